This is an optimization exercise on Yosys and OpenROAD, whose aim is small area, a short achievable clock period and few clock cycles, not a production implementation.
Where RTL was checked, it was by simulation tests only, not by an equivalence proof against the original.
Runs are listed by start time; runs that overlapped did not see each other's results, and the first one shown may already differ from the original design.
Some runs may be left out. An edit can pass the tests and still lose a function that they never use.
Only the layout flow was run in runs 3 to 8; the RTL was not checked for function there.
Power figures rest on the tool's default switching activity, not on a simulated workload.

`flow/design.v`:
```
module ww_asc_rom (
    input  wire [7:0] idx,
    output reg  [7:0] sym
);
    always @(*) begin
        case (idx)
            8'd0: sym = 8'd120;    
            8'd1: sym = 8'd121;    
            8'd2: sym = 8'd122;    
            8'd3: sym = 8'd65;    
            8'd4: sym = 8'd66;    
            8'd5: sym = 8'd67;    
            8'd6: sym = 8'd68;    
            8'd7: sym = 8'd69;    
            8'd8: sym = 8'd70;    
            8'd9: sym = 8'd71;    
            8'd10: sym = 8'd72;    
            8'd11: sym = 8'd73;    
            8'd12: sym = 8'd74;    
            8'd13: sym = 8'd75;    
            8'd14: sym = 8'd76;    
            8'd15: sym = 8'd77;    
            8'd16: sym = 8'd78;    
            8'd17: sym = 8'd79;    
            8'd18: sym = 8'd80;    
            8'd19: sym = 8'd81;    
            8'd20: sym = 8'd82;    
            8'd21: sym = 8'd83;    
            8'd22: sym = 8'd84;    
            8'd23: sym = 8'd85;    
            8'd24: sym = 8'd86;    
            8'd25: sym = 8'd87;    
            8'd26: sym = 8'd88;    
            8'd27: sym = 8'd89;    
            8'd28: sym = 8'd90;    
            8'd29: sym = 8'd97;    
            8'd30: sym = 8'd98;    
            8'd31: sym = 8'd99;    
            8'd32: sym = 8'd100;    
            8'd33: sym = 8'd101;    
            8'd34: sym = 8'd102;    
            8'd35: sym = 8'd103;    
            8'd36: sym = 8'd104;    
            8'd37: sym = 8'd105;    
            8'd38: sym = 8'd106;    
            8'd39: sym = 8'd107;    
            8'd40: sym = 8'd108;    
            8'd41: sym = 8'd109;    
            8'd42: sym = 8'd110;    
            8'd43: sym = 8'd111;    
            8'd44: sym = 8'd112;    
            8'd45: sym = 8'd113;    
            8'd46: sym = 8'd114;    
            8'd47: sym = 8'd115;    
            8'd48: sym = 8'd116;    
            8'd49: sym = 8'd117;    
            8'd50: sym = 8'd118;    
            8'd51: sym = 8'd119;    
            8'd52: sym = 8'd48;    
            8'd53: sym = 8'd49;    
            8'd54: sym = 8'd50;    
            8'd55: sym = 8'd51;    
            8'd56: sym = 8'd52;    
            8'd57: sym = 8'd53;    
            8'd58: sym = 8'd54;    
            8'd59: sym = 8'd55;    
            8'd60: sym = 8'd56;    
            8'd61: sym = 8'd57;    
            8'd62: sym = 8'd6;    
            8'd63: sym = 8'd7;    
            8'd64: sym = 8'd8;    
            8'd65: sym = 8'd9;    
            8'd66: sym = 8'd10;    
            8'd67: sym = 8'd11;    
            8'd68: sym = 8'd12;    
            8'd69: sym = 8'd13;    
            8'd70: sym = 8'd14;    
            8'd71: sym = 8'd15;    
            8'd72: sym = 8'd16;    
            8'd73: sym = 8'd17;    
            8'd74: sym = 8'd18;    
            8'd75: sym = 8'd19;    
            8'd76: sym = 8'd20;    
            8'd77: sym = 8'd21;    
            8'd78: sym = 8'd22;    
            8'd79: sym = 8'd23;    
            8'd80: sym = 8'd24;    
            8'd81: sym = 8'd25;    
            8'd82: sym = 8'd26;    
            8'd83: sym = 8'd27;    
            8'd84: sym = 8'd28;    
            8'd85: sym = 8'd29;    
            8'd86: sym = 8'd30;    
            8'd87: sym = 8'd31;    
            8'd88: sym = 8'd32;    
            8'd89: sym = 8'd33;    
            8'd90: sym = 8'd34;    
            8'd91: sym = 8'd35;    
            8'd92: sym = 8'd36;    
            8'd93: sym = 8'd37;    
            8'd94: sym = 8'd38;    
            8'd95: sym = 8'd39;    
            8'd96: sym = 8'd40;    
            8'd97: sym = 8'd41;    
            8'd98: sym = 8'd42;    
            8'd99: sym = 8'd43;    
            8'd100: sym = 8'd44;    
            8'd101: sym = 8'd45;    
            8'd102: sym = 8'd46;    
            8'd103: sym = 8'd47;    
            8'd104: sym = 8'd58;    
            8'd105: sym = 8'd59;    
            8'd106: sym = 8'd60;    
            8'd107: sym = 8'd61;    
            8'd108: sym = 8'd62;    
            8'd109: sym = 8'd63;    
            8'd110: sym = 8'd64;    
            8'd111: sym = 8'd91;    
            8'd112: sym = 8'd92;    
            8'd113: sym = 8'd93;    
            8'd114: sym = 8'd94;    
            8'd115: sym = 8'd95;    
            8'd116: sym = 8'd96;    
            8'd117: sym = 8'd123;    
            8'd118: sym = 8'd124;    
            8'd119: sym = 8'd125;    
            8'd120: sym = 8'd126;    
            8'd121: sym = 8'd127;    
            8'd122: sym = 8'd128;    
            8'd123: sym = 8'd0;    
            8'd124: sym = 8'd1;    
            8'd125: sym = 8'd2;    
            8'd126: sym = 8'd3;    
            8'd127: sym = 8'd4;    
            8'd128: sym = 8'd5;    
            default: sym = 8'd0;
        endcase
    end
endmodule
module ww_fbc_rom (
    input  wire [8:0] idx,
    output reg  [8:0] sym
);
    always @(*) begin
        case (idx)
            9'd0: sym = 9'd97;    
            9'd1: sym = 9'd98;    
            9'd2: sym = 9'd99;    
            9'd3: sym = 9'd100;    
            9'd4: sym = 9'd101;    
            9'd5: sym = 9'd102;    
            9'd6: sym = 9'd103;    
            9'd7: sym = 9'd104;    
            9'd8: sym = 9'd105;    
            9'd9: sym = 9'd106;    
            9'd10: sym = 9'd107;    
            9'd11: sym = 9'd108;    
            9'd12: sym = 9'd109;    
            9'd13: sym = 9'd110;    
            9'd14: sym = 9'd111;    
            9'd15: sym = 9'd112;    
            9'd16: sym = 9'd113;    
            9'd17: sym = 9'd114;    
            9'd18: sym = 9'd115;    
            9'd19: sym = 9'd116;    
            9'd20: sym = 9'd117;    
            9'd21: sym = 9'd118;    
            9'd22: sym = 9'd119;    
            9'd23: sym = 9'd120;    
            9'd24: sym = 9'd121;    
            9'd25: sym = 9'd122;    
            9'd26: sym = 9'd65;    
            9'd27: sym = 9'd66;    
            9'd28: sym = 9'd67;    
            9'd29: sym = 9'd68;    
            9'd30: sym = 9'd69;    
            9'd31: sym = 9'd70;    
            9'd32: sym = 9'd71;    
            9'd33: sym = 9'd72;    
            9'd34: sym = 9'd73;    
            9'd35: sym = 9'd74;    
            9'd36: sym = 9'd75;    
            9'd37: sym = 9'd76;    
            9'd38: sym = 9'd77;    
            9'd39: sym = 9'd78;    
            9'd40: sym = 9'd79;    
            9'd41: sym = 9'd80;    
            9'd42: sym = 9'd81;    
            9'd43: sym = 9'd82;    
            9'd44: sym = 9'd83;    
            9'd45: sym = 9'd84;    
            9'd46: sym = 9'd85;    
            9'd47: sym = 9'd86;    
            9'd48: sym = 9'd87;    
            9'd49: sym = 9'd88;    
            9'd50: sym = 9'd89;    
            9'd51: sym = 9'd90;    
            9'd52: sym = 9'd48;    
            9'd53: sym = 9'd49;    
            9'd54: sym = 9'd50;    
            9'd55: sym = 9'd51;    
            9'd56: sym = 9'd52;    
            9'd57: sym = 9'd53;    
            9'd58: sym = 9'd54;    
            9'd59: sym = 9'd55;    
            9'd60: sym = 9'd56;    
            9'd61: sym = 9'd57;    
            9'd62: sym = 9'd221;    
            9'd63: sym = 9'd222;    
            9'd64: sym = 9'd223;    
            9'd65: sym = 9'd224;    
            9'd66: sym = 9'd225;    
            9'd67: sym = 9'd226;    
            9'd68: sym = 9'd227;    
            9'd69: sym = 9'd228;    
            9'd70: sym = 9'd229;    
            9'd71: sym = 9'd230;    
            9'd72: sym = 9'd231;    
            9'd73: sym = 9'd232;    
            9'd74: sym = 9'd233;    
            9'd75: sym = 9'd234;    
            9'd76: sym = 9'd235;    
            9'd77: sym = 9'd236;    
            9'd78: sym = 9'd237;    
            9'd79: sym = 9'd238;    
            9'd80: sym = 9'd239;    
            9'd81: sym = 9'd240;    
            9'd82: sym = 9'd241;    
            9'd83: sym = 9'd242;    
            9'd84: sym = 9'd243;    
            9'd85: sym = 9'd244;    
            9'd86: sym = 9'd245;    
            9'd87: sym = 9'd246;    
            9'd88: sym = 9'd247;    
            9'd89: sym = 9'd248;    
            9'd90: sym = 9'd249;    
            9'd91: sym = 9'd250;    
            9'd92: sym = 9'd251;    
            9'd93: sym = 9'd252;    
            9'd94: sym = 9'd253;    
            9'd95: sym = 9'd254;    
            9'd96: sym = 9'd255;    
            9'd97: sym = 9'd128;    
            9'd98: sym = 9'd129;    
            9'd99: sym = 9'd130;    
            9'd100: sym = 9'd131;    
            9'd101: sym = 9'd132;    
            9'd102: sym = 9'd133;    
            9'd103: sym = 9'd134;    
            9'd104: sym = 9'd135;    
            9'd105: sym = 9'd136;    
            9'd106: sym = 9'd137;    
            9'd107: sym = 9'd138;    
            9'd108: sym = 9'd139;    
            9'd109: sym = 9'd140;    
            9'd110: sym = 9'd141;    
            9'd111: sym = 9'd142;    
            9'd112: sym = 9'd143;    
            9'd113: sym = 9'd144;    
            9'd114: sym = 9'd145;    
            9'd115: sym = 9'd146;    
            9'd116: sym = 9'd147;    
            9'd117: sym = 9'd148;    
            9'd118: sym = 9'd149;    
            9'd119: sym = 9'd150;    
            9'd120: sym = 9'd151;    
            9'd121: sym = 9'd152;    
            9'd122: sym = 9'd153;    
            9'd123: sym = 9'd154;    
            9'd124: sym = 9'd155;    
            9'd125: sym = 9'd156;    
            9'd126: sym = 9'd157;    
            9'd127: sym = 9'd158;    
            9'd128: sym = 9'd159;    
            9'd129: sym = 9'd160;    
            9'd130: sym = 9'd161;    
            9'd131: sym = 9'd162;    
            9'd132: sym = 9'd163;    
            9'd133: sym = 9'd164;    
            9'd134: sym = 9'd165;    
            9'd135: sym = 9'd166;    
            9'd136: sym = 9'd167;    
            9'd137: sym = 9'd168;    
            9'd138: sym = 9'd169;    
            9'd139: sym = 9'd170;    
            9'd140: sym = 9'd171;    
            9'd141: sym = 9'd172;    
            9'd142: sym = 9'd173;    
            9'd143: sym = 9'd174;    
            9'd144: sym = 9'd175;    
            9'd145: sym = 9'd176;    
            9'd146: sym = 9'd177;    
            9'd147: sym = 9'd178;    
            9'd148: sym = 9'd179;    
            9'd149: sym = 9'd180;    
            9'd150: sym = 9'd181;    
            9'd151: sym = 9'd182;    
            9'd152: sym = 9'd183;    
            9'd153: sym = 9'd184;    
            9'd154: sym = 9'd185;    
            9'd155: sym = 9'd186;    
            9'd156: sym = 9'd187;    
            9'd157: sym = 9'd188;    
            9'd158: sym = 9'd189;    
            9'd159: sym = 9'd190;    
            9'd160: sym = 9'd191;    
            9'd161: sym = 9'd192;    
            9'd162: sym = 9'd193;    
            9'd163: sym = 9'd194;    
            9'd164: sym = 9'd195;    
            9'd165: sym = 9'd196;    
            9'd166: sym = 9'd197;    
            9'd167: sym = 9'd198;    
            9'd168: sym = 9'd199;    
            9'd169: sym = 9'd200;    
            9'd170: sym = 9'd201;    
            9'd171: sym = 9'd202;    
            9'd172: sym = 9'd203;    
            9'd173: sym = 9'd204;    
            9'd174: sym = 9'd205;    
            9'd175: sym = 9'd206;    
            9'd176: sym = 9'd207;    
            9'd177: sym = 9'd208;    
            9'd178: sym = 9'd209;    
            9'd179: sym = 9'd210;    
            9'd180: sym = 9'd211;    
            9'd181: sym = 9'd212;    
            9'd182: sym = 9'd213;    
            9'd183: sym = 9'd214;    
            9'd184: sym = 9'd215;    
            9'd185: sym = 9'd216;    
            9'd186: sym = 9'd217;    
            9'd187: sym = 9'd218;    
            9'd188: sym = 9'd219;    
            9'd189: sym = 9'd220;    
            9'd190: sym = 9'd256;    
            9'd191: sym = 9'd0;    
            9'd192: sym = 9'd1;    
            9'd193: sym = 9'd2;    
            9'd194: sym = 9'd3;    
            9'd195: sym = 9'd4;    
            9'd196: sym = 9'd5;    
            9'd197: sym = 9'd6;    
            9'd198: sym = 9'd7;    
            9'd199: sym = 9'd8;    
            9'd200: sym = 9'd9;    
            9'd201: sym = 9'd10;    
            9'd202: sym = 9'd11;    
            9'd203: sym = 9'd12;    
            9'd204: sym = 9'd13;    
            9'd205: sym = 9'd14;    
            9'd206: sym = 9'd15;    
            9'd207: sym = 9'd16;    
            9'd208: sym = 9'd17;    
            9'd209: sym = 9'd18;    
            9'd210: sym = 9'd19;    
            9'd211: sym = 9'd20;    
            9'd212: sym = 9'd21;    
            9'd213: sym = 9'd22;    
            9'd214: sym = 9'd23;    
            9'd215: sym = 9'd24;    
            9'd216: sym = 9'd25;    
            9'd217: sym = 9'd26;    
            9'd218: sym = 9'd27;    
            9'd219: sym = 9'd28;    
            9'd220: sym = 9'd29;    
            9'd221: sym = 9'd30;    
            9'd222: sym = 9'd31;    
            9'd223: sym = 9'd32;    
            9'd224: sym = 9'd33;    
            9'd225: sym = 9'd34;    
            9'd226: sym = 9'd35;    
            9'd227: sym = 9'd36;    
            9'd228: sym = 9'd37;    
            9'd229: sym = 9'd38;    
            9'd230: sym = 9'd39;    
            9'd231: sym = 9'd40;    
            9'd232: sym = 9'd41;    
            9'd233: sym = 9'd42;    
            9'd234: sym = 9'd43;    
            9'd235: sym = 9'd44;    
            9'd236: sym = 9'd45;    
            9'd237: sym = 9'd46;    
            9'd238: sym = 9'd47;    
            9'd239: sym = 9'd58;    
            9'd240: sym = 9'd59;    
            9'd241: sym = 9'd60;    
            9'd242: sym = 9'd61;    
            9'd243: sym = 9'd62;    
            9'd244: sym = 9'd63;    
            9'd245: sym = 9'd64;    
            9'd246: sym = 9'd91;    
            9'd247: sym = 9'd92;    
            9'd248: sym = 9'd93;    
            9'd249: sym = 9'd94;    
            9'd250: sym = 9'd95;    
            9'd251: sym = 9'd96;    
            9'd252: sym = 9'd123;    
            9'd253: sym = 9'd124;    
            9'd254: sym = 9'd125;    
            9'd255: sym = 9'd126;    
            9'd256: sym = 9'd127;    
            default: sym = 9'd0;
        endcase
    end
endmodule
module ww_dec (
    input  wire        clk,
    input  wire        rst,
    input  wire        in_valid,
    input  wire [7:0]  in_data,
    output wire        in_ready,
    output wire        out_valid,
    input  wire        out_ready,
    output wire [1:0]  out_kind,
    output wire        out_end,
    output wire [31:0] out_data
);
    localparam [2:0] S_TAG  = 3'd0,    
                     S_ASC  = 3'd1,    
                     S_UTF  = 3'd2,    
                     S_RAW  = 3'd3,    
                     S_IPFX = 3'd4,    
                     S_IPAY = 3'd5;    
    reg  [7:0] hold_byte;
    reg        hold_valid;
    reg  [7:0] sh;
    reg  [3:0] sh_n;               
    assign in_ready = !hold_valid;
    reg  [2:0]  state;
    reg  [1:0]  kind;              
    reg  [31:0] acc;               
    reg  [5:0]  nacc_bits;         
    reg  [1:0]  pfx;               
    reg  [5:0]  pay_w;             
    reg  [31:0] count;             
    reg         ov;
    reg  [1:0]  okind;
    reg         oend;
    reg  [31:0] odata;
    assign out_valid = ov;
    assign out_kind  = okind;
    assign out_end   = oend;
    assign out_data  = odata;
    wire        bit_in = sh[7];
    wire        step   = (sh_n != 4'd0) && (!ov || out_ready);
    wire [31:0] acc_nx  = {acc[30:0], bit_in};
    wire [5:0]  bits_nx = nacc_bits + 6'd1;
    wire [10:0] code    = acc_nx[10:0];
    reg         asc_hit;
    reg  [7:0]  asc_idx;
    always @(*) begin
        asc_hit = 1'b0;
        asc_idx = 8'd0;
        case (bits_nx)
            6'd5:  if (code < 11'd3)                       begin asc_hit = 1'b1; asc_idx = code[7:0]; end
            6'd6:  if (code >= 11'd6    && code < 11'd55)   begin asc_hit = 1'b1; asc_idx = 8'd3   + (code[7:0] - 8'd6); end
            6'd7:  if (code >= 11'd110  && code < 11'd120)  begin asc_hit = 1'b1; asc_idx = 8'd52  + (code[7:0] - 8'd110); end
            6'd10: if (code >= 11'd960  && code < 11'd1021) begin asc_hit = 1'b1; asc_idx = 8'd62  + (code[7:0] - 8'd192); end
            6'd11: if (code >= 11'd2042)                    begin asc_hit = 1'b1; asc_idx = 8'd123 + (code[7:0] - 8'd250); end
            default: ;
        endcase
    end
    reg         fbc_hit;
    reg  [8:0]  fbc_idx;
    always @(*) begin
        fbc_hit = 1'b0;
        fbc_idx = 9'd0;
        case (bits_nx)
            6'd6:  if (code < 11'd26)                       begin fbc_hit = 1'b1; fbc_idx = code[8:0]; end
            6'd7:  if (code >= 11'd52   && code < 11'd78)   begin fbc_hit = 1'b1; fbc_idx = 9'd26  + (code[8:0] - 9'd52); end
            6'd8:  if (code >= 11'd156  && code < 11'd201)  begin fbc_hit = 1'b1; fbc_idx = 9'd52  + (code[8:0] - 9'd156); end
            6'd9:  if (code >= 11'd402  && code < 11'd495)  begin fbc_hit = 1'b1; fbc_idx = 9'd97  + (code[8:0] - 9'd402); end
            6'd10: if (code == 11'd990)                     begin fbc_hit = 1'b1; fbc_idx = 9'd190; end
            6'd11: if (code >= 11'd1982)                    begin fbc_hit = 1'b1; fbc_idx = 9'd191 + (code[8:0] - 9'd446); end
            default: ;
        endcase
    end
    wire [7:0] asc_sym;
    wire [8:0] fbc_sym;
    ww_asc_rom u_asc (.idx(asc_idx), .sym(asc_sym));
    ww_fbc_rom u_fbc (.idx(fbc_idx), .sym(fbc_sym));
    always @(posedge clk) begin
        if (rst) begin
            hold_valid <= 1'b0;
            sh_n       <= 4'd0;
            state      <= S_TAG;
            kind       <= 2'd0;
            acc        <= 32'd0;
            nacc_bits  <= 6'd0;
            pfx        <= 2'd0;
            pay_w      <= 6'd0;
            count      <= 32'd0;
            ov         <= 1'b0;
        end else begin
            if (step)
                sh <= {sh[6:0], 1'b0};
            if ((sh_n == 4'd0 || (step && sh_n == 4'd1)) && hold_valid) begin
                sh         <= hold_byte;
                sh_n       <= 4'd8;
                hold_valid <= 1'b0;
            end else if (step) begin
                sh_n <= sh_n - 4'd1;
            end
            if (in_valid && in_ready) begin
                hold_byte  <= in_data;
                hold_valid <= 1'b1;
            end
            if (ov && out_ready)
                ov <= 1'b0;
            if (step) begin
                acc       <= acc_nx;
                nacc_bits <= bits_nx;
                case (state)
                    S_TAG: begin
                        if (!bit_in || bits_nx == 6'd3) begin
                            acc       <= 32'd0;
                            nacc_bits <= 6'd0;
                            count     <= 32'd0;
                            case (bits_nx)
                                6'd1:    begin kind <= 2'd0; state <= S_ASC; end
                                6'd2:    begin kind <= 2'd1; state <= S_UTF; end
                                default: begin
                                    if (!bit_in) begin kind <= 2'd2; state <= S_RAW; end
                                    else begin kind <= 2'd3; state <= S_IPFX; pfx <= 2'd0; end
                                end
                            endcase
                        end
                    end
                    S_ASC: begin
                        if (asc_hit) begin
                            acc       <= 32'd0;
                            nacc_bits <= 6'd0;
                            ov        <= 1'b1;
                            okind     <= kind;
                            if (asc_sym == 8'd128) begin
                                oend  <= 1'b1;
                                odata <= count;
                                state <= S_TAG;
                            end else begin
                                oend  <= 1'b0;
                                odata <= {24'd0, asc_sym};
                                count <= count + 32'd1;
                            end
                        end
                    end
                    S_UTF: begin
                        if (fbc_hit) begin
                            acc       <= 32'd0;
                            nacc_bits <= 6'd0;
                            ov        <= 1'b1;
                            okind     <= kind;
                            if (fbc_sym == 9'd256) begin
                                oend  <= 1'b1;
                                odata <= count;
                                state <= S_TAG;
                            end else begin
                                oend  <= 1'b0;
                                odata <= {24'd0, fbc_sym[7:0]};
                                count <= count + 32'd1;
                            end
                        end
                    end
                    S_RAW: begin
                        if (bits_nx == 6'd8) begin
                            acc       <= 32'd0;
                            nacc_bits <= 6'd0;
                            ov        <= 1'b1;
                            okind     <= kind;
                            if (acc_nx[7:0] == 8'd0) begin
                                oend  <= 1'b1;
                                odata <= count;
                                state <= S_TAG;
                            end else begin
                                oend  <= 1'b0;
                                odata <= {24'd0, acc_nx[7:0]};
                                count <= count + 32'd1;
                            end
                        end
                    end
                    S_IPFX: begin
                        acc       <= 32'd0;
                        nacc_bits <= 6'd0;
                        if (!bit_in) begin
                            state <= S_IPAY;
                            case (pfx)
                                2'd0:    pay_w <= 6'd4;
                                2'd1:    pay_w <= 6'd8;
                                default: pay_w <= 6'd16;
                            endcase
                        end else if (pfx == 2'd2) begin
                            state <= S_IPAY;
                            pay_w <= 6'd32;
                        end else begin
                            pfx <= pfx + 2'd1;
                        end
                    end
                    S_IPAY: begin
                        if (bits_nx == pay_w) begin
                            acc       <= 32'd0;
                            nacc_bits <= 6'd0;
                            ov        <= 1'b1;
                            okind     <= kind;
                            oend      <= 1'b1;
                            odata     <= acc_nx;
                            state     <= S_TAG;
                        end
                    end
                    default: state <= S_TAG;
                endcase
            end
        end
    end
endmodule
```
`flow/config.mk`:
```
export PLATFORM = sky130hd
export DESIGN_NAME = ww_dec
export DESIGN_NICKNAME = ww_dec
export VERILOG_FILES = /design/flow/design.v
export SDC_FILE = /design/flow/constraint.sdc
export NUM_CORES = 4
export LEC_CHECK = 0
export CAP_MARGIN = 20
export CORE_MARGIN = 2
export CORE_UTILIZATION = 40
export SLEW_MARGIN = 20
export SYNTH_MEMORY_MAX_BITS = 16384
```
`flow/constraint.sdc`:
```
create_clock -name core_clock -period 6.0 [get_ports {clk}]
set_input_delay 1.2000 -clock core_clock [delete_from_list [all_inputs] [get_ports {clk}]]
set_output_delay 1.2000 -clock core_clock [all_outputs]
set_load 0.01 [all_outputs]
```
`flow/run.sh`:
```
#!/bin/bash
# synth_recipe.tcl (not shown) runs the flow's synth.tcl, then flattens the netlist and writes it again
# the make line also repeats each setting of config.mk as NAME=value (left out here)
make -C /OpenROAD-flow-scripts/flow DESIGN_CONFIG=/design/flow/config.mk WORK_HOME=/design/flow/orfs CLKGATE_MAP_FILE= SYNTH_SCRIPT=/design/flow/synth_recipe.tcl finish
```
==> results.yml, run 1 <==
drt:
  drc: 0
  wl_per_cell_um: 21.16
  drtIter0Drc: 1503
  viasPerCell: 6.472
  firstDrtPassIters: 8
  vias: 10640
  postRouteAntennaNets: 0
  drt-total-wl_um: 34790
yosys:
  synth_ff_type: "dfxtp_1"
  synth_xor_area_share_pct: 2.643
  synth_fa_ha_area_share_pct: 5.404
  synth_edf_count: 51
  yosys_warnings: 3
  synth_mux_area_share_pct: 1.746
  synth_compound_area_share_pct: 29.40
  netlist_area_sq_um: 10600
  synth_cells: 1290
  synth_cell_types: 109
  syn_avg_cell_area_sq_um: 8.220
  async_flop_share_pct: 0
  yosysSeqAreaShare_pct: 30.68
  synth_comb_area_leader: "compound AO/OA/AOI/OAI gates"
  synth_seq_cells: 137
  syn_nets: 1347
  synth_simple_gate_area_share_pct: 23.65
floorplan:
  die_w_um: 166.8
  start_util_pct: 40.69
  die_y_um: 166.8
  core-area_sq_um: 26060
  die_area_sq_um: 27830
  rows: 59
  ios: 49
clock_tree:
  cts_root_buf: "clkbuf_16"
  numClockSinks: 137
  cts_hold_buf: 0
  cts-resized-gates: 0
  cts_setup_buffers: 0
  cts_max_level: 4
  clockBufferDepth: 2
  clkLatencyLatePin_ns: 0.43
  cts_inserted_buffers: 17
  cts.clk_slew.worst_paths_ns: 0.07
  cts_tree: "built"
placed_design:
  hpwl_um: 24360
  preCtsSetupSlack_ns: 0.5302
  portBuffers: 48
  routabilityCongestion: 0.9685
final_layout:
  seqCellArea_sq_um: 3253
  nFillCells: 2613
  diodes: 0
  drive_above_1_share_pct: 11.31
  mostFrequentLayoutCells: "nor2_1, nand2_1, dfxtp_1"
  fin_nets: 1353
  area_delta_synth_final_pct: 12.58
  multi_input_area_sq_um: 6689
  layout_commonest_cell: "nor2_1"
grt:
  grt_max_degree: 55
  antenna_found_initial: 0
  first_global_vias: 9936
  grt_overflow: 0
  grtUsageTotal_pct: 24.77
  grt_pass1_wl_um: 55880
critical_path:
  worstPathArrival_ns: 5.83
  start_kind: "flip-flop"
  cp_max_fo: 27
  critPathCaptureType: "flip-flop"
  path_class: "flip-flop to flip-flop"
  cp.required_ns: 6.32
sta:
  finalWorstSetupSlack_ns: 0.4924
  tightest_slew_ns: 1.091
  fmax_mhz: 181.6
  slew_violations: 0
  finalClockSkew_ns: 0.01640
  slew_headroom_pct: 27.27
  period_needed_ns: 5.508
  tns_ns: 0
  setup_violations: 0
  hold_viol: 0
  grt_setup_unrepaired: "false"
  fin_crit_sh_pct: 91.79
pwr:
  cellLeakagePower_uw: 0.004180
  power_density_nw_per_um2: 317.3
  irDropWorstVdd_v: 0.0002275
run:
  max_cap_violations: 0
worst_hold_path:
  hold_path.class: "flip-flop to flip-flop"
run_status:
  status: "complete, no violations"
-- Yosys cell counts (20+ instances only) --
library cell	n	area, sq um
nor2_1	124	465.5
nand2_1	94	352.8
clkbuf_1	58	217.7
buf_2	31	155.2
o211ai_1	24	180.2
nor3_1	51	255.2
o21ai_0	45	225.2
edfxtp_1	51	1531
a22o_1	27	236.5
nand4_1	24	150.1
nand3_1	70	350.3
and3_1	22	137.6
dfxtp_1	86	1722
ha_1	45	563.0
a31oi_1	20	125.1
inv_1	48	180.2
a21oi_1	71	355.3
xnor2_1	26	227.7
a22oi_1	35	262.8
-- logic make-up (layout without fill, tap and decap cells) --
family,count (synthesis),after routing
flops,137,137
compound gates,412,412
fa+ha+maj,46,46
simple gates,489,489
mux,17,17
buf+inv,157,176
xor+xnor,32,32
-- final timing paths --
path | from | endpoint | slack, ns | cells past startpoint
max | acc[3] | count[2] | 0.49 | 16
min | kind[1] | okind[1] | 0.46 | 0
max reg2reg | acc[3] | count[2] | 0.49 | 16
min reg2reg | kind[1] | okind[1] | 0.46 | 0
-- final cells by class --
cell class                      instances  area share (%)
Multi-Input combinational cell        996           56.03
Sequential cell                       137           27.25
Timing Repair Buffer                   92           6.750
Clock buffer                           19           3.805
Tap cell                              335           3.511
Inverter                               52           1.656
Clock inverter                         13          0.9957
-- layer usage --
metal | track usage, % | part of all wire [%]
met3 | 4.515 | 7.5
met4 | 9.070 | 3.0
met1 | 34.58 | 45
met2 | 38.20 | 45
met5 | 0 | 0
-- worst max-delay path, stage by stage (launching register included) --
cell       delay (ns)
dfxtp_1          0.33
buf_4            0.29
ha_1             0.36
nand3_2          0.16
o211ai_1         0.59
o2bb2ai_1        0.15
a221oi_1         0.49
o32ai_2          0.25
nor2_2           0.51
clkinv_2         0.42
o21ai_1          0.34
a2111oi_4        0.10
o211ai_2         0.38
o311a_1          0.26
buf_4            0.31
o211ai_1         0.15
a32o_1           0.28
-- registers in the layout, summed over array words and instances, names as in the netlist --
signal,flops
sh_n,4
nacc_bits,6
hold_valid,1
kind,2
sh,8
ov,1
pfx,2
okind,2
oend,1
pay_w,4
odata,32
count,32
hold_byte,8
acc,31
state,3
-- metrics by stage --
stage               util (%)  cells  hold WS [ns]  total power (uW)  area [sq um]
floorplan                  -   1290        0.4076              2278         10610
global placement       43.61   1612        0.4379              2719         11360
detailed placement     43.61   1612        0.4347              2725         11360
CTS                    45.81   1644        0.4530              3773         11940
global route           45.81   1644        0.4665              4001         11940
finish                 45.81   1644        0.4575              3787         11940
-- power breakdown --
part / internal (uW) / leakage (uW) / total (uW) / switching [uW]
registers: 1060 / 0.00118 / 1140 / 75.9
clock network: 571 / 0.000270 / 1030 / 461
logic: 530 / 0.00273 / 1620 / 1080
total: 2170 / 0.00418 / 3790 / 1620
Testbench counts, summed over its fixed seeds: cycles 51,684.
==> inputs of run 2 (changes only) <==
==> flow/design.v (replaced) <==
module ww_asc_rom (
    input  wire [10:0] a,
    output wire        l5,
    output wire        l6,
    output wire        l7,
    output wire        l10,
    output wire        l11,
    output wire        term,
    output reg  [7:0]  sym
);
    assign l5   = (a[10:6] < 5'd3);
    assign l6   = (a[10:5] >= 6'd6)    && (a[10:5] < 6'd55);
    assign l7   = (a[10:4] >= 7'd110)  && (a[10:4] < 7'd120);
    assign l10  = (a[10:1] >= 10'd960) && (a[10:1] < 10'd1021);
    assign l11  = (a[10:0] >= 11'd2042);
    assign term = (a[10:1] == 10'd1020);
    wire [5:0] k6  = a[10:5] - 6'd6;
    wire [3:0] k7  = a[7:4] - 4'd14;          
    wire [5:0] k10 = a[6:1];                  
    wire [2:0] k11 = a[2:0] - 3'd2;           
    always @(*) begin
        if (l5)
            sym = 8'd120 + {6'd0, a[7:6]};
        else if (l6)
            sym = (k6 < 6'd26) ? 8'd65 + {2'd0, k6} : 8'd71 + {2'd0, k6};
        else if (l7)
            sym = 8'd48 + {4'd0, k7};
        else if (l10) begin
            if (k10 < 6'd42)      sym = 8'd6  + {2'd0, k10};
            else if (k10 < 6'd49) sym = 8'd16 + {2'd0, k10};
            else if (k10 < 6'd55) sym = 8'd42 + {2'd0, k10};
            else                  sym = 8'd68 + {2'd0, k10};
        end else
            sym = {5'd0, k11};
    end
endmodule
module ww_fbc_rom (
    input  wire [10:0] a,
    output wire        l6,
    output wire        l7,
    output wire        l8,
    output wire        l9,
    output wire        l10,
    output wire        l11,
    output reg  [7:0]  sym
);
    assign l6  = (a[10:5] < 6'd26);
    assign l7  = (a[10:4] >= 7'd52)   && (a[10:4] < 7'd78);
    assign l8  = (a[10:3] >= 8'd156)  && (a[10:3] < 8'd201);
    assign l9  = (a[10:2] >= 9'd402)  && (a[10:2] < 9'd495);
    assign l10 = (a[10:1] == 10'd990);
    assign l11 = (a[10:0] >= 11'd1982);
    wire [7:0] k8  = a[10:3] - 8'd156;
    wire [7:0] k9  = a[9:2] - 8'd146;        
    wire [6:0] k11 = a[6:0] - 7'd62;         
    always @(*) begin
        if (l6)
            sym = 8'd97 + {2'd0, a[10:5]};
        else if (l7)
            sym = 8'd13 + {1'd0, a[10:4]};   
        else if (l8)
            sym = (k8 < 8'd10) ? 8'd48 + k8 : 8'd211 + k8;
        else if (l9)
            sym = 8'd128 + k9;
        else begin
            if (k11 < 7'd48)      sym = {1'b0, k11};
            else if (k11 < 7'd55) sym = {1'b0, k11} + 8'd10;
            else if (k11 < 7'd61) sym = {1'b0, k11} + 8'd36;
            else                  sym = {1'b0, k11} + 8'd62;
        end
    end
endmodule
module ww_dec #(
    parameter N = 32                   
) (
    input  wire        clk,
    input  wire        rst,
    input  wire        in_valid,
    input  wire [7:0]  in_data,
    output wire        in_ready,
    output wire        out_valid,
    input  wire        out_ready,
    output wire [1:0]  out_kind,
    output wire        out_end,
    output wire [31:0] out_data
);
    localparam [2:0] S_TAG  = 3'd0,    
                     S_ASC  = 3'd1,    
                     S_UTF  = 3'd2,    
                     S_RAW  = 3'd3,    
                     S_INT  = 3'd4,    
                     S_INT2 = 3'd5;    
    reg  [N-1:0] buf_q;
    reg  [5:0]   nb;
    reg  [2:0]   state;
    reg          ov;
    reg  [1:0]   okind;
    reg          oend;
    reg          ozero;            
    reg  [7:0]   obyte;
    reg  [31:0]  count;            
    reg          fresh;            
    assign out_valid = ov;
    assign out_kind  = okind;
    assign out_end   = oend;
    assign out_data  = oend ? (ozero ? 32'd0 : count) : {24'd0, obyte};
    assign in_ready = (nb <= N - 8);
    wire take = in_valid && in_ready;
    wire go   = !ov || out_ready;
    wire [12:0] w = buf_q[N-1 -: 13];
    wire a_l5, a_l6, a_l7, a_l10, a_l11, a_term;
    wire [7:0] a_sym;
    ww_asc_rom u_asc (.a(w[12:2]), .l5(a_l5), .l6(a_l6), .l7(a_l7), .l10(a_l10),
                      .l11(a_l11), .term(a_term), .sym(a_sym));
    wire f_l6, f_l7, f_l8, f_l9, f_l10, f_l11;
    wire [7:0] f_sym;
    ww_fbc_rom u_fbc (.a(w[12:2]), .l6(f_l6), .l7(f_l7), .l8(f_l8), .l9(f_l9),
                      .l10(f_l10), .l11(f_l11), .sym(f_sym));
    function [5:0] tagdec(input [2:0] t);   
        if (!t[2])      tagdec = {3'd1, S_ASC};
        else if (!t[1]) tagdec = {3'd2, S_UTF};
        else if (!t[0]) tagdec = {3'd3, S_RAW};
        else            tagdec = {3'd3, S_INT};
    endfunction
    reg  [5:0]  c;             
    reg  [2:0]  nstate;
    reg         beat;          
    reg         bend;          
    reg  [7:0]  bbyte;
    reg         ld_int;        
    reg  [31:0] ival;
    reg         ld_hi;         
    wire [5:0] tg_h = tagdec(w[12:10]);    
    wire [5:0] tg_t = tagdec(w[2:0]);      
    wire [5:0] tg_r = tagdec(w[4:2]);      
    always @(*) begin
        c      = 6'd0;
        nstate = state;
        beat   = 1'b0;
        bend   = 1'b0;
        bbyte  = 8'd0;
        ld_int = 1'b0;
        ival   = 32'd0;
        ld_hi  = 1'b0;
        case (state)
            S_TAG: begin
                if (nb >= {3'd0, tg_h[5:3]}) begin
                    c = {3'd0, tg_h[5:3]};
                    nstate = tg_h[2:0];
                end
            end
            S_ASC: begin
                bbyte = a_sym;
                if (a_term) begin
                    if (nb >= 6'd10) begin
                        beat = 1'b1; bend = 1'b1;
                        if (nb >= 6'd10 + {3'd0, tg_t[5:3]}) begin
                            c = 6'd10 + {3'd0, tg_t[5:3]};
                            nstate = tg_t[2:0];
                        end else begin
                            c = 6'd10;
                            nstate = S_TAG;
                        end
                    end
                end else if (a_l5) begin
                    if (nb >= 6'd5 && !(fresh && ov && oend)) begin beat = 1'b1; c = 6'd5; end
                end else if (a_l6) begin
                    if (nb >= 6'd6) begin beat = 1'b1; c = 6'd6; end
                end else if (a_l7) begin
                    if (nb >= 6'd7) begin beat = 1'b1; c = 6'd7; end
                end else if (a_l10) begin
                    if (nb >= 6'd10) begin beat = 1'b1; c = 6'd10; end
                end else begin
                    if (nb >= 6'd11) begin beat = 1'b1; c = 6'd11; end
                end
            end
            S_UTF: begin
                bbyte = f_sym;
                if (f_l10) begin
                    if (nb >= 6'd10) begin
                        beat = 1'b1; bend = 1'b1;
                        if (nb >= 6'd10 + {3'd0, tg_t[5:3]}) begin
                            c = 6'd10 + {3'd0, tg_t[5:3]};
                            nstate = tg_t[2:0];
                        end else begin
                            c = 6'd10;
                            nstate = S_TAG;
                        end
                    end
                end else if (f_l6) begin
                    if (nb >= 6'd6) begin beat = 1'b1; c = 6'd6; end
                end else if (f_l7) begin
                    if (nb >= 6'd7) begin beat = 1'b1; c = 6'd7; end
                end else if (f_l8) begin
                    if (nb >= 6'd8) begin beat = 1'b1; c = 6'd8; end
                end else if (f_l9) begin
                    if (nb >= 6'd9) begin beat = 1'b1; c = 6'd9; end
                end else begin
                    if (nb >= 6'd11) begin beat = 1'b1; c = 6'd11; end
                end
            end
            S_RAW: begin
                bbyte = w[12:5];
                if (nb >= 6'd8) begin
                    beat = 1'b1;
                    if (w[12:5] == 8'd0) begin
                        bend = 1'b1;
                        if (nb >= 6'd8 + {3'd0, tg_r[5:3]}) begin
                            c = 6'd8 + {3'd0, tg_r[5:3]};
                            nstate = tg_r[2:0];
                        end else begin
                            c = 6'd8;
                            nstate = S_TAG;
                        end
                    end else begin
                        c = 6'd8;
                    end
                end
            end
            S_INT: begin
                if (!w[12]) begin
                    if (nb >= 6'd5) begin
                        c = 6'd5; beat = 1'b1; bend = 1'b1; ld_int = 1'b1;
                        ival = {28'd0, w[11:8]}; nstate = S_TAG;
                    end
                end else if (!w[11]) begin
                    if (nb >= 6'd10) begin
                        c = 6'd10; beat = 1'b1; bend = 1'b1; ld_int = 1'b1;
                        ival = {24'd0, buf_q[N-3 -: 8]}; nstate = S_TAG;
                    end
                end else if (nb >= 6'd19) begin
                    c = 6'd19;
                    if (!w[10]) begin
                        beat = 1'b1; bend = 1'b1; ld_int = 1'b1;
                        ival = {16'd0, buf_q[N-4 -: 16]}; nstate = S_TAG;
                    end else begin
                        ld_hi = 1'b1; nstate = S_INT2;
                    end
                end
            end
            default: begin   
                if (nb >= 6'd16) begin
                    c = 6'd16; beat = 1'b1; bend = 1'b1; ld_int = 1'b1;
                    ival = {count[15:0], buf_q[N-1 -: 16]}; nstate = S_TAG;
                end
            end
        endcase
    end
    reg [N-1:0] buf_in;
    integer i;
    always @(*) begin
        for (i = 0; i < N; i = i + 1) begin
            if (take && (N - 1 - i) >= nb && (N - 1 - i) < nb + 6'd8)
                buf_in[i] = in_data[7 - ((N - 1 - i - nb) & 7)];
            else
                buf_in[i] = buf_q[i];
        end
    end
    wire [5:0] cg = go ? c : 6'd0;
    always @(posedge clk) begin
        buf_q <= buf_in << cg;
        if (rst) begin
            nb    <= 6'd0;
            state <= S_TAG;
            ov    <= 1'b0;
            fresh <= 1'b1;
        end else begin
            nb <= nb + (take ? 6'd8 : 6'd0) - cg;
            if (go) begin
                state <= nstate;
                ov    <= beat;
                if (beat) begin
                    okind <= (state == S_ASC) ? 2'd0 :
                             (state == S_UTF) ? 2'd1 :
                             (state == S_RAW) ? 2'd2 : 2'd3;
                    oend  <= bend;
                    obyte <= bbyte;
                    ozero <= fresh;
                end
                if (beat && !bend) begin
                    count <= fresh ? 32'd1 : count + 32'd1;
                    fresh <= 1'b0;
                end
                if (beat && bend)
                    fresh <= 1'b1;
                if (ld_int) begin
                    count <= ival;
                    ozero <= 1'b0;
                end
                if (ld_hi)
                    count[15:0] <= buf_q[N-4 -: 16];
            end
        end
    end
endmodule
==> run 2 against run 1 <==
Net effect: wire length up 18%; global-route usage up 3.9 points; clock-buffer cell count down 10; non-clock buffer count down 2; first-iteration DRC count down 13%; maximum frequency up 9.8%; sequential share of layout area down 8.9 points; register-to-register slack better by 0.49 ns; via count up 6.1%; still clean on timing, DRC and antenna.
==> results.yml, run 2 <==
sta:
  period_needed_ns: 5.017
  slew_violations: 0
  slew_headroom_pct: 20.94
  finalClockSkew_ns: 0.01330
  setup_violations: 0
  fmax_mhz: 199.3
  tightest_slew_ns: 1.177
  tns_ns: 0
  whs_ns: 0.6311
  fin_crit_sh_pct: 83.61
  grt_setup_unrepaired: "false"
  hold_viol: 0
floorplan:
  ios: 49
  rows: 60
  start_util_pct: 40.49
  die_area_sq_um: 28390
  core-area_sq_um: 26730
  die_y_um: 168.5
  die_w_um: 168.5
critical_path:
  cp_max_fo: 28
  cp.required_ns: 6.29
  critPathCaptureType: "flip-flop"
  critical-path-slowest-cell: "o311ai_4"
  cpPeakStageDelay_ns: 0.67
  start_kind: "flip-flop"
  worst-r2r-cell-count: 14
  worstPathArrival_ns: 5.30
  path_class: "flip-flop to flip-flop"
  path_cells: "inv_1, ha_1, inv_1, ha_1, nand2b_1, a2111o_1, a41oi_1, nand4b_2, o311ai_4, buf_4, mux2i_1, mux2i_1, mux2_2, a211oi_2"
final_layout:
  fin_nets: 1503
  seqCellArea_sq_um: 2192
  mostFrequentLayoutCells: "nand2_1, nor2_1, o21ai_0"
  nFillCells: 2683
  drive_above_1_share_pct: 9.187
  area_delta_synth_final_pct: 10.58
  layout_commonest_cell: "nand2_1"
  final_area_sq_um: 11970
  diodes: 0
  largest_registers: "buf_q (32), count (32), obyte (8)"
  multi_input_area_sq_um: 8044
run:
  max_cap_violations: 0
drt:
  postRouteAntennaNets: 0
  drtIter0Drc: 1315
  firstDrtPassIters: 6
  drt-total-wl_um: 41070
  drc: 0
  vias: 11294
  viasPerCell: 6.392
  wl_per_cell_um: 23.24
grt:
  grt_max_degree: 42
  grt_overflow: 0
  grt_pass1_wl_um: 63380
  antenna_found_initial: 1
  grtUsageTotal_pct: 28.64
  first_global_vias: 10494
clock_tree:
  numClockSinks: 87
  cts_root_buf: "clkbuf_16"
  cts_tree: "built"
  cts.clk_slew.worst_paths_ns: 0.07
  cts_setup_buffers: 0
  clockBufferDepth: 2
  cts_max_level: 3
  cts-resized-gates: 0
  cts_inserted_buffers: 9
  cts_hold_buf: 0
  clkLatencyLatePin_ns: 0.37
yosys:
  synthTopCellsByArea: "edfxtp_1, dfxtp_1, ha_1, mux2i_1, nand2_1"
  synth_edf_count: 45
  synth_ff_type: "edfxtp_1"
  netlist_area_sq_um: 10820
  syn_avg_cell_area_sq_um: 7.653
  synth_cell_types: 93
  yosys.area.top_type: "edfxtp_1"
  synth_seq_cells: 87
  yosys-top-cells-count: "nand2_1, nor2_1, o21ai_0, mux2i_1, a21oi_1"
  syn_nets: 1496
  async_flop_share_pct: 0
  yosys_warnings: 3
  synth_cells: 1414
  yosys.area.top_type_share_pct: 12.49
  yosysSeqAreaShare_pct: 20.26
  yosysMostFrequentCell: "nand2_1"
placed_design:
  portBuffers: 48
  routabilityCongestion: 0.9699
  hpwl_um: 30920
  dpl_cell_area_sq_um: 11670
run_status:
  status: "complete, no violations"
worst_hold_path:
  hold-path-cell-count: 2
  hold_path.class: "flip-flop to flip-flop"
run 2: cell count changes after synthesis, sizes merged, moves of 26 or more:
cell / previous run / this run
and2: 6 / 43
dfxtp: 86 / 42
mux2i: 8 / 86
nand2: 94 / 157
nand3: 74 / 45
nor2: 126 / 152
o21ai: 50 / 101
run 2: critical path, delay by kind of cell, from the launching register on:
kind / cells / cell delay, ns
simple gates: 2 / 0.33
flops: 1 / 0.32
mux: 3 / 1.05
buf+inv: 3 / 0.89
fa+ha+maj: 2 / 0.69
compound gates: 4 / 1.65
run 2: per-stage QoR:
stage	worst slack [ns]	utilization, %	cells
after global placement	1.162	43.65	1751
after global routing	0.7494	44.78	1767
after floorplan	1.230	-	1414
after CTS	1.012	44.77	1767
after detailed placement	1.038	43.65	1751
final	0.9832	44.78	1767
run 2: cell families after synthesis:
group | after synthesis | synth area share, %
adder cells (fa/ha/maj) | 70 | 8.302
AND/OR/NAND/NOR | 525 | 22.82
multiplexers | 106 | 11.20
AO/OA/AOI/OAI | 410 | 26.33
buffers and inverters | 150 | 5.746
XOR/XNOR | 66 | 5.342
flip-flops | 87 | 20.26
run 2: final cells by class:
cell class	count	area share, %
inverter	56	1.757
sequential	87	18.32
clock buffer	9	1.882
clock inverter	7	0.6064
tap	341	3.565
timing repair buffer	90	6.650
multi-input combinational	1177	67.22
run 2: final timing paths:
path,from,endpoint,slack (ns)
worst min-delay path,count[9],count[25],0.63
worst max register to register,buf_q[22],buf_q[8],0.98
worst min register to register,count[9],count[25],0.63
worst max-delay path,buf_q[22],buf_q[8],0.98
run 2: layer usage:
layer  share of wire (%)  track usage (%)  vias to the layer above
met5                   0                0                        -
met4                 4.7            12.93                        0
met3                 7.6            4.325                      127
met2                  46            46.13                      593
met1                  42            38.01                     5345
li1                    -                -                     5229
Testbench counts for the RTL of run 2, summed over its fixed seeds: cycles 7,269.
Power of run 2 is not shown: the default activity estimate is doubtful for this run.
==> inputs of run 3 (changes only) <==
--- a/flow/design.v
+++ b/flow/design.v
@@ -246,12 +246,14 @@
             end
         endcase
     end
+    wire [7:0] rot = {in_data, in_data} >> nb[2:0];    
     reg [N-1:0] buf_in;
     integer i;
     always @(*) begin
         for (i = 0; i < N; i = i + 1) begin
-            if (take && (N - 1 - i) >= nb && (N - 1 - i) < nb + 6'd8)
-                buf_in[i] = in_data[7 - ((N - 1 - i - nb) & 7)];
+            if (take && ((((N - 1 - i) >> 3) == nb[5:3] && ((N - 1 - i) & 7) >= nb[2:0]) ||
+                         (((N - 1 - i) >> 3) == nb[5:3] + 3'd1 && ((N - 1 - i) & 7) < nb[2:0])))
+                buf_in[i] = rot[7 - ((N - 1 - i) & 7)];
             else
                 buf_in[i] = buf_q[i];
         end
--- a/flow/config.mk
+++ b/flow/config.mk
@@ -8,5 +8,6 @@
 export CAP_MARGIN = 20
 export CORE_MARGIN = 2
 export CORE_UTILIZATION = 40
+export SETUP_SLACK_MARGIN = 1.5
 export SLEW_MARGIN = 20
 export SYNTH_MEMORY_MAX_BITS = 16384
==> run 3 against run 2 <==
Net effect: maximum frequency increased by 12%; synthesized cell count decreased by 3.5%; register-to-register slack improved by 0.54 ns; clock-buffer cell count unchanged; still clean; utilization increased by 1.4 points.
==> results.yml, run 3 <==
sta:
  tns_ns: 0
  slew_headroom_pct: 33.34
  fmax_mhz: 223.3
  hold_viol: 0
  setup_violations: 0
  finalClockSkew_ns: 0.01256
  period_needed_ns: 4.478
  whs_ns: 0.5975
  tightest_slew_ns: 0.9970
  fin_crit_sh_pct: 74.63
  slew_violations: 0
  grt_setup_unrepaired: "true"
floorplan:
  core-area_sq_um: 25980
  ios: 49
  rows: 59
  die_w_um: 166.4
  die_area_sq_um: 27690
  start_util_pct: 40.60
  die_y_um: 166.4
yosys:
  synthTopCellsByArea: "edfxtp_1, dfxtp_1, ha_1, nand2_1, a21oi_1"
  synth_ff_type: "edfxtp_1"
  yosys_warnings: 3
  synth_cell_types: 96
  synth_seq_cells: 87
  syn_nets: 1434
  yosys-top-cells-count: "nand2_1, nor2_1, a21oi_1, o21ai_0, clkbuf_1"
  synth_simple_gate_area_share_pct: 21.92
  synth_fa_ha_area_share_pct: 6.974
  synth_xor_area_share_pct: 5.563
  syn_avg_cell_area_sq_um: 7.728
  yosys.area.top_type: "edfxtp_1"
  yosys.area.top_type_share_pct: 12.81
  synth_edf_count: 45
  synth_cells: 1365
  synth_mux_area_share_pct: 9.524
  yosysMostFrequentCell: "nand2_1"
  synth_comb_area_leader: "compound AO/OA/AOI/OAI gates"
  yosysSeqAreaShare_pct: 20.78
  netlist_area_sq_um: 10550
  async_flop_share_pct: 0
  synth_compound_area_share_pct: 29.25
critical_path:
  critical-path-slowest-cell: "o31ai_4"
  path_class: "flip-flop to flip-flop"
  path_cells: "buf_4, ha_2, inv_1, ha_1, nand2b_1, a2111oi_1, or3_1, buf_4, o311ai_4, buf_4, o31ai_4, a21oi_1, a211oi_1, a211oi_1, a2111oi_2, a221oi_2"
  startpoint: "buf_q[23]"
  cp.required_ns: 6.22
  cpPeakStageDelay_ns: 0.66
  cp_max_fo: 12
  critPathCaptureType: "flip-flop"
  rr_startpoint: "buf_q[23]"
  start_kind: "flip-flop"
  cp_common_cell: "buf_4"
  worstPathArrival_ns: 4.70
clock_tree:
  cts_root_buf: "clkbuf_16"
  cts_max_level: 3
  clkLatencyLatePin_ns: 0.36
  numClockSinks: 87
  clockBufferDepth: 2
  cts_inserted_buffers: 9
  cts_tree: "built"
  cts.clk_slew.worst_paths_ns: 0.07
grt:
  first_global_vias: 10360
  antenna_found_initial: 1
  grt_max_degree: 39
  grt_pass1_wl_um: 63360
  grt_overflow: 0
  grtUsageTotal_pct: 28.83
run:
  max_cap_violations: 0
drt:
  wl_per_cell_um: 23.97
  drc: 0
  firstDrtPassIters: 6
  drt-total-wl_um: 41400
  vias: 11257
  drtIter0Drc: 1470
  viasPerCell: 6.518
  postRouteAntennaNets: 0
placed_design:
  routabilityCongestion: 1.004
  hpwl_um: 30080
  portBuffers: 48
final_layout:
  largest_registers: "buf_q (32), count (32), obyte (8)"
  area_delta_synth_final_pct: 13.64
  nFillCells: 2647
  mostFrequentLayoutCells: "nand2_1, nor2_1, a21oi_1"
  drive_above_1_share_pct: 13.79
  fin_nets: 1456
  diodes: 0
  layout_commonest_cell: "nand2_1"
run_status:
  status: "complete, no violations"
worst_hold_path:
  min_from: "fresh"
  hold_path.class: "flip-flop to flip-flop"
==> run 3: path summary, 6_finish.rpt <==
path                     to  slack [ns]  cells after the start
setup / recovery  buf_q[27]        1.52                     16
setup reg to reg  buf_q[27]        1.52                     16
hold / removal        fresh        0.60                      1
hold reg to reg       fresh        0.60                      1
==> run 3: cell type report <==
type                            instances  area (sq um)  area share (%)
Sequential cell                        87          2211           18.44
Tap cell                              335         419.2           3.497
Clock inverter                          7         83.83          0.6993
Timing Repair Buffer                  108         942.2           7.859
Inverter                               42         187.7           1.566
Multi-Input combinational cell       1139          7919           66.06
Clock buffer                            9         225.2           1.879
==> run 3: metal layers <==
metal / vias up / wire length [um] / GRT usage, %
met5: - / 13 / 0
met4: 2 / 1475 / 9.895
met3: 101 / 4026 / 4.695
met2: 702 / 18310 / 45.06
met1: 5308 / 17580 / 40.37
li1: 5144 / - / -
==> run 3: worst max-delay path, delay by kind of cell, from the launching register on <==
family                   cells  cell delay (ns)
adder cells (fa/ha/maj)      2             0.55
flip-flops                   1             0.42
AO/OA/AOI/OAI                8             2.42
buffers and inverters        4             0.60
AND/OR/NAND/NOR              2             0.36
==> run 3: kinds of logic after synthesis <==
kind of cell,after synthesis
XOR/XNOR,67
AND/OR/NAND/NOR,481
AO/OA/AOI/OAI,446
multiplexers,85
adder cells (fa/ha/maj),57
flip-flops,87
buffers and inverters,142
==> run 3: per-stage QoR <==
step	utilization (%)	cells	instance area (sq um)	setup slack (ns)
final	46.13	1727	11990	1.522
after global routing	46.13	1727	11990	1.372
after CTS	45.18	1713	11740	1.521
after detailed placement	43.43	1685	11280	0.8901
after global placement	43.43	1685	11280	0.9302
after floorplan	-	1365	10580	1.510
==> run 3: what timing repair did <==
action / 4_1_cts / 5_1_grt
gates cloned: 1 / 2
setup buffers: 11 / 12
endpoints found under the setup margin: 47 / 40
pin swaps: 4 / 7
gates resized for setup: 17 / 32
hold buffers: 0 / 0
Power of run 3 is not shown: the default activity estimate is doubtful for this run.
==> inputs of run 4 (changes only) <==
--- a/flow/config.mk
+++ b/flow/config.mk
@@ -8,6 +8,6 @@
 export CAP_MARGIN = 20
 export CORE_MARGIN = 2
 export CORE_UTILIZATION = 40
-export SETUP_SLACK_MARGIN = 1.5
+export SETUP_SLACK_MARGIN = 3.0
 export SLEW_MARGIN = 20
 export SYNTH_MEMORY_MAX_BITS = 16384
==> run 4 against run 3 <==
Net effect: still clean on timing, DRC and antenna; critical path depth is 2 higher; clock skew down 0.0012 ns; worst hold slack improved by 0.016 ns; synthesized area did not move; highest routed layer unchanged; flip-flop and latch count unchanged; first-iteration DRC count rose by 14%; wire length rose by 10%.
==> results.yml, run 4 <==
critical_path:
  worstPathArrival_ns: 4.16
  start_kind: "flip-flop"
  critical-path-slowest-cell: "or4b_4"
  rr_startpoint: "buf_q[25]"
  critPathCaptureType: "flip-flop"
  path_cells: "clkinvlp_4, ha_4, and3b_1, or4b_4, buf_4, a21oi_4, a2111oi_4, buf_4, a2111oi_4, nor2_2, inv_4, buf_4, buf_12, buf_6, nor3_2, o31ai_2, a22oi_2, a221oi_2"
  cpPeakStageDelay_ns: 0.48
  path_class: "flip-flop to flip-flop"
  worst_path_dominant_cell_family: "compound AO/OA/AOI/OAI gates"
  cp_common_cell: "buf_4"
  cp.required_ns: 6.25
  cp_max_fo: 8
  path_buf_inv: 7
  startpoint: "buf_q[25]"
floorplan:
  start_util_pct: 40.60
  rows: 59
  die_area_sq_um: 27690
  ios: 49
  core-area_sq_um: 25980
  die_y_um: 166.4
  die_w_um: 166.4
drt:
  postRouteAntennaNets: 0
  drt-total-wl_um: 45670
  firstDrtPassIters: 6
  vias: 12157
  wl_per_cell_um: 24.59
  drc: 0
  drtIter0Drc: 1677
  viasPerCell: 6.547
yosys:
  synth_ff_type: "edfxtp_1"
  yosys.area.top_type: "edfxtp_1"
  yosys.area.top_type_share_pct: 12.81
  synth_seq_cells: 87
  yosys-top-cells-count: "nand2_1, nor2_1, a21oi_1, o21ai_0, clkbuf_1"
  yosysMostFrequentCell: "nand2_1"
  synth_cell_types: 96
  synth_comb_area_leader: "compound AO/OA/AOI/OAI gates"
  syn_avg_cell_area_sq_um: 7.728
  yosysSeqAreaShare_pct: 20.78
  async_flop_share_pct: 0
  synth_mux_area_share_pct: 9.524
  synth_compound_area_share_pct: 29.25
  synth_edf_count: 45
  synthTopCellsByArea: "edfxtp_1, dfxtp_1, ha_1, nand2_1, a21oi_1"
  synth_fa_ha_area_share_pct: 6.974
  syn_nets: 1434
  synth_xor_area_share_pct: 5.563
  synth_cells: 1365
  yosys_warnings: 3
  netlist_area_sq_um: 10550
  synth_simple_gate_area_share_pct: 21.92
clock_tree:
  cts_root_buf: "clkbuf_16"
  cts_tree: "built"
  cts.clk_slew.worst_paths_ns: 0.08
  clockBufferDepth: 2
  cts_inserted_buffers: 9
  numClockSinks: 87
  cts_max_level: 3
  clkLatencyLatePin_ns: 0.37
final_layout:
  layout_commonest_cell: "buf_4"
  fin_nets: 1586
  diodes: 0
  nFillCells: 2286
  area_delta_synth_final_pct: 40.24
  mostFrequentLayoutCells: "buf_4, nand2_1, nor2_1"
  drive_above_1_share_pct: 34.76
  largest_registers: "buf_q (32), count (32), obyte (8)"
grt:
  grt_overflow: 0
  first_global_vias: 11313
  grtUsageTotal_pct: 30.66
  antenna_found_initial: 1
  grt_max_degree: 39
  grt_pass1_wl_um: 66520
placed_design:
  portBuffers: 48
  hpwl_um: 30050
  routabilityCongestion: 1.029
sta:
  fin_crit_sh_pct: 65.11
  period_needed_ns: 3.907
  finalClockSkew_ns: 0.01136
  tns_ns: 0
  slew_violations: 0
  slew_headroom_pct: 42.26
  hold_viol: 0
  setup_violations: 0
  tightest_slew_ns: 0.8595
  fmax_mhz: 256.0
  grt_setup_unrepaired: "true"
worst_hold_path:
  min_from: "state[0]"
  hold_path.class: "flip-flop to flip-flop"
run:
  max_cap_violations: 0
run_status:
  status: "complete, no violations"
run 4: logic make-up after synthesis:
kind of cell	count (synthesis)
DFF	87
muxes	85
adders and majority gates	57
and+or+nand+nor	481
xor gates and xnor gates	67
buffers and inverters	142
AOI/OAI and AO/OA	446
run 4: per-layer routing:
metal  track usage [%]  vias up  part of all wire [%]
met3             7.841      220                    11
met1             39.07     5670                    38
li1                  -     5402                     -
met2             47.86      863                    45
met4             15.97        2                   6.1
met5                 0        -                 0.033
run 4: worst paths after layout:
check | to | slack [ns] | cells after the start
worst max-delay path | buf_q[25] | 2.09 | 18
worst min-delay path | state[0] | 0.61 | 2
worst max register to register | buf_q[25] | 2.09 | 18
worst min register to register | state[0] | 0.61 | 2
run 4: cell type report:
class	count	area [sq um]	area share [%]
Clock buffer	9	225.2	1.522
Clock inverter	7	70.07	0.4736
Inverter	42	193.9	1.311
Multi-Input combinational cell	1139	9380	63.40
Sequential cell	87	2237	15.12
Tap cell	335	419.2	2.833
Timing Repair Buffer	237	2257	15.26
Timing Repair inverter	1	11.26	0.07612
run 4: repair_timing:
item,CTS,global route
setup endpoints to repair,160,121
gates cloned,6,0
gates resized for setup,269,150
pin swaps,74,57
endpoints found under the hold margin,0,0
hold buffers,0,0
setup buffers,103,46
run 4: stage by stage:
stage / setup WS (ns) / instance area, sq um / instances / hold WS [ns] / util (%)
floorplan: 1.707 / 10910 / 1365 / 0.4997 / -
global placement: 1.082 / 11580 / 1686 / 0.5694 / 44.57
detailed placement: 0.9892 / 11580 / 1686 / 0.5581 / 44.57
CTS: 2.231 / 13760 / 1811 / 0.6366 / 52.97
global route: 2.025 / 14790 / 1857 / 0.6566 / 56.93
finish: 2.093 / 14790 / 1857 / 0.6134 / 56.93
run 4: tightest hold or removal path: cells and delay by family (launching register included):
family             cells  cell delay, ns
AOI/OAI and AO/OA      1            0.05
DFF                    1            0.40
and+or+nand+nor        1            0.12
Power of run 4 is not shown: default switching activity piles up to over one toggle a cycle in this logic, so the estimate is an artifact.
==> inputs of run 5 (changes only) <==
==> flow/design.v (replaced) <==
module ww_asc_rom (
    input  wire [10:0] a,
    output wire        l5,
    output wire        l6,
    output wire        l7,
    output wire        l10,
    output wire        l11,
    output wire        term,
    output reg  [7:0]  sym
);
    assign l5 = (!a[10] && !a[9] && !a[8] && !a[7]) ||
                  (!a[10] && !a[9] && !a[8] && a[7] && !a[6]);
    assign l6 = (!a[10] && !a[9] && !a[8] && a[7] && a[6]) ||
                  (!a[10] && !a[9] && a[8]) ||
                  (!a[10] && a[9]) ||
                  (a[10] && !a[9]) ||
                  (a[10] && a[9] && !a[8] && !a[7]) ||
                  (a[10] && a[9] && !a[8] && a[7] && !a[6]) ||
                  (a[10] && a[9] && !a[8] && a[7] && a[6] && !a[5]);
    assign l7 = (a[10] && a[9] && !a[8] && a[7] && a[6] && a[5]) ||
                  (a[10] && a[9] && a[8] && !a[7]);
    assign l10 = (a[10] && a[9] && a[8] && a[7] && !a[6]) ||
                  (a[10] && a[9] && a[8] && a[7] && a[6] && !a[5]) ||
                  (a[10] && a[9] && a[8] && a[7] && a[6] && a[5] && !a[4]) ||
                  (a[10] && a[9] && a[8] && a[7] && a[6] && a[5] && a[4] && !a[3]) ||
                  (a[10] && a[9] && a[8] && a[7] && a[6] && a[5] && a[4] && a[3] && !a[2] && !a[1]);
    assign l11 = (a[10] && a[9] && a[8] && a[7] && a[6] && a[5] && a[4] && a[3] && !a[2] && a[1]) ||
                  (a[10] && a[9] && a[8] && a[7] && a[6] && a[5] && a[4] && a[3] && a[2]);
    assign term = (a[10] && a[9] && a[8] && a[7] && a[6] && a[5] && a[4] && a[3] && !a[2] && !a[1]);
    wire [5:0] k6  = a[10:5] - 6'd6;
    wire [3:0] k7  = a[7:4] - 4'd14;          
    wire [5:0] k10 = a[6:1];                  
    wire [2:0] k11 = a[2:0] - 3'd2;           
    always @(*) begin
        if (l5)
            sym = 8'd120 + {6'd0, a[7:6]};
        else if (l6)
            sym = (k6 < 6'd26) ? 8'd65 + {2'd0, k6} : 8'd71 + {2'd0, k6};
        else if (l7)
            sym = 8'd48 + {4'd0, k7};
        else if (l10) begin
            if (k10 < 6'd42)      sym = 8'd6  + {2'd0, k10};
            else if (k10 < 6'd49) sym = 8'd16 + {2'd0, k10};
            else if (k10 < 6'd55) sym = 8'd42 + {2'd0, k10};
            else                  sym = 8'd68 + {2'd0, k10};
        end else
            sym = {5'd0, k11};
    end
endmodule
module ww_fbc_rom (
    input  wire [10:0] a,
    output wire        l6,
    output wire        l7,
    output wire        l8,
    output wire        l9,
    output wire        l10,
    output wire        l11,
    output wire        term,
    output reg  [7:0]  sym
);
    assign l6 = (!a[10] && !a[9]) ||
                  (!a[10] && a[9] && !a[8]) ||
                  (!a[10] && a[9] && a[8] && !a[7] && !a[6]);
    assign l7 = (!a[10] && a[9] && a[8] && !a[7] && a[6]) ||
                  (!a[10] && a[9] && a[8] && a[7]) ||
                  (a[10] && !a[9] && !a[8] && !a[7]) ||
                  (a[10] && !a[9] && !a[8] && a[7] && !a[6]) ||
                  (a[10] && !a[9] && !a[8] && a[7] && a[6] && !a[5]);
    assign l8 = (a[10] && !a[9] && !a[8] && a[7] && a[6] && a[5]) ||
                  (a[10] && !a[9] && a[8]) ||
                  (a[10] && a[9] && !a[8] && !a[7] && !a[6]) ||
                  (a[10] && a[9] && !a[8] && !a[7] && a[6] && !a[5] && !a[4] && !a[3]);
    assign l9 = (a[10] && a[9] && !a[8] && !a[7] && a[6] && !a[5] && !a[4] && a[3]) ||
                  (a[10] && a[9] && !a[8] && !a[7] && a[6] && !a[5] && a[4]) ||
                  (a[10] && a[9] && !a[8] && !a[7] && a[6] && a[5]) ||
                  (a[10] && a[9] && !a[8] && a[7]) ||
                  (a[10] && a[9] && a[8] && !a[7]) ||
                  (a[10] && a[9] && a[8] && a[7] && !a[6] && !a[5]) ||
                  (a[10] && a[9] && a[8] && a[7] && !a[6] && a[5] && !a[4]) ||
                  (a[10] && a[9] && a[8] && a[7] && !a[6] && a[5] && a[4] && !a[3]) ||
                  (a[10] && a[9] && a[8] && a[7] && !a[6] && a[5] && a[4] && a[3] && !a[2]);
    assign l10 = (a[10] && a[9] && a[8] && a[7] && !a[6] && a[5] && a[4] && a[3] && a[2] && !a[1]);
    assign term = l10;
    assign l11 = (a[10] && a[9] && a[8] && a[7] && !a[6] && a[5] && a[4] && a[3] && a[2] && a[1]) ||
                  (a[10] && a[9] && a[8] && a[7] && a[6]);
    wire [7:0] k8  = a[10:3] - 8'd156;
    wire [7:0] k9  = a[9:2] - 8'd146;        
    wire [6:0] k11 = a[6:0] - 7'd62;         
    always @(*) begin
        if (l6)
            sym = 8'd97 + {2'd0, a[10:5]};
        else if (l7)
            sym = 8'd13 + {1'd0, a[10:4]};   
        else if (l8)
            sym = (k8 < 8'd10) ? 8'd48 + k8 : 8'd211 + k8;
        else if (l9)
            sym = 8'd128 + k9;
        else begin
            if (k11 < 7'd48)      sym = {1'b0, k11};
            else if (k11 < 7'd55) sym = {1'b0, k11} + 8'd10;
            else if (k11 < 7'd61) sym = {1'b0, k11} + 8'd36;
            else                  sym = {1'b0, k11} + 8'd62;
        end
    end
endmodule
module ww_dec #(
    parameter N = 24                   
) (
    input  wire        clk,
    input  wire        rst,
    input  wire        in_valid,
    input  wire [7:0]  in_data,
    output wire        in_ready,
    output wire        out_valid,
    input  wire        out_ready,
    output wire [1:0]  out_kind,
    output wire        out_end,
    output wire [31:0] out_data
);
    localparam [2:0] S_TAG  = 3'd0,    
                     S_ASC  = 3'd1,    
                     S_UTF  = 3'd2,    
                     S_RAW  = 3'd3,    
                     S_PAY  = 3'd4,    
                     S_PAY2 = 3'd5;    
    reg  [N-1:0] buf_q;
    reg  [5:0]   nb;
    reg  [2:0]   state;
    reg  [1:0]   pw;               
    reg          ov;
    reg  [1:0]   okind;
    reg          oend;
    reg          ozero;            
    reg  [7:0]   obyte;
    reg  [31:0]  count;            
    reg          fresh;            
    assign out_valid = ov;
    assign out_kind  = okind;
    assign out_end   = oend;
    assign out_data  = oend ? (ozero ? 32'd0 : count) : {24'd0, obyte};
    assign in_ready = (nb <= N - 8);
    wire take = in_valid && in_ready;
    wire go   = !ov || out_ready;
    wire [16:0] ge;
    genvar g;
    generate for (g = 0; g < 17; g = g + 1) begin : g_ge
        assign ge[g] = (nb >= g);
    end endgenerate
    wire [15:0] w = buf_q[N-1 -: 16];
    wire a_l5, a_l6, a_l7, a_l10, a_l11, a_term;
    wire [7:0] a_sym;
    ww_asc_rom u_asc (.a(w[15:5]), .sym(a_sym), .term(a_term), .l5(a_l5), .l6(a_l6),
                      .l7(a_l7), .l10(a_l10), .l11(a_l11));
    wire f_l6, f_l7, f_l8, f_l9, f_l10, f_l11, f_term;
    wire [7:0] f_sym;
    ww_fbc_rom u_fbc (.a(w[15:5]), .sym(f_sym), .term(f_term), .l6(f_l6), .l7(f_l7),
                      .l8(f_l8), .l9(f_l9), .l10(f_l10), .l11(f_l11));
    function [5:0] tag_len(input [5:0] t);
        if (!t[5])      tag_len = 6'b000001;
        else if (!t[4]) tag_len = 6'b000010;
        else if (!t[3]) tag_len = 6'b000100;
        else if (!t[2]) tag_len = 6'b001000;
        else if (!t[1]) tag_len = 6'b010000;
        else            tag_len = 6'b100000;
    endfunction
    function [2:0] tag_st(input [5:0] t);
        tag_st = !t[5] ? S_ASC : !t[4] ? S_UTF : !t[3] ? S_RAW : S_PAY;
    endfunction
    function [1:0] tag_pw(input [5:0] t);
        tag_pw = !t[2] ? 2'd0 : !t[1] ? 2'd1 : !t[0] ? 2'd2 : 2'd3;
    endfunction
    wire [5:0] t_h = w[15:10];             
    wire [5:0] t_t = w[5:0];               
    wire [5:0] t_r = w[7:2];               
    wire       raw_end = (w[15:8] == 8'd0);
    reg  [16:0] sel;
    reg  [2:0]  st_full;       
    reg  [1:0]  pw_full;
    reg         beat;
    reg         bend;
    reg  [7:0]  bbyte;
    always @(*) begin
        sel     = 17'd0;
        st_full = state;
        pw_full = pw;
        beat    = 1'b0;
        bend    = 1'b0;
        bbyte   = 8'd0;
        case (state)
            S_TAG: begin
                sel[6:1] = tag_len(t_h);
                st_full  = tag_st(t_h);
                pw_full  = tag_pw(t_h);
            end
            S_ASC: begin
                beat  = 1'b1;
                bbyte = a_sym;
                bend  = a_term;
                if (a_term) begin
                    sel[16:11] = tag_len(t_t);
                    st_full    = tag_st(t_t);
                    pw_full    = tag_pw(t_t);
                end else begin
                    sel[5]  = a_l5 && !(fresh && ov && oend);
                    sel[6]  = a_l6;
                    sel[7]  = a_l7;
                    sel[10] = a_l10;
                    sel[11] = a_l11;
                end
            end
            S_UTF: begin
                beat  = 1'b1;
                bbyte = f_sym;
                bend  = f_term;
                if (f_term) begin
                    sel[16:11] = tag_len(t_t);
                    st_full    = tag_st(t_t);
                    pw_full    = tag_pw(t_t);
                end else begin
                    sel[6]  = f_l6;
                    sel[7]  = f_l7;
                    sel[8]  = f_l8;
                    sel[9]  = f_l9;
                    sel[11] = f_l11;
                end
            end
            S_RAW: begin
                beat  = 1'b1;
                bbyte = w[15:8];
                bend  = raw_end;
                if (raw_end) begin
                    sel[14:9] = tag_len(t_r);
                    st_full   = tag_st(t_r);
                    pw_full   = tag_pw(t_r);
                end else begin
                    sel[8] = 1'b1;
                end
            end
            S_PAY: begin
                beat = (pw != 2'd3);
                bend = 1'b1;
                sel[4]  = (pw == 2'd0);
                sel[8]  = (pw == 2'd1);
                sel[16] = pw[1];
                st_full = (pw == 2'd3) ? S_PAY2 : S_TAG;
            end
            default: begin   
                beat    = 1'b1;
                bend    = 1'b1;
                sel[16] = 1'b1;
                st_full = S_TAG;
            end
        endcase
    end
    wire text_st = (state == S_ASC) || (state == S_UTF) || (state == S_RAW);
    wire full = go && |(sel & ge);
    wire fb   = go && !full && text_st && bend && ((state == S_RAW) ? ge[8] : ge[10]);
    wire step = full || fb;
    reg  [4:0] amt;
    integer j;
    always @(*) begin
        amt = 5'd0;
        for (j = 0; j < 17; j = j + 1)
            if (sel[j]) amt = amt | j[4:0];
    end
    wire [31:0] ival = (state == S_PAY2) ? {count[15:0], w} :
                       (pw == 2'd0) ? {28'd0, w[15:12]} :
                       (pw == 2'd1) ? {24'd0, w[15:8]} : {16'd0, w};
    wire [7:0] rot = {in_data, in_data} >> nb[2:0];    
    reg  [N-1:0] buf_in;
    integer i, k;
    always @(*) begin
        for (i = 0; i < N; i = i + 1) begin
            k = N - 1 - i;         
            if (take && (((k >> 3) == nb[5:3] && (k & 7) >= nb[2:0]) ||
                         ((k >> 3) == nb[5:3] + 3'd1 && (k & 7) < nb[2:0])))
                buf_in[i] = rot[7 - (k & 7)];
            else
                buf_in[i] = buf_q[i];
        end
    end
    wire [N-1:0] buf_sh = buf_in << amt;
    wire [N-1:0] buf_fb = (state == S_RAW) ? (buf_in << 8) : (buf_in << 10);
    wire [4:0]   amt_fb = (state == S_RAW) ? 5'd8 : 5'd10;
    always @(posedge clk) begin
        buf_q <= full ? buf_sh : fb ? buf_fb : buf_in;
        if (rst) begin
            nb    <= 6'd0;
            state <= S_TAG;
            ov    <= 1'b0;
            fresh <= 1'b1;
        end else begin
            nb <= nb + (take ? 6'd8 : 6'd0) - (full ? {1'b0, amt} : fb ? {1'b0, amt_fb} : 6'd0);
            if (go)
                ov <= step && beat;
            if (step) begin
                state <= full ? st_full : S_TAG;
                pw    <= pw_full;
                if (beat) begin
                    okind <= (state == S_ASC) ? 2'd0 :
                             (state == S_UTF) ? 2'd1 :
                             (state == S_RAW) ? 2'd2 : 2'd3;
                    oend  <= bend;
                    obyte <= bbyte;
                    ozero <= fresh && text_st;
                    if (!bend) begin
                        count <= fresh ? 32'd1 : count + 32'd1;
                        fresh <= 1'b0;
                    end else begin
                        fresh <= 1'b1;
                    end
                    if (!text_st)
                        count <= ival;
                end else if (state == S_PAY)
                    count[15:0] <= w;
            end
        end
    end
endmodule
==> run 5 against run 4 <==
Net effect: utilization increased by 1.7 points; critical path depth decreased by 1; highest routed layer unchanged; critical path type unchanged; maximum frequency increased by 1.0%; clock skew about the same; wire length decreased by 7.1%; largest cell class unchanged; global-route usage increased by 1.1 points; sequential share of layout area about the same; via count decreased by 5.9%.
==> results.yml, run 5 <==
run_status:
  status: "complete, no violations"
critical_path:
  critical-path-slowest-cell: "fa_1"
  path_cells: "buf_4, inv_8, ha_1, and2_4, and2_1, and3_1, o21ai_1, nand4_1, nor2_2, nand2b_1, nand2_2, fa_1, ha_4, a21o_1, a21oi_2, xnor2_1, nor2_1"
  worstPathArrival_ns: 4.09
  cp_max_fo: 13
  cpPeakStageDelay_ns: 0.47
  worst_path_dominant_cell_family: "simple AND/OR/NAND/NOR gates"
  critPathCaptureType: "flip-flop"
  cp.required_ns: 6.22
  start_kind: "flip-flop"
  path_buf_inv: 2
  path_class: "flip-flop to flip-flop"
sta:
  period_needed_ns: 3.866
  tightest_slew_ns: 1.073
  finalClockSkew_ns: 0.01096
  slew_violations: 0
  slew_headroom_pct: 28.35
  tns_ns: 0
  grt_setup_unrepaired: "true"
  hold_viol: 0
  fmax_mhz: 258.6
  fin_crit_sh_pct: 64.44
  setup_violations: 0
grt:
  grt_overflow: 0
  antenna_found_initial: 4
  use_met1_pct: 40.92
  first_global_vias: 10979
  use_met3_pct: 7.325
  grt_busiest_layer: "met2"
  grtUsageTotal_pct: 31.78
  grt_pass1_wl_um: 63980
  grt_max_degree: 31
  use_met2_pct: 50.71
run:
  max_cap_violations: 0
floorplan:
  die_area_sq_um: 25660
  ios: 49
  die_y_um: 160.2
  die_w_um: 160.2
  rows: 57
  core-area_sq_um: 24110
  start_util_pct: 40.49
yosys:
  yosysSeqAreaShare_pct: 21.33
  syn_avg_cell_area_sq_um: 7.672
  synth_seq_cells: 81
  syn_nets: 1333
  yosys_warnings: 3
  yosysMostFrequentCell: "nand2_1"
  yosys.area.top_type_share_pct: 14.15
  synthTopCellsByArea: "edfxtp_1, dfxtp_1, ha_1, nand2_1, a21oi_1"
  synth_ff_type: "edfxtp_1"
  synth_cell_types: 97
  yosys.area.top_type: "edfxtp_1"
  synth_cells: 1272
  yosys-top-cells-count: "nand2_1, nor2_1, a21oi_1, o21ai_0, nor3_1"
  async_flop_share_pct: 0
  synth_edf_count: 46
  netlist_area_sq_um: 9759
final_layout:
  largest_reg_flops: 32
  nFillCells: 2158
  area_delta_synth_final_pct: 44.85
  mostFrequentLayoutCells: "nand2_1, buf_4, nor2_1"
  fin_nets: 1486
  largest_registers: "count (32), buf_q (24), obyte (8)"
  top_register: "count"
  finalNonFillerCells: 1754
  final_area_sq_um: 14140
  layout_commonest_cell: "nand2_1"
  drive_above_1_share_pct: 35.13
clock_tree:
  cts_hold_buf: 0
  numClockSinks: 81
  cts_root_buf: "clkbuf_16"
  cts_max_level: 3
  cts_inserted_buffers: 9
  clkLatencyLatePin_ns: 0.36
  cts_tree: "built"
  clockBufferDepth: 2
  cts.clk_slew.worst_paths_ns: 0.07
placed_design:
  portBuffers: 48
  routabilityCongestion: 0.9621
  dpl_cell_area_sq_um: 10620
  hpwl_um: 27150
  dp.cells: 1577
drt:
  drt-total-wl_um: 42440
  wl_per_cell_um: 24.19
  drc: 0
  vias: 11438
  postRouteAntennaNets: 0
  firstDrtPassIters: 7
  viasPerCell: 6.521
  drtIter0Drc: 1732
worst_hold_path:
  hold_path.class: "flip-flop to flip-flop"
==> run 5: what timing repair did <==
item,in CTS,in global routing
setup endpoints to repair,123,105
pin swaps,63,46
gates cloned,8,0
setup buffers,119,34
resized for setup,313,124
==> run 5: area by class of cell <==
cell class              instances  area [sq um]  area share [%]
clock inverters                 6         92.59          0.6550
clock buffers                   9         225.2           1.593
inverters                      37         168.9           1.195
diodes                          1         2.502         0.01770
flip-flops and latches         81          2136           15.11
repair buffers                232          2267           16.04
multi-input cells            1064          8838           62.52
well taps                     324         405.4           2.868
==> run 5: cell families after synthesis <==
group | count (synthesis) | synth area share (%)
AO/OA/AOI/OAI | 374 | 25.86
AND/OR/NAND/NOR | 500 | 26.21
buffers and inverters | 132 | 5.923
adder cells (fa/ha/maj) | 49 | 6.513
flip-flops | 81 | 21.33
XOR/XNOR | 74 | 6.641
multiplexers | 62 | 7.526
==> run 5: worst register-to-register path: cells and delay by family (launching register included) <==
kind	cells	cell delay, ns
AOI/OAI and AO/OA	3	0.62
DFF	1	0.41
and+or+nand+nor	8	1.36
adders and majority gates	3	0.95
xor gates and xnor gates	1	0.12
buffers and inverters	2	0.28
==> run 5: path summary, 6_finish.rpt <==
kind	from	cells after the start	end	slack (ns)
min reg2reg	count[11]	2	count[27]	0.63
min	count[11]	2	count[27]	0.63
max reg2reg	buf_q[19]	17	nb[5]	2.13
max	buf_q[19]	17	nb[5]	2.13
==> run 5: through the flow <==
step	worst slack (ns)	hold slack, ns	util [%]
after floorplan	2.081	0.5252	-
after global placement	1.380	0.6387	44.04
after detailed placement	1.277	0.6303	44.04
after CTS	2.194	0.6306	55.11
after global routing	2.009	0.6555	58.63
final	2.134	0.6347	58.64
==> run 5: routing by layer <==
metal | vias to the layer above | wire, um
met5 | - | 13
met4 | 2 | 2282
met2 | 756 | 19170
li1 | 5054 | -
met3 | 200 | 4397
met1 | 5426 | 16570
Power of run 5 is not shown: the default activity estimate is doubtful for this run.
==> inputs of run 6 (changes only) <==
--- a/flow/design.v
+++ b/flow/design.v
@@ -6,7 +6,7 @@
     output wire        l10,
     output wire        l11,
     output wire        term,
-    output reg  [7:0]  sym
+    output reg  [7:0]  base
 );
     assign l5 = (!a[10] && !a[9] && !a[8] && !a[7]) ||
                   (!a[10] && !a[9] && !a[8] && a[7] && !a[6]);
@@ -27,24 +27,24 @@
     assign l11 = (a[10] && a[9] && a[8] && a[7] && a[6] && a[5] && a[4] && a[3] && !a[2] && a[1]) ||
                   (a[10] && a[9] && a[8] && a[7] && a[6] && a[5] && a[4] && a[3] && a[2]);
     assign term = (a[10] && a[9] && a[8] && a[7] && a[6] && a[5] && a[4] && a[3] && !a[2] && !a[1]);
-    wire [5:0] k6  = a[10:5] - 6'd6;
-    wire [3:0] k7  = a[7:4] - 4'd14;          
-    wire [5:0] k10 = a[6:1];                  
-    wire [2:0] k11 = a[2:0] - 3'd2;           
+    wire k_lt42 = (!a[6]) ||
+               (a[6] && !a[5] && !a[4]) ||
+               (a[6] && !a[5] && a[4] && !a[3] && !a[2]);
+    wire k_lt49 = (!a[6]) ||
+               (a[6] && !a[5]) ||
+               (a[6] && a[5] && !a[4] && !a[3] && !a[2] && !a[1]);
+    wire k_lt55 = (!a[6]) ||
+               (a[6] && !a[5]) ||
+               (a[6] && a[5] && !a[4] && !a[3]) ||
+               (a[6] && a[5] && !a[4] && a[3] && !a[2]) ||
+               (a[6] && a[5] && !a[4] && a[3] && a[2] && !a[1]);
     always @(*) begin
-        if (l5)
-            sym = 8'd120 + {6'd0, a[7:6]};
-        else if (l6)
-            sym = (k6 < 6'd26) ? 8'd65 + {2'd0, k6} : 8'd71 + {2'd0, k6};
-        else if (l7)
-            sym = 8'd48 + {4'd0, k7};
-        else if (l10) begin
-            if (k10 < 6'd42)      sym = 8'd6  + {2'd0, k10};
-            else if (k10 < 6'd49) sym = 8'd16 + {2'd0, k10};
-            else if (k10 < 6'd55) sym = 8'd42 + {2'd0, k10};
-            else                  sym = 8'd68 + {2'd0, k10};
-        end else
-            sym = {5'd0, k11};
+        base = 8'd0;
+        if (l5)  base = 8'd120;
+        if (l6)  base = a[10] ? 8'd65 : 8'd59;        
+        if (l7)  base = 8'd194;                       
+        if (l10) base = k_lt42 ? 8'd70 : k_lt49 ? 8'd80 : k_lt55 ? 8'd106 : 8'd132;
+        if (l11) base = 8'd6;                         
     end
 endmodule
 module ww_fbc_rom (
@@ -56,7 +56,7 @@
     output wire        l10,
     output wire        l11,
     output wire        term,
-    output reg  [7:0]  sym
+    output reg  [7:0]  base
 );
     assign l6 = (!a[10] && !a[9]) ||
                   (!a[10] && a[9] && !a[8]) ||
@@ -80,27 +80,39 @@
                   (a[10] && a[9] && a[8] && a[7] && !a[6] && a[5] && a[4] && !a[3]) ||
                   (a[10] && a[9] && a[8] && a[7] && !a[6] && a[5] && a[4] && a[3] && !a[2]);
     assign l10 = (a[10] && a[9] && a[8] && a[7] && !a[6] && a[5] && a[4] && a[3] && a[2] && !a[1]);
-    assign term = l10;
     assign l11 = (a[10] && a[9] && a[8] && a[7] && !a[6] && a[5] && a[4] && a[3] && a[2] && a[1]) ||
                   (a[10] && a[9] && a[8] && a[7] && a[6]);
-    wire [7:0] k8  = a[10:3] - 8'd156;
-    wire [7:0] k9  = a[9:2] - 8'd146;        
-    wire [6:0] k11 = a[6:0] - 7'd62;         
+    assign term = l10;
+    wire c8_lt166 = (!a[10]) ||
+               (a[10] && !a[9] && !a[8]) ||
+               (a[10] && !a[9] && a[8] && !a[7] && !a[6] && !a[5]) ||
+               (a[10] && !a[9] && a[8] && !a[7] && !a[6] && a[5] && !a[4]);
+    wire k_lt238 = (!a[7]) ||
+               (a[7] && !a[6]) ||
+               (a[7] && a[6] && !a[5]) ||
+               (a[7] && a[6] && a[5] && !a[4] && !a[3]) ||
+               (a[7] && a[6] && a[5] && !a[4] && a[3] && !a[2]) ||
+               (a[7] && a[6] && a[5] && !a[4] && a[3] && a[2] && !a[1]);
+    wire k_lt245 = (!a[7]) ||
+               (a[7] && !a[6]) ||
+               (a[7] && a[6] && !a[5]) ||
+               (a[7] && a[6] && a[5] && !a[4]) ||
+               (a[7] && a[6] && a[5] && a[4] && !a[3] && !a[2]) ||
+               (a[7] && a[6] && a[5] && a[4] && !a[3] && a[2] && !a[1] && !a[0]);
+    wire k_lt251 = (!a[7]) ||
+               (a[7] && !a[6]) ||
+               (a[7] && a[6] && !a[5]) ||
+               (a[7] && a[6] && a[5] && !a[4]) ||
+               (a[7] && a[6] && a[5] && a[4] && !a[3]) ||
+               (a[7] && a[6] && a[5] && a[4] && a[3] && !a[2] && !a[1]) ||
+               (a[7] && a[6] && a[5] && a[4] && a[3] && !a[2] && a[1] && !a[0]);
     always @(*) begin
-        if (l6)
-            sym = 8'd97 + {2'd0, a[10:5]};
-        else if (l7)
-            sym = 8'd13 + {1'd0, a[10:4]};   
-        else if (l8)
-            sym = (k8 < 8'd10) ? 8'd48 + k8 : 8'd211 + k8;
-        else if (l9)
-            sym = 8'd128 + k9;
-        else begin
-            if (k11 < 7'd48)      sym = {1'b0, k11};
-            else if (k11 < 7'd55) sym = {1'b0, k11} + 8'd10;
-            else if (k11 < 7'd61) sym = {1'b0, k11} + 8'd36;
-            else                  sym = {1'b0, k11} + 8'd62;
-        end
+        base = 8'd0;
+        if (l6)  base = 8'd97;
+        if (l7)  base = 8'd13;                        
+        if (l8)  base = c8_lt166 ? 8'd148 : 8'd55;    
+        if (l9)  base = 8'd238;                       
+        if (l11) base = k_lt238 ? 8'd66 : k_lt245 ? 8'd76 : k_lt251 ? 8'd102 : 8'd128;
     end
 endmodule
 module ww_dec #(
@@ -130,14 +142,13 @@
     reg          ov;
     reg  [1:0]   okind;
     reg          oend;
-    reg          ozero;            
     reg  [7:0]   obyte;
     reg  [31:0]  count;            
     reg          fresh;            
     assign out_valid = ov;
     assign out_kind  = okind;
     assign out_end   = oend;
-    assign out_data  = oend ? (ozero ? 32'd0 : count) : {24'd0, obyte};
+    assign out_data  = oend ? count : {24'd0, obyte};
     assign in_ready = (nb <= N - 8);
     wire take = in_valid && in_ready;
     wire go   = !ov || out_ready;
@@ -148,13 +159,32 @@
     end endgenerate
     wire [15:0] w = buf_q[N-1 -: 16];
     wire a_l5, a_l6, a_l7, a_l10, a_l11, a_term;
-    wire [7:0] a_sym;
-    ww_asc_rom u_asc (.a(w[15:5]), .sym(a_sym), .term(a_term), .l5(a_l5), .l6(a_l6),
+    wire [7:0] a_base;
+    ww_asc_rom u_asc (.a(w[15:5]), .base(a_base), .term(a_term), .l5(a_l5), .l6(a_l6),
                       .l7(a_l7), .l10(a_l10), .l11(a_l11));
     wire f_l6, f_l7, f_l8, f_l9, f_l10, f_l11, f_term;
-    wire [7:0] f_sym;
-    ww_fbc_rom u_fbc (.a(w[15:5]), .sym(f_sym), .term(f_term), .l6(f_l6), .l7(f_l7),
+    wire [7:0] f_base;
+    ww_fbc_rom u_fbc (.a(w[15:5]), .base(f_base), .term(f_term), .l6(f_l6), .l7(f_l7),
                       .l8(f_l8), .l9(f_l9), .l10(f_l10), .l11(f_l11));
+    wire asc_st = (state == S_ASC);
+    wire utf_st = (state == S_UTF);
+    wire [6:0] lsel;           
+    assign lsel[0] = asc_st && a_l5;
+    assign lsel[1] = (asc_st && a_l6) || (utf_st && f_l6);
+    assign lsel[2] = (asc_st && a_l7) || (utf_st && f_l7);
+    assign lsel[3] = (utf_st && f_l8) || (state == S_RAW);
+    assign lsel[4] = utf_st && f_l9;
+    assign lsel[5] = asc_st && a_l10;
+    assign lsel[6] = (asc_st && a_l11) || (utf_st && f_l11);
+    wire [7:0] kfield = ({8{lsel[0]}} & {3'd0, w[15:11]}) |
+                        ({8{lsel[1]}} & {2'd0, w[15:10]}) |
+                        ({8{lsel[2]}} & {1'd0, w[15:9]})  |
+                        ({8{lsel[3]}} & w[15:8]) |
+                        ({8{lsel[4]}} & w[14:7]) |
+                        ({8{lsel[5]}} & w[13:6]) |
+                        ({8{lsel[6]}} & w[12:5]);
+    wire [7:0] sbase = asc_st ? a_base : utf_st ? f_base : 8'd0;
+    wire [7:0] sym = sbase + kfield;
     function [5:0] tag_len(input [5:0] t);
         if (!t[5])      tag_len = 6'b000001;
         else if (!t[4]) tag_len = 6'b000010;
@@ -194,7 +224,7 @@
             end
             S_ASC: begin
                 beat  = 1'b1;
-                bbyte = a_sym;
+                bbyte = sym;
                 bend  = a_term;
                 if (a_term) begin
                     sel[16:11] = tag_len(t_t);
@@ -210,7 +240,7 @@
             end
             S_UTF: begin
                 beat  = 1'b1;
-                bbyte = f_sym;
+                bbyte = sym;
                 bend  = f_term;
                 if (f_term) begin
                     sel[16:11] = tag_len(t_t);
@@ -226,7 +256,7 @@
             end
             S_RAW: begin
                 beat  = 1'b1;
-                bbyte = w[15:8];
+                bbyte = sym;
                 bend  = raw_end;
                 if (raw_end) begin
                     sel[14:9] = tag_len(t_r);
@@ -256,16 +286,30 @@
     wire full = go && |(sel & ge);
     wire fb   = go && !full && text_st && bend && ((state == S_RAW) ? ge[8] : ge[10]);
     wire step = full || fb;
-    reg  [4:0] amt;
-    integer j;
-    always @(*) begin
-        amt = 5'd0;
-        for (j = 0; j < 17; j = j + 1)
-            if (sel[j]) amt = amt | j[4:0];
-    end
-    wire [31:0] ival = (state == S_PAY2) ? {count[15:0], w} :
+    wire [3:0] sh_lo;
+    wire [4:0] sh_hi;
+    genvar h;
+    generate
+        for (g = 0; g < 4; g = g + 1) begin : g_lo
+            wire [16:0] m;
+            for (h = 0; h < 17; h = h + 1) begin : g_m
+                assign m[h] = (h % 4 == g) ? sel[h] : 1'b0;
+            end
+            assign sh_lo[g] = |m;
+        end
+        for (g = 0; g < 5; g = g + 1) begin : g_hi
+            wire [16:0] m;
+            for (h = 0; h < 17; h = h + 1) begin : g_m
+                assign m[h] = (h / 4 == g) ? sel[h] : 1'b0;
+            end
+            assign sh_hi[g] = |m;
+        end
+    endgenerate
+    wire [4:0] amt = {sh_hi[4], sh_hi[3] | sh_hi[2], sh_hi[3] | sh_hi[1], sh_lo[3] | sh_lo[2], sh_lo[3] | sh_lo[1]};
+    wire [31:0] ival = (state == S_PAY2) ? {count[31:16], w} :
                        (pw == 2'd0) ? {28'd0, w[15:12]} :
                        (pw == 2'd1) ? {24'd0, w[15:8]} : {16'd0, w};
+    wire [31:0] cbase = fresh ? 32'd0 : count;
     wire [7:0] rot = {in_data, in_data} >> nb[2:0];    
     reg  [N-1:0] buf_in;
     integer i, k;
@@ -279,8 +323,13 @@
                 buf_in[i] = buf_q[i];
         end
     end
-    wire [N-1:0] buf_sh = buf_in << amt;
+    wire [N-1:0] buf_s1 = ({N{sh_lo[0]}} & buf_in) | ({N{sh_lo[1]}} & (buf_in << 1)) |
+                          ({N{sh_lo[2]}} & (buf_in << 2)) | ({N{sh_lo[3]}} & (buf_in << 3));
+    wire [N-1:0] buf_sh = ({N{sh_hi[0]}} & buf_s1) | ({N{sh_hi[1]}} & (buf_s1 << 4)) |
+                          ({N{sh_hi[2]}} & (buf_s1 << 8)) | ({N{sh_hi[3]}} & (buf_s1 << 12)) |
+                          ({N{sh_hi[4]}} & (buf_s1 << 16));
     wire [N-1:0] buf_fb = (state == S_RAW) ? (buf_in << 8) : (buf_in << 10);
+    wire [5:0]   nb8    = nb + (take ? 6'd8 : 6'd0);
     wire [4:0]   amt_fb = (state == S_RAW) ? 5'd8 : 5'd10;
     always @(posedge clk) begin
         buf_q <= full ? buf_sh : fb ? buf_fb : buf_in;
@@ -290,7 +339,7 @@
             ov    <= 1'b0;
             fresh <= 1'b1;
         end else begin
-            nb <= nb + (take ? 6'd8 : 6'd0) - (full ? {1'b0, amt} : fb ? {1'b0, amt_fb} : 6'd0);
+            nb <= full ? nb8 - {1'b0, amt} : fb ? nb8 - {1'b0, amt_fb} : nb8;
             if (go)
                 ov <= step && beat;
             if (step) begin
@@ -302,17 +351,10 @@
                              (state == S_RAW) ? 2'd2 : 2'd3;
                     oend  <= bend;
                     obyte <= bbyte;
-                    ozero <= fresh && text_st;
-                    if (!bend) begin
-                        count <= fresh ? 32'd1 : count + 32'd1;
-                        fresh <= 1'b0;
-                    end else begin
-                        fresh <= 1'b1;
-                    end
-                    if (!text_st)
-                        count <= ival;
+                    fresh <= bend;
+                    count <= text_st ? cbase + {31'd0, !bend} : ival;
                 end else if (state == S_PAY)
-                    count[15:0] <= w;
+                    count[31:16] <= w;
             end
         end
     end
--- a/flow/config.mk
+++ b/flow/config.mk
@@ -8,6 +8,6 @@
 export CAP_MARGIN = 20
 export CORE_MARGIN = 2
 export CORE_UTILIZATION = 40
-export SETUP_SLACK_MARGIN = 3.0
+export SETUP_SLACK_MARGIN = 2.0
 export SLEW_MARGIN = 20
 export SYNTH_MEMORY_MAX_BITS = 16384
==> run 6 against run 5 <==
Net effect: still clean; cell count is 20% lower; die area down 9.6%; sequential share of layout area grew 5.8 points; via count shrank 17%; first-iteration DRC count fell by 11%; critical path depth shrank 8; wire length down 22%; worst hold slack worse by 0.035 ns; flip-flop and latch count shrank 1; maximum frequency fell by 0.53%; critical path type is now primary input to flip-flop; critical endpoint is now buf_q[11]; largest cell class unchanged.
==> results.yml, run 6 <==
sta:
  slew_headroom_pct: 29.30
  grt_setup_unrepaired: "true"
  period_needed_ns: 3.887
  slew_violations: 0
  fin_crit_sh_pct: 64.78
  tns_ns: 0
  setup_violations: 0
  hold_viol: 0
  tightest_slew_ns: 1.056
  finalClockSkew_ns: 0.01013
  fmax_mhz: 257.3
clock_tree:
  cts_inserted_buffers: 9
  cts_max_level: 3
  cts_hold_buf: 0
  cts_tree: "built"
  clkLatencyLatePin_ns: 0.36
  numClockSinks: 80
  cts.clk_slew.worst_paths_ns: 0.07
  cts_root_buf: "clkbuf_16"
  clockBufferDepth: 2
grt:
  grt_max_degree: 38
  grt_overflow: 0
  grtUsageTotal_pct: 27.33
  antenna_found_initial: 0
  first_global_vias: 8742
  grt_pass1_wl_um: 50940
yosys:
  yosysMostFrequentCell: "nand2_1"
  yosys.area.top_type: "edfxtp_1"
  syn_nets: 1144
  synth_ff_type: "edfxtp_1"
  yosysSeqAreaShare_pct: 23.33
  synthTopCellsByArea: "edfxtp_1, dfxtp_1, nand2_1, a21oi_1, mux2i_1"
  synth_cell_types: 101
  yosys.area.top_type_share_pct: 15.36
  yosys_warnings: 3
  syn_avg_cell_area_sq_um: 7.910
  synth_seq_cells: 80
  synth_cells: 1112
  yosys-top-cells-count: "nand2_1, nor2_1, a21oi_1, o21ai_0, clkbuf_1"
  async_flop_share_pct: 0
  synth_edf_count: 45
  netlist_area_sq_um: 8796
run:
  max_cap_violations: 0
placed_design:
  hpwl_um: 23020
  portBuffers: 48
  routabilityCongestion: 0.9809
floorplan:
  die_w_um: 152.3
  die_area_sq_um: 23190
  rows: 54
  ios: 49
  start_util_pct: 40.56
  core-area_sq_um: 21690
  die_y_um: 152.3
drt:
  drc: 0
  vias: 9500
  postRouteAntennaNets: 0
  drtIter0Drc: 1548
  drt-total-wl_um: 33240
  viasPerCell: 6.805
  wl_per_cell_um: 23.81
  firstDrtPassIters: 7
final_layout:
  fin_nets: 1143
  diodes: 0
  largest_registers: "count (32), buf_q (24), obyte (8)"
  top_register: "count"
  area_delta_synth_final_pct: 13.67
  mostFrequentLayoutCells: "nand2_1, nor2_1, o21ai_0"
  largest_reg_flops: 32
  layout_commonest_cell: "nand2_1"
  drive_above_1_share_pct: 14.16
critical_path:
  critPathCaptureType: "flip-flop"
  cp_max_fo: 9
  path_class: "primary input to flip-flop"
  worstPathArrival_ns: 4.08
  cp.required_ns: 6.19
  start_kind: "primary input"
run_status:
  status: "complete, no violations"
worst_hold_path:
  hold_path.class: "flip-flop to flip-flop"
run 6: cell types whose count changed after synthesis, moves of 16 or more:
cell,change
ha_1,-28
xor2_1,-16
o211ai_1,-27
a222oi_1,+17
xnor2_1,-16
nor3_1,-43
a22oi_1,+29
nand2_1,-19
a21oi_1,-21
run 6: logic make-up (layout without fill, tap and decap cells):
logic type               Yosys count  in the layout  synth area share (%)
AND/OR/NAND/NOR                  411            411                 24.35
buffers and inverters            120            123                 6.316
multiplexers                      65             65                 8.521
AO/OA/AOI/OAI                    374            375                 30.29
adder cells (fa/ha/maj)           20             20                 3.016
XOR/XNOR                          42             42                 4.182
flip-flops                        80             80                 23.33
run 6: repair_timing:
| action | CTS | global route |
|---|---|---|
| gates resized for setup | 29 | 48 |
| setup buffers | 0 | 2 |
| cloned | 0 | 1 |
| endpoints found under the setup margin | 97 | 82 |
| pin swaps | 0 | 4 |
run 6: final timing paths:
kind,from,to,slack [ns],cells after the start
setup / recovery,in_data[2],buf_q[11],2.11,9
hold / removal,buf_q[0],buf_q[0],0.60,2
setup reg to reg,buf_q[20],count[26],2.14,14
hold reg to reg,buf_q[0],buf_q[0],0.60,2
run 6: metrics by stage:
step | instances | hold WS, ns | util, % | area [sq um] | setup slack [ns]
6_report | 1396 | 0.5995 | 46.10 | 9998 | 2.113
5_1_grt | 1396 | 0.6671 | 46.10 | 9998 | 1.985
4_1_cts | 1393 | 0.6087 | 45.22 | 9807 | 1.982
3_5_place_dp | 1377 | 0.5899 | 43.31 | 9393 | 1.358
3_3_place_gp | 1377 | 0.6072 | 43.31 | 9393 | 1.350
2_1_floorplan | 1112 | 0.5306 | - | 8801 | 2.110
run 6: layout make-up:
class	instances	area (sq um)
fill	2102	11690
multi-input combinational	913	6384
sequential	80	2092
timing repair buffer	74	703.2
tap	280	350.3
clock buffer	11	254.0
inverter	33	130.1
clock inverter	5	85.08
run 6: per-layer routing:
| metal | global-route usage [%] | share of wire [%] | up-vias |
|---|---|---|---|
| met5 | 0 | 0 | - |
| met4 | 9.880 | 3.5 | 0 |
| met3 | 5.489 | 11 | 123 |
| met2 | 43.09 | 44 | 710 |
| met1 | 37.18 | 41 | 4428 |
| li1 | - | - | 4239 |
run 6: critical path: stages:
cell             delay, ns
clkdlybuf4s50_1       0.47
mux4_2                0.50
nand2_1               0.08
nand2_1               0.14
o31a_1                0.47
a222oi_1              0.46
nand2_1               0.18
a222oi_1              0.36
mux2i_1               0.21
Power of run 6 is not shown: the default activity estimate is doubtful for this run.
==> inputs of run 7 (changes only) <==
--- a/flow/config.mk
+++ b/flow/config.mk
@@ -5,9 +5,10 @@
 export SDC_FILE = /design/flow/constraint.sdc
 export NUM_CORES = 4
 export LEC_CHECK = 0
+export ABC_AREA = 1
 export CAP_MARGIN = 20
 export CORE_MARGIN = 2
 export CORE_UTILIZATION = 40
-export SETUP_SLACK_MARGIN = 2.0
+export SETUP_SLACK_MARGIN = 2.5
 export SLEW_MARGIN = 20
 export SYNTH_MEMORY_MAX_BITS = 16384
==> run 7 against run 6 <==
Net effect: first-iteration DRC count fell by 33%; clock-buffer cell count fell by 2; clock skew rose by 0.0050 ns; still clean on timing, DRC and antenna.
==> results.yml, run 7 <==
yosys:
  async_flop_share_pct: 0
  yosys_warnings: 3
  synth_seq_cells: 80
  synth_ff_type: "edfxtp_1"
  yosysSeqAreaShare_pct: 22.81
  yosys.area.top_type_share_pct: 19.78
  synth_edf_count: 45
  yosys.area.top_type: "nand2_1"
  syn_avg_cell_area_sq_um: 5.929
  yosys-top-cells-count: "nand2_1, inv_1, nor2_1, o21ai_0, nand3_1"
  synth_cells: 1517
  syn_nets: 1549
  yosysMostFrequentCell: "nand2_1"
  netlist_area_sq_um: 8995
  synth_cell_types: 62
  synthTopCellsByArea: "nand2_1, edfxtp_1, dfxtp_1, inv_1, nor2_1"
final_layout:
  seqCellArea_sq_um: 2105
  fin_nets: 1603
  diodes: 0
  multi_input_area_sq_um: 6236
  mostFrequentLayoutCells: "nand2_1, inv_1, nor2_1"
  top_register: "count"
  largest_reg_flops: 32
  layout_commonest_cell: "nand2_1"
  final_util_pct: 48.71
  largest_registers: "count (32), buf_q (24), obyte (8)"
  area_delta_synth_final_pct: 18.90
  drive_above_1_share_pct: 15.23
  nFillCells: 2385
sta:
  slew_violations: 0
  fmax_mhz: 291.8
  finalClockSkew_ns: 0.01516
  tightest_slew_ns: 1.189
  tns_ns: 0
  hold_viol: 0
  grt_setup_unrepaired: "true"
  period_needed_ns: 3.427
  fin_crit_sh_pct: 57.12
  setup_violations: 0
  slew_headroom_pct: 19.90
drt:
  drt-total-wl_um: 36780
  met3_length_um: 2845
  viasPerCell: 5.813
  wl_per_cell_um: 19.82
  drc: 0
  drt-met1-wl_um: 14790
  firstDrtPassIters: 6
  wl_met2_um: 16850
  postRouteAntennaNets: 0
  vias: 10789
  highest_layer: "met4"
  drtIter0Drc: 1036
grt:
  grt_overflow: 0
  antenna_found_initial: 0
  grt_pass1_wl_um: 56130
  grtUsageTotal_pct: 30.12
  grt_max_degree: 42
  first_global_vias: 9808
worst_hold_path:
  hold_path.class: "flip-flop to flip-flop"
critical_path:
  setup.worst_path.end: "obyte[7]"
  critical-path-slowest-cell: "dfxtp_4"
  worstPathArrival_ns: 3.54
  cp_common_cell: "nand2_1"
  cp.required_ns: 6.11
  path_cells: "inv_6, nor2_2, nand2_1, o21ai_1, nand2_2, nand2_8, inv_1, o22ai_1, a221oi_2, and2_4, inv_1, ha_1, nand2_1, nor2_1, a211oi_2, nor2_1, nor2_1, o21bai_1, nand2_1, nand2_1, a21oi_2, nand3_1, nand2_1, nor2_1"
  cp_max_fo: 12
  r2r_slack_ns: 2.57
  timing.rr.end: "obyte[7]"
  start_kind: "flip-flop"
  cpPeakStageDelay_ns: 0.43
  rr_startpoint: "buf_q[18]"
  path_class: "flip-flop to flip-flop"
  startpoint: "buf_q[18]"
  critPathCaptureType: "flip-flop"
  worst-r2r-cell-count: 24
clock_tree:
  clockBufferDepth: 2
  cts_inserted_buffers: 9
  cts_tree: "built"
  cts_max_level: 3
  clkLatencyLatePin_ns: 0.36
  cts_root_buf: "clkbuf_16"
  cts.clk_slew.worst_paths_ns: 0.07
  cts_hold_buf: 0
  numClockSinks: 80
floorplan:
  start_util_pct: 40.96
  die_w_um: 154.0
  die_y_um: 154.0
  die_area_sq_um: 23700
  ios: 49
  core-area_sq_um: 21960
  rows: 54
placed_design:
  hpwl_um: 26910
  routabilityCongestion: 1.013
  portBuffers: 48
run_status:
  status: "complete, no violations"
run:
  max_cap_violations: 0
[run 7: cell count changes after synthesis, moves of 22 or more]
cell | previous run | this run
mux2i_1 | 34 | 0
xnor2_1 | 28 | 6
a22oi_1 | 37 | 3
clkbuf_1 | 48 | 26
nand3_1 | 35 | 93
nand2b_1 | 22 | 0
and2_1 | 33 | 3
nand2_1 | 122 | 474
nor2_1 | 79 | 157
mux2_2 | 25 | 1
o21ai_0 | 68 | 96
inv_1 | 28 | 182
nand4_1 | 12 | 37
[run 7: cell families after synthesis]
| logic type | count (synthesis) | share of synthesized area (%) |
|---|---|---|
| fa+ha+maj | 20 | 2.949 |
| compound gates | 290 | 19.11 |
| simple gates | 852 | 41.31 |
| buf+inv | 259 | 12.23 |
| mux | 1 | 0.1252 |
| xor+xnor | 15 | 1.461 |
| flops | 80 | 22.81 |
[run 7: worst min path at each step]
stage                   from  endpoint  slack, ns  cells after the start
floorplan           state[0]  okind[0]       0.51                      1
global placement    state[0]  state[0]       0.55                      2
detailed placement  state[0]  state[0]       0.56                      2
CTS                 state[0]  state[0]       0.54                      2
global route        state[0]  state[0]       0.57                      2
finish              state[1]  state[1]       0.54                      2
[run 7: area by class of cell]
class	count	share of cell area, %
flip-flops and latches	80	19.68
clock buffers	9	2.106
inverters	200	7.522
repair buffers	99	8.236
well taps	280	3.276
multi-input cells	1179	58.31
repair inverters	2	0.09359
clock inverters	7	0.7838
[run 7: metrics by stage]
| step | hold slack [ns] | area (sq um) | cells | worst slack [ns] |
|---|---|---|---|---|
| finish | 0.5403 | 10700 | 1856 | 2.573 |
| global route | 0.5711 | 10700 | 1856 | 2.440 |
| CTS | 0.5394 | 10120 | 1822 | 2.508 |
| detailed placement | 0.5589 | 9534 | 1792 | 1.610 |
| global placement | 0.5509 | 9532 | 1792 | 1.645 |
| floorplan | 0.5138 | 9002 | 1517 | 2.743 |
[run 7: what timing repair did]
item	CTS	global route
pin swaps	6	21
setup endpoints to repair	100	91
cloned	3	0
setup buffers	11	34
gates resized for setup	57	101
[run 7: layer usage]
metal	up-vias	GRT usage (%)
li1	5146	-
met1	4913	37.93
met2	581	49.24
met3	149	3.861
met4	0	18.20
met5	-	0
[run 7: critical path, delay by kind of cell, from the launching register on]
kind / cells / cell delay [ns]
and+or+nand+nor: 14 / 1.35
AOI/OAI and AO/OA: 6 / 0.96
DFF: 1 / 0.43
buffers and inverters: 3 / 0.23
adders and majority gates: 1 / 0.22
Power of run 7 is not shown: the default activity estimate is doubtful for this run.
==> inputs of run 8 (changes only) <==
--- a/flow/config.mk
+++ b/flow/config.mk
@@ -9,6 +9,6 @@
 export CAP_MARGIN = 20
 export CORE_MARGIN = 2
 export CORE_UTILIZATION = 40
-export SETUP_SLACK_MARGIN = 2.5
+export SETUP_SLACK_MARGIN = 2.8
 export SLEW_MARGIN = 20
 export SYNTH_MEMORY_MAX_BITS = 16384
==> run 8 against run 7 <==
Net effect: still clean; non-clock buffer count rose by 69; clock-buffer cell count rose by 2; flip-flop and latch count did not move; clock skew fell by 0.0025 ns; synthesized cell count did not move; worst hold slack improved by 0.0067 ns; register-to-register slack improved by 0.10 ns; maximum frequency rose by 3.1%; utilization rose by 5.0 points; die area did not move; worst setup slack improved by 0.10 ns.
==> results.yml, run 8 <==
run_status:
  status: "complete, no violations"
final_layout:
  top_register: "count"
  diodes: 0
  drive_above_1_share_pct: 23.65
  seqCellArea_sq_um: 2110
  largest_registers: "count (32), buf_q (24), obyte (8)"
  largest_reg_flops: 32
  layout_commonest_cell: "nand2_1"
  mostFrequentLayoutCells: "nand2_1, inv_1, nor2_1"
  multi_input_area_sq_um: 6735
  area_delta_synth_final_pct: 31.05
  fin_nets: 1672
  nFillCells: 2194
critical_path:
  cp_max_fo: 7
  cp.required_ns: 6.12
  start_kind: "flip-flop"
  worst_path_dominant_cell_family: "simple AND/OR/NAND/NOR gates"
  cpPeakStageDelay_ns: 0.40
  path_buf_inv: 3
  worstPathArrival_ns: 3.44
  critical-path-slowest-cell: "dfxtp_4"
  path_class: "flip-flop to flip-flop"
  path_cells: "inv_2, nand2_1, o21ai_1, nand3_2, nand2_4, inv_1, o22ai_1, a221oi_2, and2_4, inv_1, ha_1, nand2_1, nor2_1, a211oi_2, nor2_1, nor2_1, o21bai_1, nand2_1, nand2_1, a21oi_2, nand3_1, nand2_1, nor2_1"
  critPathCaptureType: "flip-flop"
  cp_common_cell: "nand2_1"
clock_tree:
  clkLatencyLatePin_ns: 0.37
  clockBufferDepth: 2
  cts_max_level: 3
  cts_tree: "built"
  cts_root_buf: "clkbuf_16"
  numClockSinks: 80
  cts.clk_slew.worst_paths_ns: 0.07
  cts_inserted_buffers: 9
sta:
  slew_violations: 0
  finalClockSkew_ns: 0.01264
  period_needed_ns: 3.326
  tns_ns: 0
  fin_crit_sh_pct: 55.43
  slew_headroom_pct: 49.25
  fmax_mhz: 300.7
  setup_violations: 0
  tightest_slew_ns: 0.7554
  hold_viol: 0
  grt_setup_unrepaired: "true"
yosys:
  synth_mux_area_share_pct: 0.1252
  synth_seq_cells: 80
  async_flop_share_pct: 0
  synth_ff_type: "edfxtp_1"
  yosys.area.top_type: "nand2_1"
  synth_fa_ha_area_share_pct: 2.949
  yosys_warnings: 3
  synth_cells: 1517
  synth_simple_gate_area_share_pct: 41.31
  synth_xor_area_share_pct: 1.461
  synth_compound_area_share_pct: 19.11
  syn_avg_cell_area_sq_um: 5.929
  yosysMostFrequentCell: "nand2_1"
  synth_edf_count: 45
  yosys-top-cells-count: "nand2_1, inv_1, nor2_1, o21ai_0, nand3_1"
  netlist_area_sq_um: 8995
  synthTopCellsByArea: "nand2_1, edfxtp_1, dfxtp_1, inv_1, nor2_1"
  yosysSeqAreaShare_pct: 22.81
  yosys.area.top_type_share_pct: 19.78
  syn_nets: 1549
  synth_cell_types: 62
  synth_comb_area_leader: "simple AND/OR/NAND/NOR gates"
grt:
  grt_max_degree: 42
  first_global_vias: 10089
  grt_overflow: 0
  grtUsageTotal_pct: 30.69
  antenna_found_initial: 0
  grt_pass1_wl_um: 57110
floorplan:
  die_y_um: 154.0
  ios: 49
  start_util_pct: 40.96
  core-area_sq_um: 21960
  die_w_um: 154.0
  rows: 54
  die_area_sq_um: 23700
placed_design:
  routabilityCongestion: 1.054
  portBuffers: 48
  hpwl_um: 26570
drt:
  drtIter0Drc: 1222
  drc: 0
  vias: 11440
  wl_per_cell_um: 20.22
  postRouteAntennaNets: 0
  viasPerCell: 5.943
  drt-total-wl_um: 38930
  firstDrtPassIters: 7
run:
  max_cap_violations: 0
worst_hold_path:
  hold_path.class: "flip-flop to flip-flop"
## run 8: stage by stage
| stage | instance area (sq um) | setup slack, ns | hold slack [ns] | utilization, % | cells |
|---|---|---|---|---|---|
| after floorplan | 9006 | 2.853 | 0.5138 | - | 1517 |
| after global placement | 9550 | 1.888 | 0.5663 | 43.49 | 1794 |
| after detailed placement | 9550 | 1.885 | 0.5713 | 43.49 | 1794 |
| after CTS | 10640 | 2.737 | 0.5457 | 48.46 | 1856 |
| after global routing | 11790 | 2.465 | 0.5688 | 53.68 | 1925 |
| final | 11790 | 2.674 | 0.5470 | 53.68 | 1925 |
## run 8: final timing paths
kind / slack, ns / cells after the start / end / startpoint
setup / recovery: 2.67 / 23 / obyte[7] / buf_q[22]
hold / removal: 0.55 / 2 / state[1] / state[1]
setup reg to reg: 2.67 / 23 / obyte[7] / buf_q[22]
hold reg to reg: 0.55 / 2 / state[1] / state[1]
## run 8: area by class of cell
class / count / share of cell area [%]
sequential: 80 / 17.90
timing repair buffer: 168 / 12.48
timing repair inverter: 1 / 0.04246
multi-input combinational: 1180 / 57.14
clock inverter: 5 / 0.3291
tap: 280 / 2.972
inverter: 200 / 6.995
clock buffer: 11 / 2.144
## run 8: per-layer routing
metal	vias up	track usage (%)	share of wire (%)
met5	-	0	0
met3	247	4.791	9.0
met1	5179	37.37	38
met4	0	15.84	7.3
met2	721	52.40	46
li1	5293	-	-
## run 8: kinds of logic after synthesis
logic type	count (synthesis)
AO/OA/AOI/OAI	290
XOR/XNOR	15
adder cells (fa/ha/maj)	20
buffers and inverters	259
flip-flops	80
multiplexers	1
AND/OR/NAND/NOR	852
## run 8: tightest hold or removal path, cell delays in order, from the launching register on
cell	delay [ns]
dfxtp_4	0.37
nand3_1	0.08
a21oi_1	0.05
## run 8: what timing repair did
action | 4_1_cts | 5_1_grt
pin swaps | 19 | 70
setup endpoints to repair | 109 | 92
setup buffers | 44 | 67
gates resized for setup | 145 | 170
hold buffers | 0 | 0
gates cloned | 2 | 2
Power of run 8 is not shown: the default activity estimate is doubtful for this run.
==> inputs of run 9 (changes only) <==
--- a/flow/design.v
+++ b/flow/design.v
@@ -310,6 +310,7 @@
                        (pw == 2'd0) ? {28'd0, w[15:12]} :
                        (pw == 2'd1) ? {24'd0, w[15:8]} : {16'd0, w};
     wire [31:0] cbase = fresh ? 32'd0 : count;
+    wire [31:0] cinc  = cbase + 32'd1;
     wire [7:0] rot = {in_data, in_data} >> nb[2:0];    
     reg  [N-1:0] buf_in;
     integer i, k;
@@ -352,7 +353,7 @@
                     oend  <= bend;
                     obyte <= bbyte;
                     fresh <= bend;
-                    count <= text_st ? cbase + {31'd0, !bend} : ival;
+                    count <= !text_st ? ival : bend ? cbase : cinc;
                 end else if (state == S_PAY)
                     count[31:16] <= w;
             end
--- a/flow/config.mk
+++ b/flow/config.mk
@@ -9,6 +9,6 @@
 export CAP_MARGIN = 20
 export CORE_MARGIN = 2
 export CORE_UTILIZATION = 40
-export SETUP_SLACK_MARGIN = 2.8
+export SETUP_SLACK_MARGIN = 2.5
 export SLEW_MARGIN = 20
 export SYNTH_MEMORY_MAX_BITS = 16384
==> run 9 against run 8 <==
Net effect: still clean on timing, DRC and antenna; cell area down 7.1%; clock-buffer cell count down 2; via count down 0.34%; utilization down 6.7 points; worst setup slack worse by 0.079 ns; wire length up 1.7%; flip-flop and latch count unchanged; critical endpoint is now obyte[6]; largest cell class unchanged.
==> results.yml, run 9 <==
drt:
  postRouteAntennaNets: 0
  drtIter0Drc: 1005
  viasPerCell: 5.683
  firstDrtPassIters: 7
  vias: 11401
  wl_per_cell_um: 19.73
  drc: 0
  drt-total-wl_um: 39590
grt:
  first_global_vias: 10422
  antenna_found_initial: 1
  grt_max_degree: 45
  grt_overflow: 0
  grt_pass1_wl_um: 59430
  grtUsageTotal_pct: 31.76
pwr:
  power_switching_share_pct: 59.19
  clock_power_share_pct: 9.9
  power_density_nw_per_um2: 549.5
  irDropWorstVdd_v: 0.0002163
  cellLeakagePower_uw: 0.004857
  p_int_uw: 2456
  combPwrFrac_pct: 72.2
  seqPwrFrac_pct: 17.9
  total_power_uw: 6019
  netSwitchingPower_uw: 3563
worst_hold_path:
  hold_path.class: "flip-flop to flip-flop"
  hold-path-cell-count: 2
  min_from: "state[2]"
  worstHoldEndpoint: "state[2]"
sta:
  setup_violations: 0
  grt_setup_unrepaired: "true"
  slew_headroom_pct: 50.75
  tightest_slew_ns: 0.7319
  fin_crit_sh_pct: 56.74
  fmax_mhz: 293.7
  hold_viol: 0
  period_needed_ns: 3.404
  tns_ns: 0
  finalClockSkew_ns: 0.01164
  slew_violations: 0
yosys:
  yosys-top-cells-count: "nand2_1, nor2_1, inv_1, o21ai_0, nand3_1"
  synth_xor_area_share_pct: 1.022
  synth_edf_count: 45
  async_flop_share_pct: 0
  yosysMostFrequentCell: "nand2_1"
  yosys.area.top_type_share_pct: 19.92
  synth_fa_ha_area_share_pct: 2.682
  netlist_area_sq_um: 9424
  syn_avg_cell_area_sq_um: 5.725
  yosys.area.top_type: "nand2_1"
  synthTopCellsByArea: "nand2_1, edfxtp_1, nor2_1, inv_1, dfxtp_1"
  synth_ff_type: "edfxtp_1"
  synth_mux_area_share_pct: 0.3186
  synth_cells: 1646
  synth_cell_types: 55
  yosys_warnings: 3
  synth_simple_gate_area_share_pct: 41.95
  synth_comb_area_leader: "simple AND/OR/NAND/NOR gates"
  syn_nets: 1677
  synth_compound_area_share_pct: 20.11
  synth_seq_cells: 80
  yosysSeqAreaShare_pct: 21.77
critical_path:
  worst_path_dominant_cell_family: "compound AO/OA/AOI/OAI gates"
  path_cells: "buf_4, nand3_2, nor2_2, o21ai_0, nand2_1, nor2_4, inv_1, nand2_4, o22ai_1, a221oi_1, o211ai_1, ha_2, fa_2, a31oi_4, nor2_1, o21ai_0, nand2_1, o21ai_0, a21oi_1"
  path_class: "flip-flop to flip-flop"
  critPathCaptureType: "flip-flop"
  cp.required_ns: 6.11
  cpPeakStageDelay_ns: 0.40
  path_buf_inv: 2
  worstPathArrival_ns: 3.52
  timing.rr.end: "obyte[6]"
  rr_startpoint: "buf_q[22]"
  cp_common_cell: "o21ai_0"
  critical-path-slowest-cell: "dfxtp_4"
  worst-r2r-cell-count: 19
  r2r_slack_ns: 2.60
  start_kind: "flip-flop"
  cp_max_fo: 10
final_layout:
  layout_commonest_cell: "nand2_1"
  largest_registers: "count (32), buf_q (24), obyte (8)"
  fin_nets: 1712
  top_register: "count"
  area_delta_synth_final_pct: 16.24
  nFillCells: 2488
  largest_reg_flops: 32
  mostFrequentLayoutCells: "nand2_1, nor2_1, inv_1"
  drive_above_1_share_pct: 12.16
clock_tree:
  cts_tree: "built"
  clockBufferDepth: 2
  cts_inserted_buffers: 9
  cts_hold_buf: 0
  cts_root_buf: "clkbuf_16"
  numClockSinks: 80
  clkLatencyLatePin_ns: 0.37
  cts.clk_slew.worst_paths_ns: 0.08
  cts_max_level: 3
placed_design:
  portBuffers: 48
  hpwl_um: 30240
  routabilityCongestion: 1.062
floorplan:
  rows: 56
  core-area_sq_um: 23330
  die_w_um: 157.5
  start_util_pct: 40.39
  die_y_um: 157.5
  die_area_sq_um: 24800
  ios: 49
run_status:
  status: "complete, no violations"
run:
  max_cap_violations: 0
run 9: changes by cell type in the layout (fill, tap and decap cells not counted), sizes merged, moves of 6 or more:
cell,delta
nand2,+27
a31oi,+6
inv,+19
nand4,-9
o21ai,+62
buf,-78
o211ai,-6
o22ai,-6
nor2,+34
nand3,+11
run 9: worst max path at each step:
stage,start,to,slack [ns],depth (start not counted)
after floorplan,out_ready,count[0],2.54,11
after global placement,buf_q[19],obyte[6],1.76,17
after detailed placement,out_ready,obyte[5],1.80,12
after CTS,out_ready,count[1],2.39,12
after global routing,buf_q[22],obyte[7],2.33,22
final,buf_q[22],obyte[6],2.60,19
run 9: area by class of cell:
class	instances	area, sq um	share of cell area (%)
Antenna cell	1	2.502	0.02284
Clock buffer	9	225.2	2.056
Clock inverter	7	76.32	0.6967
Inverter	214	852.1	7.778
Multi-Input combinational cell	1286	6472	59.09
Sequential cell	80	2092	19.10
Tap cell	319	399.1	3.644
Timing Repair Buffer	90	834.6	7.618
run 9: timing repair:
| item | 4_1_cts | 5_1_grt |
|---|---|---|
| setup buffers | 9 | 22 |
| endpoints found under the setup margin | 86 | 73 |
| pin swaps | 3 | 6 |
| resized for setup | 48 | 74 |
run 9: worst register-to-register path, delay by kind of cell, from the launching register on:
kind                     cells  cell delay, ns
buffers and inverters        2            0.26
adder cells (fa/ha/maj)      2            0.60
flip-flops                   1            0.40
AO/OA/AOI/OAI                8            1.10
AND/OR/NAND/NOR              7            0.80
run 9: metrics by stage:
step / cells / instance area [sq um] / hold WS, ns / utilization, % / setup slack (ns)
after floorplan: 1646 / 9427 / 0.5092 / - / 2.542
after global placement: 1958 / 10050 / 0.5350 / 43.08 / 1.764
after detailed placement: 1958 / 10050 / 0.5530 / 43.08 / 1.800
after CTS: 1983 / 10570 / 0.5268 / 45.29 / 2.393
after global routing: 2005 / 10950 / 0.5494 / 46.94 / 2.328
final: 2006 / 10950 / 0.5366 / 46.95 / 2.596
run 9: power groups by stage:
| stage | Combinational [uW] | Sequential, uW | Clock, uW |
|---|---|---|---|
| 6_report | 4350 | 1080 | 597 |
| 5_1_grt | 4740 | 1090 | 614 |
| 4_1_cts | 4070 | 1060 | 595 |
| 3_5_place_dp | 3990 | 1040 | 0 |
| 3_3_place_gp | 4010 | 1040 | 0 |
| 2_1_floorplan | 2890 | 911 | 0 |
run 9: cells by family after synthesis:
kind of cell    Yosys count
xor+xnor                 11
flops                    80
compound gates          338
buf+inv                 280
simple gates            915
fa+ha+maj                19
mux                       3
run 9: layer usage:
layer / up-vias / GRT usage, % / wire length [um] / part of all wire [%]
met1: 5192 / 38.67 / 15900 / 40
li1: 5507 / - / - / -
met2: 560 / 53.73 / 18510 / 47
met5: - / 0 / 0 / 0
met4: 0 / 17.23 / 2340 / 5.9
met3: 142 / 4.846 / 2840 / 7.2
Testbench counts for the RTL of run 9, summed over its fixed seeds: cycles 7,610.
==> inputs of run 10 (changes only) <==
--- a/flow/config.mk
+++ b/flow/config.mk
@@ -9,6 +9,6 @@
 export CAP_MARGIN = 20
 export CORE_MARGIN = 2
 export CORE_UTILIZATION = 40
-export SETUP_SLACK_MARGIN = 2.5
+export SETUP_SLACK_MARGIN = 2.2
 export SLEW_MARGIN = 20
 export SYNTH_MEMORY_MAX_BITS = 16384
==> run 10 against run 9 <==
Net effect: non-clock buffer count down 24; via count shrank 0.96%; largest power group unchanged; power down 3.4%; worst hold slack lost 0.0095 ns; first-iteration DRC count is 7.9% higher; cell area down 3.8%; critical path depth grew 2; largest cell class unchanged; critical endpoint is now obyte[7].
==> results.yml, run 10 <==
run_status:
  status: "complete, no violations"
floorplan:
  die_w_um: 157.5
  rows: 56
  ios: 49
  start_util_pct: 40.39
  die_area_sq_um: 24800
  die_y_um: 157.5
  core-area_sq_um: 23330
grt:
  first_global_vias: 10373
  grtUsageTotal_pct: 31.60
  grt_pass1_wl_um: 59160
  antenna_found_initial: 1
  grt_overflow: 0
  grt_max_degree: 45
clock_tree:
  cts_root_buf: "clkbuf_16"
  cts_max_level: 3
  numClockSinks: 80
  cts.clk_slew.worst_paths_ns: 0.07
  cts_inserted_buffers: 9
  cts_tree: "built"
  clkLatencyLatePin_ns: 0.36
  cts_hold_buf: 0
  clockBufferDepth: 2
placed_design:
  portBuffers: 48
  dpl_cell_area_sq_um: 10050
  routabilityCongestion: 1.062
  hpwl_um: 30240
  preCtsSetupSlack_ns: 1.800
final_layout:
  top_register: "count"
  layout_commonest_cell: "nand2_1"
  drive_above_1_share_pct: 8.845
  mostFrequentLayoutCells: "nand2_1, nor2_1, inv_1"
  final_area_sq_um: 10540
  largest_registers: "count (32), buf_q (24), obyte (8)"
  fin_nets: 1688
  area_delta_synth_final_pct: 11.87
  largest_reg_flops: 32
run:
  max_cap_violations: 0
yosys:
  netlist_area_sq_um: 9424
  synth_cell_types: 55
  async_flop_share_pct: 0
  synth_ff_type: "edfxtp_1"
  synth_edf_count: 45
  synth_comb_area_leader: "simple AND/OR/NAND/NOR gates"
  synth_fa_ha_area_share_pct: 2.682
  yosys-top-cells-count: "nand2_1, nor2_1, inv_1, o21ai_0, nand3_1"
  synthTopCellsByArea: "nand2_1, edfxtp_1, nor2_1, inv_1, dfxtp_1"
  synth_simple_gate_area_share_pct: 41.95
  syn_avg_cell_area_sq_um: 5.725
  synth_mux_area_share_pct: 0.3186
  yosys.area.top_type: "nand2_1"
  yosysSeqAreaShare_pct: 21.77
  synth_seq_cells: 80
  syn_nets: 1677
  synth_xor_area_share_pct: 1.022
  synth_cells: 1646
  yosysMostFrequentCell: "nand2_1"
  yosys_warnings: 3
  yosys.area.top_type_share_pct: 19.92
  synth_compound_area_share_pct: 20.11
sta:
  tns_ns: 0
  fmax_mhz: 273.5
  tightest_slew_ns: 1.160
  hold_viol: 0
  fin_crit_sh_pct: 60.94
  grt_setup_unrepaired: "true"
  finalClockSkew_ns: 0.01019
  setup_violations: 0
  slew_headroom_pct: 21.82
  finalWorstSetupSlack_ns: 2.344
  period_needed_ns: 3.656
  slew_violations: 0
pwr:
  cellLeakagePower_uw: 0.004708
  power_density_nw_per_um2: 551.3
  irDropWorstVdd_v: 0.0002150
critical_path:
  cp.required_ns: 6.11
  cp_max_fo: 14
  path_class: "flip-flop to flip-flop"
  worstPathArrival_ns: 3.77
  critPathCaptureType: "flip-flop"
  start_kind: "flip-flop"
drt:
  wl_per_cell_um: 19.80
  firstDrtPassIters: 7
  drt-total-wl_um: 39240
  postRouteAntennaNets: 0
  drtIter0Drc: 1084
  drc: 0
  viasPerCell: 5.697
  vias: 11291
worst_hold_path:
  hold_path.class: "flip-flop to flip-flop"
==> run 10: cell counts after synthesis <==
No cell type changed its count.
==> run 10: kinds of logic (layout without fill, tap and decap cells) <==
kind of cell               count (synthesis)  count (layout)
AOI/OAI and AO/OA                        338             338
buffers and inverters                    280             296
xor gates and xnor gates                  11              11
muxes                                      3               3
and+or+nand+nor                          915             915
adders and majority gates                 19              19
other                                      0               1
DFF                                       80              80
==> run 10: worst max-delay path: stages (launching register included) <==
cell and delay (ns):
dfxtp_4 0.47, clkinv_2 0.28, nor2_4 0.24, nand2_2 0.09, a21oi_2 0.32, nor2_1 0.17
o21ai_0 0.14, a31oi_1 0.11, a21oi_1 0.28, ha_1 0.30, nand2_1 0.06, nand2_1 0.04
a21oi_1 0.11, inv_1 0.06, nand2_1 0.05, inv_1 0.04, nor2_1 0.09, o21bai_1 0.10
a21oi_1 0.14, o21bai_1 0.09, o21ai_0 0.16, a21oi_1 0.06
==> run 10: where the power goes <==
group	internal (uW)	switching [uW]	total, uW
Clock	328	270	598
Sequential	831	237	1070
Combinational	1170	2970	4150
Total	2330	3480	5810
==> run 10: metal layers <==
metal,share of wire [%],up-vias,GRT usage (%)
li1,-,5448,-
met1,40,5150,38.64
met2,47,559,53.36
met3,7.4,134,4.681
met4,5.6,0,17.19
met5,0,-,0
==> run 10: worst paths after layout <==
path / from / depth (start not counted) / slack [ns] / end
min reg2reg: state[2] / 2 / 0.53 / state[2]
min: state[2] / 2 / 0.53 / state[2]
max: buf_q[23] / 21 / 2.34 / obyte[7]
max reg2reg: buf_q[23] / 21 / 2.34 / obyte[7]
==> run 10: through the flow <==
step | total power [uW] | utilization (%) | hold WS [ns] | cells
floorplan | 3800 | - | 0.5092 | 1646
global placement | 5052 | 43.08 | 0.5350 | 1958
detailed placement | 5037 | 43.08 | 0.5530 | 1958
CTS | 5658 | 44.58 | 0.5617 | 1975
global route | 6226 | 45.17 | 0.5433 | 1981
finish | 5812 | 45.18 | 0.5271 | 1982
==> run 10: area by class of cell <==
cell class / count / area, sq um
Clock inverter: 7 / 76.32
Multi-Input combinational cell: 1286 / 6316
Antenna cell: 1 / 2.502
Sequential cell: 80 / 2076
Tap cell: 319 / 399.1
Clock buffer: 9 / 225.2
Fill cell: 2546 / 12790
Timing Repair Buffer: 66 / 623.1
Inverter: 214 / 824.5
==> run 10: what timing repair did <==
action                                  CTS  global route
resized for setup                        16            29
endpoints found under the setup margin   55            68
pin swaps                                 0             2
setup buffers                             1             6
==> inputs of run 11 (changes only) <==
--- a/flow/design.v
+++ b/flow/design.v
@@ -133,12 +133,12 @@
                      S_ASC  = 3'd1,    
                      S_UTF  = 3'd2,    
                      S_RAW  = 3'd3,    
-                     S_PAY  = 3'd4,    
-                     S_PAY2 = 3'd5;    
+                     S_INTP = 3'd4,    
+                     S_PAY  = 3'd5;    
     reg  [N-1:0] buf_q;
-    reg  [5:0]   nb;
+    reg  [4:0]   nb;
     reg  [2:0]   state;
-    reg  [1:0]   pw;               
+    reg  [1:0]   pc;               
     reg          ov;
     reg  [1:0]   okind;
     reg          oend;
@@ -152,19 +152,19 @@
     assign in_ready = (nb <= N - 8);
     wire take = in_valid && in_ready;
     wire go   = !ov || out_ready;
-    wire [16:0] ge;
+    wire [13:0] ge;
     genvar g;
-    generate for (g = 0; g < 17; g = g + 1) begin : g_ge
+    generate for (g = 0; g < 14; g = g + 1) begin : g_ge
         assign ge[g] = (nb >= g);
     end endgenerate
-    wire [15:0] w = buf_q[N-1 -: 16];
+    wire [12:0] w = buf_q[N-1 -: 13];
     wire a_l5, a_l6, a_l7, a_l10, a_l11, a_term;
     wire [7:0] a_base;
-    ww_asc_rom u_asc (.a(w[15:5]), .base(a_base), .term(a_term), .l5(a_l5), .l6(a_l6),
+    ww_asc_rom u_asc (.a(w[12:2]), .base(a_base), .term(a_term), .l5(a_l5), .l6(a_l6),
                       .l7(a_l7), .l10(a_l10), .l11(a_l11));
     wire f_l6, f_l7, f_l8, f_l9, f_l10, f_l11, f_term;
     wire [7:0] f_base;
-    ww_fbc_rom u_fbc (.a(w[15:5]), .base(f_base), .term(f_term), .l6(f_l6), .l7(f_l7),
+    ww_fbc_rom u_fbc (.a(w[12:2]), .base(f_base), .term(f_term), .l6(f_l6), .l7(f_l7),
                       .l8(f_l8), .l9(f_l9), .l10(f_l10), .l11(f_l11));
     wire asc_st = (state == S_ASC);
     wire utf_st = (state == S_UTF);
@@ -176,60 +176,45 @@
     assign lsel[4] = utf_st && f_l9;
     assign lsel[5] = asc_st && a_l10;
     assign lsel[6] = (asc_st && a_l11) || (utf_st && f_l11);
-    wire [7:0] kfield = ({8{lsel[0]}} & {3'd0, w[15:11]}) |
-                        ({8{lsel[1]}} & {2'd0, w[15:10]}) |
-                        ({8{lsel[2]}} & {1'd0, w[15:9]})  |
-                        ({8{lsel[3]}} & w[15:8]) |
-                        ({8{lsel[4]}} & w[14:7]) |
-                        ({8{lsel[5]}} & w[13:6]) |
-                        ({8{lsel[6]}} & w[12:5]);
+    wire [7:0] kfield = ({8{lsel[0]}} & {3'd0, w[12:8]}) |
+                        ({8{lsel[1]}} & {2'd0, w[12:7]}) |
+                        ({8{lsel[2]}} & {1'd0, w[12:6]})  |
+                        ({8{lsel[3]}} & w[12:5]) |
+                        ({8{lsel[4]}} & w[11:4]) |
+                        ({8{lsel[5]}} & w[10:3]) |
+                        ({8{lsel[6]}} & w[9:2]);
     wire [7:0] sbase = asc_st ? a_base : utf_st ? f_base : 8'd0;
     wire [7:0] sym = sbase + kfield;
-    function [5:0] tag_len(input [5:0] t);
-        if (!t[5])      tag_len = 6'b000001;
-        else if (!t[4]) tag_len = 6'b000010;
-        else if (!t[3]) tag_len = 6'b000100;
-        else if (!t[2]) tag_len = 6'b001000;
-        else if (!t[1]) tag_len = 6'b010000;
-        else            tag_len = 6'b100000;
+    function [2:0] tag_len(input [2:0] t);
+        tag_len = !t[2] ? 3'b001 : !t[1] ? 3'b010 : 3'b100;
     endfunction
-    function [2:0] tag_st(input [5:0] t);
-        tag_st = !t[5] ? S_ASC : !t[4] ? S_UTF : !t[3] ? S_RAW : S_PAY;
+    function [2:0] tag_st(input [2:0] t);
+        tag_st = !t[2] ? S_ASC : !t[1] ? S_UTF : !t[0] ? S_RAW : S_INTP;
     endfunction
-    function [1:0] tag_pw(input [5:0] t);
-        tag_pw = !t[2] ? 2'd0 : !t[1] ? 2'd1 : !t[0] ? 2'd2 : 2'd3;
-    endfunction
-    wire [5:0] t_h = w[15:10];             
-    wire [5:0] t_t = w[5:0];               
-    wire [5:0] t_r = w[7:2];               
-    wire       raw_end = (w[15:8] == 8'd0);
-    reg  [16:0] sel;
+    wire [2:0] t_h = w[12:10];             
+    wire [2:0] t_t = w[2:0];               
+    wire [2:0] t_r = w[4:2];               
+    wire       raw_end = (w[12:5] == 8'd0);
+    reg  [13:0] sel;
     reg  [2:0]  st_full;       
-    reg  [1:0]  pw_full;
     reg         beat;
     reg         bend;
-    reg  [7:0]  bbyte;
     always @(*) begin
-        sel     = 17'd0;
+        sel     = 14'd0;
         st_full = state;
-        pw_full = pw;
         beat    = 1'b0;
         bend    = 1'b0;
-        bbyte   = 8'd0;
         case (state)
             S_TAG: begin
-                sel[6:1] = tag_len(t_h);
+                sel[3:1] = tag_len(t_h);
                 st_full  = tag_st(t_h);
-                pw_full  = tag_pw(t_h);
             end
             S_ASC: begin
-                beat  = 1'b1;
-                bbyte = sym;
-                bend  = a_term;
+                beat = 1'b1;
+                bend = a_term;
                 if (a_term) begin
-                    sel[16:11] = tag_len(t_t);
+                    sel[13:11] = tag_len(t_t);
                     st_full    = tag_st(t_t);
-                    pw_full    = tag_pw(t_t);
                 end else begin
                     sel[5]  = a_l5 && !(fresh && ov && oend);
                     sel[6]  = a_l6;
@@ -239,13 +224,11 @@
                 end
             end
             S_UTF: begin
-                beat  = 1'b1;
-                bbyte = sym;
-                bend  = f_term;
+                beat = 1'b1;
+                bend = f_term;
                 if (f_term) begin
-                    sel[16:11] = tag_len(t_t);
+                    sel[13:11] = tag_len(t_t);
                     st_full    = tag_st(t_t);
-                    pw_full    = tag_pw(t_t);
                 end else begin
                     sel[6]  = f_l6;
                     sel[7]  = f_l7;
@@ -255,30 +238,28 @@
                 end
             end
             S_RAW: begin
-                beat  = 1'b1;
-                bbyte = sym;
-                bend  = raw_end;
+                beat = 1'b1;
+                bend = raw_end;
                 if (raw_end) begin
-                    sel[14:9] = tag_len(t_r);
+                    sel[11:9] = tag_len(t_r);
                     st_full   = tag_st(t_r);
-                    pw_full   = tag_pw(t_r);
                 end else begin
                     sel[8] = 1'b1;
                 end
             end
-            S_PAY: begin
-                beat = (pw != 2'd3);
-                bend = 1'b1;
-                sel[4]  = (pw == 2'd0);
-                sel[8]  = (pw == 2'd1);
-                sel[16] = pw[1];
-                st_full = (pw == 2'd3) ? S_PAY2 : S_TAG;
+            S_INTP: begin
+                beat    = !(w[12] && w[11]);
+                bend    = 1'b1;
+                sel[5]  = !w[12];
+                sel[10] = w[12] && !w[11];
+                sel[11] = w[12] && w[11];
+                st_full = (w[12] && w[11]) ? S_PAY : S_TAG;
             end
             default: begin   
-                beat    = 1'b1;
+                beat    = (pc == 2'd0);
                 bend    = 1'b1;
-                sel[16] = 1'b1;
-                st_full = S_TAG;
+                sel[8]  = 1'b1;
+                st_full = (pc == 2'd0) ? S_TAG : S_PAY;
             end
         endcase
     end
@@ -287,38 +268,32 @@
     wire fb   = go && !full && text_st && bend && ((state == S_RAW) ? ge[8] : ge[10]);
     wire step = full || fb;
     wire [3:0] sh_lo;
-    wire [4:0] sh_hi;
+    wire [3:0] sh_hi;
     genvar h;
     generate
-        for (g = 0; g < 4; g = g + 1) begin : g_lo
-            wire [16:0] m;
-            for (h = 0; h < 17; h = h + 1) begin : g_m
-                assign m[h] = (h % 4 == g) ? sel[h] : 1'b0;
+        for (g = 0; g < 4; g = g + 1) begin : g_sh
+            wire [13:0] ml, mh;
+            for (h = 0; h < 14; h = h + 1) begin : g_m
+                assign ml[h] = (h % 4 == g) ? sel[h] : 1'b0;
+                assign mh[h] = (h / 4 == g) ? sel[h] : 1'b0;
             end
-            assign sh_lo[g] = |m;
-        end
-        for (g = 0; g < 5; g = g + 1) begin : g_hi
-            wire [16:0] m;
-            for (h = 0; h < 17; h = h + 1) begin : g_m
-                assign m[h] = (h / 4 == g) ? sel[h] : 1'b0;
-            end
-            assign sh_hi[g] = |m;
+            assign sh_lo[g] = |ml;
+            assign sh_hi[g] = |mh;
         end
     endgenerate
-    wire [4:0] amt = {sh_hi[4], sh_hi[3] | sh_hi[2], sh_hi[3] | sh_hi[1], sh_lo[3] | sh_lo[2], sh_lo[3] | sh_lo[1]};
-    wire [31:0] ival = (state == S_PAY2) ? {count[31:16], w} :
-                       (pw == 2'd0) ? {28'd0, w[15:12]} :
-                       (pw == 2'd1) ? {24'd0, w[15:8]} : {16'd0, w};
+    wire [3:0] amt = {sh_hi[3] | sh_hi[2], sh_hi[3] | sh_hi[1], sh_lo[3] | sh_lo[2], sh_lo[3] | sh_lo[1]};
+    wire [31:0] ival = (state == S_PAY) ? {count[23:0], w[12:5]} :
+                       !w[12] ? {28'd0, w[11:8]} :
+                       !w[11] ? {24'd0, w[10:3]} : {24'd0, w[9:2]};
     wire [31:0] cbase = fresh ? 32'd0 : count;
-    wire [31:0] cinc  = cbase + 32'd1;
     wire [7:0] rot = {in_data, in_data} >> nb[2:0];    
     reg  [N-1:0] buf_in;
     integer i, k;
     always @(*) begin
         for (i = 0; i < N; i = i + 1) begin
             k = N - 1 - i;         
-            if (take && (((k >> 3) == nb[5:3] && (k & 7) >= nb[2:0]) ||
-                         ((k >> 3) == nb[5:3] + 3'd1 && (k & 7) < nb[2:0])))
+            if (take && (((k >> 3) == nb[4:3] && (k & 7) >= nb[2:0]) ||
+                         ((k >> 3) == nb[4:3] + 2'd1 && (k & 7) < nb[2:0])))
                 buf_in[i] = rot[7 - (k & 7)];
             else
                 buf_in[i] = buf_q[i];
@@ -327,15 +302,14 @@
     wire [N-1:0] buf_s1 = ({N{sh_lo[0]}} & buf_in) | ({N{sh_lo[1]}} & (buf_in << 1)) |
                           ({N{sh_lo[2]}} & (buf_in << 2)) | ({N{sh_lo[3]}} & (buf_in << 3));
     wire [N-1:0] buf_sh = ({N{sh_hi[0]}} & buf_s1) | ({N{sh_hi[1]}} & (buf_s1 << 4)) |
-                          ({N{sh_hi[2]}} & (buf_s1 << 8)) | ({N{sh_hi[3]}} & (buf_s1 << 12)) |
-                          ({N{sh_hi[4]}} & (buf_s1 << 16));
+                          ({N{sh_hi[2]}} & (buf_s1 << 8)) | ({N{sh_hi[3]}} & (buf_s1 << 12));
     wire [N-1:0] buf_fb = (state == S_RAW) ? (buf_in << 8) : (buf_in << 10);
-    wire [5:0]   nb8    = nb + (take ? 6'd8 : 6'd0);
-    wire [4:0]   amt_fb = (state == S_RAW) ? 5'd8 : 5'd10;
+    wire [4:0]   nb8    = nb + (take ? 5'd8 : 5'd0);
+    wire [3:0]   amt_fb = (state == S_RAW) ? 4'd8 : 4'd10;
     always @(posedge clk) begin
         buf_q <= full ? buf_sh : fb ? buf_fb : buf_in;
         if (rst) begin
-            nb    <= 6'd0;
+            nb    <= 5'd0;
             state <= S_TAG;
             ov    <= 1'b0;
             fresh <= 1'b1;
@@ -345,17 +319,23 @@
                 ov <= step && beat;
             if (step) begin
                 state <= full ? st_full : S_TAG;
-                pw    <= pw_full;
                 if (beat) begin
                     okind <= (state == S_ASC) ? 2'd0 :
                              (state == S_UTF) ? 2'd1 :
                              (state == S_RAW) ? 2'd2 : 2'd3;
                     oend  <= bend;
-                    obyte <= bbyte;
+                    obyte <= sym;
                     fresh <= bend;
-                    count <= !text_st ? ival : bend ? cbase : cinc;
-                end else if (state == S_PAY)
-                    count[31:16] <= w;
+                end
+                if (text_st) begin
+                    if (beat)
+                        count <= cbase + {31'd0, !bend};
+                end else if (state != S_TAG)
+                    count <= ival;
+                if (state == S_INTP)
+                    pc <= w[10] ? 2'd2 : 2'd0;
+                else if (state == S_PAY)
+                    pc <= pc - 2'd1;
             end
         end
     end
--- a/flow/config.mk
+++ b/flow/config.mk
@@ -9,6 +9,6 @@
 export CAP_MARGIN = 20
 export CORE_MARGIN = 2
 export CORE_UTILIZATION = 40
-export SETUP_SLACK_MARGIN = 2.2
+export SETUP_SLACK_MARGIN = 2.6
 export SLEW_MARGIN = 20
 export SYNTH_MEMORY_MAX_BITS = 16384
==> run 11 against run 10 <==
Net effect: still clean on timing, DRC and antenna; first-iteration DRC count shrank 8.4%; global-route usage shrank 2.2 points; clock skew grew 0.00090 ns; die area shrank 8.3%; utilization grew 3.8 points; cell count shrank 8.0%; maximum frequency grew 8.9%; critical path type unchanged.
==> results.yml, run 11 <==
placed_design:
  preCtsSetupSlack_ns: 1.812
  hpwl_um: 24470
  routabilityCongestion: 1.019
  portBuffers: 48
  dpl_cell_area_sq_um: 9191
final_layout:
  fin_nets: 1575
  area_delta_synth_final_pct: 19.81
  drive_above_1_share_pct: 14.33
  top_register: "count"
  largest_reg_flops: 32
  final_area_sq_um: 10330
  mostFrequentLayoutCells: "nand2_1, nor2_1, inv_1"
  diodes: 0
  layout_commonest_cell: "nand2_1"
  largest_registers: "count (32), buf_q (24), obyte (8)"
sta:
  slew_headroom_pct: 35.55
  tns_ns: 0
  tightest_slew_ns: 0.9657
  grt_setup_unrepaired: "true"
  slew_violations: 0
  whs_ns: 0.5378
  fin_crit_sh_pct: 55.97
  setup_violations: 0
  finalClockSkew_ns: 0.01109
  hold_viol: 0
  period_needed_ns: 3.358
  finalWorstSetupSlack_ns: 2.642
  fmax_mhz: 297.8
critical_path:
  path_class: "flip-flop to flip-flop"
  cp_max_fo: 14
  cp.required_ns: 6.24
  worstPathArrival_ns: 3.60
  critPathCaptureType: "flip-flop"
  critical-path-slowest-cell: "dfxtp_4"
  start_kind: "flip-flop"
  cpPeakStageDelay_ns: 0.41
  path_cells: "inv_4, buf_4, nand3_2, nand2_1, inv_2, nor2_2, inv_2, nor2_4, nand2_1, nand3_4, or2_2, ha_1, fa_1, o2111ai_1, nand3_1, nand2_1, nor2_1"
  cp_common_cell: "nand2_1"
  worst-r2r-cell-count: 17
yosys:
  synth_ff_type: "edfxtp_1"
  yosys.area.top_type: "nand2_1"
  yosys_warnings: 3
  netlist_area_sq_um: 8626
  synth_cell_types: 54
  synthTopCellsByArea: "nand2_1, edfxtp_1, nor2_1, dfxtp_1, inv_1"
  syn_nets: 1521
  async_flop_share_pct: 0
  yosysSeqAreaShare_pct: 23.56
  synth_cells: 1490
  yosys-top-cells-count: "nand2_1, nor2_1, inv_1, o21ai_0, a21oi_1"
  syn_avg_cell_area_sq_um: 5.789
  yosys.area.top_type_share_pct: 20.19
  synth_edf_count: 45
  synth_seq_cells: 79
  yosysMostFrequentCell: "nand2_1"
clock_tree:
  cts_max_level: 3
  numClockSinks: 79
  cts_inserted_buffers: 9
  cts.clk_slew.worst_paths_ns: 0.06
  cts_hold_buf: 0
  cts_root_buf: "clkbuf_16"
  clkLatencyLatePin_ns: 0.36
  clockBufferDepth: 2
  cts_tree: "built"
floorplan:
  die_area_sq_um: 22760
  die_w_um: 150.9
  start_util_pct: 40.90
  rows: 53
  core-area_sq_um: 21090
  ios: 49
  die_y_um: 150.9
grt:
  grt_max_degree: 39
  antenna_found_initial: 0
  grt_overflow: 0
  grtUsageTotal_pct: 29.45
  grt_pass1_wl_um: 51870
  first_global_vias: 9336
worst_hold_path:
  hold_path.class: "flip-flop to flip-flop"
  hold-path-cell-count: 2
run_status:
  status: "complete, no violations"
drt:
  postRouteAntennaNets: 0
  drtIter0Drc: 993
  vias: 10389
  wl_per_cell_um: 18.56
  drc: 0
  viasPerCell: 5.696
  firstDrtPassIters: 7
  drt-total-wl_um: 33860
run:
  max_cap_violations: 0
## run 11: cell count changes after synthesis, moves of 4 or more
cell / delta
nand2_1: -36
nand3_1: -32
o21ai_1: -25
a31oi_1: -15
inv_1: -13
o21ai_0: -10
nand2_2: -6
nor3_1: -5
nand3_2: -4
## run 11: repair_timing
| item | in CTS | in global routing |
|---|---|---|
| cloned | 2 | 1 |
| resized for setup | 54 | 79 |
| setup buffers | 22 | 28 |
| pin swaps | 9 | 22 |
| endpoints found under the setup margin | 103 | 81 |
## run 11: logic make-up (layout without fill, tap and decap cells)
| logic type | Yosys count | in the layout | share of synthesized area, % |
|---|---|---|---|
| XOR/XNOR | 13 | 13 | 1.320 |
| flip-flops | 79 | 79 | 23.56 |
| multiplexers | 3 | 3 | 0.3916 |
| adder cells (fa/ha/maj) | 19 | 19 | 2.930 |
| AND/OR/NAND/NOR | 819 | 821 | 39.95 |
| AO/OA/AOI/OAI | 294 | 294 | 19.55 |
| buffers and inverters | 263 | 320 | 12.30 |
## run 11: through the flow
| step | utilization (%) | instances |
|---|---|---|
| after floorplan | - | 1490 |
| after global placement | 43.59 | 1755 |
| after detailed placement | 43.59 | 1755 |
| after CTS | 46.70 | 1795 |
| after global routing | 49.01 | 1824 |
| final | 49.01 | 1824 |
## run 11: final timing paths
check | from | slack, ns | end
max | state[1] | 2.64 | nb[4]
min | state[0] | 0.54 | state[0]
max reg2reg | state[1] | 2.64 | nb[4]
min reg2reg | state[0] | 0.54 | state[0]
## run 11: layout make-up
class	count	area, sq um
repair inverters	1	5.005
flip-flops and latches	79	2083
inverters	200	790.8
clock inverters	5	81.33
fillers	2232	10750
clock buffers	11	232.7
repair buffers	103	923.4
well taps	275	344.1
multi-input cells	1150	5874
## run 11: per-layer routing
layer  GRT usage (%)  part of all wire (%)  up-vias  wire [um]
met5               0                     0        -          0
met4           13.36                   4.7        0       1595
met3           3.645                   8.0      121       2725
met2           49.23                    46      537      15720
met1           38.03                    41     4736      13820
li1                -                     -     4995          -
## run 11: worst max-delay path, delay by kind of cell (launching register included)
family                   cells  cell delay [ns]
AO/OA/AOI/OAI                1             0.25
adder cells (fa/ha/maj)      2             0.61
AND/OR/NAND/NOR             10             1.55
flip-flops                   1             0.41
buffers and inverters        4             0.43
Testbench counts for the RTL of run 11, summed over its fixed seeds: cycles 7,574.
Power of run 11 is not shown: the default activity estimate is doubtful for this run.
==> inputs of run 12 (changes only) <==
--- a/flow/config.mk
+++ b/flow/config.mk
@@ -9,6 +9,6 @@
 export CAP_MARGIN = 20
 export CORE_MARGIN = 2
 export CORE_UTILIZATION = 40
-export SETUP_SLACK_MARGIN = 2.6
+export SETUP_SLACK_MARGIN = 2.8
 export SLEW_MARGIN = 20
 export SYNTH_MEMORY_MAX_BITS = 16384
==> run 12 against run 11 <==
Net effect: still clean; clock skew shrank 0.0025 ns; flip-flop and latch count is the same; critical path type unchanged; first-iteration DRC count grew 2.4%.
==> results.yml, run 12 <==
sta:
  hold_viol: 0
  whs_ns: 0.5439
  finalClockSkew_ns: 0.008637
  fin_crit_sh_pct: 54.49
  grt_setup_unrepaired: "true"
  period_needed_ns: 3.270
  tns_ns: 0
  slew_violations: 0
  tightest_slew_ns: 0.9922
  slew_headroom_pct: 33.78
  setup_violations: 0
  fmax_mhz: 305.8
floorplan:
  rows: 53
  die_w_um: 150.9
  core-area_sq_um: 21090
  die_area_sq_um: 22760
  ios: 49
  die_y_um: 150.9
  start_util_pct: 40.90
placed_design:
  hpwl_um: 23870
  dp.cells: 1755
  portBuffers: 48
  routabilityCongestion: 0.9762
yosys:
  synthTopCellsByArea: "nand2_1, edfxtp_1, nor2_1, dfxtp_1, inv_1"
  async_flop_share_pct: 0
  synth_ff_type: "edfxtp_1"
  syn_avg_cell_area_sq_um: 5.789
  synth_xor_area_share_pct: 1.320
  syn_nets: 1521
  synth_simple_gate_area_share_pct: 39.95
  synth_mux_area_share_pct: 0.3916
  synth_cells: 1490
  netlist_area_sq_um: 8626
  yosys-top-cells-count: "nand2_1, nor2_1, inv_1, o21ai_0, a21oi_1"
  synth_fa_ha_area_share_pct: 2.930
  synth_edf_count: 45
  synth_seq_cells: 79
  yosys_warnings: 3
  synth_compound_area_share_pct: 19.55
  yosysSeqAreaShare_pct: 23.56
  synth_cell_types: 54
  synth_comb_area_leader: "simple AND/OR/NAND/NOR gates"
  yosys.area.top_type_share_pct: 20.19
  yosys.area.top_type: "nand2_1"
  yosysMostFrequentCell: "nand2_1"
critical_path:
  critPathCaptureType: "flip-flop"
  cpPeakStageDelay_ns: 0.39
  path_cells: "clkinvlp_4, buf_4, buf_4, nand2_1, o21ai_2, nand2_2, nand2_4, inv_1, o22ai_1, a21oi_1, o2111ai_2, ha_1, a21oi_2, nand2_2, a21oi_2, nor2_2, nor2_1, nor2_1, nor2_1, inv_1, a21oi_2, xnor2_1"
  start_kind: "flip-flop"
  critical-path-slowest-cell: "dfxtp_4"
  worstPathArrival_ns: 3.37
  cp.required_ns: 6.10
  cp_max_fo: 6
  path_class: "flip-flop to flip-flop"
drt:
  firstDrtPassIters: 6
  drtIter0Drc: 1017
  wl_per_cell_um: 18.50
  viasPerCell: 5.712
  drt-total-wl_um: 34760
  vias: 10732
  drc: 0
  postRouteAntennaNets: 0
final_layout:
  finalNonFillerCells: 1879
  mostFrequentLayoutCells: "nand2_1, inv_1, nor2_1"
  fin_nets: 1630
  largest_registers: "count (32), buf_q (24), obyte (8)"
  area_delta_synth_final_pct: 30.10
  top_register: "count"
  largest_reg_flops: 32
  layout_commonest_cell: "nand2_1"
  diodes: 0
  drive_above_1_share_pct: 20.89
clock_tree:
  cts_root_buf: "clkbuf_16"
  cts_tree: "built"
  clockBufferDepth: 2
  clkLatencyLatePin_ns: 0.35
  cts_inserted_buffers: 9
  cts_max_level: 3
  cts.clk_slew.worst_paths_ns: 0.07
  numClockSinks: 79
  cts_hold_buf: 0
grt:
  antenna_found_initial: 0
  grtUsageTotal_pct: 29.85
  grt_overflow: 0
  grt_max_degree: 39
  first_global_vias: 9838
  grt_pass1_wl_um: 52640
run_status:
  status: "complete, no violations"
worst_hold_path:
  hold_path.class: "flip-flop to flip-flop"
run:
  max_cap_violations: 0
## run 12: cell count changes in the layout (fill, tap and decap cells not counted), sizes merged
cell and delta:
buf +54, clkinv +3, clkbuf -1, clkdlybuf4s50 -1
clkinvlp -1, dlymetal6s2s +1, inv -1, nand2 +1
## run 12: worst paths after layout
kind / startpoint / endpoint / slack (ns) / depth (start not counted)
min: state[0] / state[0] / 0.54 / 2
max reg2reg: buf_q[21] / obyte[7] / 2.73 / 22
min reg2reg: state[0] / state[0] / 0.54 / 2
max: buf_q[21] / obyte[7] / 2.73 / 22
## run 12: routing by layer
metal,share of wire (%),vias up,track usage (%)
li1,-,5113,-
met1,40,4891,37.90
met2,47,589,50.45
met3,8.7,139,4.337
met4,4.9,0,13.04
met5,0,-,0
## run 12: final cells by class
cell class	count	area [sq um]
tap	275	344.1
timing repair buffer	157	1408
timing repair inverter	1	5.005
multi-input combinational	1151	6269
clock inverter	6	86.33
sequential	79	2087
clock buffer	10	229.0
inverter	200	794.5
fill	2083	9866
## run 12: metrics by stage
stage	instance area, sq um	utilization, %	setup WS [ns]
2_1_floorplan	8647	-	2.814
4_1_cts	10390	49.28	2.742
3_5_place_dp	9201	43.63	1.858
3_3_place_gp	9201	43.63	1.841
5_1_grt	11220	53.22	2.505
6_report	11220	53.22	2.730
## run 12: cell families after synthesis
family          Yosys count
xor+xnor                 13
fa+ha+maj                19
mux                       3
simple gates            819
buf+inv                 263
compound gates          294
flops                    79
## run 12: what timing repair did
| item | in CTS | in global routing |
|---|---|---|
| pin swaps | 28 | 50 |
| gates resized for setup | 117 | 133 |
| cloned | 3 | 1 |
| endpoints found under the setup margin | 110 | 95 |
| setup buffers | 60 | 44 |
## run 12: worst max-delay path, delay by kind of cell, from the launching register on
kind | cells | cell delay, ns
AND/OR/NAND/NOR | 8 | 0.65
adder cells (fa/ha/maj) | 1 | 0.36
XOR/XNOR | 1 | 0.09
AO/OA/AOI/OAI | 7 | 0.96
buffers and inverters | 5 | 0.56
flip-flops | 1 | 0.39
Power of run 12 is not shown: the default activity estimate is doubtful for this run.
==> inputs of run 13 (changes only) <==
--- a/flow/design.v
+++ b/flow/design.v
@@ -308,6 +308,13 @@
     wire [3:0]   amt_fb = (state == S_RAW) ? 4'd8 : 4'd10;
     always @(posedge clk) begin
         buf_q <= full ? buf_sh : fb ? buf_fb : buf_in;
+        if (go) begin
+            okind <= (state == S_ASC) ? 2'd0 :
+                     (state == S_UTF) ? 2'd1 :
+                     (state == S_RAW) ? 2'd2 : 2'd3;
+            oend  <= bend;
+            obyte <= sym;
+        end
         if (rst) begin
             nb    <= 5'd0;
             state <= S_TAG;
@@ -319,14 +326,8 @@
                 ov <= step && beat;
             if (step) begin
                 state <= full ? st_full : S_TAG;
-                if (beat) begin
-                    okind <= (state == S_ASC) ? 2'd0 :
-                             (state == S_UTF) ? 2'd1 :
-                             (state == S_RAW) ? 2'd2 : 2'd3;
-                    oend  <= bend;
-                    obyte <= sym;
+                if (beat)
                     fresh <= bend;
-                end
                 if (text_st) begin
                     if (beat)
                         count <= cbase + {31'd0, !bend};
--- a/flow/config.mk
+++ b/flow/config.mk
@@ -9,6 +9,6 @@
 export CAP_MARGIN = 20
 export CORE_MARGIN = 2
 export CORE_UTILIZATION = 40
-export SETUP_SLACK_MARGIN = 2.8
+export SETUP_SLACK_MARGIN = 2.6
 export SLEW_MARGIN = 20
 export SYNTH_MEMORY_MAX_BITS = 16384
==> run 13 against run 12 <==
Net effect: still clean; non-clock buffer count shrank 77; wire length is 6.9% lower; sequential share of layout area up 2.2 points; worst hold slack worse by 0.020 ns; flip-flop and latch count unchanged; worst setup slack got worse by 0.14 ns; critical path type unchanged; critical endpoint is now obyte[7].
==> results.yml, run 13 <==
grt:
  grtUsageTotal_pct: 28.13
  grt_max_degree: 41
  first_global_vias: 9141
  grt_pass1_wl_um: 49320
  grt_overflow: 0
  antenna_found_initial: 0
yosys:
  synth_simple_gate_area_share_pct: 42.14
  synth_xor_area_share_pct: 1.231
  yosys.area.top_type_share_pct: 21.37
  synth_cell_types: 50
  synth_ff_type: "edfxtp_1"
  synth_edf_count: 45
  synthTopCellsByArea: "nand2_1, edfxtp_1, dfxtp_1, inv_1, o21ai_0"
  yosys_warnings: 3
  synth_cells: 1462
  netlist_area_sq_um: 8536
  synth_fa_ha_area_share_pct: 2.961
  syn_avg_cell_area_sq_um: 5.838
  syn_nets: 1493
  yosysSeqAreaShare_pct: 23.81
  yosys-top-cells-count: "nand2_1, inv_1, nor2_1, o21ai_0, nand3_1"
  synth_mux_area_share_pct: 0.1319
  synth_comb_area_leader: "simple AND/OR/NAND/NOR gates"
  yosysMostFrequentCell: "nand2_1"
  async_flop_share_pct: 0
  yosys.area.top_type: "nand2_1"
  synth_seq_cells: 79
  synth_compound_area_share_pct: 18.34
pwr:
  irDropWorstVdd_v: 0.0002555
  combPwrFrac_pct: 68.4
  seqPwrFrac_pct: 19.7
  power_density_nw_per_um2: 535.8
  power_switching_share_pct: 57.14
  clock_power_share_pct: 11.9
  netSwitchingPower_uw: 3076
  p_int_uw: 2307
  cellLeakagePower_uw: 0.004315
final_layout:
  top_register: "count"
  largest_reg_flops: 32
  fin_nets: 1527
  mostFrequentLayoutCells: "nand2_1, inv_1, nor2_1"
  drive_above_1_share_pct: 12.46
  seqCellArea_sq_um: 2086
  diodes: 0
  layout_commonest_cell: "nand2_1"
  final_area_sq_um: 10050
  area_delta_synth_final_pct: 17.71
  finalNonFillerCells: 1776
  nFillCells: 2237
  multi_input_area_sq_um: 5806
  largest_registers: "count (32), buf_q (24), obyte (8)"
floorplan:
  die_w_um: 150.1
  die_y_um: 150.1
  rows: 53
  die_area_sq_um: 22520
  core-area_sq_um: 20960
  start_util_pct: 40.73
  ios: 49
critical_path:
  path_class: "flip-flop to flip-flop"
  cp.required_ns: 6.11
  worst_path_dominant_cell_family: "compound AO/OA/AOI/OAI gates"
  startpoint: "buf_q[15]"
  rr_startpoint: "buf_q[15]"
  path_buf_inv: 3
  cp_num_cells: 17
  worstPathArrival_ns: 3.52
  path_cells: "clkinv_1, o211ai_1, nand2_1, o21ai_0, a22oi_2, ha_1, a21oi_1, nand2_1, a21oi_1, inv_1, a21oi_2, nor2_1, nor2_1, inv_1, a21oi_2, nand3b_1, nand2_1"
  cp_common_cell: "nand2_1"
  critPathCaptureType: "flip-flop"
  r2r_slack_ns: 2.59
  timing.rr.end: "obyte[7]"
  start_kind: "flip-flop"
  setup.worst_path.end: "obyte[7]"
  critical-path-slowest-cell: "dfxtp_4"
  cpPeakStageDelay_ns: 0.42
  cp_max_fo: 9
  worst-r2r-cell-count: 17
placed_design:
  dp.cells: 1729
  hpwl_um: 23770
  routabilityCongestion: 0.9711
  dpl_cell_area_sq_um: 9106
  portBuffers: 48
clock_tree:
  cts.clk_slew.worst_paths_ns: 0.07
  numClockSinks: 79
  clkLatencyLatePin_ns: 0.36
  clockBufferDepth: 2
  cts_hold_buf: 0
  cts_tree: "built"
  cts_root_buf: "clkbuf_16"
  cts_max_level: 3
  cts_inserted_buffers: 9
drt:
  drtIter0Drc: 1071
  postRouteAntennaNets: 0
  firstDrtPassIters: 5
  drt-total-wl_um: 32370
  viasPerCell: 5.766
  wl_per_cell_um: 18.22
  vias: 10241
  drc: 0
sta:
  grt_setup_unrepaired: "true"
  fin_crit_sh_pct: 56.86
  slew_violations: 0
  setup_violations: 0
  finalClockSkew_ns: 0.01116
  tightest_slew_ns: 0.9993
  period_needed_ns: 3.412
  fmax_mhz: 293.1
  tns_ns: 0
  hold_viol: 0
  slew_headroom_pct: 33.31
worst_hold_path:
  hold_path.class: "flip-flop to flip-flop"
  min_from: "state[2]"
run:
  max_cap_violations: 0
run_status:
  status: "complete, no violations"
run 13: what timing repair did:
| action | in CTS | in global routing |
|---|---|---|
| pin swaps | 1 | 8 |
| setup buffers | 2 | 27 |
| setup endpoints to repair | 84 | 77 |
| gates cloned | 0 | 2 |
| gates resized for setup | 36 | 92 |
run 13: metrics by stage:
stage                     setup WS [ns]  util [%]  hold WS, ns  total power (uW)
after floorplan                   2.620         -       0.5207              3336
after global placement            1.897     43.46       0.5357              4356
after detailed placement          1.791     43.46       0.5518              4359
after CTS                         2.411     45.61       0.5145              5052
after global routing              2.444     47.95       0.5668              5751
final                             2.588     47.95       0.5235              5383
run 13: logic make-up (layout without fill, tap and decap cells):
logic type	Yosys count	in the layout
fa+ha+maj	19	19
compound gates	275	275
mux	1	1
buf+inv	240	278
simple gates	836	837
flops	79	79
xor+xnor	12	12
run 13: power by group through the flow:
| stage | registers (uW) | clock network (uW) | logic (uW) |
|---|---|---|---|
| finish | 1060 | 639 | 3680 |
| global placement | 1030 | 0 | 3320 |
| global route | 1080 | 666 | 4010 |
| detailed placement | 1030 | 0 | 3330 |
| CTS | 1040 | 647 | 3360 |
| floorplan | 880 | 0 | 2460 |
run 13: metal layers:
layer	wire, um	vias up	track usage [%]
met5	0	-	0
met4	1635	0	15.14
met3	2590	106	2.439
met2	14930	521	45.75
met1	13210	4680	36.94
li1	-	4934	-
run 13: final cells by class:
type | instances | area share [%]
clock inverter | 7 | 1.083
multi-input combinational | 1144 | 57.78
timing repair buffer | 80 | 7.460
timing repair inverter | 1 | 0.04981
tap | 275 | 3.425
sequential | 79 | 20.76
inverter | 181 | 7.198
clock buffer | 9 | 2.242
run 13: worst min path at each step:
stage	endpoint	slack (ns)	cells after the start
final	state[2]	0.52	2
after detailed placement	state[2]	0.55	2
after CTS	state[2]	0.51	2
after global routing	state[2]	0.57	2
after global placement	state[2]	0.54	2
after floorplan	state[0]	0.52	2
run 13: worst reg2reg max path, cell delays in order, from the launching register on:
cell and delay, ns:
dfxtp_4 0.42, clkinv_1 0.35, o211ai_1 0.32, nand2_1 0.14
o21ai_0 0.32, a22oi_2 0.16, ha_1 0.37, a21oi_1 0.16
nand2_1 0.10, a21oi_1 0.14, inv_1 0.07, a21oi_2 0.15
nor2_1 0.06, nor2_1 0.08, inv_1 0.05, a21oi_2 0.12
nand3b_1 0.11, nand2_1 0.05
Testbench counts for the RTL of run 13, summed over its fixed seeds: cycles 7,574.
==> inputs of run 14 (changes only) <==
--- a/flow/config.mk
+++ b/flow/config.mk
@@ -9,6 +9,6 @@
 export CAP_MARGIN = 20
 export CORE_MARGIN = 2
 export CORE_UTILIZATION = 40
-export SETUP_SLACK_MARGIN = 2.6
+export SETUP_SLACK_MARGIN = 2.4
 export SLEW_MARGIN = 20
 export SYNTH_MEMORY_MAX_BITS = 16384
==> run 14 against run 13 <==
Net effect: still clean; via count decreased by 2.2%; clock-buffer cell count increased by 1; worst setup slack got worse by 0.047 ns; wire length decreased by 0.27%; cell count decreased by 0.45%; synthesized cell count unchanged; non-clock buffer count decreased by 7; synthesized area unchanged; maximum frequency decreased by 1.4%; critical path type unchanged; critical endpoint unchanged.
==> results.yml, run 14 <==
run_status:
  status: "complete, no violations"
pwr:
  p_int_uw: 2136
  clock_power_share_pct: 10.2
  combPwrFrac_pct: 69.7
  power_switching_share_pct: 58.43
  cellLeakagePower_uw: 0.004223
  netSwitchingPower_uw: 3003
  power_density_nw_per_um2: 525.7
  irDropWorstVdd_v: 0.0003808
  seqPwrFrac_pct: 20.1
final_layout:
  layout_commonest_cell: "nand2_1"
  largest_registers: "count (32), buf_q (24), obyte (8)"
  mostFrequentLayoutCells: "nand2_1, inv_1, nor2_1"
  top_register: "count"
  diodes: 0
  largest_reg_flops: 32
  fin_nets: 1519
  nFillCells: 2260
  drive_above_1_share_pct: 9.779
  final_area_sq_um: 9776
  area_delta_synth_final_pct: 14.53
sta:
  period_needed_ns: 3.459
  slew_headroom_pct: 27.85
  grt_setup_unrepaired: "true"
  tns_ns: 0
  setup_violations: 0
  fmax_mhz: 289.1
  tightest_slew_ns: 1.071
  hold_viol: 0
  fin_crit_sh_pct: 57.65
  slew_violations: 0
  finalClockSkew_ns: 0.008279
drt:
  drc: 0
  viasPerCell: 5.666
  vias: 10017
  drtIter0Drc: 1067
  wl_per_cell_um: 18.26
  drt-total-wl_um: 32280
  firstDrtPassIters: 8
  postRouteAntennaNets: 0
critical_path:
  start_kind: "flip-flop"
  path_class: "flip-flop to flip-flop"
  path_cells: "buf_4, nand3_1, nor2_1, nor2_1, nand2_1, nand2_2, nand2_2, inv_2, o221ai_1, nor4_2, inv_1, ha_1, nand3_1, nand2_1, a21oi_2, inv_1, a21oi_2, nor2_1, nor2_1, inv_1, a21oi_1, nand3b_1, nand2_1"
  worst_path_dominant_cell_family: "simple AND/OR/NAND/NOR gates"
  path_buf_inv: 5
  rr_startpoint: "buf_q[19]"
  critPathCaptureType: "flip-flop"
  cp_max_fo: 10
  worstPathArrival_ns: 3.56
  cpPeakStageDelay_ns: 0.37
  cp.required_ns: 6.10
  critical-path-slowest-cell: "dfxtp_4"
  startpoint: "buf_q[19]"
  cp_common_cell: "nor2_1"
yosys:
  async_flop_share_pct: 0
  synth_seq_cells: 79
  yosys.area.top_type_share_pct: 21.37
  syn_nets: 1493
  synthTopCellsByArea: "nand2_1, edfxtp_1, dfxtp_1, inv_1, o21ai_0"
  yosysMostFrequentCell: "nand2_1"
  yosys_warnings: 3
  synth_cell_types: 50
  synth_ff_type: "edfxtp_1"
  yosys-top-cells-count: "nand2_1, inv_1, nor2_1, o21ai_0, nand3_1"
  netlist_area_sq_um: 8536
  synth_cells: 1462
  yosys.area.top_type: "nand2_1"
  syn_avg_cell_area_sq_um: 5.838
  synth_edf_count: 45
  yosysSeqAreaShare_pct: 23.81
clock_tree:
  clkLatencyLatePin_ns: 0.35
  cts_max_level: 3
  clockBufferDepth: 2
  cts_inserted_buffers: 9
  cts_tree: "built"
  numClockSinks: 79
  cts_hold_buf: 0
  cts.clk_slew.worst_paths_ns: 0.06
  cts_root_buf: "clkbuf_16"
grt:
  grt_max_degree: 41
  first_global_vias: 9133
  antenna_found_initial: 0
  grtUsageTotal_pct: 28.35
  grt_pass1_wl_um: 49800
  grt_overflow: 0
floorplan:
  start_util_pct: 40.73
  die_y_um: 150.1
  rows: 53
  ios: 49
  die_area_sq_um: 22520
  die_w_um: 150.1
  core-area_sq_um: 20960
placed_design:
  dpl_cell_area_sq_um: 9121
  hpwl_um: 23970
  portBuffers: 48
  routabilityCongestion: 0.9897
run:
  max_cap_violations: 0
worst_hold_path:
  min_from: "state[2]"
  hold_path.class: "flip-flop to flip-flop"
==> run 14: cell counts after synthesis <==
No cell type changed its count.
==> run 14: worst register-to-register path, stage by stage, from the launching register on <==
cell and delay [ns]:
dfxtp_4 0.37, buf_4 0.18, nand3_1 0.14, nor2_1 0.05, nor2_1 0.15, nand2_1 0.13, nand2_2 0.12, nand2_2 0.10
inv_2 0.11, o221ai_1 0.14, nor4_2 0.37, inv_1 0.08, ha_1 0.30, nand3_1 0.09, nand2_1 0.09, a21oi_2 0.13
inv_1 0.05, a21oi_2 0.15, nor2_1 0.05, nor2_1 0.08, inv_1 0.04, a21oi_1 0.14, nand3b_1 0.12, nand2_1 0.06
==> run 14: per-layer routing <==
metal	GRT usage, %	wire [um]
met1	37.35	13590
met2	46.55	14850
met3	2.652	2418
met4	13.68	1425
met5	0	0
==> run 14: logic make-up after synthesis <==
kind of cell	Yosys count	share of synthesized area, %
flip-flops	79	23.81
AND/OR/NAND/NOR	836	42.14
adder cells (fa/ha/maj)	19	2.961
buffers and inverters	240	11.39
XOR/XNOR	12	1.231
AO/OA/AOI/OAI	275	18.34
multiplexers	1	0.1319
==> run 14: area by class of cell <==
class / instances / area, sq um / area share (%)
flip-flops and latches: 79 / 2076 / 21.23
well taps: 275 / 344.1 / 3.520
repair buffers: 73 / 675.6 / 6.912
multi-input cells: 1144 / 5709 / 58.40
clock inverters: 6 / 36.28 / 0.3712
inverters: 181 / 705.7 / 7.219
clock buffers: 10 / 229.0 / 2.342
==> run 14: final timing paths <==
kind,end,slack [ns],cells past startpoint
min,state[2],0.53,2
max reg2reg,obyte[7],2.54,23
min reg2reg,state[2],0.53,2
max,obyte[7],2.54,23
==> run 14: repair_timing <==
action / in CTS / in global routing
endpoints found under the setup margin: 75 / 67
pin swaps: 0 / 5
cloned: 0 / 1
gates resized for setup: 28 / 50
setup buffers: 1 / 19
==> run 14: through the flow <==
| step | std cells | hold WS (ns) | setup WS, ns | util [%] | total power [uW] |
|---|---|---|---|---|---|
| after floorplan | 1462 | 0.5207 | 2.508 | - | 3335 |
| after global placement | 1731 | 0.5492 | 1.754 | 43.53 | 4394 |
| after detailed placement | 1731 | 0.5546 | 1.684 | 43.53 | 4383 |
| after CTS | 1748 | 0.5220 | 2.352 | 45.13 | 4945 |
| after global routing | 1768 | 0.5603 | 2.241 | 46.65 | 5531 |
| final | 1768 | 0.5332 | 2.541 | 46.65 | 5139 |
==> run 14: power by group through the flow <==
stage | clock network, uW | registers [uW] | logic, uW
3_5_place_dp | 0 | 1020 | 3360
2_1_floorplan | 0 | 880 | 2450
5_1_grt | 547 | 1050 | 3930
3_3_place_gp | 0 | 1030 | 3370
6_report | 523 | 1040 | 3580
4_1_cts | 526 | 1030 | 3390
==> inputs of run 15 (changes only) <==
--- a/flow/design.v
+++ b/flow/design.v
@@ -282,6 +282,8 @@
         end
     endgenerate
     wire [3:0] amt = {sh_hi[3] | sh_hi[2], sh_hi[3] | sh_hi[1], sh_lo[3] | sh_lo[2], sh_lo[3] | sh_lo[1]};
+    wire [3:0] amt_fb  = (state == S_RAW) ? 4'd8 : 4'd10;
+    wire [3:0] amt_all = full ? amt : fb ? amt_fb : 4'd0;
     wire [31:0] ival = (state == S_PAY) ? {count[23:0], w[12:5]} :
                        !w[12] ? {28'd0, w[11:8]} :
                        !w[11] ? {24'd0, w[10:3]} : {24'd0, w[9:2]};
@@ -299,15 +301,9 @@
                 buf_in[i] = buf_q[i];
         end
     end
-    wire [N-1:0] buf_s1 = ({N{sh_lo[0]}} & buf_in) | ({N{sh_lo[1]}} & (buf_in << 1)) |
-                          ({N{sh_lo[2]}} & (buf_in << 2)) | ({N{sh_lo[3]}} & (buf_in << 3));
-    wire [N-1:0] buf_sh = ({N{sh_hi[0]}} & buf_s1) | ({N{sh_hi[1]}} & (buf_s1 << 4)) |
-                          ({N{sh_hi[2]}} & (buf_s1 << 8)) | ({N{sh_hi[3]}} & (buf_s1 << 12));
-    wire [N-1:0] buf_fb = (state == S_RAW) ? (buf_in << 8) : (buf_in << 10);
     wire [4:0]   nb8    = nb + (take ? 5'd8 : 5'd0);
-    wire [3:0]   amt_fb = (state == S_RAW) ? 4'd8 : 4'd10;
     always @(posedge clk) begin
-        buf_q <= full ? buf_sh : fb ? buf_fb : buf_in;
+        buf_q <= buf_in << amt_all;
         if (go) begin
             okind <= (state == S_ASC) ? 2'd0 :
                      (state == S_UTF) ? 2'd1 :
--- a/flow/config.mk
+++ b/flow/config.mk
@@ -9,6 +9,6 @@
 export CAP_MARGIN = 20
 export CORE_MARGIN = 2
 export CORE_UTILIZATION = 40
-export SETUP_SLACK_MARGIN = 2.4
+export SETUP_SLACK_MARGIN = 2.5
 export SLEW_MARGIN = 20
 export SYNTH_MEMORY_MAX_BITS = 16384
==> run 15 against run 14 <==
Net effect: clock-buffer cell count is the same; clock skew up 0.0015 ns; synthesized area down 3.3%; first-iteration DRC count is 28% lower; flip-flop and latch count is the same; register-to-register slack better by 0.07 ns; non-clock buffer count up 40; die area decreased by 3.2%; via count is 4.4% lower; synthesized cell count shrank 8.3%; critical path depth decreased by 18; maximum frequency up 1.4%.
==> results.yml, run 15 <==
run_status:
  status: "complete, no violations"
sta:
  tns_ns: 0
  slew_headroom_pct: 38.46
  fmax_mhz: 293.1
  whs_ns: 0.5448
  finalClockSkew_ns: 0.009811
  hold_viol: 0
  tightest_slew_ns: 0.9221
  grt_setup_unrepaired: "true"
  fin_crit_sh_pct: 56.87
  slew_violations: 0
  setup_violations: 0
  period_needed_ns: 3.412
critical_path:
  r2r_slack_ns: 2.61
  cp.required_ns: 4.80
  cp_common_cell: "nand2_1"
  worstPathArrival_ns: 2.21
  path_class: "flip-flop to output pin"
  start_kind: "flip-flop"
  critPathCaptureType: "output pin"
  cpPeakStageDelay_ns: 0.56
  cp_max_fo: 7
  worst_path_dominant_cell_family: "buffers and inverters"
  critical-path-slowest-cell: "clkdlybuf4s50_1"
  path_cells: "inv_1, nor2_2, nand2_1, nand2_1, clkdlybuf4s50_1"
  path_buf_inv: 2
grt:
  grt_overflow: 0
  grt_busiest_layer: "met2"
  first_global_vias: 8748
  use_met1_pct: 35.85
  antenna_found_initial: 0
  use_met3_pct: 3.735
  grt_pass1_wl_um: 46260
  grtUsageTotal_pct: 26.63
  use_met2_pct: 43.81
  grt_max_degree: 42
placed_design:
  portBuffers: 48
  hpwl_um: 21070
  routabilityCongestion: 0.9818
  dp.cells: 1607
clock_tree:
  cts.clk_slew.worst_paths_ns: 0.07
  cts_max_level: 3
  clockBufferDepth: 2
  cts_inserted_buffers: 9
  numClockSinks: 79
  cts_root_buf: "clkbuf_16"
  cts_tree: "built"
  clkLatencyLatePin_ns: 0.35
floorplan:
  rows: 52
  die_w_um: 147.7
  start_util_pct: 40.80
  core-area_sq_um: 20230
  ios: 49
  die_area_sq_um: 21800
  die_y_um: 147.7
yosys:
  yosys.area.top_type: "edfxtp_1"
  syn_avg_cell_area_sq_um: 6.161
  syn_nets: 1371
  async_flop_share_pct: 0
  synthTopCellsByArea: "edfxtp_1, nand2_1, dfxtp_1, inv_1, nand3_1"
  yosys_warnings: 3
  yosysMostFrequentCell: "nand2_1"
  yosys.area.top_type_share_pct: 16.73
  synth_seq_cells: 79
  yosysSeqAreaShare_pct: 24.73
  synth_cells: 1340
  netlist_area_sq_um: 8255
  synth_ff_type: "edfxtp_1"
  yosys-top-cells-count: "nand2_1, inv_1, nor2_1, nand3_1, o21ai_0"
  synth_cell_types: 55
  synth_edf_count: 46
final_layout:
  nFillCells: 2103
  mostFrequentLayoutCells: "nand2_1, inv_1, nor2_1"
  finalNonFillerCells: 1688
  diodes: 0
  area_delta_synth_final_pct: 22.48
  layout_commonest_cell: "nand2_1"
  final_util_pct: 49.97
  fin_nets: 1444
  top_register: "count"
  drive_above_1_share_pct: 17.42
  largest_registers: "count (32), buf_q (24), obyte (8)"
  largest_reg_flops: 32
drt:
  firstDrtPassIters: 6
  drtIter0Drc: 768
  wl_per_cell_um: 17.99
  drc: 0
  postRouteAntennaNets: 0
  vias: 9580
  viasPerCell: 5.675
  drt-total-wl_um: 30370
worst_hold_path:
  hold_path.class: "flip-flop to flip-flop"
run:
  max_cap_violations: 0
==> run 15: cell count changes after synthesis, sizes merged, moves of 5 or more <==
cell     previous run  this run
nor2              160       155
o2111ai             2         7
o211ai             18         5
nand2             496       377
o21ai             127       104
nand3             100       125
o221ai              8         3
nor3               27        18
o21a                0         8
clkbuf             26        21
o31ai               0         6
==> run 15: stage by stage <==
step | worst slack (ns) | instance area (sq um)
after global routing | 2.416 | 10110
after global placement | 1.566 | 8786
after floorplan | 2.771 | 8267
after CTS | 2.452 | 9515
final | 2.588 | 10110
after detailed placement | 1.603 | 8786
==> run 15: repair_timing <==
item | 4_1_cts | 5_1_grt
setup endpoints to repair | 94 | 80
resized for setup | 49 | 97
hold buffers | 0 | 0
setup buffers | 32 | 28
pin swaps | 12 | 31
gates cloned | 1 | 4
==> run 15: layout make-up <==
class	instances	area, sq um	area share (%)
Clock buffer	10	229.0	2.265
Inverter	187	755.7	7.474
Sequential cell	79	2083	20.60
Clock inverter	6	92.59	0.9157
Tap cell	270	337.8	3.341
Multi-Input combinational cell	1023	5620	55.59
Timing Repair Buffer	113	992.2	9.813
==> run 15: final timing paths <==
check	start	cells past startpoint	endpoint
max	nb[4]	5	in_ready
min reg2reg	state[2]	2	state[2]
max reg2reg	buf_q[23]	24	count[28]
min	state[2]	2	state[2]
==> run 15: cell families after synthesis <==
family                     count (synthesis)  share of synthesized area [%]
adders and majority gates                 19                          3.062
xor gates and xnor gates                  13                          1.379
DFF                                       79                          24.73
buffers and inverters                    243                          12.67
and+or+nand+nor                          724                          39.71
muxes                                      4                         0.5002
AOI/OAI and AO/OA                        258                          17.95
==> run 15: per-layer routing <==
layer / up-vias / part of all wire [%]
met5: - / 0
met4: 0 / 2.7
met3: 69 / 8.0
met2: 460 / 47
met1: 4410 / 43
li1: 4641 / -
==> run 15: worst min-delay path: stages, from the launching register on <==
cell	delay [ns]
dfxtp_2	0.37
nand2_1	0.08
a21oi_1	0.06
Testbench counts for the RTL of run 15, summed over its fixed seeds: cycles 7,574.
Power of run 15 is not shown: the default activity estimate is doubtful for this run.
==> inputs of run 16 (changes only) <==
--- a/flow/config.mk
+++ b/flow/config.mk
@@ -9,6 +9,6 @@
 export CAP_MARGIN = 20
 export CORE_MARGIN = 2
 export CORE_UTILIZATION = 40
-export SETUP_SLACK_MARGIN = 2.5
+export SETUP_SLACK_MARGIN = 2.7
 export SLEW_MARGIN = 20
 export SYNTH_MEMORY_MAX_BITS = 16384
==> run 16 against run 15 <==
Net effect: still clean on timing, DRC and antenna; non-clock buffer count increased by 30; synthesized cell count unchanged; global-route usage increased by 0.73 points; maximum frequency decreased by 0.72%; clock-buffer cell count unchanged; first-iteration DRC count increased by 15%; cell count increased by 1.7%; largest cell class unchanged.
==> results.yml, run 16 <==
critical_path:
  critPathCaptureType: "flip-flop"
  cp_max_fo: 4
  path_class: "flip-flop to flip-flop"
  worst-r2r-cell-count: 25
  worstPathArrival_ns: 3.53
  cp.required_ns: 6.09
  start_kind: "flip-flop"
sta:
  tns_ns: 0
  slew_headroom_pct: 34.85
  slew_violations: 0
  setup_violations: 0
  period_needed_ns: 3.437
  finalClockSkew_ns: 0.01254
  fin_crit_sh_pct: 57.28
  fmax_mhz: 291.0
  grt_setup_unrepaired: "true"
  tightest_slew_ns: 0.9762
  hold_viol: 0
clock_tree:
  numClockSinks: 79
  cts_inserted_buffers: 9
  clockBufferDepth: 2
  cts_max_level: 3
  cts_root_buf: "clkbuf_16"
  clkLatencyLatePin_ns: 0.36
  cts_tree: "built"
  cts.clk_slew.worst_paths_ns: 0.07
yosys:
  yosysMostFrequentCell: "nand2_1"
  netlist_area_sq_um: 8255
  synth_seq_cells: 79
  syn_avg_cell_area_sq_um: 6.161
  synth_ff_type: "edfxtp_1"
  yosys-top-cells-count: "nand2_1, inv_1, nor2_1, nand3_1, o21ai_0"
  syn_nets: 1371
  yosys.area.top_type: "edfxtp_1"
  synth_cell_types: 55
  synthTopCellsByArea: "edfxtp_1, nand2_1, dfxtp_1, inv_1, nand3_1"
  synth_edf_count: 46
  yosys.area.top_type_share_pct: 16.73
  async_flop_share_pct: 0
  yosysSeqAreaShare_pct: 24.73
  yosys_warnings: 3
  synth_cells: 1340
grt:
  grtUsageTotal_pct: 27.36
  antenna_found_initial: 0
  grt_busiest_layer: "met2"
  grt_max_degree: 42
  grt_overflow: 0
  use_met3_pct: 4.537
  use_met2_pct: 45.19
  grt_pass1_wl_um: 47380
  use_met1_pct: 36.48
  first_global_vias: 8924
final_layout:
  finalNonFillerCells: 1717
  mostFrequentLayoutCells: "nand2_1, inv_1, nor2_1"
  fin_nets: 1473
  top_register: "count"
  area_delta_synth_final_pct: 27.39
  diodes: 0
  largest_reg_flops: 32
  largest_registers: "count (32), buf_q (24), obyte (8)"
  drive_above_1_share_pct: 20.87
  layout_commonest_cell: "nand2_1"
  nFillCells: 2054
placed_design:
  dp.cells: 1607
  routabilityCongestion: 0.9818
  hpwl_um: 21070
  portBuffers: 48
drt:
  postRouteAntennaNets: 0
  firstDrtPassIters: 8
  drc: 0
  drtIter0Drc: 881
  drt-total-wl_um: 30770
  viasPerCell: 5.619
  wl_per_cell_um: 17.92
  vias: 9647
worst_hold_path:
  hold-path-cell-count: 2
  hold_path.class: "flip-flop to flip-flop"
run_status:
  status: "complete, no violations"
run:
  max_cap_violations: 0
floorplan:
  start_util_pct: 40.80
  die_y_um: 147.7
  ios: 49
  core-area_sq_um: 20230
  rows: 52
  die_w_um: 147.7
  die_area_sq_um: 21800
pwr:
  cellLeakagePower_uw: 0.004657
  power_density_nw_per_um2: 566.6
  irDropWorstVdd_v: 0.0003792
-- run 16: worst max-delay path, cell delays in order, from the launching register on --
cell and delay (ns):
edfxtp_1 0.44, buf_6 0.17, nand2_8 0.08, nor2_4 0.04, nand3_4 0.09, nor2_4 0.05
nand2_1 0.07, nand2_2 0.07, inv_2 0.08, nand3_4 0.08, inv_4 0.08, ha_4 0.14
ha_4 0.13, nand4_1 0.16, buf_4 0.19, buf_4 0.12, buf_4 0.12, buf_4 0.13
buf_4 0.13, buf_4 0.12, buf_4 0.12, buf_4 0.12, buf_4 0.12, buf_4 0.13
xnor2_2 0.11, o21ai_1 0.08
-- run 16: worst paths after layout --
| check | to | from | slack (ns) |
|---|---|---|---|
| max | count[4] | buf_q[23] | 2.56 |
| min | state[2] | state[2] | 0.53 |
| max reg2reg | count[4] | buf_q[23] | 2.56 |
| min reg2reg | state[2] | state[2] | 0.53 |
-- run 16: per-stage QoR --
stage | util [%] | hold slack, ns | setup WS, ns | power [uW] | instance area [sq um]
after global placement | 43.42 | 0.5346 | 1.566 | 4631 | 8786
after floorplan | - | 0.5023 | 2.771 | 3731 | 8267
final | 51.97 | 0.5286 | 2.563 | 5959 | 10520
after detailed placement | 43.42 | 0.5347 | 1.603 | 4630 | 8786
after CTS | 48.55 | 0.5247 | 2.603 | 5524 | 9824
after global routing | 51.97 | 0.5633 | 2.460 | 6433 | 10520
-- run 16: logic make-up (layout without fill, tap and decap cells) --
| group | count (synthesis) | count (layout) | synth area share (%) |
|---|---|---|---|
| buf+inv | 243 | 346 | 12.67 |
| simple gates | 724 | 728 | 39.71 |
| xor+xnor | 13 | 13 | 1.379 |
| flops | 79 | 79 | 24.73 |
| compound gates | 258 | 258 | 17.95 |
| mux | 4 | 4 | 0.5002 |
| fa+ha+maj | 19 | 19 | 3.062 |
-- run 16: power by group --
group | internal (uW) | switching [uW] | leakage (uW)
Combinational | 1430 | 2800 | 0.00378
Sequential | 842 | 264 | 0.000729
Clock | 368 | 253 | 0.000150
-- run 16: what timing repair did --
item / CTS / global route
pin swaps: 16 / 45
hold buffers: 0 / 0
resized for setup: 80 / 119
setup buffers: 57 / 33
setup endpoints to repair: 102 / 86
gates cloned: 2 / 2
-- run 16: area by class of cell --
cell class                      instances  area (sq um)  share of cell area (%)
Clock buffer                           10         229.0                   2.177
Clock inverter                          6         92.59                  0.8804
Inverter                              187         752.0                   7.151
Multi-Input combinational cell       1022          5768                   54.85
Sequential cell                        79          2088                   19.86
Tap cell                              270         337.8                   3.212
Timing Repair Buffer                  143          1249                   11.87
-- run 16: routing by layer --
metal / part of all wire [%] / vias to the layer above
met5: 0 / -
met4: 3.3 / 0
met3: 7.9 / 95
met2: 46 / 448
met1: 42 / 4424
li1: - / 4680
==> inputs of run 17 (changes only) <==
--- a/flow/design.v
+++ b/flow/design.v
@@ -116,7 +116,7 @@
     end
 endmodule
 module ww_dec #(
-    parameter N = 24                   
+    parameter N = 26                   
 ) (
     input  wire        clk,
     input  wire        rst,
--- a/flow/config.mk
+++ b/flow/config.mk
@@ -8,7 +8,7 @@
 export ABC_AREA = 1
 export CAP_MARGIN = 20
 export CORE_MARGIN = 2
-export CORE_UTILIZATION = 40
-export SETUP_SLACK_MARGIN = 2.7
+export CORE_UTILIZATION = 60
+export SETUP_SLACK_MARGIN = 2.5
 export SLEW_MARGIN = 20
 export SYNTH_MEMORY_MAX_BITS = 16384
==> run 17 against run 16 <==
Net effect: synthesized area grew 1.0%; non-clock buffer count decreased by 46; cell area decreased by 6.9%; highest routed layer unchanged.
==> results.yml, run 17 <==
critical_path:
  cp_max_fo: 32
  r2r_slack_ns: 2.63
  critical-path-slowest-cell: "clkdlybuf4s50_1"
  cp.required_ns: 6.04
  worst_path_dominant_cell_family: "buffers and inverters"
  path_class: "primary input to flip-flop"
  cpPeakStageDelay_ns: 0.48
  start_kind: "primary input"
  critPathCaptureType: "flip-flop"
  path_buf_inv: 5
  path_cells: "clkdlybuf4s50_1, nor2_1, inv_2, buf_12, o21ai_0, nor3_2, nand2_2, nand2_8, inv_4, nor3_4, buf_8"
  worstPathArrival_ns: 3.47
yosys:
  synth_cell_types: 53
  synth_edf_count: 46
  syn_avg_cell_area_sq_um: 6.044
  synth_ff_type: "edfxtp_1"
  synth_seq_cells: 81
  yosysSeqAreaShare_pct: 24.96
  syn_nets: 1411
  yosys.area.top_type: "nand2_1"
  yosysMostFrequentCell: "nand2_1"
  netlist_area_sq_um: 8340
  synth_cells: 1380
  yosys-top-cells-count: "nand2_1, inv_1, nand3_1, nor2_1, o21ai_0"
  yosys_warnings: 3
  async_flop_share_pct: 0
  yosys.area.top_type_share_pct: 16.61
  synthTopCellsByArea: "nand2_1, edfxtp_1, dfxtp_1, inv_1, nand3_1"
final_layout:
  diodes: 0
  seqCellArea_sq_um: 2118
  largest_reg_flops: 32
  nFillCells: 1191
  fin_nets: 1461
  mostFrequentLayoutCells: "nand2_1, inv_1, nand3_1"
  top_register: "count"
  multi_input_area_sq_um: 5487
  layout_commonest_cell: "nand2_1"
  largest_registers: "count (32), buf_q (26), obyte (8)"
  drive_above_1_share_pct: 12.75
  area_delta_synth_final_pct: 17.40
clock_tree:
  cts_inserted_buffers: 9
  clkLatencyLatePin_ns: 0.36
  cts_max_level: 3
  cts_hold_buf: 0
  clockBufferDepth: 2
  numClockSinks: 81
  cts_tree: "built"
  cts.clk_slew.worst_paths_ns: 0.06
  cts_root_buf: "clkbuf_16"
sta:
  finalClockSkew_ns: 0.009238
  slew_violations: 0
  fmax_mhz: 291.3
  tightest_slew_ns: 1.002
  hold_viol: 0
  period_needed_ns: 3.433
  grt_setup_unrepaired: "true"
  setup_violations: 0
  slew_headroom_pct: 33.15
  fin_crit_sh_pct: 57.22
  tns_ns: 0
floorplan:
  ios: 49
  die_y_um: 121.9
  start_util_pct: 60.79
  die_area_sq_um: 14860
  core-area_sq_um: 13720
  die_w_um: 121.9
  rows: 43
grt:
  grt_max_degree: 49
  antenna_found_initial: 0
  grt_overflow: 0
  grt_pass1_wl_um: 43810
  first_global_vias: 8759
  grtUsageTotal_pct: 37.40
drt:
  firstDrtPassIters: 5
  viasPerCell: 6.251
  drt-total-wl_um: 29190
  vias: 10096
  wl_per_cell_um: 18.07
  postRouteAntennaNets: 0
  drc: 0
  drtIter0Drc: 1240
placed_design:
  routabilityCongestion: 0.9934
  hpwl_um: 19660
  portBuffers: 48
run:
  max_cap_violations: 0
run_status:
  status: "complete, no violations"
worst_hold_path:
  hold_path.class: "flip-flop to flip-flop"
[run 17: cell types whose count changed after synthesis, sizes merged, moves of 6 or more]
| cell | delta |
|---|---|
| nor2 | -14 |
| o21ai | +12 |
| nand3 | +11 |
| nor3 | +9 |
| inv | +7 |
| o22ai | +6 |
[run 17: worst paths after layout]
kind,start,endpoint,cells past startpoint
min reg2reg,state[1],state[1],2
min,state[1],state[1],2
max,out_ready,count[0],11
max reg2reg,buf_q[24],obyte[7],21
[run 17: area by class of cell]
class | count | area share, %
clock buffers | 9 | 2.300
clock inverters | 7 | 0.6261
inverters | 195 | 7.871
multi-input cells | 1044 | 56.03
flip-flops and latches | 81 | 21.63
well taps | 180 | 2.300
repair buffers | 97 | 9.085
repair inverters | 2 | 0.1533
[run 17: worst register-to-register path: cells and delay by family, from the launching register on]
kind	cells	cell delay, ns
DFF	1	0.47
and+or+nand+nor	9	1.08
AOI/OAI and AO/OA	5	0.73
adders and majority gates	1	0.26
xor gates and xnor gates	1	0.12
buffers and inverters	5	0.46
[run 17: timing repair]
item / CTS / global route
pin swaps: 4 / 14
setup buffers: 13 / 29
endpoints found under the setup margin: 85 / 76
gates resized for setup: 41 / 64
gates cloned: 1 / 5
[run 17: logic make-up (layout without fill, tap and decap cells)]
| logic type | Yosys count | in the layout | synth area share (%) |
|---|---|---|---|
| and+or+nand+nor | 736 | 739 | 39.21 |
| AOI/OAI and AO/OA | 271 | 271 | 18.38 |
| buffers and inverters | 258 | 310 | 12.75 |
| DFF | 81 | 81 | 24.96 |
| adders and majority gates | 19 | 19 | 3.030 |
| xor gates and xnor gates | 12 | 12 | 1.260 |
| muxes | 3 | 3 | 0.4050 |
[run 17: per-layer routing]
metal / vias up / wire length [um] / global-route usage, %
li1: 4722 / - / -
met1: 4513 / 10720 / 45.78
met2: 691 / 13420 / 62.26
met3: 170 / 3129 / 6.086
met4: 0 / 1919 / 21.48
met5: - / 0 / 0
[run 17: through the flow]
stage | utilization, % | hold slack [ns] | instances | worst slack [ns] | area [sq um]
finish | 71.37 | 0.5327 | 1615 | 2.567 | 9792
global route | 71.37 | 0.5675 | 1615 | 2.413 | 9792
CTS | 67.79 | 0.5309 | 1581 | 2.471 | 9300
detailed placement | 64.00 | 0.5343 | 1551 | 1.595 | 8781
global placement | 64.00 | 0.5350 | 1551 | 1.651 | 8781
floorplan | - | 0.5119 | 1380 | 2.787 | 8352
Testbench counts for the RTL of run 17, summed over its fixed seeds: cycles 7,393.
Power of run 17 is not shown: the default activity estimate is doubtful for this run.
==> inputs of run 18 (changes only) <==
--- a/flow/config.mk
+++ b/flow/config.mk
@@ -9,6 +9,6 @@
 export CAP_MARGIN = 20
 export CORE_MARGIN = 2
 export CORE_UTILIZATION = 60
-export SETUP_SLACK_MARGIN = 2.5
+export SETUP_SLACK_MARGIN = 2.65
 export SLEW_MARGIN = 20
 export SYNTH_MEMORY_MAX_BITS = 16384
==> run 18 against run 17 <==
Net effect: clock-buffer cell count is the same; non-clock buffer count grew 36; clock skew decreased by 0.0019 ns; still clean on timing, DRC and antenna; worst setup slack worse by 0.048 ns; synthesized cell count stayed put; largest cell class unchanged; via count grew 4.1%; critical path depth up 10; synthesized area is the same; die area did not move.
==> results.yml, run 18 <==
clock_tree:
  cts_root_buf: "clkbuf_16"
  clockBufferDepth: 2
  cts.clk_slew.worst_paths_ns: 0.07
  cts_max_level: 3
  cts_hold_buf: 0
  numClockSinks: 81
  cts_inserted_buffers: 9
  clkLatencyLatePin_ns: 0.37
  cts_tree: "built"
drt:
  wl_per_cell_um: 18.95
  firstDrtPassIters: 10
  drt-total-wl_um: 31330
  viasPerCell: 6.359
  drtIter0Drc: 1524
  vias: 10511
  postRouteAntennaNets: 0
  drc: 0
final_layout:
  drive_above_1_share_pct: 17.72
  top_register: "count"
  area_delta_synth_final_pct: 24.86
  fin_nets: 1499
  layout_commonest_cell: "nand2_1"
  largest_reg_flops: 32
  mostFrequentLayoutCells: "nand2_1, inv_1, nand3_1"
  final_util_pct: 75.91
  largest_registers: "count (32), buf_q (26), obyte (8)"
  finalNonFillerCells: 1653
  diodes: 0
critical_path:
  path_class: "flip-flop to flip-flop"
  cp_common_cell: "nand2_1"
  path_buf_inv: 3
  cpPeakStageDelay_ns: 0.41
  worst_path_dominant_cell_family: "compound AO/OA/AOI/OAI gates"
  cp_max_fo: 5
  cp.required_ns: 6.12
  critPathCaptureType: "flip-flop"
  worstPathArrival_ns: 3.60
  path_cells: "buf_6, buf_4, nor2_4, nand3_2, nand2_1, nand2_1, nand2_2, o21ai_4, inv_2, o22ai_4, a221oi_4, o221ai_2, ha_1, a21oi_1, nand2_1, a21oi_2, o21bai_1, nand2_1, nand2_2, a21oi_2, xnor2_1"
  start_kind: "flip-flop"
  critical-path-slowest-cell: "edfxtp_1"
floorplan:
  die_w_um: 121.9
  ios: 49
  rows: 43
  start_util_pct: 60.79
  die_area_sq_um: 14860
  die_y_um: 121.9
  core-area_sq_um: 13720
sta:
  slew_violations: 0
  finalClockSkew_ns: 0.007304
  slew_headroom_pct: 30.84
  hold_viol: 0
  fin_crit_sh_pct: 58.03
  fmax_mhz: 287.2
  tightest_slew_ns: 1.036
  grt_setup_unrepaired: "true"
  tns_ns: 0
  setup_violations: 0
  period_needed_ns: 3.482
yosys:
  yosys-top-cells-count: "nand2_1, inv_1, nand3_1, nor2_1, o21ai_0"
  yosysMostFrequentCell: "nand2_1"
  yosys.area.top_type: "nand2_1"
  synth_cells: 1380
  synth_cell_types: 53
  async_flop_share_pct: 0
  yosys_warnings: 3
  synth_edf_count: 46
  synthTopCellsByArea: "nand2_1, edfxtp_1, dfxtp_1, inv_1, nand3_1"
  yosys.area.top_type_share_pct: 16.61
  yosysSeqAreaShare_pct: 24.96
  netlist_area_sq_um: 8340
  syn_nets: 1411
  syn_avg_cell_area_sq_um: 6.044
  synth_seq_cells: 81
  synth_ff_type: "edfxtp_1"
run_status:
  status: "complete, no violations"
placed_design:
  dp.cells: 1551
  routabilityCongestion: 0.9934
  portBuffers: 48
  hpwl_um: 19660
grt:
  grt_overflow: 0
  antenna_found_initial: 0
  grt_pass1_wl_um: 44840
  grt_max_degree: 41
  first_global_vias: 8942
  grtUsageTotal_pct: 38.41
run:
  max_cap_violations: 0
worst_hold_path:
  hold_path.class: "flip-flop to flip-flop"
-- run 18: cell counts after synthesis --
No cell type changed its count.
-- run 18: area by class of cell --
type                    instances  area (sq um)
multi-input cells            1045          5699
fillers                      1084          3306
flip-flops and latches         81          2120
repair buffers                133          1262
inverters                     195         798.3
clock buffers                   9         225.2
well taps                     180         225.2
clock inverters                 7         61.31
repair inverters                3         22.52
-- run 18: what timing repair did --
action | CTS | global route
setup endpoints to repair | 93 | 83
pin swaps | 9 | 37
gates resized for setup | 63 | 118
cloned | 4 | 8
setup buffers | 25 | 49
-- run 18: worst paths after layout --
| kind | cells after the start | from | to | slack (ns) |
|---|---|---|---|---|
| worst max-delay path | 21 | buf_q[25] | obyte[7] | 2.52 |
| worst min-delay path | 2 | state[2] | state[2] | 0.54 |
| worst max register to register | 21 | buf_q[25] | obyte[7] | 2.52 |
| worst min register to register | 2 | state[2] | state[2] | 0.54 |
-- run 18: kinds of logic after synthesis --
group	Yosys count	synth area share [%]
adders and majority gates	19	3.030
and+or+nand+nor	736	39.21
DFF	81	24.96
buffers and inverters	258	12.75
xor gates and xnor gates	12	1.260
muxes	3	0.4050
AOI/OAI and AO/OA	271	18.38
-- run 18: layer usage --
layer | GRT usage, % | wire, um
met4 | 22.92 | 2491
met3 | 5.993 | 3418
met1 | 46.71 | 11190
met5 | 0 | 0
met2 | 64.07 | 14230
-- run 18: tightest hold or removal path, delay by kind of cell (launching register included) --
family | cells | cell delay, ns
compound gates | 1 | 0.05
flops | 1 | 0.36
simple gates | 1 | 0.08
-- run 18: metrics by stage --
stage	worst slack, ns	area, sq um	hold WS [ns]
detailed placement	1.595	8781	0.5343
global route	2.400	10410	0.5762
finish	2.518	10410	0.5423
global placement	1.651	8781	0.5350
CTS	2.582	9533	0.5309
floorplan	2.787	8352	0.5119
Power of run 18 is not shown: the default activity estimate is doubtful for this run.
==> inputs of run 19 (changes only) <==
--- a/flow/design.v
+++ b/flow/design.v
@@ -116,7 +116,7 @@
     end
 endmodule
 module ww_dec #(
-    parameter N = 26                   
+    parameter N = 28                   
 ) (
     input  wire        clk,
     input  wire        rst,
--- a/flow/config.mk
+++ b/flow/config.mk
@@ -9,6 +9,6 @@
 export CAP_MARGIN = 20
 export CORE_MARGIN = 2
 export CORE_UTILIZATION = 60
-export SETUP_SLACK_MARGIN = 2.65
+export SETUP_SLACK_MARGIN = 2.5
 export SLEW_MARGIN = 20
 export SYNTH_MEMORY_MAX_BITS = 16384
==> run 19 against run 18 <==
Net effect: cell count grew 3.1%; non-clock buffer count shrank 11; wire length about the same; die area increased by 4.1%; maximum frequency fell by 2.1%.
==> results.yml, run 19 <==
yosys:
  yosysMostFrequentCell: "nand2_1"
  syn_avg_cell_area_sq_um: 6.000
  synth_seq_cells: 83
  synth_edf_count: 46
  synth_cells: 1449
  synth_ff_type: "edfxtp_1"
  yosysSeqAreaShare_pct: 24.41
  netlist_area_sq_um: 8693
  yosys.area.top_type_share_pct: 17.10
  synth_cell_types: 55
  async_flop_share_pct: 0
  synthTopCellsByArea: "nand2_1, edfxtp_1, dfxtp_1, nand3_1, inv_1"
  yosys-top-cells-count: "nand2_1, inv_1, nor2_1, nand3_1, o21ai_0"
  yosys.area.top_type: "nand2_1"
  yosys_warnings: 3
  syn_nets: 1480
placed_design:
  hpwl_um: 20960
  portBuffers: 48
  routabilityCongestion: 1.028
clock_tree:
  clkLatencyLatePin_ns: 0.37
  numClockSinks: 83
  cts.clk_slew.worst_paths_ns: 0.07
  cts_tree: "built"
  cts_max_level: 3
  clockBufferDepth: 2
  cts_inserted_buffers: 9
  cts_root_buf: "clkbuf_16"
sta:
  fmax_mhz: 281.3
  whs_ns: 0.5471
  hold_viol: 0
  fin_crit_sh_pct: 59.24
  tns_ns: 0
  grt_setup_unrepaired: "true"
  setup_violations: 0
  period_needed_ns: 3.555
  finalClockSkew_ns: 0.01708
  slew_headroom_pct: 32.74
  slew_violations: 0
  tightest_slew_ns: 1.008
final_layout:
  largest_reg_flops: 32
  drive_above_1_share_pct: 15.21
  diodes: 0
  largest_registers: "count (32), buf_q (28), obyte (8)"
  fin_nets: 1551
  layout_commonest_cell: "nand2_1"
  top_register: "count"
  mostFrequentLayoutCells: "nand2_1, inv_1, nor2_1"
  area_delta_synth_final_pct: 20.98
critical_path:
  path_class: "flip-flop to flip-flop"
  r2r_slack_ns: 2.45
  cp_max_fo: 14
  cp.required_ns: 6.09
  cp_common_cell: "a21oi_2"
  worstPathArrival_ns: 3.64
  cpPeakStageDelay_ns: 0.45
  start_kind: "flip-flop"
  critPathCaptureType: "flip-flop"
  critical-path-slowest-cell: "edfxtp_1"
  path_cells: "buf_4, nand2_8, nor2_2, nand2_1, nand2_2, nand3_2, nand2_4, inv_4, o22ai_1, a221oi_4, o221ai_4, ha_4, a21oi_2, nand2_2, a21oi_2, inv_1, a21oi_2, o21ai_1, a21oi_1, xnor2_1, xor2_1"
drt:
  vias: 10750
  postRouteAntennaNets: 0
  wl_per_cell_um: 18.39
  drtIter0Drc: 1493
  firstDrtPassIters: 8
  drt-total-wl_um: 31360
  viasPerCell: 6.305
  drc: 0
grt:
  antenna_found_initial: 0
  grt_max_degree: 40
  grt_overflow: 0
  grt_pass1_wl_um: 47580
  grtUsageTotal_pct: 37.58
  first_global_vias: 9351
floorplan:
  die_w_um: 124.4
  rows: 43
  ios: 49
  die_area_sq_um: 15470
  start_util_pct: 61.91
  die_y_um: 124.4
  core-area_sq_um: 14040
run_status:
  status: "complete, no violations"
run:
  max_cap_violations: 0
worst_hold_path:
  hold_path.class: "flip-flop to flip-flop"
run 19: cell types whose count changed in the layout (fill, tap and decap cells not counted), moves of 6 or more:
cell / delta
nor2_2: -7
inv_1: +12
nand3_1: +14
clkinvlp_4: -8
a21oi_1: -16
nand4_1: +10
o21ai_2: -6
nor2_1: +28
clkinv_1: -6
nand2_1: +25
nor3_1: +7
o22ai_1: -8
run 19: routing by layer:
| layer | vias to the layer above | GRT usage [%] | part of all wire (%) |
|---|---|---|---|
| met2 | 765 | 61.30 | 46 |
| met1 | 4790 | 48.19 | 38 |
| met3 | 188 | 6.186 | 11 |
| li1 | 5007 | - | - |
| met4 | 0 | 18.77 | 5.4 |
| met5 | - | 0 | 0 |
run 19: final timing paths:
| kind | from | end | cells past startpoint |
|---|---|---|---|
| min reg2reg | state[2] | state[2] | 2 |
| max | buf_q[27] | obyte[7] | 21 |
| min | state[2] | state[2] | 2 |
| max reg2reg | buf_q[27] | obyte[7] | 21 |
run 19: cell type report:
class                   instances  area (sq um)
clock buffers                  11         242.7
repair inverters                1         5.005
fillers                      1193          3525
flip-flops and latches         83          2168
repair buffers                122          1070
inverters                     198         779.5
multi-input cells            1105          5941
well taps                     180         225.2
clock inverters                 5         86.33
run 19: cells by family (layout without fill, tap and decap cells):
family	Yosys count	after routing	synth area share (%)
AND/OR/NAND/NOR	813	815	41.39
buffers and inverters	263	337	12.46
AO/OA/AOI/OAI	249	249	16.49
flip-flops	83	83	24.41
adder cells (fa/ha/maj)	19	19	2.907
XOR/XNOR	17	17	1.713
multiplexers	5	5	0.6189
run 19: critical path, delay by kind of cell (launching register included):
family                   cells  cell delay, ns
buffers and inverters        3            0.35
AO/OA/AOI/OAI                8            1.22
XOR/XNOR                     2            0.29
AND/OR/NAND/NOR              7            0.68
flip-flops                   1            0.45
adder cells (fa/ha/maj)      1            0.29
run 19: what timing repair did:
action,4_1_cts,5_1_grt
pin swaps,7,27
gates cloned,2,1
hold buffers,0,0
setup endpoints to repair,92,80
setup buffers,22,45
resized for setup,45,105
run 19: per-stage QoR:
stage / cells / worst slack [ns] / utilization [%] / cell area [sq um]
6_report: 1705 / 2.445 / 74.90 / 10520
5_1_grt: 1705 / 2.300 / 74.90 / 10520
4_1_cts: 1659 / 2.353 / 69.52 / 9762
3_5_place_dp: 1619 / 1.578 / 64.96 / 9123
3_3_place_gp: 1619 / 1.721 / 64.96 / 9123
2_1_floorplan: 1449 / 2.639 / - / 8705
Testbench counts for the RTL of run 19, summed over its fixed seeds: cycles 7,326.
Power of run 19 is not shown: the default activity estimate is doubtful for this run.
==> inputs of run 20 (changes only) <==
--- a/flow/design.v
+++ b/flow/design.v
@@ -116,7 +116,7 @@
     end
 endmodule
 module ww_dec #(
-    parameter N = 28                   
+    parameter N = 26                   
 ) (
     input  wire        clk,
     input  wire        rst,
--- a/flow/config.mk
+++ b/flow/config.mk
@@ -9,6 +9,6 @@
 export CAP_MARGIN = 20
 export CORE_MARGIN = 2
 export CORE_UTILIZATION = 60
-export SETUP_SLACK_MARGIN = 2.5
+export SETUP_SLACK_MARGIN = 2.4
 export SLEW_MARGIN = 20
 export SYNTH_MEMORY_MAX_BITS = 16384
==> run 20 against run 19 <==
Net effect: cell count is 5.8% lower; synthesized area is 4.1% lower; maximum frequency is 0.65% higher; flip-flop and latch count is 2 lower; first-iteration DRC count is 11% lower; via count is 8.3% lower; critical path type is now primary input to flip-flop; wire length is 9.8% lower.
==> results.yml, run 20 <==
run_status:
  status: "complete, no violations"
drt:
  postRouteAntennaNets: 0
  wl_per_cell_um: 17.60
  drt-total-wl_um: 28270
  drtIter0Drc: 1327
  highest_layer: "met4"
  drc: 0
  drt-met1-wl_um: 10720
  firstDrtPassIters: 6
  viasPerCell: 6.140
  wl_met2_um: 13020
  vias: 9861
  met3_length_um: 2778
worst_hold_path:
  hold-path-cell-count: 2
  worstHoldEndpoint: "state[1]"
  hold_path.class: "flip-flop to flip-flop"
  min_from: "state[1]"
final_layout:
  fin_nets: 1452
  area_delta_synth_final_pct: 15.38
  finalNonFillerCells: 1606
  drive_above_1_share_pct: 11.01
  top_register: "count"
  diodes: 0
  largest_registers: "count (32), buf_q (26), obyte (8)"
  mostFrequentLayoutCells: "nand2_1, inv_1, nand3_1"
  largest_reg_flops: 32
  final_util_pct: 70.14
  layout_commonest_cell: "nand2_1"
critical_path:
  timing.rr.end: "buf_q[9]"
  rr_startpoint: "buf_q[25]"
  critical-path-slowest-cell: "clkdlybuf4s50_1"
  r2r_slack_ns: 2.52
  path_cells: "clkdlybuf4s50_1, nor2_1, inv_1, buf_12, o21ai_0, nor3_2, nand2_2, nand2_8, inv_4, nor2_8, inv_4, nand3_1, nand2_1"
  cp_common_cell: "inv_4"
  startpoint: "out_ready"
  path_buf_inv: 5
  path_class: "primary input to flip-flop"
  start_kind: "primary input"
  worst_path_dominant_cell_family: "simple AND/OR/NAND/NOR gates"
  critPathCaptureType: "flip-flop"
  worst-r2r-cell-count: 19
  cp.required_ns: 6.12
  cpPeakStageDelay_ns: 0.48
  cp_max_fo: 48
  worstPathArrival_ns: 3.65
yosys:
  syn_nets: 1411
  synth_cells: 1380
  async_flop_share_pct: 0
  synth_seq_cells: 81
  yosys.area.top_type: "nand2_1"
  synth_edf_count: 46
  syn_avg_cell_area_sq_um: 6.044
  synth_cell_types: 53
  netlist_area_sq_um: 8340
  yosys-top-cells-count: "nand2_1, inv_1, nand3_1, nor2_1, o21ai_0"
  yosys_warnings: 3
  yosysSeqAreaShare_pct: 24.96
  synth_ff_type: "edfxtp_1"
  synthTopCellsByArea: "nand2_1, edfxtp_1, dfxtp_1, inv_1, nand3_1"
  yosysMostFrequentCell: "nand2_1"
  yosys.area.top_type_share_pct: 16.61
floorplan:
  ios: 49
  die_y_um: 121.9
  core-area_sq_um: 13720
  die_area_sq_um: 14860
  rows: 43
  die_w_um: 121.9
  start_util_pct: 60.79
clock_tree:
  cts_inserted_buffers: 9
  cts_root_buf: "clkbuf_16"
  clockBufferDepth: 2
  cts.clk_slew.worst_paths_ns: 0.06
  numClockSinks: 81
  cts_max_level: 3
  cts_tree: "built"
  clkLatencyLatePin_ns: 0.36
sta:
  tns_ns: 0
  fmax_mhz: 283.1
  tightest_slew_ns: 1.006
  period_needed_ns: 3.532
  finalClockSkew_ns: 0.009387
  setup_violations: 0
  slew_violations: 0
  whs_ns: 0.5352
  slew_headroom_pct: 32.85
  hold_viol: 0
  fin_crit_sh_pct: 58.86
  grt_setup_unrepaired: "true"
placed_design:
  dp.cells: 1551
  hpwl_um: 19660
  routabilityCongestion: 0.9934
  portBuffers: 48
grt:
  grt_pass1_wl_um: 43530
  grtUsageTotal_pct: 37.10
  first_global_vias: 8698
  antenna_found_initial: 0
  grt_overflow: 0
  grt_max_degree: 49
run:
  max_cap_violations: 0
run 20: cell count changes after synthesis, sizes merged, moves of 6 or more:
cell / before / now
nand2: 408 / 377
nor2: 157 / 141
a21oi: 66 / 78
nand4: 54 / 44
o22ai: 24 / 33
nand3: 144 / 136
nor3: 34 / 27
o21ai: 109 / 116
inv: 196 / 190
run 20: cell type report:
cell class                      count  area (sq um)
Timing Repair inverter              2         15.01
Tap cell                          180         225.2
Sequential cell                    81          2117
Clock buffer                        9         225.2
Fill cell                        1233          4096
Multi-Input combinational cell   1044          5415
Clock inverter                      7         61.31
Inverter                          195         763.2
Timing Repair Buffer               88         800.8
run 20: through the flow:
step | worst slack, ns | instance area [sq um]
6_report | 2.468 | 9623
5_1_grt | 2.349 | 9623
4_1_cts | 2.404 | 9250
3_5_place_dp | 1.595 | 8781
3_3_place_gp | 1.651 | 8781
2_1_floorplan | 2.787 | 8352
run 20: timing repair:
| action | CTS | global route |
|---|---|---|
| pin swaps | 4 | 10 |
| endpoints found under the setup margin | 80 | 76 |
| resized for setup | 30 | 50 |
| setup buffers | 11 | 23 |
| cloned | 1 | 4 |
| hold buffers | 0 | 0 |
| endpoints found under the hold margin | 0 | 0 |
run 20: kinds of logic (layout without fill, tap and decap cells):
| logic type | after synthesis | in the layout | synth area share, % |
|---|---|---|---|
| buffers and inverters | 258 | 301 | 12.75 |
| AO/OA/AOI/OAI | 271 | 271 | 18.38 |
| XOR/XNOR | 12 | 12 | 1.260 |
| flip-flops | 81 | 81 | 24.96 |
| multiplexers | 3 | 3 | 0.4050 |
| adder cells (fa/ha/maj) | 19 | 19 | 3.030 |
| AND/OR/NAND/NOR | 736 | 739 | 39.21 |
run 20: routing by layer:
layer  vias to the layer above  track usage, %
met1                      4380           46.03
li1                       4702               -
met5                         -               0
met2                       633           61.59
met4                         0           21.05
met3                       146           5.478
run 20: worst reg2reg max path, stage by stage, from the launching register on:
cell and delay, ns:
edfxtp_1 0.36, buf_4 0.19, buf_4 0.16, nor2_2 0.13, nand3_1 0.11, nand2_1 0.08
nand2_1 0.05, nand2_1 0.14, o21ai_4 0.08, buf_4 0.17, nand2_1 0.08, nand2_1 0.07
a21oi_2 0.35, nand3_4 0.18, nand3_1 0.34, nand2_8 0.17, inv_4 0.28, nand4_1 0.20
or2_0 0.24, nand2_1 0.06
run 20: worst max path at each step:
stage | to | depth (start not counted)
2_1_floorplan | count[0] | 8
6_report | buf_q[25] | 13
3_5_place_dp | buf_q[25] | 13
4_1_cts | buf_q[25] | 13
3_3_place_gp | buf_q[25] | 13
5_1_grt | count[31] | 22
Testbench counts for the RTL of run 20, summed over its fixed seeds: cycles 7,393.
Power of run 20 is not shown: the default activity estimate is doubtful for this run.
==> inputs of run 21 (changes only) <==
--- a/flow/config.mk
+++ b/flow/config.mk
@@ -8,7 +8,7 @@
 export ABC_AREA = 1
 export CAP_MARGIN = 20
 export CORE_MARGIN = 2
-export CORE_UTILIZATION = 60
-export SETUP_SLACK_MARGIN = 2.4
+export CORE_UTILIZATION = 50
+export SETUP_SLACK_MARGIN = 2.55
 export SLEW_MARGIN = 20
 export SYNTH_MEMORY_MAX_BITS = 16384
==> run 21 against run 20 <==
Net effect: maximum frequency grew 4.9%; die area is 19% higher; via count is 1.7% lower; first-iteration DRC count fell by 40%; cell area up 2.4%; flip-flop and latch count unchanged; cell count grew 3.1%; worst setup slack improved by 0.16 ns; sequential share of layout area is 0.48 points lower; critical path depth up 7.
==> results.yml, run 21 <==
run_status:
  status: "complete, no violations"
floorplan:
  die_y_um: 133.2
  core-area_sq_um: 16470
  die_w_um: 133.2
  ios: 49
  die_area_sq_um: 17730
  start_util_pct: 50.65
  rows: 47
yosys:
  async_flop_share_pct: 0
  yosysSeqAreaShare_pct: 24.96
  yosys.area.top_type_share_pct: 16.61
  synth_cells: 1380
  syn_nets: 1411
  yosysMostFrequentCell: "nand2_1"
  yosys.area.top_type: "nand2_1"
  synth_seq_cells: 81
  yosys-top-cells-count: "nand2_1, inv_1, nand3_1, nor2_1, o21ai_0"
  synth_ff_type: "edfxtp_1"
  syn_avg_cell_area_sq_um: 6.044
  yosys_warnings: 3
  synth_edf_count: 46
  synth_cell_types: 53
  synthTopCellsByArea: "nand2_1, edfxtp_1, dfxtp_1, inv_1, nand3_1"
  netlist_area_sq_um: 8340
clock_tree:
  cts_root_buf: "clkbuf_16"
  cts_max_level: 3
  clockBufferDepth: 2
  cts.clk_slew.worst_paths_ns: 0.07
  cts_hold_buf: 0
  cts_inserted_buffers: 9
  cts_tree: "built"
  clkLatencyLatePin_ns: 0.36
  numClockSinks: 81
placed_design:
  portBuffers: 48
  routabilityCongestion: 0.9688
  hpwl_um: 20860
drt:
  drtIter0Drc: 799
  drc: 0
  firstDrtPassIters: 7
  postRouteAntennaNets: 0
  vias: 9697
  drt-total-wl_um: 29740
  wl_per_cell_um: 17.97
  viasPerCell: 5.859
grt:
  antenna_found_initial: 0
  grt_pass1_wl_um: 46220
  first_global_vias: 8838
  grt_overflow: 0
  grtUsageTotal_pct: 32.67
  grt_max_degree: 42
final_layout:
  largest_registers: "count (32), buf_q (26), obyte (8)"
  layout_commonest_cell: "nand2_1"
  largest_reg_flops: 32
  diodes: 0
  multi_input_area_sq_um: 5478
  drive_above_1_share_pct: 13.17
  final_util_pct: 59.86
  seqCellArea_sq_um: 2121
  nFillCells: 1673
  mostFrequentLayoutCells: "nand2_1, inv_1, nand3_1"
  fin_nets: 1461
  top_register: "count"
  area_delta_synth_final_pct: 18.17
critical_path:
  path_cells: "buf_6, nand2_4, inv_2, o21ai_1, nand2_1, nand2_2, inv_1, nor2_4, inv_2, a221oi_1, o221ai_1, ha_2, nand3_2, nand2_2, a21oi_1, o21bai_1, nand2_1, nand2_1, a21oi_2, xnor2_1"
  critical-path-slowest-cell: "ha_2"
  path_class: "flip-flop to flip-flop"
  worst_path_dominant_cell_family: "compound AO/OA/AOI/OAI gates"
  path_buf_inv: 4
  cp_common_cell: "nand2_1"
  worstPathArrival_ns: 3.47
  rr_startpoint: "buf_q[25]"
  cp.required_ns: 6.10
  timing.rr.end: "obyte[7]"
  cp_max_fo: 9
  critPathCaptureType: "flip-flop"
  worst-r2r-cell-count: 20
  start_kind: "flip-flop"
  r2r_slack_ns: 2.63
  cpPeakStageDelay_ns: 0.41
sta:
  tns_ns: 0
  fmax_mhz: 297.0
  period_needed_ns: 3.368
  setup_violations: 0
  grt_setup_unrepaired: "true"
  finalClockSkew_ns: 0.01129
  tightest_slew_ns: 1.071
  fin_crit_sh_pct: 56.13
  slew_violations: 0
  slew_headroom_pct: 28.54
  hold_viol: 0
  whs_ns: 0.5162
worst_hold_path:
  worstHoldEndpoint: "state[2]"
  min_from: "state[2]"
  hold-path-cell-count: 2
  hold_path.class: "flip-flop to flip-flop"
run:
  max_cap_violations: 0
==> run 21: cell types whose count changed in the layout (fill, tap and decap cells not counted), sizes merged <==
cell / previous run / this run
buf: 40 / 50
bufinv: 1 / 2
nand2: 378 / 377
inv: 186 / 183
nand3: 137 / 138
clkinv: 8 / 9
==> run 21: tightest hold or removal path, delay by kind of cell, from the launching register on <==
family / cells / cell delay, ns
simple gates: 1 / 0.07
flops: 1 / 0.35
compound gates: 1 / 0.05
==> run 21: timing repair <==
action,4_1_cts,5_1_grt
setup endpoints to repair,89,75
resized for setup,46,66
gates cloned,1,3
pin swaps,5,11
setup buffers,15,28
==> run 21: logic make-up after synthesis <==
logic type | share of synthesized area [%]
mux | 0.4050
fa+ha+maj | 3.030
compound gates | 18.38
flops | 24.96
buf+inv | 12.75
xor+xnor | 1.260
simple gates | 39.21
==> run 21: worst max-delay path by stage <==
stage,start,to,slack (ns),cells past startpoint
floorplan,out_ready,count[0],2.79,8
global placement,out_ready,buf_q[25],1.60,12
detailed placement,out_ready,buf_q[25],1.54,12
CTS,buf_q[18],obyte[6],2.56,17
global route,buf_q[17],obyte[6],2.46,17
finish,buf_q[25],obyte[7],2.63,20
==> run 21: layer usage <==
| layer | track usage [%] | wire length, um |
|---|---|---|
| met5 | 0 | 0 |
| met4 | 18.26 | 1755 |
| met3 | 3.691 | 1941 |
| met2 | 54.92 | 14060 |
| met1 | 41.02 | 11970 |
==> run 21: stage by stage <==
stage               cell area [sq um]  cells  setup slack, ns
finish                           9856   1655            2.633
global route                     9856   1655            2.464
CTS                              9442   1624            2.556
detailed placement               8838   1592            1.536
global placement                 8838   1592            1.599
floorplan                        8352   1380            2.787
==> run 21: final cells by class <==
| class | count | area share [%] |
|---|---|---|
| clock buffer | 9 | 2.285 |
| sequential | 81 | 21.52 |
| inverter | 195 | 7.896 |
| clock inverter | 7 | 0.9648 |
| timing repair buffer | 98 | 8.887 |
| tap | 220 | 2.793 |
| timing repair inverter | 1 | 0.07617 |
| multi-input combinational | 1044 | 55.58 |
Power of run 21 is not shown: the default activity estimate is doubtful for this run.
==> inputs of run 22 (changes only) <==
--- a/flow/config.mk
+++ b/flow/config.mk
@@ -9,6 +9,6 @@
 export CAP_MARGIN = 20
 export CORE_MARGIN = 2
 export CORE_UTILIZATION = 50
-export SETUP_SLACK_MARGIN = 2.55
+export SETUP_SLACK_MARGIN = 2.45
 export SLEW_MARGIN = 20
 export SYNTH_MEMORY_MAX_BITS = 16384
==> run 22 against run 21 <==
Net effect: critical path depth did not move; maximum frequency down 2.1%; highest routed layer unchanged; worst setup slack got worse by 0.073 ns; utilization shrank 1.2 points; sequential share of layout area grew 0.40 points; cell count is 0.73% lower; wire length is 0.87% lower; flip-flop and latch count unchanged; global-route usage decreased by 0.14 points; largest cell class unchanged.
==> results.yml, run 22 <==
critical_path:
  worstPathArrival_ns: 3.55
  path_class: "flip-flop to flip-flop"
  critPathCaptureType: "flip-flop"
  path_cells: "buf_4, nand2_4, inv_2, o21ai_1, nand2_1, nand2_2, inv_1, nor2_2, inv_2, a221oi_1, o221ai_1, ha_1, a21oi_1, nand2_1, a21oi_1, o21bai_1, nand2_1, nand2_1, a21oi_1, xnor2_1"
  start_kind: "flip-flop"
  worst_path_dominant_cell_family: "compound AO/OA/AOI/OAI gates"
  critical-path-slowest-cell: "ha_1"
  cpPeakStageDelay_ns: 0.37
  cp_common_cell: "nand2_1"
  path_buf_inv: 4
  cp_max_fo: 9
  cp.required_ns: 6.11
sta:
  slew_headroom_pct: 27.63
  finalClockSkew_ns: 0.009783
  tightest_slew_ns: 1.084
  slew_violations: 0
  grt_setup_unrepaired: "true"
  fmax_mhz: 290.6
  fin_crit_sh_pct: 57.35
  hold_viol: 0
  tns_ns: 0
  setup_violations: 0
  period_needed_ns: 3.441
grt:
  antenna_found_initial: 0
  grtUsageTotal_pct: 32.53
  grt_pass1_wl_um: 45970
  first_global_vias: 8826
  grt_overflow: 0
  grt_max_degree: 42
placed_design:
  hpwl_um: 20860
  routabilityCongestion: 0.9688
  portBuffers: 48
worst_hold_path:
  hold_path.class: "flip-flop to flip-flop"
clock_tree:
  clkLatencyLatePin_ns: 0.36
  cts_max_level: 3
  clockBufferDepth: 2
  cts_root_buf: "clkbuf_16"
  cts_inserted_buffers: 9
  cts.clk_slew.worst_paths_ns: 0.07
  numClockSinks: 81
  cts_tree: "built"
yosys:
  synth_cell_types: 53
  syn_avg_cell_area_sq_um: 6.044
  synthTopCellsByArea: "nand2_1, edfxtp_1, dfxtp_1, inv_1, nand3_1"
  async_flop_share_pct: 0
  synth_simple_gate_area_share_pct: 39.21
  yosys-top-cells-count: "nand2_1, inv_1, nand3_1, nor2_1, o21ai_0"
  synth_compound_area_share_pct: 18.38
  synth_cells: 1380
  synth_comb_area_leader: "simple AND/OR/NAND/NOR gates"
  yosys.area.top_type_share_pct: 16.61
  yosysSeqAreaShare_pct: 24.96
  synth_mux_area_share_pct: 0.4050
  syn_nets: 1411
  yosys_warnings: 3
  synth_edf_count: 46
  synth_seq_cells: 81
  synth_ff_type: "edfxtp_1"
  synth_fa_ha_area_share_pct: 3.030
  netlist_area_sq_um: 8340
  yosysMostFrequentCell: "nand2_1"
  yosys.area.top_type: "nand2_1"
  synth_xor_area_share_pct: 1.260
final_layout:
  nFillCells: 1701
  largest_reg_flops: 32
  fin_nets: 1449
  drive_above_1_share_pct: 11.10
  seqCellArea_sq_um: 2117
  top_register: "count"
  multi_input_area_sq_um: 5393
  area_delta_synth_final_pct: 15.78
  largest_registers: "count (32), buf_q (26), obyte (8)"
  diodes: 0
  layout_commonest_cell: "nand2_1"
  mostFrequentLayoutCells: "nand2_1, inv_1, nand3_1"
floorplan:
  die_area_sq_um: 17730
  rows: 47
  core-area_sq_um: 16470
  ios: 49
  die_w_um: 133.2
  start_util_pct: 50.65
  die_y_um: 133.2
drt:
  postRouteAntennaNets: 0
  drtIter0Drc: 873
  wl_per_cell_um: 17.94
  drc: 0
  firstDrtPassIters: 6
  drt-total-wl_um: 29480
  vias: 9664
  viasPerCell: 5.882
run:
  max_cap_violations: 0
run_status:
  status: "complete, no violations"
-- run 22: cell types whose count changed in the layout (fill, tap and decap cells not counted), moves of 4 or more --
cell / previous run / this run
nor2_4: 8 / 4
nand2_1: 361 / 365
inv_1: 163 / 167
buf_4: 47 / 39
o21ai_0: 97 / 107
nand2_2: 10 / 6
o21ai_1: 15 / 5
-- run 22: area by class of cell --
cell class	count	area share, %
Multi-Input combinational cell	1043	55.84
Tap cell	220	2.850
Clock inverter	7	0.9847
Sequential cell	81	21.92
Clock buffer	9	2.332
Inverter	195	7.981
Timing Repair Buffer	87	8.007
Timing Repair inverter	1	0.07774
-- run 22: worst register-to-register path: cells and delay by family, from the launching register on --
| kind | cells | cell delay (ns) |
|---|---|---|
| adders and majority gates | 1 | 0.37 |
| DFF | 1 | 0.36 |
| buffers and inverters | 4 | 0.44 |
| AOI/OAI and AO/OA | 7 | 1.13 |
| and+or+nand+nor | 7 | 0.80 |
| xor gates and xnor gates | 1 | 0.09 |
-- run 22: kinds of logic after synthesis --
logic type | Yosys count
xor+xnor | 12
buf+inv | 258
fa+ha+maj | 19
compound gates | 271
simple gates | 736
flops | 81
mux | 3
-- run 22: layer usage --
metal	part of all wire, %	GRT usage (%)
met1	40	40.97
met2	47	54.32
met3	6.6	4.300
met4	5.7	17.67
met5	0	0
-- run 22: stage by stage --
stage	hold slack, ns	util (%)	worst slack [ns]	cells	cell area, sq um
finish	0.5359	58.65	2.559	1643	9657
global route	0.5803	58.65	2.413	1643	9657
CTS	0.5257	56.82	2.476	1620	9355
detailed placement	0.5520	53.68	1.536	1592	8838
global placement	0.5386	53.68	1.599	1592	8838
floorplan	0.5119	-	2.787	1380	8352
-- run 22: repair_timing --
item,CTS,global route
setup endpoints to repair,83,69
pin swaps,4,6
hold buffers,0,0
resized for setup,36,39
setup buffers,12,20
cloned,0,3
-- run 22: worst paths after layout --
check | slack, ns | from | to | cells after the start
setup / recovery | 2.56 | buf_q[25] | obyte[7] | 20
hold / removal | 0.54 | state[1] | state[1] | 2
setup reg to reg | 2.56 | buf_q[25] | obyte[7] | 20
hold reg to reg | 0.54 | state[1] | state[1] | 2
Power of run 22 is not shown: the default activity estimate is doubtful for this run.
==> inputs of run 23 (changes only) <==
--- a/flow/config.mk
+++ b/flow/config.mk
@@ -8,7 +8,7 @@
 export ABC_AREA = 1
 export CAP_MARGIN = 20
 export CORE_MARGIN = 2
-export CORE_UTILIZATION = 50
-export SETUP_SLACK_MARGIN = 2.45
+export CORE_UTILIZATION = 45
+export SETUP_SLACK_MARGIN = 2.55
 export SLEW_MARGIN = 20
 export SYNTH_MEMORY_MAX_BITS = 16384
==> run 23 against run 22 <==
Net effect: first-iteration DRC count rose by 4.4%; wire length fell by 0.25%; still clean; critical path depth fell by 2; via count rose by 0.64%.
==> results.yml, run 23 <==
yosys:
  yosys.area.top_type: "nand2_1"
  yosys.area.top_type_share_pct: 16.61
  syn_avg_cell_area_sq_um: 6.044
  yosysMostFrequentCell: "nand2_1"
  syn_nets: 1411
  synth_cell_types: 53
  synth_ff_type: "edfxtp_1"
  synth_seq_cells: 81
  synthTopCellsByArea: "nand2_1, edfxtp_1, dfxtp_1, inv_1, nand3_1"
  synth_cells: 1380
  async_flop_share_pct: 0
  yosys-top-cells-count: "nand2_1, inv_1, nand3_1, nor2_1, o21ai_0"
  netlist_area_sq_um: 8340
  yosys_warnings: 3
  yosysSeqAreaShare_pct: 24.96
  synth_edf_count: 46
critical_path:
  cp.required_ns: 6.10
  cp_max_fo: 5
  timing.rr.end: "obyte[5]"
  worstPathArrival_ns: 3.49
  worst-r2r-cell-count: 18
  rr_startpoint: "buf_q[25]"
  path_class: "flip-flop to flip-flop"
  critPathCaptureType: "flip-flop"
  startpoint: "buf_q[25]"
  setup.worst_path.end: "obyte[5]"
  start_kind: "flip-flop"
  r2r_slack_ns: 2.60
sta:
  period_needed_ns: 3.396
  setup_violations: 0
  slew_violations: 0
  tightest_slew_ns: 1.081
  finalClockSkew_ns: 0.009895
  fin_crit_sh_pct: 56.61
  hold_viol: 0
  tns_ns: 0
  slew_headroom_pct: 27.84
  fmax_mhz: 294.4
  grt_setup_unrepaired: "true"
floorplan:
  core-area_sq_um: 18090
  ios: 49
  start_util_pct: 46.12
  die_w_um: 140.1
  rows: 49
  die_y_um: 140.1
  die_area_sq_um: 19640
run_status:
  status: "complete, no violations"
clock_tree:
  clkLatencyLatePin_ns: 0.35
  numClockSinks: 81
  cts_max_level: 3
  clockBufferDepth: 2
  cts.clk_slew.worst_paths_ns: 0.07
  cts_root_buf: "clkbuf_16"
  cts_tree: "built"
  cts_inserted_buffers: 9
placed_design:
  routabilityCongestion: 0.9828
  hpwl_um: 20900
  portBuffers: 48
final_layout:
  largest_reg_flops: 32
  layout_commonest_cell: "nand2_1"
  top_register: "count"
  area_delta_synth_final_pct: 20.67
  largest_registers: "count (32), buf_q (26), obyte (8)"
  mostFrequentLayoutCells: "nand2_1, inv_1, nand3_1"
  nFillCells: 1849
  fin_nets: 1474
  diodes: 0
  drive_above_1_share_pct: 14.57
grt:
  grt_pass1_wl_um: 45060
  antenna_found_initial: 0
  grt_max_degree: 42
  grtUsageTotal_pct: 28.48
  first_global_vias: 8418
  grt_overflow: 0
drt:
  drt-total-wl_um: 29400
  firstDrtPassIters: 23
  vias: 9726
  drtIter0Drc: 911
  drc: 0
  postRouteAntennaNets: 0
  viasPerCell: 5.800
  wl_per_cell_um: 17.53
run:
  max_cap_violations: 0
worst_hold_path:
  hold_path.class: "flip-flop to flip-flop"
run 23: cell types whose count changed in the layout (fill, tap and decap cells not counted), moves of 4 or more:
cell | previous run | this run
o21ai_1 | 5 | 11
buf_4 | 39 | 54
inv_1 | 167 | 163
buf_6 | 0 | 5
nand2_1 | 365 | 357
o21ai_0 | 107 | 100
nand2_4 | 4 | 8
nand2_2 | 6 | 11
nand3_1 | 125 | 121
run 23: cells by family after synthesis:
kind of cell	Yosys count	share of synthesized area, %
simple gates	736	39.21
xor+xnor	12	1.260
mux	3	0.4050
flops	81	24.96
buf+inv	258	12.75
compound gates	271	18.38
fa+ha+maj	19	3.030
run 23: repair_timing:
item                       in CTS  in global routing
hold buffers                    0                  0
setup endpoints to repair      89                 81
setup buffers                   9                 46
resized for setup              44                 88
pin swaps                       3                 27
gates cloned                    1                  3
run 23: worst min path at each step:
| stage | startpoint | endpoint | slack, ns | cells after the start |
|---|---|---|---|---|
| 2_1_floorplan | state[2] | state[2] | 0.51 | 2 |
| 3_3_place_gp | state[2] | state[2] | 0.54 | 2 |
| 3_5_place_dp | pc[0] | pc[0] | 0.55 | 1 |
| 4_1_cts | state[2] | state[2] | 0.52 | 2 |
| 5_1_grt | state[2] | state[2] | 0.57 | 2 |
| 6_report | state[2] | state[2] | 0.52 | 2 |
run 23: stage by stage:
| step | area (sq um) | hold slack (ns) | instances | utilization, % | worst slack, ns |
|---|---|---|---|---|---|
| after floorplan | 8352 | 0.5119 | 1380 | - | 2.787 |
| after global placement | 8857 | 0.5418 | 1602 | 48.97 | 1.640 |
| after detailed placement | 8857 | 0.5512 | 1602 | 48.97 | 1.603 |
| after CTS | 9364 | 0.5172 | 1628 | 51.77 | 2.508 |
| after global routing | 10060 | 0.5653 | 1677 | 55.65 | 2.447 |
| final | 10060 | 0.5227 | 1677 | 55.65 | 2.604 |
run 23: routing by layer:
metal / GRT usage (%) / share of wire (%) / vias up
li1: - / - / 4756
met1: 38.96 / 43 / 4402
met2: 45.05 / 45 / 493
met3: 5.333 / 8.8 / 75
met4: 10.21 / 3.4 / 0
met5: 0 / 0 / -
run 23: critical path, stage by stage (launching register included):
cell	delay [ns]
edfxtp_1	0.50
buf_6	0.17
buf_6	0.13
nand3_4	0.08
nor2_1	0.06
nor2_2	0.20
nand3_2	0.14
nand2_4	0.14
inv_2	0.07
a221oi_2	0.25
o221ai_1	0.15
ha_1	0.38
a21oi_2	0.17
nand2_2	0.08
a21oi_2	0.12
o21bai_1	0.11
buf_4	0.14
buf_4	0.12
xor2_1	0.13
run 23: cell type report:
cell class              instances  area (sq um)  share of cell area (%)
multi-input cells            1044          5545                   55.10
flip-flops and latches         81          2121                   21.07
repair buffers                111          1012                   10.06
inverters                     195         780.7                   7.757
well taps                     229         286.5                   2.847
clock buffers                  10         229.0                   2.275
clock inverters                 6         82.58                  0.8205
repair inverters                1         7.507                 0.07459
Power of run 23 is not shown: the default activity estimate is doubtful for this run.

static timing again, ports no longer ideal:
Ports are ideal in the flow. The routed layouts listed here were re-timed in OpenROAD.
Step 1 sets driving cells, clkbuf_16 on the clock port and buf_2 on the other inputs (assumed; they add their load-dependent delay and slew).
Step 2 also shifts input and output timing later by t, the mid clock arrival at the registers, as if the neighbouring blocks saw the same clock.
Slacks: no drivers / after step 1 / after step 2; pairs: no drivers / after step 1.
run | t (ns) | slack for setup (ns) | pins driven straight from the clock port
run 1 | 0.473 | 0.492 / 0.492 / 0.492 | 1
run 2 | 0.406 | 0.983 / 0.983 / 0.983 | 1
run 3 | 0.399 | 1.522 / 1.522 / 1.423 | 1
run 4 | 0.408 | 2.093 / 2.093 / 1.954 | 1
run 5 | 0.394 | 2.134 / 2.134 / 1.971 | 1
run 6 | 0.395 | 2.113 / 2.135 / 1.740 | 1
run 7 | 0.402 | 2.573 / 2.547 / 2.241 | 1
run 8 | 0.407 | 2.674 / 2.674 / 2.532 | 1
run 9 | 0.407 | 2.596 / 2.567 / 2.272 | 1
run 10 | 0.409 | 2.344 / 2.344 / 2.053 | 1
run 11 | 0.397 | 2.642 / 2.642 / 2.384 | 1
run 12 | 0.395 | 2.730 / 2.730 / 2.515 | 1
run 13 | 0.398 | 2.588 / 2.588 / 2.335 | 1
run 14 | 0.397 | 2.541 / 2.541 / 2.296 | 1
run 15 | 0.397 | 2.588 / 2.540 / 2.438 | 1
run 16 | 0.401 | 2.563 / 2.563 / 2.453 | 1
run 17 | 0.402 | 2.567 / 2.587 / 2.185 | 1
run 18 | 0.409 | 2.518 / 2.518 / 2.299 | 1
run 19 | 0.410 | 2.445 / 2.445 / 2.301 | 1
run 20 | 0.402 | 2.468 / 2.487 / 2.085 | 1
run 21 | 0.401 | 2.633 / 2.633 / 2.344 | 1
run 22 | 0.406 | 2.559 / 2.559 / 2.208 | 1
run 23 | 0.392 | 2.604 / 2.604 / 2.347 | 1
After both steps setup and hold are still met in every run listed. For run 20, which loses most, drivers alone change the setup slack by +0.019 ns; drivers and shift together by -0.383 ns.
